Context: an optimization exercise on an open-source flow, tuned for small area, a short achievable clock period and few clock cycles. The choices shown serve that exercise and are no tape-out recipe.
Where RTL was checked, it was by simulation tests only, not by an equivalence proof against the original.
The runs stand in the order in which they began. Some may have run side by side, so a run need not build on the results above it, and the first need not be the original design.
Some runs may be left out. An edit can pass the tests and still lose a function that they never use.
Function not checked in run 2: the RTL went through the layout flow alone.
Power and IR drop assume default switching activity.

==> flow/design.v <==
module s345_smstep (
    input  wire         en,           
    input  wire         b,            
    input  wire [31:0]  cfg_sync_pattern,
    input  wire [5:0]   cfg_sync_width,
    input  wire [31:0]  cfg_est_num,
    input  wire [15:0]  cfg_est_den,
    input  wire [3:0]   cfg_ch_min,
    input  wire [3:0]   cfg_ch_max,
    input  wire [31:0]  cfg_chan_vendor,
    input  wire [63:0]  cfg_poly,
    input  wire [63:0]  cfg_fxor,
    input  wire [15:0]  cfg_plan_len,
    input  wire [319:0] cfg_plan,
    input  wire [20:0]  lock_sum,
    input  wire [15:0]  lock_den,
    input  wire [2:0]   st_i,
    input  wire [3:0]   plan_idx_i,
    input  wire [31:0]  sync_shift_i,
    input  wire [31:0]  avg_num_i,
    input  wire [15:0]  avg_den_i,
    input  wire         pend_valid_i,
    input  wire         pend_level_i,
    input  wire [31:0]  man_acc_i,
    input  wire [5:0]   man_cnt_i,
    input  wire [15:0]  crc_reg_i,
    input  wire [1:0]   cur_vendor_i,
    input  wire [3:0]   cur_channel_i,
    input  wire         cur_hdr_i,
    input  wire [31:0]  cur_header_i,
    input  wire [31:0]  cur_txid_i,
    input  wire [7:0]   cur_state_i,
    output reg  [2:0]   st_o,
    output reg  [3:0]   plan_idx_o,
    output reg  [31:0]  sync_shift_o,
    output reg  [31:0]  avg_num_o,
    output reg  [15:0]  avg_den_o,
    output reg          pend_valid_o,
    output reg          pend_level_o,
    output reg  [31:0]  man_acc_o,
    output reg  [5:0]   man_cnt_o,
    output reg  [15:0]  crc_reg_o,
    output reg  [1:0]   cur_vendor_o,
    output reg  [3:0]   cur_channel_o,
    output reg          cur_hdr_o,
    output reg  [31:0]  cur_header_o,
    output reg  [31:0]  cur_txid_o,
    output reg  [7:0]   cur_state_o,
    output reg          ev_sync,
    output reg          ev_man_err,
    output reg          ev_chan_err,
    output reg          ev_zero_txid,
    output reg          ev_crc_err,
    output reg          ev_msg         
);
    localparam [2:0] S_SYNC    = 3'd0;
    localparam [2:0] S_CHANNEL = 3'd1;
    localparam [2:0] S_HEADER  = 3'd2;
    localparam [2:0] S_TXID    = 3'd3;
    localparam [2:0] S_STATE   = 3'd4;
    localparam [2:0] S_CRC     = 3'd5;
    function [15:0] crc_push;
        input [15:0] reg_in;
        input [31:0] data;
        input [5:0]  n;
        input [15:0] poly;
        integer i;
        reg [15:0] r;
        reg top;
        begin
            r = reg_in;
            for (i = 31; i >= 0; i = i - 1) begin
                if (i < n) begin
                    top = r[15];
                    r = {r[14:0], data[i]};
                    if (top) r = r ^ poly;
                end
            end
            crc_push = r;
        end
    endfunction
    function [15:0] crc_final;
        input [15:0] reg_in;
        input [15:0] poly;
        input [15:0] fxor;
        integer i;
        reg [15:0] r;
        reg top;
        begin
            r = reg_in;
            for (i = 0; i < 16; i = i + 1) begin
                top = r[15];
                r = {r[14:0], 1'b0};
                if (top) r = r ^ poly;
            end
            crc_final = r ^ fxor;
        end
    endfunction
    function [9:0] plan_entry;
        input [319:0] plan;
        input [1:0]   v;
        input [3:0]   e;
        begin
            plan_entry = plan[({v, e[2:0]}) * 10 +: 10];
        end
    endfunction
    function [2:0] next_state;
        input [319:0] plan;
        input [15:0]  plan_len;
        input [1:0]   v;
        input [3:0]   i;
        reg   [3:0]   len;
        reg   [9:0]   ent;
        begin
            len = plan_len[v * 4 +: 4];
            ent = plan_entry(plan, v, i);
            if (i < len && i < 4'd8) next_state = ent[2:0];
            else                     next_state = S_CRC;
        end
    endfunction
    reg  [31:0] sync_mask;
    reg  [9:0]  ent;
    reg  [5:0]  fw;
    reg  [31:0] fmask;
    reg  [31:0] v;
    reg  [63:0] wide;
    reg  [3:0]  c;
    reg  [1:0]  vd;
    reg  [3:0]  idx1;
    reg         decoded_bit;
    reg         is_field;
    always @* begin
        st_o          = st_i;
        plan_idx_o    = plan_idx_i;
        sync_shift_o  = sync_shift_i;
        avg_num_o     = avg_num_i;
        avg_den_o     = avg_den_i;
        pend_valid_o  = pend_valid_i;
        pend_level_o  = pend_level_i;
        man_acc_o     = man_acc_i;
        man_cnt_o     = man_cnt_i;
        crc_reg_o     = crc_reg_i;
        cur_vendor_o  = cur_vendor_i;
        cur_channel_o = cur_channel_i;
        cur_hdr_o     = cur_hdr_i;
        cur_header_o  = cur_header_i;
        cur_txid_o    = cur_txid_i;
        cur_state_o   = cur_state_i;
        ev_sync       = 1'b0;
        ev_man_err    = 1'b0;
        ev_chan_err   = 1'b0;
        ev_zero_txid  = 1'b0;
        ev_crc_err    = 1'b0;
        ev_msg        = 1'b0;
        sync_mask   = (cfg_sync_width >= 6'd32) ? 32'hFFFF_FFFF
                                                : ((32'd1 << cfg_sync_width) - 32'd1);
        ent         = plan_entry(cfg_plan, cur_vendor_i, plan_idx_i);
        fw          = 6'd0;
        fmask       = 32'd0;
        v           = 32'd0;
        wide        = 64'd0;
        c           = 4'd0;
        vd          = 2'd0;
        idx1        = 4'd0;
        decoded_bit = 1'b0;
        is_field    = (st_i == S_CHANNEL) || (st_i == S_HEADER) || (st_i == S_TXID) ||
                      (st_i == S_STATE)   || (st_i == S_CRC);
        if (en) begin
            if (st_i == S_SYNC) begin
                sync_shift_o = ((sync_shift_i << 1) | {31'd0, b}) & sync_mask;
                if (sync_shift_o == (cfg_sync_pattern & sync_mask)) begin
                    avg_num_o = {11'd0, lock_sum};
                    avg_den_o = lock_den;
                    ev_sync   = 1'b1;
                    st_o      = S_CHANNEL;
                end
            end else if (is_field) begin
                if (!pend_valid_i) begin
                    pend_level_o = b;
                    pend_valid_o = 1'b1;
                end else if (pend_level_i == b) begin
                    ev_man_err = 1'b1;         
                end else begin
                    decoded_bit  = ~pend_level_i;    
                    man_acc_o    = {man_acc_i[30:0], decoded_bit};
                    man_cnt_o    = (man_cnt_i >= 6'd32) ? 6'd32 : man_cnt_i + 6'd1;
                    pend_valid_o = 1'b0;
                    case (st_i)
                        S_CHANNEL: fw = 6'd4;
                        S_CRC:     fw = 6'd16;
                        default:   fw = ent[9:4];
                    endcase
                    if (man_cnt_o >= fw) begin
                        fmask     = (fw >= 6'd32) ? 32'hFFFF_FFFF : ((32'd1 << fw) - 32'd1);
                        v         = man_acc_o & fmask;
                        man_acc_o = 32'd0;
                        man_cnt_o = 6'd0;
                        case (st_i)
                            S_CHANNEL: begin
                                c = v[3:0];
                                if (c >= cfg_ch_min && c <= cfg_ch_max) begin
                                    vd            = cfg_chan_vendor[c * 2 +: 2];
                                    cur_vendor_o  = vd;
                                    cur_channel_o = c;
                                    cur_hdr_o     = 1'b0;
                                    cur_header_o  = 32'd0;
                                    cur_txid_o    = 32'd0;
                                    cur_state_o   = 8'd0;
                                    crc_reg_o     = crc_push(16'd0, {28'd0, c}, 6'd4,
                                                             cfg_poly[vd * 16 +: 16]);
                                    plan_idx_o    = 4'd0;
                                    st_o          = next_state(cfg_plan, cfg_plan_len, vd, 4'd0);
                                end else begin
                                    ev_chan_err = 1'b1;
                                    st_o        = S_SYNC;    
                                end
                            end
                            S_HEADER: begin
                                wide         = ({32'd0, cur_header_i} << fw) | {32'd0, v};
                                cur_header_o = wide[31:0];
                                cur_hdr_o    = 1'b1;
                                crc_reg_o    = crc_push(crc_reg_i, v, fw,
                                                        cfg_poly[cur_vendor_i * 16 +: 16]);
                                idx1         = plan_idx_i + 4'd1;
                                plan_idx_o   = idx1;
                                st_o         = next_state(cfg_plan, cfg_plan_len, cur_vendor_i, idx1);
                            end
                            S_TXID: begin
                                wide       = ({32'd0, cur_txid_i} << fw) | {32'd0, v};
                                cur_txid_o = wide[31:0];
                                if (ent[3] && cur_txid_o == 32'd0) begin
                                    ev_zero_txid = 1'b1;
                                    st_o         = S_SYNC;   
                                end else begin
                                    crc_reg_o  = crc_push(crc_reg_i, v, fw,
                                                          cfg_poly[cur_vendor_i * 16 +: 16]);
                                    idx1       = plan_idx_i + 4'd1;
                                    plan_idx_o = idx1;
                                    st_o       = next_state(cfg_plan, cfg_plan_len, cur_vendor_i, idx1);
                                end
                            end
                            S_STATE: begin
                                wide        = ({32'd0, 24'd0, cur_state_i} << fw) | {32'd0, v};
                                cur_state_o = wide[7:0];
                                crc_reg_o   = crc_push(crc_reg_i, v, fw,
                                                       cfg_poly[cur_vendor_i * 16 +: 16]);
                                idx1        = plan_idx_i + 4'd1;
                                plan_idx_o  = idx1;
                                st_o        = next_state(cfg_plan, cfg_plan_len, cur_vendor_i, idx1);
                            end
                            default: begin   
                                if (v[15:0] == crc_final(crc_reg_i,
                                                         cfg_poly[cur_vendor_i * 16 +: 16],
                                                         cfg_fxor[cur_vendor_i * 16 +: 16]))
                                    ev_msg     = 1'b1;
                                else
                                    ev_crc_err = 1'b1;
                                st_o = S_SYNC;       
                            end
                        endcase
                        if (st_o == S_SYNC) begin
                            plan_idx_o   = 4'd0;
                            sync_shift_o = 32'd0;
                            avg_num_o    = cfg_est_num;
                            avg_den_o    = cfg_est_den;
                            cur_vendor_o  = 2'd0;
                            cur_channel_o = 4'd0;
                            cur_hdr_o     = 1'b0;
                            cur_header_o  = 32'd0;
                            cur_txid_o    = 32'd0;
                            cur_state_o   = 8'd0;
                        end
                    end
                end
            end
        end
    end
endmodule
module s345_rx (
    input  wire         clk,
    input  wire         rst_n,
    input  wire [31:0]  cfg_sync_pattern,
    input  wire [5:0]   cfg_sync_width,     
    input  wire [31:0]  cfg_est_num,        
    input  wire [15:0]  cfg_est_den,        
    input  wire [3:0]   cfg_ch_min,
    input  wire [3:0]   cfg_ch_max,
    input  wire [31:0]  cfg_chan_vendor,    
    input  wire [63:0]  cfg_poly,           
    input  wire [63:0]  cfg_fxor,           
    input  wire [15:0]  cfg_plan_len,       
    input  wire [319:0] cfg_plan,           
    input  wire         in_valid,
    input  wire         in_level,
    output wire         in_ready,
    output reg          m_valid,
    output reg  [1:0]   m_vendor,
    output reg  [3:0]   m_channel,
    output reg          m_hdr_present,
    output reg  [31:0]  m_header,
    output reg  [31:0]  m_txid,
    output reg  [7:0]   m_state,
    output reg  [15:0]  cnt_sync,
    output reg  [15:0]  cnt_man_err,
    output reg  [15:0]  cnt_chan_err,
    output reg  [15:0]  cnt_zero_txid,
    output reg  [15:0]  cnt_crc_err
);
    assign in_ready = 1'b1;
    reg         prev_level;
    reg  [2:0]  st;
    reg  [3:0]  plan_idx;
    reg  [31:0] sync_shift;
    reg  [31:0] avg_num;
    reg  [15:0] avg_den;
    reg         pend_valid;
    reg         pend_level;
    reg  [31:0] man_acc;
    reg  [5:0]  man_cnt;
    reg  [15:0] crc_reg;
    reg  [1:0]  cur_vendor;
    reg  [3:0]  cur_channel;
    reg         cur_hdr;
    reg  [31:0] cur_header;
    reg  [31:0] cur_txid;
    reg  [7:0]  cur_state;
    reg  [4:0]  trk_cur;
    reg  [15:0] trk_slot [0:30];
    wire        push = in_valid && in_ready;
    wire        trans = push && (in_level != prev_level);
    wire [4:0]  trk_w    = cfg_sync_width[4:0] - 5'd1;    
    wire [4:0]  trk_prev = (trk_cur == 5'd0) ? trk_w - 5'd1 : trk_cur - 5'd1;
    wire [4:0]  trk_next = (trk_cur == trk_w - 5'd1) ? 5'd0 : trk_cur + 5'd1;
    wire [15:0] cur_slot = trk_slot[trk_cur];
    reg  [20:0] lock_sum;
    integer j;
    always @* begin
        lock_sum = 21'd0;
        for (j = 0; j < 31; j = j + 1) begin
            if (j < trk_w && j[4:0] != trk_cur && j[4:0] != trk_prev)
                lock_sum = lock_sum + {5'd0, trk_slot[j]};
        end
    end
    wire [15:0] lock_den = {11'd0, trk_w} - 16'd2;
    wire [31:0] c_den       = {16'd0, cur_slot} * {16'd0, avg_den};
    wire [33:0] two_c_den   = {1'b0, c_den, 1'b0};
    wire [33:0] three_num   = {2'd0, avg_num} + {1'b0, avg_num, 1'b0};
    reg  [1:0]  sym_count;
    always @* begin
        if (cur_slot == 16'd0)                 sym_count = 2'd0;
        else if (avg_num == 32'd0)             sym_count = 2'd2;
        else if (two_c_den >= three_num)       sym_count = 2'd2;
        else if (two_c_den >= {2'd0, avg_num}) sym_count = 2'd1;
        else                                   sym_count = 2'd0;
    end
    wire        en0 = trans && (sym_count >= 2'd1);
    wire        en1 = trans && (sym_count == 2'd2);
    wire [2:0]  st_1,         st_2;
    wire [3:0]  plan_idx_1,   plan_idx_2;
    wire [31:0] sync_shift_1, sync_shift_2;
    wire [31:0] avg_num_1,    avg_num_2;
    wire [15:0] avg_den_1,    avg_den_2;
    wire        pend_valid_1, pend_valid_2;
    wire        pend_level_1, pend_level_2;
    wire [31:0] man_acc_1,    man_acc_2;
    wire [5:0]  man_cnt_1,    man_cnt_2;
    wire [15:0] crc_reg_1,    crc_reg_2;
    wire [1:0]  cur_vendor_1, cur_vendor_2;
    wire [3:0]  cur_channel_1, cur_channel_2;
    wire        cur_hdr_1,    cur_hdr_2;
    wire [31:0] cur_header_1, cur_header_2;
    wire [31:0] cur_txid_1,   cur_txid_2;
    wire [7:0]  cur_state_1,  cur_state_2;
    wire        ev_sync_0, ev_man_err_0, ev_chan_err_0, ev_zero_txid_0, ev_crc_err_0, ev_msg_0;
    wire        ev_sync_1, ev_man_err_1, ev_chan_err_1, ev_zero_txid_1, ev_crc_err_1, ev_msg_1;
    s345_smstep u_step0 (
        .en(en0), .b(prev_level),
        .cfg_sync_pattern(cfg_sync_pattern), .cfg_sync_width(cfg_sync_width),
        .cfg_est_num(cfg_est_num), .cfg_est_den(cfg_est_den),
        .cfg_ch_min(cfg_ch_min), .cfg_ch_max(cfg_ch_max), .cfg_chan_vendor(cfg_chan_vendor),
        .cfg_poly(cfg_poly), .cfg_fxor(cfg_fxor), .cfg_plan_len(cfg_plan_len), .cfg_plan(cfg_plan),
        .lock_sum(lock_sum), .lock_den(lock_den),
        .st_i(st), .plan_idx_i(plan_idx), .sync_shift_i(sync_shift),
        .avg_num_i(avg_num), .avg_den_i(avg_den),
        .pend_valid_i(pend_valid), .pend_level_i(pend_level),
        .man_acc_i(man_acc), .man_cnt_i(man_cnt), .crc_reg_i(crc_reg),
        .cur_vendor_i(cur_vendor), .cur_channel_i(cur_channel), .cur_hdr_i(cur_hdr),
        .cur_header_i(cur_header), .cur_txid_i(cur_txid), .cur_state_i(cur_state),
        .st_o(st_1), .plan_idx_o(plan_idx_1), .sync_shift_o(sync_shift_1),
        .avg_num_o(avg_num_1), .avg_den_o(avg_den_1),
        .pend_valid_o(pend_valid_1), .pend_level_o(pend_level_1),
        .man_acc_o(man_acc_1), .man_cnt_o(man_cnt_1), .crc_reg_o(crc_reg_1),
        .cur_vendor_o(cur_vendor_1), .cur_channel_o(cur_channel_1), .cur_hdr_o(cur_hdr_1),
        .cur_header_o(cur_header_1), .cur_txid_o(cur_txid_1), .cur_state_o(cur_state_1),
        .ev_sync(ev_sync_0), .ev_man_err(ev_man_err_0), .ev_chan_err(ev_chan_err_0),
        .ev_zero_txid(ev_zero_txid_0), .ev_crc_err(ev_crc_err_0), .ev_msg(ev_msg_0)
    );
    s345_smstep u_step1 (
        .en(en1), .b(prev_level),
        .cfg_sync_pattern(cfg_sync_pattern), .cfg_sync_width(cfg_sync_width),
        .cfg_est_num(cfg_est_num), .cfg_est_den(cfg_est_den),
        .cfg_ch_min(cfg_ch_min), .cfg_ch_max(cfg_ch_max), .cfg_chan_vendor(cfg_chan_vendor),
        .cfg_poly(cfg_poly), .cfg_fxor(cfg_fxor), .cfg_plan_len(cfg_plan_len), .cfg_plan(cfg_plan),
        .lock_sum(lock_sum), .lock_den(lock_den),
        .st_i(st_1), .plan_idx_i(plan_idx_1), .sync_shift_i(sync_shift_1),
        .avg_num_i(avg_num_1), .avg_den_i(avg_den_1),
        .pend_valid_i(pend_valid_1), .pend_level_i(pend_level_1),
        .man_acc_i(man_acc_1), .man_cnt_i(man_cnt_1), .crc_reg_i(crc_reg_1),
        .cur_vendor_i(cur_vendor_1), .cur_channel_i(cur_channel_1), .cur_hdr_i(cur_hdr_1),
        .cur_header_i(cur_header_1), .cur_txid_i(cur_txid_1), .cur_state_i(cur_state_1),
        .st_o(st_2), .plan_idx_o(plan_idx_2), .sync_shift_o(sync_shift_2),
        .avg_num_o(avg_num_2), .avg_den_o(avg_den_2),
        .pend_valid_o(pend_valid_2), .pend_level_o(pend_level_2),
        .man_acc_o(man_acc_2), .man_cnt_o(man_cnt_2), .crc_reg_o(crc_reg_2),
        .cur_vendor_o(cur_vendor_2), .cur_channel_o(cur_channel_2), .cur_hdr_o(cur_hdr_2),
        .cur_header_o(cur_header_2), .cur_txid_o(cur_txid_2), .cur_state_o(cur_state_2),
        .ev_sync(ev_sync_1), .ev_man_err(ev_man_err_1), .ev_chan_err(ev_chan_err_1),
        .ev_zero_txid(ev_zero_txid_1), .ev_crc_err(ev_crc_err_1), .ev_msg(ev_msg_1)
    );
    integer k;
    always @(posedge clk) begin
        if (!rst_n) begin
            prev_level  <= 1'b0;
            st          <= 3'd0;
            plan_idx    <= 4'd0;
            sync_shift  <= 32'd0;
            avg_num     <= cfg_est_num;
            avg_den     <= cfg_est_den;
            pend_valid  <= 1'b0;
            pend_level  <= 1'b0;
            man_acc     <= 32'd0;
            man_cnt     <= 6'd0;
            crc_reg     <= 16'd0;
            cur_vendor  <= 2'd0;
            cur_channel <= 4'd0;
            cur_hdr     <= 1'b0;
            cur_header  <= 32'd0;
            cur_txid    <= 32'd0;
            cur_state   <= 8'd0;
            trk_cur     <= 5'd0;
            for (k = 0; k < 31; k = k + 1)
                trk_slot[k] <= 16'd0;
        end else if (push) begin
            if (!trans) begin
                if (cur_slot != 16'hFFFF)
                    trk_slot[trk_cur] <= cur_slot + 16'd1;
            end else begin
                st          <= st_2;
                plan_idx    <= plan_idx_2;
                sync_shift  <= sync_shift_2;
                avg_num     <= avg_num_2;
                avg_den     <= avg_den_2;
                pend_valid  <= pend_valid_2;
                pend_level  <= pend_level_2;
                man_acc     <= man_acc_2;
                man_cnt     <= man_cnt_2;
                crc_reg     <= crc_reg_2;
                cur_vendor  <= cur_vendor_2;
                cur_channel <= cur_channel_2;
                cur_hdr     <= cur_hdr_2;
                cur_header  <= cur_header_2;
                cur_txid    <= cur_txid_2;
                cur_state   <= cur_state_2;
                trk_cur     <= trk_next;
                trk_slot[trk_next] <= 16'd1;
                prev_level  <= in_level;
            end
        end
    end
    always @(posedge clk) begin
        if (!rst_n) begin
            m_valid       <= 1'b0;
            m_vendor      <= 2'd0;
            m_channel     <= 4'd0;
            m_hdr_present <= 1'b0;
            m_header      <= 32'd0;
            m_txid        <= 32'd0;
            m_state       <= 8'd0;
            cnt_sync      <= 16'd0;
            cnt_man_err   <= 16'd0;
            cnt_chan_err  <= 16'd0;
            cnt_zero_txid <= 16'd0;
            cnt_crc_err   <= 16'd0;
        end else begin
            m_valid <= ev_msg_0 || ev_msg_1;
            if (ev_msg_0) begin
                m_vendor      <= cur_vendor;
                m_channel     <= cur_channel;
                m_hdr_present <= cur_hdr;
                m_header      <= cur_header;
                m_txid        <= cur_txid;
                m_state       <= cur_state;
            end else if (ev_msg_1) begin
                m_vendor      <= cur_vendor_1;
                m_channel     <= cur_channel_1;
                m_hdr_present <= cur_hdr_1;
                m_header      <= cur_header_1;
                m_txid        <= cur_txid_1;
                m_state       <= cur_state_1;
            end
            cnt_sync      <= cnt_sync      + {15'd0, ev_sync_0}      + {15'd0, ev_sync_1};
            cnt_man_err   <= cnt_man_err   + {15'd0, ev_man_err_0}   + {15'd0, ev_man_err_1};
            cnt_chan_err  <= cnt_chan_err  + {15'd0, ev_chan_err_0}  + {15'd0, ev_chan_err_1};
            cnt_zero_txid <= cnt_zero_txid + {15'd0, ev_zero_txid_0} + {15'd0, ev_zero_txid_1};
            cnt_crc_err   <= cnt_crc_err   + {15'd0, ev_crc_err_0}   + {15'd0, ev_crc_err_1};
        end
    end
endmodule
==> flow/run.sh <==
#!/bin/bash
# synth_recipe.tcl (not shown) runs the flow's synth.tcl, then flattens the netlist and writes it again
# the make line also repeats each setting of config.mk as NAME=value (left out here)
make -C /OpenROAD-flow-scripts/flow DESIGN_CONFIG=/design/flow/config.mk WORK_HOME=/design/flow/orfs CLKGATE_MAP_FILE= SYNTH_SCRIPT=/design/flow/synth_recipe.tcl finish
==> flow/config.mk <==
export PLATFORM = sky130hd
export DESIGN_NAME = s345_rx
export DESIGN_NICKNAME = s345_rx
export VERILOG_FILES = /design/flow/design.v
export SDC_FILE = /design/flow/constraint.sdc
export NUM_CORES = 4
export LEC_CHECK = 0
export CAP_MARGIN = 20
export CORE_MARGIN = 2
export CORE_UTILIZATION = 35
export PLACE_DENSITY = 0.6
export SLEW_MARGIN = 20
==> flow/constraint.sdc <==
create_clock -name core_clock -period 36.0 [get_ports {clk}]
set_input_delay 7.2000 -clock core_clock [delete_from_list [all_inputs] [get_ports {clk}]]
set_output_delay 7.2000 -clock core_clock [all_outputs]
set_load 0.01 [all_outputs]
==> run_results.csv, run 1 <==
group,metric,value,unit
final_layout,stdcell_count,19463,
setup_path,worst_path_most_repeated_cell,"ha_1",
logic_synthesis,syn_area,115000,µm²
sta,period_share,0.974,
routing,first_pass_iters,6,
placed_design,place_hpwl,382000,µm
setup_path,cp_slowest_cell,"a222oi_1",
sta,finalHoldViolations,0,
logic_synthesis,synth-seq-cells,903,
global_routing,gr-usage-met3,0.0569,
logic_synthesis,synth_ff_type,"edfxtp_1",
floorplanning,die_h,576,µm
routing,routedWlPerCell,25.6,µm
routing,via_count,113767,
final_layout,drive_above_1_share,0.178,
clock_tree,cts_buffers,134,
final_layout,final_cell_area,139000,µm²
setup_path,crit_arrival,35.68,ns
global_routing,grt_pass1_wl,720000,µm
clock_tree,clock_path_buffers,4,
clock_tree,cts_sinks,903,
final_layout,regMostFlops,"trk_slot",
final_layout,regArea,23700,µm²
floorplanning,core-area,327000,µm²
clock_tree,clkLatencyLatePin,0.89,ns
logic_synthesis,ys_warn_count,2,
clock_tree,clkSlewWorstSetupHoldPaths,0.05,ns
clock_tree,htreeDepth,4,
floorplanning,pin_count,755,
sta,setup_tns,0,ns
global_routing,grt_antenna_before_repair,53,
logic_synthesis,ys_types,164,
sta,fin_crit,35.08,ns
global_routing,grt_use_met2,0.459,
global_routing,grt_max_degree,72,
logic_synthesis,syn_inst,13996,
logic_synthesis,yosysSeqAreaShare,0.207,
clock_tree,cts_hold_buf,0,
setup_path,endpoint_kind,"flip-flop",
placed_design,gp_congestion,1.03,
sta,setup_viol,0,
routing,via_per_inst,5.85,
final_layout,multi_input_area,87200,µm²
final_layout,fillers,32367,
routing,wirelength,498000,µm
final_layout,area_growth,21.7,%
flow_run,drv_cap,0,
clock_tree,root_buffer,"clkbuf_16",
final_layout,final_util,0.427,
global_routing,grt_pass1_vias,108018,
logic_synthesis,syn_area_per_cell,8.19,µm²
placed_design,dp_cells,19141,
logic_synthesis,synth_edf_count,560,
final_layout,largest_reg_flops,512,
clock_tree,tritoncts,"built",
sta,tightest_slew,1.30,ns
setup_path,crit_type,"input pin to flip-flop",
sta,finClkSkew,0.0978,ns
placed_design,place_area,131000,µm²
sta,maxSlewViolCount,0,
routing,drt-initial-drc-count,11449,
routing,drc_errors,0,
sta,max_freq,0.0285,GHz
floorplanning,initial_core_util,0.351,
setup_path,cp_max_fo,4,
global_routing,use_met1,0.353,
sta,max_slew_margin,0.128,
final_layout,num-nets-final,16580,
setup_path,cp-start-kind,"input pin",
routing,final_antenna_net_count,0,
floorplanning,rows,210,
global_routing,busiest_layer,"met2",
global_routing,grt_use_total,0.287,
setup_path,worstPathRequired,36.60,ns
setup_path,max_stage_delay,0.42,ns
hold_path,min_path_type,"flip-flop to flip-flop",
global_routing,grt_overflow,0,
placed_design,numPortBuffers,753,
floorplanning,die_w,576,µm
run_status,status,"finished clean",
logic_synthesis,postSynth.asyncResetShare,0,
floorplanning,dieArea,332000,µm²
worst paths after layout:
kind         slack (ns)  cells past startpoint                    start                 endpoint
max                0.92                    145        cfg_sync_width[2]    avg_num[20]$_DFFE_PP_
min                0.49                      2  m_txid[27]$_SDFFE_PN0P_  m_txid[27]$_SDFFE_PN0P_
max reg2reg        6.70                    141  trk_cur[0]$_SDFFE_PN0P_    avg_num[20]$_DFFE_PP_
min reg2reg        0.49                      2  m_txid[27]$_SDFFE_PN0P_  m_txid[27]$_SDFFE_PN0P_
timing repair:
item / 4_1_cts / 5_1_grt
endpoints found under the setup margin: 10 / 14
resized for setup: 175 / 658
hold endpoints to repair: 0 / 0
setup buffers: 8 / 53
pin swaps: 36 / 248
cell type report:
class,instances,share of cell area
multi-input cells,11309,0.626
flip-flops and latches,903,0.170
repair buffers,1791,0.111
well taps,4346,0.0390
clock buffers,168,0.0262
inverters,855,0.0231
clock inverters,59,0.00485
diodes,32,0.000574
synthesized netlist by cell type, types with 47 or more instances:
cell type,n,area share
a22oi_1,93,0.0061
a22o_1,92,0.0070
ha_1,762,0.083
edfxtp_1,560,0.15
mux2i_1,557,0.049
and3_1,89,0.0049
o21bai_1,164,0.011
a21o_1,118,0.0077
nand3_1,246,0.011
xnor2_1,832,0.064
nor2b_1,120,0.0066
buf_6,51,0.0050
nand4_1,98,0.0054
mux4_2,304,0.060
a31oi_1,89,0.0049
xor2_1,329,0.025
a21oi_1,955,0.042
o21a_1,90,0.0059
and2_1,224,0.012
mux2_2,267,0.026
o211ai_1,84,0.0055
nand2b_1,120,0.0066
clkbuf_1,646,0.021
a211oi_1,88,0.0058
nor2_1,1452,0.048
fa_1,230,0.040
nor3_1,205,0.0090
dfxtp_1,343,0.060
o31ai_1,94,0.0062
or3_1,52,0.0028
buf_1,129,0.0042
o21ai_1,52,0.0023
o22ai_1,85,0.0046
inv_1,842,0.028
nor4_1,75,0.0041
nand2_1,1597,0.052
a221oi_1,47,0.0036
o21ai_0,890,0.039
layout by cell type, fill, tap and decap left out, types with 209 or more instances in the layout:
master / instances
a21oi_1: 738
and2_1: 209
buf_4: 1028
clkdlybuf4s50_1: 748
dfxtp_1: 335
edfxtp_1: 560
fa_1: 226
ha_1: 687
inv_1: 815
mux2_2: 252
mux2i_1: 548
mux4_2: 304
nand2_1: 1582
nand3_1: 243
nor2_1: 1408
o21ai_0: 658
xnor2_1: 808
xor2_1: 328
per-layer routing:
metal	up-vias	part of all wire
li1	52234	-
met1	54996	0.39
met2	5339	0.45
met3	1178	0.092
met4	20	0.073
met5	-	0.00024
cell families (layout without fill, tap and decap cells):
family / after synthesis / count (layout) / share of synthesized area
buf+inv: 1785 / 2873 / 0.0655
xor+xnor: 1167 / 1167 / 0.0897
compound gates: 3514 / 3514 / 0.200
flops: 903 / 903 / 0.207
fa+ha+maj: 1004 / 1004 / 0.124
simple gates: 4480 / 4480 / 0.177
mux: 1141 / 1141 / 0.137
other cells: 2 / 35 / 0.0000655
critical path, delay by kind of cell:
| kind | cells | cell delay, ns |
|---|---|---|
| adder cells (fa/ha/maj) | 30 | 8.81 |
| AO/OA/AOI/OAI | 41 | 7.06 |
| AND/OR/NAND/NOR | 18 | 2.33 |
| multiplexers | 14 | 4.18 |
| buffers and inverters | 16 | 2.01 |
| XOR/XNOR | 26 | 4.01 |
per-stage QoR:
step	hold WS, ns	setup slack [ns]
2_1_floorplan	0.445	0.0245
3_3_place_gp	0.477	-1.80
3_5_place_dp	0.485	-2.27
4_1_cts	0.499	0.0106
5_1_grt	0.519	-0.366
6_report	0.492	0.920
Testbench counts, summed over its fixed seeds: cycles 113,360.
Power of run 1 is left out: the tool's default activity adds up to more than one toggle a clock period on the data nets, which glitch-free logic cannot reach.
==> run 2, diff against run 1 <==
==> flow/design.v (replaced) <==
module s345_rx (
    input  wire         clk,
    input  wire         rst_n,
    input  wire [31:0]  cfg_sync_pattern,
    input  wire [5:0]   cfg_sync_width,
    input  wire [31:0]  cfg_est_num,
    input  wire [15:0]  cfg_est_den,
    input  wire [3:0]   cfg_ch_min,
    input  wire [3:0]   cfg_ch_max,
    input  wire [31:0]  cfg_chan_vendor,
    input  wire [63:0]  cfg_poly,
    input  wire [63:0]  cfg_fxor,
    input  wire [15:0]  cfg_plan_len,
    input  wire [319:0] cfg_plan,
    input  wire         in_valid,
    input  wire         in_level,
    output wire         in_ready,
    output reg          m_valid,
    output wire [1:0]   m_vendor,
    output wire [3:0]   m_channel,
    output wire         m_hdr_present,
    output wire [31:0]  m_header,
    output wire [31:0]  m_txid,
    output wire [7:0]   m_state,
    output reg  [15:0]  cnt_sync,
    output reg  [15:0]  cnt_man_err,
    output reg  [15:0]  cnt_chan_err,
    output reg  [15:0]  cnt_zero_txid,
    output reg  [15:0]  cnt_crc_err
);
    localparam [2:0] S_SYNC = 3'd0, S_CH = 3'd1, S_HDR = 3'd2, S_TX = 3'd3,
                     S_ST = 3'd4, S_CRC = 3'd5;
    reg  [31:0] e_num;
    reg  [15:0] e_den;
    reg  [4:0]  w_m1;        
    reg  [4:0]  w_m2;        
    always @(posedge clk) begin
        e_num <= cfg_est_num;
        e_den <= cfg_est_den;
        w_m1  <= cfg_sync_width[4:0] - 5'd2;
        w_m2  <= cfg_sync_width[4:0] - 5'd3;
    end
    assign in_ready = 1'b1;
    wire push  = in_valid;
    reg  prev;
    wire trans = push & (in_level != prev);
    wire b     = prev;
    reg  [15:0] c;
    reg  [15:0] h [1:30];
    reg  [4:0]  ntr;         
    reg  [20:0] S;           
    reg  [15:0] hw;
    integer k;
    always @* begin
        hw = 16'd0;
        for (k = 2; k <= 30; k = k + 1)
            if (w_m1 == k[4:0]) hw = h[k];
    end
    wire [15:0] h1v = (ntr != 5'd0)  ? h[1] : 16'd0;
    wire [15:0] hwv = (ntr >= w_m1)  ? hw   : 16'd0;
    always @(posedge clk) begin
        if (trans) begin
            h[1] <= c;
            for (k = 2; k <= 30; k = k + 1)
                h[k] <= h[k-1];
        end
    end
    reg         mode;        
    reg  [20:0] snap;
    reg  [34:0] q;
    wire [31:0] n1  = mode ? {11'd0, snap} : e_num;
    wire [16:0] d2  = mode ? {11'd0, w_m2, 1'b0} : {e_den, 1'b0};
    wire        czero = (c == 16'd0);
    wire        ge1 = ~q[34];
    wire        ge2 = $signed(q) >= $signed({2'b00, n1, 1'b0});
    wire [1:0]  n   = czero ? 2'd0 : ge2 ? 2'd2 : ge1 ? 2'd1 : 2'd0;
    reg  [2:0]  st;
    reg  [2:0]  idx;
    reg  [4:0]  rem;         
    reg         zc;          
    reg         pv, pl;      
    reg  [31:0] sync;
    reg  [15:0] crc;
    reg  [1:0]  vend;
    reg  [3:0]  chan;
    reg         hdr;
    reg  [31:0] header;
    reg  [31:0] txid;
    reg  [7:0]  sst;
    assign m_vendor      = vend;
    assign m_channel     = chan;
    assign m_hdr_present = hdr;
    assign m_header      = header;
    assign m_txid        = txid;
    assign m_state       = sst;
    reg  [31:0] smask;
    integer i;
    always @* begin
        for (i = 0; i < 32; i = i + 1)
            smask[i] = (i < cfg_sync_width);
    end
    wire [31:0] s0 = {31'd0, b};
    wire [31:0] s1 = {sync[30:0], b};
    wire [31:0] s2 = {sync[29:0], b, b};
    wire m0 = (((s0 ^ cfg_sync_pattern) & smask) == 32'd0);
    wire m1 = (((s1 ^ cfg_sync_pattern) & smask) == 32'd0);
    wire m2 = (((s2 ^ cfg_sync_pattern) & smask) == 32'd0);
    wire is_sync = (st == S_SYNC);
    wire fld     = (st == S_CH) | (st == S_HDR) | (st == S_TX) | (st == S_ST) | (st == S_CRC);
    wire [15:0] poly_v = cfg_poly[vend * 16 +: 16];
    wire [15:0] fxor_v = cfg_fxor[vend * 16 +: 16];
    wire [15:0] crc_p  = {crc[14:0], b} ^ (crc[15] ? poly_v : 16'd0);
    wire [3:0]  chv    = crc_p[3:0];
    wire        ch_ok  = (chv >= cfg_ch_min) && (chv <= cfg_ch_max);
    wire [1:0]  vd_ch  = cfg_chan_vendor[chv * 2 +: 2];
    wire [31:0] tx_p   = {txid[30:0], b};
    wire [1:0]  lk_v   = (st == S_CH) ? vd_ch : vend;
    wire [3:0]  lk_i   = (st == S_CH) ? 4'd0 : {1'b0, idx} + 4'd1;
    wire [3:0]  lk_len = cfg_plan_len[lk_v * 4 +: 4];
    wire [9:0]  lk_ent = cfg_plan[{lk_v, lk_i[2:0]} * 10 +: 10];
    wire        lk_crc = !(lk_i < lk_len && !lk_i[3]);
    wire [2:0]  lk_st  = lk_crc ? S_CRC : lk_ent[2:0];
    wire [4:0]  lk_rem = lk_crc ? 5'd15 : lk_ent[8:4] - 5'd1;
    wire        lk_zc  = lk_ent[3];
    reg         ev_sync, ev_chan, ev_zero, ev_crc, ev_msg;
    reg  [1:0]  ev_man;
    reg  [2:0]  st_n;
    reg  [2:0]  idx_n;
    reg  [4:0]  rem_n;
    reg         zc_n, pv_n, pl_n;
    reg  [31:0] sync_n;
    reg  [15:0] crc_n;
    reg  [1:0]  vend_n;
    reg  [3:0]  chan_n;
    reg         hdr_n;
    reg  [31:0] header_n, txid_n;
    reg  [7:0]  sst_n;
    reg         mode_n;
    reg  [20:0] snap_n;
    reg         endf;
    always @* begin
        st_n = st; idx_n = idx; rem_n = rem; zc_n = zc; pv_n = pv; pl_n = pl;
        sync_n = sync; crc_n = crc; vend_n = vend; chan_n = chan; hdr_n = hdr;
        header_n = header; txid_n = txid; sst_n = sst; mode_n = mode; snap_n = snap;
        ev_sync = 1'b0; ev_chan = 1'b0; ev_zero = 1'b0; ev_crc = 1'b0; ev_msg = 1'b0;
        ev_man = 2'd0; endf = 1'b0;
        if (trans && n != 2'd0) begin
            if (is_sync) begin
                if (m1 || (n == 2'd2 && m2)) begin
                    ev_sync = 1'b1;
                    st_n    = S_CH;
                    rem_n   = 5'd3;
                    crc_n   = 16'd0;
                    mode_n  = 1'b1;
                    snap_n  = S;
                end
                sync_n = (n == 2'd2 && !m1) ? s2 : s1;
                if (n == 2'd2 && m1) begin
                    pv_n = 1'b1;
                    pl_n = b;
                end
            end else if (fld) begin
                if (!pv) begin
                    pv_n = 1'b1;
                    pl_n = b;
                    if (n == 2'd2) ev_man = 2'd1;
                end else if (pl == b) begin
                    ev_man = n;
                end else begin
                    pv_n  = 1'b0;
                    crc_n = crc_p;
                    case (st)
                        S_HDR: begin header_n = {header[30:0], b}; hdr_n = 1'b1; end
                        S_TX:  txid_n = tx_p;
                        S_ST:  sst_n  = {sst[6:0], b};
                        default: ;
                    endcase
                    if (rem != 5'd0) begin
                        rem_n = rem - 5'd1;
                    end else begin
                        case (st)
                            S_CH: begin
                                if (ch_ok) begin
                                    vend_n   = vd_ch;
                                    chan_n   = chv;
                                    hdr_n    = 1'b0;
                                    header_n = 32'd0;
                                    txid_n   = 32'd0;
                                    sst_n    = 8'd0;
                                end else begin
                                    ev_chan = 1'b1;
                                    endf    = 1'b1;
                                end
                            end
                            S_TX: begin
                                if (zc && tx_p == 32'd0) begin
                                    ev_zero = 1'b1;
                                    endf    = 1'b1;
                                end
                            end
                            S_CRC: begin
                                if (crc_p == fxor_v) ev_msg = 1'b1;
                                else                 ev_crc = 1'b1;
                                endf = 1'b1;
                            end
                            default: ;
                        endcase
                        idx_n = (st == S_CH) ? 3'd0 : idx + 3'd1;
                        st_n  = lk_st;
                        rem_n = lk_rem;
                        zc_n  = lk_zc;
                    end
                    if (endf) begin
                        st_n   = S_SYNC;
                        sync_n = 32'd0;
                        mode_n = 1'b0;
                        if (n == 2'd2) begin
                            sync_n = s0;
                            if (m0) begin
                                ev_sync = 1'b1;
                                st_n    = S_CH;
                                rem_n   = 5'd3;
                                crc_n   = 16'd0;
                                mode_n  = 1'b1;
                                snap_n  = S;
                            end
                        end
                    end else if (n == 2'd2) begin
                        pv_n = 1'b1;
                        pl_n = b;
                    end
                end
            end
        end
    end
    wire [31:0] n1_n = mode_n ? {11'd0, snap_n} : e_num;
    wire [16:0] d2_n = mode_n ? {11'd0, w_m2, 1'b0} : {e_den, 1'b0};
    always @(posedge clk) begin
        if (!rst_n) begin
            prev <= 1'b0;
            c    <= 16'd0;
            ntr  <= 5'd0;
            S    <= 21'd0;
            mode <= 1'b0;
            st   <= S_SYNC;
            pv   <= 1'b0;
            sync <= 32'd0;
        end else begin
            if (push) begin
                if (trans) begin
                    prev <= in_level;
                    c    <= 16'd1;
                    if (ntr != 5'd31) ntr <= ntr + 5'd1;
                    S    <= S + {5'd0, h1v} - {5'd0, hwv};
                    q    <= {18'd0, d2_n} - {3'd0, n1_n};
                end else begin
                    if (czero) begin
                        c <= 16'd1;
                        q <= {18'd0, d2} - {3'd0, n1};
                    end else if (c != 16'hFFFF) begin
                        c <= c + 16'd1;
                        q <= q + {18'd0, d2};
                    end
                end
            end
            st <= st_n; idx <= idx_n; rem <= rem_n; zc <= zc_n; pv <= pv_n; pl <= pl_n;
            sync <= sync_n; crc <= crc_n; vend <= vend_n; chan <= chan_n; hdr <= hdr_n;
            header <= header_n; txid <= txid_n; sst <= sst_n; mode <= mode_n; snap <= snap_n;
        end
    end
    always @(posedge clk) begin
        if (!rst_n) begin
            m_valid       <= 1'b0;
            cnt_sync      <= 16'd0;
            cnt_man_err   <= 16'd0;
            cnt_chan_err  <= 16'd0;
            cnt_zero_txid <= 16'd0;
            cnt_crc_err   <= 16'd0;
        end else begin
            m_valid       <= ev_msg;
            cnt_sync      <= cnt_sync      + {15'd0, ev_sync};
            cnt_man_err   <= cnt_man_err   + {14'd0, ev_man};
            cnt_chan_err  <= cnt_chan_err  + {15'd0, ev_chan};
            cnt_zero_txid <= cnt_zero_txid + {15'd0, ev_zero};
            cnt_crc_err   <= cnt_crc_err   + {15'd0, ev_crc};
        end
    end
endmodule
==> run 2 against run 1 <==
  * Clock-buffer cell count fell by 42
  * Hold slack got worse by 0.062 ns
  * Global-route usage fell by 4.2 points
==> run_results.csv, run 2 <==
group,metric,value,unit
pwr,p_sw_frac,0.262,
setup_path,cp_max_fo,35,
global_routing,grt_overflow,0,
pwr,ir_drop,35.6,µV
routing,final_antenna_net_count,0,
logic_synthesis,syn_inst,4179,
logic_synthesis,synth_common_cells,"641 x edfxtp_1, 526 x nand2_1, 324 x nor2_1, 261 x a21oi_1, 218 x dfxtp_1",
pwr,p_seq_frac,0.453,
global_routing,grt_pass1_vias,36027,
final_layout,drive_above_1_share,0.0683,
setup_path,endpoint_kind,"flip-flop",
global_routing,grt_antenna_before_repair,23,
routing,via_per_inst,5.53,
setup_path,max_stage_delay,0.75,ns
routing,via_count,36337,
setup_path,cp_slowest_cell,"clkdlybuf4s50_1",
pwr,comb_power_share,0.159,
floorplanning,initial_core_util,0.354,
hold_path,min_path_type,"flip-flop to flip-flop",
clock_tree,root_buffer,"clkbuf_16",
logic_synthesis,synth_top_area_share,0.432,
sta,finClkSkew,0.0402,ns
final_layout,area_growth,27.6,%
clock_tree,post_cts_resized,0,
placed_design,numPortBuffers,721,
sta,finalHoldViolations,0,
routing,wirelength,166000,µm
floorplanning,dieArea,130000,µm²
logic_synthesis,yosysSeqAreaShare,0.530,
final_layout,mostFrequentLayoutCells,"720 x clkdlybuf4s50_1, 641 x edfxtp_1, 522 x nand2_1",
clock_tree,cts_sinks,859,
global_routing,grt_pass1_wl,238000,µm
floorplanning,rows,130,
setup_path,worstPathRequired,36.53,ns
sta,max_slew_margin,0.187,
clock_tree,clkSlewWorstSetupHoldPaths,0.06,ns
run_status,status,"finished clean",
clock_tree,htreeDepth,3,
logic_synthesis,synth-seq-cells,859,
clock_tree,cts_hold_buf,0,
final_layout,num-nets-final,5595,
final_layout,regArea,23600,µm²
clock_tree,clock_path_buffers,3,
logic_synthesis,postSynth.asyncResetShare,0,
floorplanning,pin_count,755,
routing,first_pass_iters,7,
clock_tree,postCtsSetupRepairBufs,0,
setup_path,cp-start-kind,"input pin",
sta,period_share,0.425,
placed_design,place_hpwl,123000,µm
placed_design,gp_congestion,0.911,
final_layout,top_regs,"h: 480 flops, q: 35 flops",
final_layout,multi_input_area,19700,µm²
pwr,p_leak,0.0201,µW
floorplanning,core-area,126000,µm²
final_layout,final_cell_area,56900,µm²
clock_tree,clkLatencyLatePin,0.69,ns
floorplanning,die_h,361,µm
routing,drc_errors,0,
final_layout,largest_reg_flops,480,
logic_synthesis,ys_types,86,
setup_path,crit_type,"input pin to flip-flop",
sta,tightest_slew,1.22,ns
floorplanning,die_w,361,µm
logic_synthesis,synth_edf_count,641,
setup_path,crit_arrival,15.81,ns
logic_synthesis,synth.area.top_cells,"edfxtp_1 43%, dfxtp_1 9.8%, nand2_1 4.4%",
pwr,power_frac_clock,0.389,
final_layout,layout_commonest_cell,"clkdlybuf4s50_1",
logic_synthesis,synth.most_common_cell,"edfxtp_1",
sta,fin_crit,15.29,ns
clock_tree,cts_buffers,95,
sta,setup_viol,0,
pwr,p_switching,669,µW
global_routing,grt_max_degree,186,
sta,maxSlewViolCount,0,
sta,rsz0062_at_grt,"false",
logic_synthesis,yosysTopAreaCell,"edfxtp_1",
sta,max_freq,0.0654,GHz
routing,drt-initial-drc-count,3483,
logic_synthesis,syn_area,44600,µm²
global_routing,grt_use_total,0.245,
pwr,internal_power,1880,µW
clock_tree,tritoncts,"built",
placed_design,place_area,53700,µm²
logic_synthesis,ys_warn_count,2,
routing,routedWlPerCell,25.2,µm
final_layout,fillers,11768,
final_layout,regMostFlops,"h",
pwr,p_per_area,44.8,nW/µm²
flow_run,drv_cap,0,
logic_synthesis,syn_area_per_cell,10.7,µm²
sta,setup_tns,0,ns
logic_synthesis,synth_ff_type,"edfxtp_1",
-- run 2: changes by cell type after synthesis, sizes merged, moves of 210 or more --
| cell | delta |
|---|---|
| nor2 | -1133 |
| nand2 | -1077 |
| o21ai | -775 |
| xnor2 | -731 |
| inv | -720 |
| a21oi | -702 |
| ha | -623 |
| clkbuf | -469 |
| mux2i | -463 |
| mux4 | -266 |
| mux2 | -255 |
| buf | -222 |
| fa | -210 |
-- run 2: metal layers --
metal  vias to the layer above  GRT usage  routed length, µm
met4                        10     0.0901               6440
met1                     17909      0.294              65200
met5                         -          0                 65
met3                       246     0.0378               9070
li1                      16946          -                  -
met2                      1226      0.440              84700
-- run 2: area by class of cell --
cell class | count | area share
multi-input combinational | 2955 | 0.346
tap | 1650 | 0.0363
sequential | 859 | 0.415
antenna | 9 | 0.000396
clock inverter | 46 | 0.00957
inverter | 130 | 0.00882
timing repair buffer | 801 | 0.138
clock buffer | 126 | 0.0458
-- run 2: logic make-up after synthesis --
logic type	share of synthesized area
XOR/XNOR	0.0523
adder cells (fa/ha/maj)	0.0480
flip-flops	0.530
AO/OA/AOI/OAI	0.147
other	0.0000841
multiplexers	0.0474
buffers and inverters	0.0311
AND/OR/NAND/NOR	0.144
-- run 2: power groups by stage --
stage | Combinational [µW] | Clock [µW] | Sequential (µW)
after global routing | 446 | 1050 | 1160
final | 404 | 990 | 1150
after floorplan | 251 | 0 | 1180
after detailed placement | 399 | 0 | 1170
after CTS | 402 | 1010 | 1150
after global placement | 394 | 0 | 1170
-- run 2: worst paths after layout --
kind	slack (ns)	from	cells past startpoint	end
worst min-delay path	0.43	h[22][14]$_DFFE_PP_	0	h[23][14]$_DFFE_PP_
worst min register to register	0.43	h[22][14]$_DFFE_PP_	0	h[23][14]$_DFFE_PP_
worst max register to register	26.76	vend[0]$_DFFE_PP_	32	q[24]$_DFFE_PP_
worst max-delay path	20.71	cfg_sync_width[1]	30	q[24]$_DFFE_PP_
-- run 2: per-stage QoR --
stage,setup WS [ns],total power [µW],utilization,hold WS [ns],std cells
6_report,20.71,2550,0.451,0.429,6576
5_1_grt,20.36,2650,0.451,0.443,6572
4_1_cts,20.84,2570,0.451,0.426,6567
3_5_place_dp,20.16,1570,0.426,0.431,6395
3_3_place_gp,20.18,1570,0.426,0.426,6395
2_1_floorplan,13.86,1430,-,0.417,4179
-- run 2: worst max-delay path, delay by kind of cell --
kind | cells | cell delay [ns]
AND/OR/NAND/NOR | 6 | 2.07
multiplexers | 1 | 0.33
buffers and inverters | 6 | 2.10
AO/OA/AOI/OAI | 15 | 3.23
adder cells (fa/ha/maj) | 2 | 0.83
==> run 3, diff against run 2 <==
==> flow/design.v (replaced) <==
module s345_rx (
    input  wire         clk,
    input  wire         rst_n,
    input  wire [31:0]  cfg_sync_pattern,
    input  wire [5:0]   cfg_sync_width,
    input  wire [31:0]  cfg_est_num,
    input  wire [15:0]  cfg_est_den,
    input  wire [3:0]   cfg_ch_min,
    input  wire [3:0]   cfg_ch_max,
    input  wire [31:0]  cfg_chan_vendor,
    input  wire [63:0]  cfg_poly,
    input  wire [63:0]  cfg_fxor,
    input  wire [15:0]  cfg_plan_len,
    input  wire [319:0] cfg_plan,
    input  wire         in_valid,
    input  wire         in_level,
    output wire         in_ready,
    output reg          m_valid,
    output wire [1:0]   m_vendor,
    output wire [3:0]   m_channel,
    output wire         m_hdr_present,
    output wire [31:0]  m_header,
    output wire [31:0]  m_txid,
    output wire [7:0]   m_state,
    output reg  [15:0]  cnt_sync,
    output reg  [15:0]  cnt_man_err,
    output reg  [15:0]  cnt_chan_err,
    output reg  [15:0]  cnt_zero_txid,
    output reg  [15:0]  cnt_crc_err
);
    localparam [2:0] S_SYNC = 3'd0, S_CH = 3'd1, S_HDR = 3'd2, S_TX = 3'd3,
                     S_ST = 3'd4, S_CRC = 3'd5;
    assign in_ready = 1'b1;
    reg  [31:0] e_num;
    reg  [15:0] e_den;
    reg  [5:0]  sw;          
    reg         rst_r;       
    always @(posedge clk) begin
        e_num <= cfg_est_num;
        e_den <= cfg_est_den;
        sw    <= cfg_sync_width;
        rst_r <= rst_n;
    end
    wire [4:0]  w_m1 = sw[4:0] - 5'd2;      
    wire [4:0]  w_m2 = sw[4:0] - 5'd3;      
    wire        rst = ~rst_r;
    reg         prev;
    reg  [15:0] c;
    reg  [15:0] h [1:30];
    reg  [4:0]  ntr;         
    reg  [20:0] S;
    reg         mode;        
    reg  [20:0] snap;
    reg  [34:0] q;           
    reg  [2:0]  st;
    reg  [2:0]  idx;
    reg  [4:0]  rem;         
    reg         zc;          
    reg         pv, pl;      
    reg  [31:0] sync;
    reg  [15:0] crc;
    reg  [2:0]  lo;          
    reg         chk;         
    reg         crc_bad;
    reg  [1:0]  vend;
    reg  [3:0]  chan;
    reg         hdr;
    reg  [31:0] header;
    reg  [31:0] txid;
    reg  [7:0]  sst;
    reg         pm1, pm2;    
    reg         pz0, pz1;    
    reg  [2:0]  ne_st;       
    reg  [4:0]  ne_rem;
    reg         ne_zc;
    reg         cp_ok;       
    reg  [1:0]  cp_vd;       
    assign m_vendor      = vend;
    assign m_channel     = chan;
    assign m_hdr_present = hdr;
    assign m_header      = header;
    assign m_txid        = txid;
    assign m_state       = sst;
    reg  v_r, l_r;
    always @(posedge clk) begin
        v_r <= in_valid & rst_n;
        l_r <= in_level;
    end
    wire push  = v_r;
    wire trans = push & (l_r != prev);
    wire b     = prev;
    reg  [15:0] hw;
    integer k;
    always @* begin
        hw = 16'd0;
        for (k = 2; k <= 30; k = k + 1)
            if (w_m1 == k[4:0]) hw = h[k];
    end
    wire [15:0] h1v = (ntr != 5'd0) ? h[1] : 16'd0;
    wire [15:0] hwv = (ntr >= w_m1) ? hw   : 16'd0;
    always @(posedge clk) begin
        if (trans) begin
            h[1] <= c;
            for (k = 2; k <= 30; k = k + 1)
                h[k] <= h[k-1];
        end
    end
    wire [31:0] n1    = mode ? {11'd0, snap} : e_num;
    wire [16:0] d2    = mode ? {11'd0, w_m2, 1'b0} : {e_den, 1'b0};
    wire        czero = (c == 16'd0);
    wire        ge1   = ~q[34];
    wire        ge2   = ~q[34] & (q[33:0] >= {1'b0, n1, 1'b0});
    wire        nz    = ~czero & ge1;           
    wire        n2    = ~czero & ge2;           
    wire [34:0] q1_est  = {17'd0, e_den, 1'b0} - {3'd0, e_num};
    wire [34:0] q1_lk   = {28'd0, w_m2, 1'b0} - {14'd0, S};
    wire [34:0] q1_snap = {28'd0, w_m2, 1'b0} - {14'd0, snap};
    wire [34:0] q1_cur  = mode ? q1_snap : q1_est;
    wire is_sync = (st == S_SYNC);
    wire fld     = (st == S_CH) | (st == S_HDR) | (st == S_TX) | (st == S_ST) | (st == S_CRC);
    wire m0      = b ? pz1 : pz0;
    wire [15:0] poly_v = cfg_poly[vend * 16 +: 16];
    wire [15:0] crc_p  = {crc[14:0], b} ^ (crc[15] ? poly_v : 16'd0);
    wire        tz     = (txid[30:0] == 31'd0) & ~b;
    reg         ev_sync, ev_chan, ev_zero, ev_chk;
    reg  [2:0]  lo_n;
    reg  [1:0]  ev_man;
    reg  [2:0]  st_n;
    reg  [2:0]  idx_n;
    reg  [4:0]  rem_n;
    reg         zc_n, pv_n, pl_n;
    reg  [31:0] sync_n;
    reg  [15:0] crc_n;
    reg  [1:0]  vend_n;
    reg  [3:0]  chan_n;
    reg         hdr_n;
    reg  [31:0] header_n, txid_n;
    reg  [7:0]  sst_n;
    reg         mode_n;
    reg  [20:0] snap_n;
    reg         endf;
    always @* begin
        st_n = st; idx_n = idx; rem_n = rem; zc_n = zc; pv_n = pv; pl_n = pl;
        sync_n = sync; crc_n = crc; vend_n = vend; chan_n = chan; hdr_n = hdr;
        header_n = header; txid_n = txid; sst_n = sst; mode_n = mode; snap_n = snap;
        ev_sync = 1'b0; ev_chan = 1'b0; ev_zero = 1'b0; ev_chk = 1'b0; lo_n = lo;
        ev_man = 2'd0; endf = 1'b0;
        if (trans && nz) begin
            if (is_sync) begin
                if (pm1 || (n2 && pm2)) begin
                    ev_sync = 1'b1;
                    st_n    = S_CH;
                    rem_n   = 5'd4;
                    crc_n   = 16'd0;
                    lo_n    = 3'd0;
                    mode_n  = 1'b1;
                    snap_n  = S;
                end
                sync_n = (n2 && !pm1) ? {sync[29:0], b, b} : {sync[30:0], b};
                if (n2 && pm1) begin
                    pv_n = 1'b1;
                    pl_n = b;
                end
            end else if (fld) begin
                if (!pv) begin
                    pv_n = 1'b1;
                    pl_n = b;
                    ev_man = {1'b0, n2};
                end else if (pl == b) begin
                    ev_man = n2 ? 2'd2 : 2'd1;
                end else begin
                    pv_n  = 1'b0;
                    crc_n = crc_p;
                    lo_n  = {lo[1:0], b};
                    case (st)
                        S_HDR: begin header_n = {header[30:0], b}; hdr_n = 1'b1; end
                        S_TX:  txid_n = {txid[30:0], b};
                        S_ST:  sst_n  = {sst[6:0], b};
                        default: ;
                    endcase
                    if (rem != 5'd1) begin
                        rem_n = rem - 5'd1;
                    end else begin
                        case (st)
                            S_CH: begin
                                if (cp_ok) begin
                                    vend_n   = cp_vd;
                                    chan_n   = {lo, b};
                                    hdr_n    = 1'b0;
                                    header_n = 32'd0;
                                    txid_n   = 32'd0;
                                    sst_n    = 8'd0;
                                end else begin
                                    ev_chan = 1'b1;
                                    endf    = 1'b1;
                                end
                            end
                            S_TX: begin
                                if (zc && tz) begin
                                    ev_zero = 1'b1;
                                    endf    = 1'b1;
                                end
                            end
                            S_CRC: begin
                                ev_chk = 1'b1;       
                                endf   = 1'b1;
                            end
                            default: ;
                        endcase
                        idx_n = (st == S_CH) ? 3'd0 : idx + 3'd1;
                        st_n  = ne_st;
                        rem_n = ne_rem;
                        zc_n  = ne_zc;
                    end
                    if (endf) begin
                        st_n   = S_SYNC;
                        sync_n = 32'd0;
                        mode_n = 1'b0;
                        if (n2) begin
                            sync_n = {31'd0, b};
                            if (m0) begin
                                ev_sync = 1'b1;
                                st_n    = S_CH;
                                rem_n   = 5'd4;
                                crc_n   = 16'd0;
                                lo_n    = 3'd0;
                                mode_n  = 1'b1;
                                snap_n  = S;
                            end
                        end
                    end else if (n2) begin
                        pv_n = 1'b1;
                        pl_n = b;
                    end
                end
            end
        end
    end
    wire        prev_d = trans ? l_r : prev;
    wire [31:0] sync_d = sync_n;
    wire [2:0]  st_d   = st_n;
    wire [1:0]  vend_d = vend_n;
    wire [15:0] fxor_v = cfg_fxor[vend * 16 +: 16];
    wire        crc_eq = (crc == fxor_v);
    wire [2:0]  idx_d  = idx_n;
    reg  [31:0] smask;
    integer i;
    always @* begin
        for (i = 0; i < 32; i = i + 1)
            smask[i] = (i < sw);
    end
    wire [31:0] pat = cfg_sync_pattern & smask;
    wire        pm1_d = (({sync_d[30:0], prev_d} & smask) == pat);
    wire        pm2_d = (({sync_d[29:0], prev_d, prev_d} & smask) == pat);
    wire        pz0_d = (pat == 32'd0);
    wire        pz1_d = (pat == 32'd1);
    wire [3:0]  chv_d  = {lo_n, prev_d};
    wire        cpok_d = (chv_d >= cfg_ch_min) && (chv_d <= cfg_ch_max);
    wire [1:0]  cpvd_d = cfg_chan_vendor[chv_d * 2 +: 2];
    reg  [2:0]  e0_st [0:3];
    reg  [4:0]  e0_rem [0:3];
    reg         e0_zc [0:3];
    integer v;
    always @* begin
        for (v = 0; v < 4; v = v + 1) begin
            e0_st[v]  = (cfg_plan_len[v*4 +: 4] == 4'd0) ? S_CRC : cfg_plan[v*80 +: 3];
            e0_rem[v] = (cfg_plan_len[v*4 +: 4] == 4'd0) ? 5'd16 : cfg_plan[v*80+4 +: 5];
            e0_zc[v]  = cfg_plan[v*80+3];
        end
    end
    wire [3:0]  lk_i   = {1'b0, idx_d} + 4'd1;
    wire [3:0]  lk_len = cfg_plan_len[vend_d * 4 +: 4];
    wire [9:0]  lk_ent = cfg_plan[{vend_d, lk_i[2:0]} * 10 +: 10];
    wire        lk_crc = !(lk_i < lk_len && !lk_i[3]);
    wire        in_ch  = (st_d == S_CH);
    always @(posedge clk) begin
        pm1    <= pm1_d;
        pm2    <= pm2_d;
        pz0    <= pz0_d;
        pz1    <= pz1_d;
        cp_ok  <= cpok_d;
        cp_vd  <= cpvd_d;
        ne_st  <= in_ch ? e0_st[cpvd_d]  : lk_crc ? S_CRC : lk_ent[2:0];
        ne_rem <= in_ch ? e0_rem[cpvd_d] : lk_crc ? 5'd16 : lk_ent[8:4];
        ne_zc  <= in_ch ? e0_zc[cpvd_d]  : lk_ent[3];
    end
    always @(posedge clk) begin
        prev <= rst ? 1'b0   : prev_d;
        sync <= rst ? 32'd0  : sync_d;
        st   <= rst ? S_SYNC : st_d;
        crc  <= crc_n;
        lo   <= lo_n;
        vend <= vend_d;
        idx  <= idx_d;
        rem <= rem_n; zc <= zc_n; pl <= pl_n; chan <= chan_n; hdr <= hdr_n;
        header <= header_n; txid <= txid_n; sst <= sst_n; snap <= snap_n;
        if (rst) begin
            c    <= 16'd0;
            ntr  <= 5'd0;
            S    <= 21'd0;
            mode <= 1'b0;
            pv   <= 1'b0;
        end else begin
            pv   <= pv_n;
            mode <= mode_n;
            if (push) begin
                if (trans) begin
                    c <= 16'd1;
                    if (ntr != 5'd31) ntr <= ntr + 5'd1;
                    S <= S + {5'd0, h1v} - {5'd0, hwv};
                    q <= ev_sync ? q1_lk : endf ? q1_est : q1_cur;
                end else if (czero) begin
                    c <= 16'd1;
                    q <= q1_cur;
                end else if (c != 16'hFFFF) begin
                    c <= c + 16'd1;
                    q <= q + {18'd0, d2};
                end
            end
        end
    end
    always @(posedge clk) begin
        if (rst) begin
            m_valid       <= 1'b0;
            chk           <= 1'b0;
            crc_bad       <= 1'b0;
            cnt_sync      <= 16'd0;
            cnt_man_err   <= 16'd0;
            cnt_chan_err  <= 16'd0;
            cnt_zero_txid <= 16'd0;
            cnt_crc_err   <= 16'd0;
        end else begin
            chk           <= ev_chk;
            m_valid       <= chk & crc_eq & rst_n;
            crc_bad       <= chk & ~crc_eq;
            cnt_sync      <= cnt_sync      + {15'd0, ev_sync};
            cnt_man_err   <= cnt_man_err   + {14'd0, ev_man};
            cnt_chan_err  <= cnt_chan_err  + {15'd0, ev_chan};
            cnt_zero_txid <= cnt_zero_txid + {15'd0, ev_zero};
            cnt_crc_err   <= cnt_crc_err   + {15'd0, crc_bad};
        end
    end
endmodule
==> run 3 against run 2 <==
  * Register-to-register slack improved by 0.40 ns
  * Sequential share of layout area fell by 1.7 points
  * Still clean on timing, DRC and antenna
  * Hold slack got worse by 0.015 ns
  * First-iteration DRC count is 2.5% higher
  * Critical endpoint is now m_vendor[1]
  * Die area up 6.7%
  * Critical path depth decreased by 29
  * Area after synthesis rose by 6.8%
  * Combinational power decreased by 4%
  * Via count up 7.2%
  * Fmax grew 57%
  * Largest cell class unchanged
==> run_results.csv, run 3 <==
group,metric,value,unit
clock_tree,htreeDepth,3,
placed_design,gp_congestion,0.948,
routing,drt-met1-wl,69900,µm
logic_synthesis,synth-seq-cells,879,
global_routing,grt_overflow,0,
final_layout,final_cell_area,60200,µm²
floorplanning,pin_count,755,
final_layout,regArea,24000,µm²
setup_path,crit_arrival,2.55,ns
placed_design,place_hpwl,137000,µm
final_layout,mostFrequentLayoutCells,"721 x clkdlybuf4s50_1, 636 x edfxtp_1, 513 x nand2_1",
logic_synthesis,synth.area.top_cells,"edfxtp_1 40%, dfxtp_1 10%, mux4_2 5.1%",
routing,routedWlPerCell,25.6,µm
final_layout,largest_reg_flops,480,
pwr,p_leak,0.0210,µW
floorplanning,die_w,373,µm
setup_path,max_stage_delay,0.93,ns
floorplanning,initial_core_util,0.352,
logic_synthesis,yosysTopAreaCell,"edfxtp_1",
routing,dr_wl_met3,9450,µm
global_routing,grt_use_total,0.248,
logic_synthesis,ys_types,100,
final_layout,fillers,12663,
routing,final_antenna_net_count,0,
pwr,p_per_area,42.0,nW/µm²
clock_tree,clock_path_buffers,3,
logic_synthesis,synth.most_common_cell,"edfxtp_1",
routing,via_per_inst,5.59,
clock_tree,clkSlewWorstSetupHoldPaths,0.06,ns
logic_synthesis,synth_edf_count,636,
logic_synthesis,synth_ff_type,"edfxtp_1",
logic_synthesis,synthSimpleGateAreaFrac,0.145,
flow_run,drv_cap,0,
global_routing,grt_pass1_wl,257000,µm
floorplanning,die_h,373,µm
logic_synthesis,syn_area,47600,µm²
routing,met2WireLength,89900,µm
setup_path,crit_buf_inv,1,
placed_design,numPortBuffers,721,
routing,via_count,38955,
final_layout,regMostFlops,"h",
clock_tree,post_cts_resized,0,
setup_path,path_cells,"clkdlybuf4s50_1",
floorplanning,rows,135,
placed_design,place_area,56900,µm²
sta,finalHoldViolations,0,
logic_synthesis,ys_warn_count,5,
sta,max_slew_margin,0.223,
logic_synthesis,synth_common_cells,"636 x edfxtp_1, 514 x nand2_1, 282 x a21oi_1, 281 x nor2_1, 243 x dfxtp_1",
clock_tree,postCtsSetupRepairBufs,0,
pwr,ir_drop,35.8,µV
final_layout,top_regs,"h: 480 flops, q: 35 flops",
setup_path,cp-start-kind,"flip-flop",
logic_synthesis,synth_top_area_share,0.401,
sta,fin_crit,9.75,ns
clock_tree,cts_buffers,99,
final_layout,multi_input_area,22300,µm²
logic_synthesis,synth_comb_area_leader,"compound AO/OA/AOI/OAI gates",
logic_synthesis,synth_compound_area_frac,0.153,
logic_synthesis,synth-xor-area-share,0.0445,
routing,first_pass_iters,7,
sta,setup_tns,0,ns
logic_synthesis,postSynth.asyncResetShare,0,
sta,finClkSkew,0.0386,ns
clock_tree,cts_sinks,879,
hold_path,min_path_type,"flip-flop to flip-flop",
setup_path,worstPathRequired,28.80,ns
sta,rsz0062_at_grt,"false",
final_layout,num-nets-final,5852,
logic_synthesis,syn_area_per_cell,10.8,µm²
logic_synthesis,synthAdderAreaFrac,0.0456,
sta,max_freq,0.103,GHz
floorplanning,dieArea,139000,µm²
setup_path,cpLargestDelayFamily,"flip-flops",
clock_tree,root_buffer,"clkbuf_16",
routing,wirelength,179000,µm
sta,tightest_slew,1.17,ns
routing,route.top_layer_used,"met5",
logic_synthesis,syn_inst,4424,
sta,period_share,0.271,
run_status,status,"finished clean",
setup_path,crit_type,"flip-flop to primary output",
floorplanning,core-area,135000,µm²
global_routing,grt_max_degree,178,
logic_synthesis,synthMuxAreaShare,0.0770,
final_layout,drive_above_1_share,0.0842,
sta,maxSlewViolCount,0,
setup_path,cp_slowest_cell,"dfxtp_2",
clock_tree,clkLatencyLatePin,0.72,ns
sta,setup_viol,0,
global_routing,grt_antenna_before_repair,27,
final_layout,layout_commonest_cell,"clkdlybuf4s50_1",
routing,drc_errors,0,
global_routing,grt_pass1_vias,38220,
routing,drt-initial-drc-count,3571,
clock_tree,cts_hold_buf,0,
setup_path,endpoint_kind,"primary output",
final_layout,area_growth,26.4,%
clock_tree,tritoncts,"built",
logic_synthesis,yosysSeqAreaShare,0.503,
setup_path,cp_max_fo,34,
-- run 3: final timing paths --
| kind | to | start | cells past startpoint | slack [ns] |
|---|---|---|---|---|
| worst max-delay path | m_vendor[1] | vend[1]$_DFF_P_ | 1 | 26.25 |
| worst min-delay path | zc$_DFFE_PP_ | ne_zc$_DFF_P_ | 0 | 0.41 |
| worst max register to register | S[20]$_SDFFE_PN0P_ | sw[1]$_DFF_P_ | 32 | 27.16 |
| worst min register to register | zc$_DFFE_PP_ | ne_zc$_DFF_P_ | 0 | 0.41 |
-- run 3: area by class of cell --
| class | count | area share |
|---|---|---|
| diodes | 14 | 0.000582 |
| clock buffers | 128 | 0.0440 |
| clock inverters | 52 | 0.00875 |
| inverters | 144 | 0.00911 |
| multi-input cells | 3169 | 0.371 |
| flip-flops and latches | 879 | 0.398 |
| well taps | 1781 | 0.0370 |
| repair buffers | 805 | 0.131 |
-- run 3: metal layers --
metal,vias up,track usage
li1,18010,-
met1,19221,0.297
met2,1428,0.434
met3,294,0.0336
met4,2,0.127
met5,-,0
-- run 3: cell families after synthesis --
logic type	Yosys count
other	1
flip-flops	879
buffers and inverters	376
XOR/XNOR	241
multiplexers	227
AO/OA/AOI/OAI	1099
adder cells (fa/ha/maj)	161
AND/OR/NAND/NOR	1440
-- run 3: power breakdown --
part	internal [µW]	switching (µW)
logic	180	205
clock network	566	444
registers	1110	20.8
total	1860	670
-- run 3: stage by stage --
step | cells | total power [µW] | hold slack, ns | setup slack [ns] | util
global placement | 6777 | 1530 | 0.423 | 25.92 | 0.421
floorplan | 4424 | 1390 | 0.386 | 20.73 | -
global route | 6969 | 2630 | 0.437 | 26.16 | 0.445
CTS | 6957 | 2550 | 0.418 | 26.12 | 0.444
detailed placement | 6777 | 1540 | 0.412 | 25.86 | 0.421
finish | 6972 | 2530 | 0.414 | 26.25 | 0.445
Testbench counts for the RTL of run 3, summed over its fixed seeds: cycles 113,360.
==> run 4, diff against run 3 <==
--- a/flow/design.v
+++ b/flow/design.v
@@ -28,25 +28,43 @@
     output reg  [15:0]  cnt_zero_txid,
     output reg  [15:0]  cnt_crc_err
 );
+    reg  [31:0] smask_c;     
+    integer ic;
+    always @* begin
+        for (ic = 0; ic < 32; ic = ic + 1)
+            smask_c[ic] = (ic < cfg_sync_width);
+    end
     localparam [2:0] S_SYNC = 3'd0, S_CH = 3'd1, S_HDR = 3'd2, S_TX = 3'd3,
                      S_ST = 3'd4, S_CRC = 3'd5;
     assign in_ready = 1'b1;
     reg  [31:0] e_num;
     reg  [15:0] e_den;
     reg  [5:0]  sw;          
+    reg  [4:0]  w_m1;        
+    reg  [4:0]  w_m2;        
     reg         rst_r;       
+    reg  [4:0]  be;          
+    wire [4:0]  v_dl = cfg_sync_width[4:0] - 5'd3;    
+    wire        b14  = (v_dl >= 5'd16);
+    wire [4:0]  v_lo = b14 ? v_dl - 5'd14 : v_dl;
+    reg  [31:0] chv_tab;     
+    reg  [31:0] pat;         
     always @(posedge clk) begin
+        chv_tab <= cfg_chan_vendor;
+        pat   <= cfg_sync_pattern & smask_c;
         e_num <= cfg_est_num;
         e_den <= cfg_est_den;
         sw    <= cfg_sync_width;
+        w_m1  <= cfg_sync_width[4:0] - 5'd2;
+        w_m2  <= cfg_sync_width[4:0] - 5'd3;
         rst_r <= rst_n;
+        be    <= {b14, v_lo[3:0]};
     end
-    wire [4:0]  w_m1 = sw[4:0] - 5'd2;      
-    wire [4:0]  w_m2 = sw[4:0] - 5'd3;      
     wire        rst = ~rst_r;
     reg         prev;
     reg  [15:0] c;
-    reg  [15:0] h [1:30];
+    reg  [15:0] h1;
+    reg  [15:0] hd [0:28];   
     reg  [4:0]  ntr;         
     reg  [20:0] S;
     reg         mode;        
@@ -70,12 +88,14 @@
     reg  [7:0]  sst;
     reg         pm1, pm2;    
     reg         pz0, pz1;    
-    reg  [2:0]  ne_st;       
-    reg  [4:0]  ne_rem;
+    reg  [2:0]  ne_kind;     
+    reg  [4:0]  ne_w;
     reg         ne_zc;
+    reg  [3:0]  ne_len;      
     reg         cp_ok;       
     reg  [1:0]  cp_vd;       
-    assign m_vendor      = vend;
+    reg  [1:0]  vend_o;      
+    assign m_vendor      = vend_o;
     assign m_channel     = chan;
     assign m_hdr_present = hdr;
     assign m_header      = header;
@@ -89,20 +109,25 @@
     wire push  = v_r;
     wire trans = push & (l_r != prev);
     wire b     = prev;
-    reg  [15:0] hw;
+    wire [15:0] o1  = be[0] ? hd[0]  : h1;
+    wire [15:0] o2  = be[1] ? hd[2]  : o1;
+    wire [15:0] o4  = be[2] ? hd[6]  : o2;
+    wire [15:0] o8  = be[3] ? hd[14] : o4;
+    wire [15:0] hw  = be[4] ? hd[28] : o8;       
+    wire [15:0] h1v = (ntr != 5'd0) ? h1 : 16'd0;
+    wire [15:0] hwv = (ntr >= w_m1) ? hw : 16'd0;
     integer k;
-    always @* begin
-        hw = 16'd0;
-        for (k = 2; k <= 30; k = k + 1)
-            if (w_m1 == k[4:0]) hw = h[k];
-    end
-    wire [15:0] h1v = (ntr != 5'd0) ? h[1] : 16'd0;
-    wire [15:0] hwv = (ntr >= w_m1) ? hw   : 16'd0;
     always @(posedge clk) begin
         if (trans) begin
-            h[1] <= c;
-            for (k = 2; k <= 30; k = k + 1)
-                h[k] <= h[k-1];
+            h1     <= c;
+            hd[0]  <= h1;
+            hd[1]  <= o1;
+            hd[3]  <= o2;
+            hd[7]  <= o4;
+            hd[15] <= o8;
+            for (k = 1; k <= 28; k = k + 1)
+                if (k != 1 && k != 3 && k != 7 && k != 15)
+                    hd[k] <= hd[k-1];
         end
     end
     wire [31:0] n1    = mode ? {11'd0, snap} : e_num;
@@ -122,6 +147,8 @@
     wire [15:0] poly_v = cfg_poly[vend * 16 +: 16];
     wire [15:0] crc_p  = {crc[14:0], b} ^ (crc[15] ? poly_v : 16'd0);
     wire        tz     = (txid[30:0] == 31'd0) & ~b;
+    wire [3:0]  idx1   = {1'b0, idx} + 4'd1;
+    wire        ne_crc = (st == S_CH) ? (ne_len == 4'd0) : !(idx1 < ne_len && !idx1[3]);
     reg         ev_sync, ev_chan, ev_zero, ev_chk;
     reg  [2:0]  lo_n;
     reg  [1:0]  ev_man;
@@ -151,8 +178,6 @@
                     ev_sync = 1'b1;
                     st_n    = S_CH;
                     rem_n   = 5'd4;
-                    crc_n   = 16'd0;
-                    lo_n    = 3'd0;
                     mode_n  = 1'b1;
                     snap_n  = S;
                 end
@@ -170,7 +195,8 @@
                     ev_man = n2 ? 2'd2 : 2'd1;
                 end else begin
                     pv_n  = 1'b0;
-                    crc_n = crc_p;
+                    if (st != S_CH)          crc_n = crc_p;
+                    else if (rem == 5'd1)    crc_n = {12'd0, lo, b};
                     lo_n  = {lo[1:0], b};
                     case (st)
                         S_HDR: begin header_n = {header[30:0], b}; hdr_n = 1'b1; end
@@ -208,8 +234,8 @@
                             default: ;
                         endcase
                         idx_n = (st == S_CH) ? 3'd0 : idx + 3'd1;
-                        st_n  = ne_st;
-                        rem_n = ne_rem;
+                        st_n  = ne_crc ? S_CRC : ne_kind;
+                        rem_n = ne_crc ? 5'd16 : ne_w;
                         zc_n  = ne_zc;
                     end
                     if (endf) begin
@@ -222,8 +248,6 @@
                                 ev_sync = 1'b1;
                                 st_n    = S_CH;
                                 rem_n   = 5'd4;
-                                crc_n   = 16'd0;
-                                lo_n    = 3'd0;
                                 mode_n  = 1'b1;
                                 snap_n  = S;
                             end
@@ -249,30 +273,20 @@
         for (i = 0; i < 32; i = i + 1)
             smask[i] = (i < sw);
     end
-    wire [31:0] pat = cfg_sync_pattern & smask;
     wire        pm1_d = (({sync_d[30:0], prev_d} & smask) == pat);
     wire        pm2_d = (({sync_d[29:0], prev_d, prev_d} & smask) == pat);
     wire        pz0_d = (pat == 32'd0);
     wire        pz1_d = (pat == 32'd1);
     wire [3:0]  chv_d  = {lo_n, prev_d};
     wire        cpok_d = (chv_d >= cfg_ch_min) && (chv_d <= cfg_ch_max);
-    wire [1:0]  cpvd_d = cfg_chan_vendor[chv_d * 2 +: 2];
-    reg  [2:0]  e0_st [0:3];
-    reg  [4:0]  e0_rem [0:3];
-    reg         e0_zc [0:3];
-    integer v;
-    always @* begin
-        for (v = 0; v < 4; v = v + 1) begin
-            e0_st[v]  = (cfg_plan_len[v*4 +: 4] == 4'd0) ? S_CRC : cfg_plan[v*80 +: 3];
-            e0_rem[v] = (cfg_plan_len[v*4 +: 4] == 4'd0) ? 5'd16 : cfg_plan[v*80+4 +: 5];
-            e0_zc[v]  = cfg_plan[v*80+3];
-        end
-    end
-    wire [3:0]  lk_i   = {1'b0, idx_d} + 4'd1;
-    wire [3:0]  lk_len = cfg_plan_len[vend_d * 4 +: 4];
-    wire [9:0]  lk_ent = cfg_plan[{vend_d, lk_i[2:0]} * 10 +: 10];
-    wire        lk_crc = !(lk_i < lk_len && !lk_i[3]);
+    wire [1:0]  cpvd_d = chv_tab[chv_d * 2 +: 2];
     wire        in_ch  = (st_d == S_CH);
+    wire [2:0]  lk_e   = idx_d + 3'd1;
+    wire [9:0]  lk_ent1 = cfg_plan[{vend_d, lk_e} * 10 +: 10];
+    wire [3:0]  lk_len1 = cfg_plan_len[vend_d * 4 +: 4];
+    wire [9:0]  lk_ent0 = cfg_plan[cpvd_d * 80 +: 10];
+    wire [3:0]  lk_len0 = cfg_plan_len[cpvd_d * 4 +: 4];
+    wire [9:0]  lk_ent  = in_ch ? lk_ent0 : lk_ent1;
     always @(posedge clk) begin
         pm1    <= pm1_d;
         pm2    <= pm2_d;
@@ -280,9 +294,10 @@
         pz1    <= pz1_d;
         cp_ok  <= cpok_d;
         cp_vd  <= cpvd_d;
-        ne_st  <= in_ch ? e0_st[cpvd_d]  : lk_crc ? S_CRC : lk_ent[2:0];
-        ne_rem <= in_ch ? e0_rem[cpvd_d] : lk_crc ? 5'd16 : lk_ent[8:4];
-        ne_zc  <= in_ch ? e0_zc[cpvd_d]  : lk_ent[3];
+        ne_kind <= lk_ent[2:0];
+        ne_w    <= lk_ent[8:4];
+        ne_zc   <= lk_ent[3];
+        ne_len  <= in_ch ? lk_len0 : lk_len1;
     end
     always @(posedge clk) begin
         prev <= rst ? 1'b0   : prev_d;
@@ -291,6 +306,7 @@
         crc  <= crc_n;
         lo   <= lo_n;
         vend <= vend_d;
+        vend_o <= rst ? 2'd0 : vend_d;
         idx  <= idx_d;
         rem <= rem_n; zc <= zc_n; pl <= pl_n; chan <= chan_n; hdr <= hdr_n;
         header <= header_n; txid <= txid_n; sst <= sst_n; snap <= snap_n;
==> flow/flow/run.sh (new file) <==
#!/bin/bash
# The standard layout (standard.sh: ORFS synthesis to finish), with
# one change: the buffers that placement puts on every input and output port
# are sky130_fd_sc_hd__buf_1 instead of the buffer ORFS picks by default
# (clkdlybuf4s50_1, a delay cell).
set -euo pipefail
bash standard.sh finish "BUFFER_PORTS_ARGS=-buffer_cell sky130_fd_sc_hd__buf_1" > standard.log 2>&1
==> flow/standard.sh (new file) <==
#!/bin/bash
# synth_recipe.tcl (not shown) runs the flow's synth.tcl, then flattens the netlist and writes it again
# the make line also repeats each setting of config.mk as NAME=value (left out here)
make -C /OpenROAD-flow-scripts/flow DESIGN_CONFIG=/design/flow/config.mk WORK_HOME=/design/flow/orfs CLKGATE_MAP_FILE= SYNTH_SCRIPT=/design/flow/synth_recipe.tcl "${@:-finish}"
--- a/flow/config.mk
+++ b/flow/config.mk
@@ -8,5 +8,7 @@
 export CAP_MARGIN = 20
 export CORE_MARGIN = 2
 export CORE_UTILIZATION = 35
+export CTS_CLUSTER_DIAMETER = 100
+export CTS_CLUSTER_SIZE = 20
 export PLACE_DENSITY = 0.6
 export SLEW_MARGIN = 20
removed: flow/run.sh
==> run 4 against run 3 <==
  * Flip-flop and latch count grew 83
  * Final cell count shrank 6.6%
  * Register-to-register slack gained 1.7 ns
  * Die area shrank 2.3%
  * Routed wire length shrank 15%
  * First-iteration DRC count shrank 28%
  * Design area shrank 12%
  * Clock skew grew 0.015 ns
  * Synthesized cell count shrank 8.6%
  * Total power shrank 10%
==> run_results.csv, run 4 <==
group,metric,value,unit
run_status,status,"finished clean",
logic_synthesis,yosysSeqAreaShare,0.551,
floorplanning,die_w,369,µm
logic_synthesis,ys_warn_count,2,
sta,period_share,0.241,
routing,met2WireLength,75300,µm
logic_synthesis,ys_types,101,
logic_synthesis,synth.most_common_cell,"edfxtp_1",
logic_synthesis,synth_top_area_share,0.411,
sta,max_slew_margin,0.304,
placed_design,gp_congestion,0.992,
logic_synthesis,synth_ff_type,"edfxtp_1",
global_routing,grt_pass1_vias,33507,
placed_design,dp_cells,6383,
pwr,p_leak,0.0183,µW
sta,finClkSkew,0.0534,ns
pwr,p_per_area,42.9,nW/µm²
setup_path,cp_slowest_cell,"dfxtp_1",
clock_tree,post_cts_resized,0,
final_layout,top_regs,"hd: 464 flops, q: 35 flops",
final_layout,regMostFlops,"hd",
clock_tree,cts_buffers,59,
final_layout,area_growth,14.1,%
final_layout,mostFrequentLayoutCells,"721 x buf_1, 636 x edfxtp_1, 418 x nand2_1",
setup_path,critPathLaunch,"cnt_sync[3]$_SDFF_PN0_",
floorplanning,dieArea,136000,µm²
global_routing,grt_use_total,0.217,
routing,via_count,34447,
setup_path,endpoint_kind,"primary output",
setup_path,max_stage_delay,0.41,ns
hold_path,hold_start,"hd[11][11]$_DFFE_PP_",
setup_path,r2r_start,"mode$_SDFFE_PN0P_",
sta,fin_crit,8.68,ns
sta,setup_tns,0,ns
final_layout,drive_above_1_share,0.0815,
global_routing,grt_overflow,0,
final_layout,multi_input_area,19500,µm²
clock_tree,clkSlewWorstSetupHoldPaths,0.09,ns
global_routing,grt_pass1_wl,221000,µm
logic_synthesis,syn_inst,4044,
floorplanning,pin_count,755,
hold_path,min_path_type,"flip-flop to flip-flop",
routing,drt-initial-drc-count,2584,
setup_path,path_cells,"buf_1",
routing,dr_wl_met3,7540,µm
logic_synthesis,syn_area_per_cell,11.5,µm²
floorplanning,rows,133,
setup_path,crit_type,"flip-flop to primary output",
setup_path,cp-start-kind,"flip-flop",
final_layout,regArea,25600,µm²
routing,first_pass_iters,6,
sta,finalHoldViolations,0,
logic_synthesis,yosysTopAreaCell,"edfxtp_1",
logic_synthesis,synth.area.top_cells,"edfxtp_1 41%, dfxtp_1 14%, mux4_2 5.3%",
clock_tree,htreeDepth,2,
sta,max_freq,0.115,GHz
logic_synthesis,synth-seq-cells,962,
final_layout,stdcell_count,6510,
sta,tightest_slew,1.03,ns
setup_path,worstPathRequired,28.80,ns
final_layout,largest_reg_flops,464,
clock_tree,tritoncts,"built",
routing,routedWlPerCell,23.3,µm
clock_tree,root_buffer,"clkbuf_16",
final_layout,layout_commonest_cell,"buf_1",
routing,via_per_inst,5.29,
logic_synthesis,synth_edf_count,636,
placed_design,numPortBuffers,721,
routing,final_antenna_net_count,0,
sta,maxSlewViolCount,0,
final_layout,num-nets-final,5444,
flow_run,drv_cap,0,
routing,route.top_layer_used,"met5",
logic_synthesis,syn_area,46500,µm²
sta,setup_viol,0,
setup_path,cp_max_fo,5,
clock_tree,clkLatencyLatePin,0.70,ns
clock_tree,cts_hold_buf,0,
logic_synthesis,synth_common_cells,"636 x edfxtp_1, 419 x nand2_1, 338 x nor2_1, 326 x dfxtp_1, 254 x a21oi_1",
global_routing,grt_antenna_before_repair,26,
routing,drc_errors,0,
pwr,ir_drop,42.9,µV
floorplanning,initial_core_util,0.353,
routing,drt-met1-wl,60200,µm
setup_path,cpLargestDelayFamily,"flip-flops",
placed_design,place_hpwl,116000,µm
setup_path,crit_buf_inv,1,
floorplanning,die_h,369,µm
clock_tree,clock_path_buffers,3,
setup_path,crit_arrival,1.48,ns
final_layout,fillers,12743,
global_routing,grt_max_degree,168,
sta,rsz0062_at_grt,"false",
logic_synthesis,postSynth.asyncResetShare,0,
clock_tree,cts_sinks,962,
floorplanning,core-area,132000,µm²
clock_tree,postCtsSetupRepairBufs,0,
routing,wirelength,152000,µm
## run 4: final cells by class
type,count,area share
multi-input cells,2708,0.368
clock inverters,11,0.00257
inverters,180,0.0129
well taps,1755,0.0414
diodes,16,0.000754
clock buffers,99,0.0316
repair buffers,779,0.0599
flip-flops and latches,962,0.483
## run 4: routing by layer
layer / vias to the layer above / global-route usage
li1: 16119 / -
met1: 16882 / 0.266
met2: 1153 / 0.371
met3: 287 / 0.0312
met4: 6 / 0.115
met5: - / 0
## run 4: stage by stage
stage	util	total power (µW)	hold slack [ns]	cell area [µm²]	setup WS, ns
after detailed placement	0.389	1590	0.403	51200	26.62
after global placement	0.389	1590	0.390	51200	26.61
final	0.403	2280	0.393	53100	27.32
after floorplan	-	1490	0.386	46500	20.02
after CTS	0.403	2300	0.399	53000	27.29
after global routing	0.403	2380	0.409	53100	27.26
## run 4: cell families after synthesis
group	Yosys count	synth area share
buffers and inverters	374	0.0322
AO/OA/AOI/OAI	744	0.100
XOR/XNOR	229	0.0431
AND/OR/NAND/NOR	1268	0.129
other	1	0.0000806
adder cells (fa/ha/maj)	160	0.0464
multiplexers	306	0.0984
flip-flops	962	0.551
## run 4: power breakdown
part	switching (µW)	internal, µW
clock network	385	326
registers	28.3	1210
logic	186	139
total	599	1680
## run 4: worst paths after layout
path,end,slack [ns],cells past startpoint
max,cnt_sync[3],27.32,1
min,hd[12][11]$_DFFE_PP_,0.39,0
min reg2reg,hd[12][11]$_DFFE_PP_,0.39,0
max reg2reg,pm2$_DFF_P_,28.90,16
Testbench counts for the RTL of run 4, summed over its fixed seeds: cycles 113,360.
==> run 5, diff against run 4 <==
==> flow/run.sh (new file) <==
#!/bin/bash
# synth_recipe.tcl (not shown) runs the flow's synth.tcl, then flattens the netlist and writes it again
# the make line also repeats each setting of config.mk as NAME=value (left out here)
make -C /OpenROAD-flow-scripts/flow DESIGN_CONFIG=/design/flow/config.mk WORK_HOME=/design/flow/orfs CLKGATE_MAP_FILE= SYNTH_SCRIPT=/design/flow/synth_recipe.tcl finish
removed: flow/flow/run.sh
removed: flow/standard.sh
==> run 5 against run 4 <==
  * Synthesized cell count is the same
  * Combinational power grew 13%
  * Still clean on timing, DRC and antenna
  * Largest cell class unchanged
  * Critical path depth is the same
  * Largest power group unchanged
  * Die area is the same
  * Fmax shrank 4.6%
  * Highest routed layer is now met4
==> run_results.csv, run 5 <==
group,metric,value,unit
hold_path,min_path_type,"flip-flop to flip-flop",
clock_tree,clock_path_buffers,3,
clock_tree,post_cts_resized,0,
setup_path,r2r_start,"mode$_SDFFE_PN0P_",
routing,drc_errors,0,
global_routing,grt_max_degree,218,
logic_synthesis,synth.area.top_cells,"edfxtp_1 41%, dfxtp_1 14%, mux4_2 5.3%",
final_layout,drive_above_1_share,0.0805,
setup_path,crit_type,"flip-flop to primary output",
global_routing,grt_pass1_vias,33560,
setup_path,crit_arrival,1.89,ns
global_routing,grt_overflow,0,
setup_path,cp-start-kind,"flip-flop",
hold_path,worstHoldPathCells,0,
sta,setup_viol,0,
sta,max_freq,0.110,GHz
flow_run,drv_cap,0,
clock_tree,root_buffer,"clkbuf_16",
logic_synthesis,synth-seq-cells,962,
final_layout,final_util,0.437,
logic_synthesis,ys_types,101,
global_routing,grt_use_total,0.217,
logic_synthesis,synthAdderAreaFrac,0.0464,
setup_path,cp_slowest_cell,"clkdlybuf4s50_1",
floorplanning,pin_count,755,
final_layout,mostFrequentLayoutCells,"721 x clkdlybuf4s50_1, 636 x edfxtp_1, 418 x nand2_1",
logic_synthesis,synthSimpleGateAreaFrac,0.129,
placed_design,numPortBuffers,721,
routing,via_count,34340,
sta,tightest_slew,1.18,ns
setup_path,cp_max_fo,9,
placed_design,place_hpwl,117000,µm
sta,period_share,0.253,
sta,rsz0062_at_grt,"false",
floorplanning,die_w,369,µm
logic_synthesis,yosysTopAreaCell,"edfxtp_1",
setup_path,r2r_slack,29.37,ns
logic_synthesis,syn_area,46500,µm²
clock_tree,cts_buffers,58,
logic_synthesis,synth.most_common_cell,"edfxtp_1",
final_layout,num-nets-final,5439,
logic_synthesis,synth-xor-area-share,0.0431,
setup_path,reg2reg_to,"pm1$_DFF_P_",
logic_synthesis,synth_comb_area_leader,"simple AND/OR/NAND/NOR gates",
floorplanning,dieArea,136000,µm²
placed_design,gp_congestion,0.961,
routing,wirelength,153000,µm
clock_tree,cts_hold_buf,0,
sta,finalHoldViolations,0,
pwr,p_per_area,40.1,nW/µm²
clock_tree,cts_sinks,962,
final_layout,area_growth,23.6,%
floorplanning,die_h,369,µm
clock_tree,tritoncts,"built",
setup_path,cpLargestDelayFamily,"buffers and inverters",
setup_path,reg2regPathDepth,16,
logic_synthesis,synthMuxAreaShare,0.0984,
global_routing,grt_antenna_before_repair,25,
floorplanning,rows,133,
setup_path,path_cells,"clkdlybuf4s50_1",
logic_synthesis,synth_edf_count,636,
final_layout,largest_reg_flops,464,
logic_synthesis,syn_inst,4044,
setup_path,crit_buf_inv,1,
run_status,status,"finished clean",
floorplanning,initial_core_util,0.353,
routing,first_pass_iters,6,
final_layout,regMostFlops,"hd",
sta,finClkSkew,0.0374,ns
clock_tree,postCtsSetupRepairBufs,0,
setup_path,max_stage_delay,0.64,ns
logic_synthesis,syn_area_per_cell,11.5,µm²
sta,max_slew_margin,0.205,
floorplanning,core-area,132000,µm²
setup_path,worstPathRequired,28.80,ns
final_layout,top_regs,"hd: 464 flops, q: 35 flops",
final_layout,layout_commonest_cell,"clkdlybuf4s50_1",
logic_synthesis,synth_ff_type,"edfxtp_1",
routing,final_antenna_net_count,0,
clock_tree,clkLatencyLatePin,0.70,ns
sta,maxSlewViolCount,0,
global_routing,grt_pass1_wl,221000,µm
clock_tree,htreeDepth,2,
sta,fin_crit,9.09,ns
pwr,ir_drop,30.2,µV
routing,drt-initial-drc-count,2813,
logic_synthesis,postSynth.asyncResetShare,0,
routing,routedWlPerCell,23.5,µm
logic_synthesis,synth_top_area_share,0.411,
sta,setup_tns,0,ns
logic_synthesis,synth_common_cells,"636 x edfxtp_1, 419 x nand2_1, 338 x nor2_1, 326 x dfxtp_1, 254 x a21oi_1",
pwr,p_leak,0.0202,µW
hold_path,hold_path_end,"hd[17][6]$_DFFE_PP_",
setup_path,endpoint_kind,"primary output",
hold_path,hold_start,"hd[16][6]$_DFFE_PP_",
logic_synthesis,ys_warn_count,2,
routing,via_per_inst,5.28,
logic_synthesis,yosysSeqAreaShare,0.551,
clock_tree,clkSlewWorstSetupHoldPaths,0.09,ns
logic_synthesis,synth_compound_area_frac,0.100,
-- run 5: cell types whose count changed in the layout (fill, tap and decap cells not counted), sizes merged --
cell,delta
clkdlybuf4s50,+721
diode,-5
buf,-725
inv,+1
clkbuf,-2
bufinv,+1
-- run 5: layout make-up --
type                            instances  area [µm²]
Fill cell                           12284       74100
Sequential cell                       962       25600
Multi-Input combinational cell       2708       19500
Timing Repair Buffer                  775        7660
Tap cell                             1755        2200
Clock buffer                           97        1620
Inverter                              180         686
Clock inverter                         13         163
Antenna cell                           11        27.5
-- run 5: stage by stage --
step                      hold WS, ns  cell area [µm²]  instances  power (µW)  setup slack, ns
after floorplan                 0.386            46500       4044        1490            20.02
after global placement          0.392            55700       6379        1620            26.21
after detailed placement        0.389            55700       6379        1630            26.22
after CTS                       0.395            57500       6489        2330            26.87
after global routing            0.413            57500       6499        2410            26.84
final                           0.394            57500       6501        2310            26.91
-- run 5: cell families after synthesis --
family                     Yosys count
and+or+nand+nor                   1268
muxes                              306
adders and majority gates          160
other                                1
buffers and inverters              374
xor gates and xnor gates           229
DFF                                962
AOI/OAI and AO/OA                  744
-- run 5: routing by layer --
metal	GRT usage	vias up	routed length, µm
met5	0	-	0
met4	0.0931	0	7460
met3	0.0286	249	7070
met2	0.387	1071	77400
met1	0.263	16916	60900
li1	-	16104	-
-- run 5: where the power goes --
group	total (µW)	internal [µW]	switching [µW]
clock	705	320	386
sequential	1240	1210	25.1
combinational	366	178	188
total	2310	1710	599
-- run 5: worst max-delay path by stage --
stage	startpoint	end	slack, ns	depth (start not counted)
6_report	cnt_crc_err[2]$_SDFF_PN0_	cnt_crc_err[2]	26.91	1
5_1_grt	cnt_chan_err[2]$_SDFF_PN0_	cnt_chan_err[2]	26.84	1
3_3_place_gp	cfg_fxor[8]	m_valid$_SDFF_PN0_	26.21	6
2_1_floorplan	prev$_SDFF_PN0_	q[14]$_DFFE_PP_	20.02	6
3_5_place_dp	cfg_fxor[8]	m_valid$_SDFF_PN0_	26.22	6
4_1_cts	cnt_crc_err[2]$_SDFF_PN0_	cnt_crc_err[2]	26.87	1
==> run 6, diff against run 5 <==
--- a/flow/design.v
+++ b/flow/design.v
@@ -44,7 +44,7 @@
     reg  [4:0]  w_m2;        
     reg         rst_r;       
     reg  [4:0]  be;          
-    wire [4:0]  v_dl = cfg_sync_width[4:0] - 5'd3;    
+    wire [4:0]  v_dl = sw[4:0] - 5'd3;      
     wire        b14  = (v_dl >= 5'd16);
     wire [4:0]  v_lo = b14 ? v_dl - 5'd14 : v_dl;
     reg  [31:0] chv_tab;     
@@ -55,8 +55,8 @@
         e_num <= cfg_est_num;
         e_den <= cfg_est_den;
         sw    <= cfg_sync_width;
-        w_m1  <= cfg_sync_width[4:0] - 5'd2;
-        w_m2  <= cfg_sync_width[4:0] - 5'd3;
+        w_m1  <= sw[4:0] - 5'd2;
+        w_m2  <= sw[4:0] - 5'd3;
         rst_r <= rst_n;
         be    <= {b14, v_lo[3:0]};
     end
@@ -137,10 +137,6 @@
     wire        ge2   = ~q[34] & (q[33:0] >= {1'b0, n1, 1'b0});
     wire        nz    = ~czero & ge1;           
     wire        n2    = ~czero & ge2;           
-    wire [34:0] q1_est  = {17'd0, e_den, 1'b0} - {3'd0, e_num};
-    wire [34:0] q1_lk   = {28'd0, w_m2, 1'b0} - {14'd0, S};
-    wire [34:0] q1_snap = {28'd0, w_m2, 1'b0} - {14'd0, snap};
-    wire [34:0] q1_cur  = mode ? q1_snap : q1_est;
     wire is_sync = (st == S_SYNC);
     wire fld     = (st == S_CH) | (st == S_HDR) | (st == S_TX) | (st == S_ST) | (st == S_CRC);
     wire m0      = b ? pz1 : pz0;
@@ -260,6 +256,12 @@
             end
         end
     end
+    wire        q_rst = trans | czero;
+    wire [31:0] n1_n  = mode_n ? {11'd0, snap_n} : e_num;
+    wire [16:0] d2_n  = mode_n ? {11'd0, w_m2, 1'b0} : {e_den, 1'b0};
+    wire [34:0] q_a   = q_rst ? ~{3'd0, n1_n} : q;
+    wire [16:0] q_b   = q_rst ? d2_n : d2;
+    wire [34:0] q_sum = q_a + {18'd0, q_b} + {34'd0, q_rst};
     wire        prev_d = trans ? l_r : prev;
     wire [31:0] sync_d = sync_n;
     wire [2:0]  st_d   = st_n;
@@ -324,13 +326,13 @@
                     c <= 16'd1;
                     if (ntr != 5'd31) ntr <= ntr + 5'd1;
                     S <= S + {5'd0, h1v} - {5'd0, hwv};
-                    q <= ev_sync ? q1_lk : endf ? q1_est : q1_cur;
+                    q <= q_sum;
                 end else if (czero) begin
                     c <= 16'd1;
-                    q <= q1_cur;
+                    q <= q_sum;
                 end else if (c != 16'hFFFF) begin
                     c <= c + 16'd1;
-                    q <= q + {18'd0, d2};
+                    q <= q_sum;
                 end
             end
         end
==> flow/flow/run.sh (new file) <==
#!/bin/bash
# The standard layout (standard.sh: ORFS synthesis to finish), with
# one change: the buffers that placement puts on every input and output port
# are sky130_fd_sc_hd__buf_1 instead of the buffer ORFS picks by default
# (clkdlybuf4s50_1, a delay cell).
set -euo pipefail
bash standard.sh finish "BUFFER_PORTS_ARGS=-buffer_cell sky130_fd_sc_hd__buf_1" > standard.log 2>&1
==> flow/standard.sh (new file) <==
#!/bin/bash
# synth_recipe.tcl (not shown) runs the flow's synth.tcl, then flattens the netlist and writes it again
# the make line also repeats each setting of config.mk as NAME=value (left out here)
make -C /OpenROAD-flow-scripts/flow DESIGN_CONFIG=/design/flow/config.mk WORK_HOME=/design/flow/orfs CLKGATE_MAP_FILE= SYNTH_SCRIPT=/design/flow/synth_recipe.tcl "${@:-finish}"
removed: flow/run.sh
==> run 6 against run 5 <==
  * Area after synthesis is 6.8% lower
  * Via count is 13% lower
  * Highest routed layer unchanged
  * Clock power is 1% lower
  * Combinational power is about 30% lower
  * Total power is 5.4% lower
  * Critical endpoint is now q[22]$_DFFE_PP_
  * Global-route usage is 1.8 points lower
  * Design area is 13% lower
  * Clock-buffer cell count is 1 lower
  * Critical path depth is 29 higher
  * Flip-flop and latch count is 1 higher
  * Clock skew is 0.0082 ns higher
==> run_results.csv, run 6 <==
group,metric,value,unit
final_layout,mostFrequentLayoutCells,"721 x buf_1, 615 x edfxtp_1, 366 x nor2_1",
placed_design,gp_congestion,0.984,
final_layout,final_cell_area,49800,µm²
sta,finalHoldViolations,0,
global_routing,grt_use_total,0.200,
setup_path,max_stage_delay,0.79,ns
final_layout,num-nets-final,4910,
clock_tree,cts_buffers,57,
setup_path,cp_max_fo,24,
setup_path,cpLargestDelayFamily,"compound AO/OA/AOI/OAI gates",
global_routing,grt_max_degree,196,
logic_synthesis,yosysTopAreaCell,"edfxtp_1",
clock_tree,htreeDepth,2,
sta,max_freq,0.112,GHz
pwr,p_leak,0.0175,µW
floorplanning,die_h,356,µm
clock_tree,post_cts_resized,0,
pwr,power_frac_clock,0.319,
logic_synthesis,syn_area_per_cell,12.3,µm²
routing,wirelength,131000,µm
setup_path,cp_slowest_cell,"o21ai_0",
sta,finClkSkew,0.0457,ns
placed_design,place_hpwl,99300,µm
floorplanning,dieArea,127000,µm²
clock_tree,cts_hold_buf,0,
global_routing,grt_antenna_before_repair,12,
pwr,internal_power,1640,µW
pwr,comb_power_share,0.118,
routing,first_pass_iters,5,
sta,rsz0062_at_grt,"false",
logic_synthesis,synth_edf_count,615,
pwr,p_switching,547,µW
floorplanning,core-area,123000,µm²
routing,via_per_inst,5.05,
sta,fin_crit,8.92,ns
run_status,status,"finished clean",
clock_tree,clkLatencyLatePin,0.72,ns
global_routing,grt_pass1_vias,28699,
routing,routedWlPerCell,22.2,µm
setup_path,crit_arrival,9.39,ns
setup_path,crit_type,"flip-flop to flip-flop",
clock_tree,root_buffer,"clkbuf_16",
pwr,power,2180,µW
placed_design,place_area,48000,µm²
logic_synthesis,synth_common_cells,"615 x edfxtp_1, 367 x nor2_1, 348 x dfxtp_1, 325 x nand2_1, 205 x mux2i_1",
flow_run,drv_cap,0,
setup_path,cp-start-kind,"flip-flop",
pwr,ir_drop,44.3,µV
clock_tree,postCtsSetupRepairBufs,0,
clock_tree,clock_path_buffers,3,
floorplanning,pin_count,755,
clock_tree,tritoncts,"built",
logic_synthesis,ys_types,84,
pwr,p_per_area,43.8,nW/µm²
global_routing,grt_pass1_wl,188000,µm
final_layout,drive_above_1_share,0.0899,
logic_synthesis,syn_inst,3521,
sta,max_slew_margin,0.280,
logic_synthesis,synth.area.top_cells,"edfxtp_1 43%, dfxtp_1 16%, mux4_2 5.5%",
logic_synthesis,synth-seq-cells,963,
logic_synthesis,postSynth.asyncResetShare,0,
final_layout,area_growth,15.0,%
pwr,p_sw_frac,0.251,
hold_path,min_path_type,"flip-flop to flip-flop",
logic_synthesis,yosysSeqAreaShare,0.587,
setup_path,r2r_slack,27.08,ns
global_routing,grt_overflow,0,
logic_synthesis,syn_area,43400,µm²
pwr,p_seq_frac,0.563,
placed_design,numPortBuffers,721,
logic_synthesis,ys_warn_count,2,
clock_tree,clkSlewWorstSetupHoldPaths,0.09,ns
sta,period_share,0.248,
setup_path,worst_path_most_repeated_cell,"a21oi_1",
sta,setup_tns,0,ns
sta,tightest_slew,1.07,ns
routing,drt-initial-drc-count,2338,
final_layout,regMostFlops,"hd",
final_layout,top_regs,"hd: 464 flops, q: 34 flops",
logic_synthesis,synth_ff_type,"edfxtp_1",
final_layout,layout_commonest_cell,"buf_1",
sta,maxSlewViolCount,0,
final_layout,largest_reg_flops,464,
routing,final_antenna_net_count,0,
floorplanning,initial_core_util,0.352,
sta,setup_viol,0,
clock_tree,cts_sinks,963,
setup_path,worstPathRequired,36.47,ns
floorplanning,rows,129,
setup_path,endpoint_kind,"flip-flop",
setup_path,crit_buf_inv,3,
floorplanning,die_w,356,µm
routing,via_count,29720,
routing,drc_errors,0,
logic_synthesis,synth.most_common_cell,"edfxtp_1",
logic_synthesis,synth_top_area_share,0.426,
## run 6: layout make-up
type / count / area, µm²
flip-flops and latches: 963 / 25400
multi-input cells: 2270 / 16900
clock inverters: 11 / 168
repair buffers: 774 / 3140
well taps: 1637 / 2050
diodes: 15 / 37.5
fillers: 11883 / 73500
inverters: 123 / 473
clock buffers: 96 / 1600
## run 6: metal layers
metal | wire length [µm] | track usage | part of all wire
met3 | 6280 | 0.0294 | 0.048
met5 | 0 | 0 | 0
met2 | 64200 | 0.334 | 0.49
met4 | 6210 | 0.0999 | 0.048
met1 | 53800 | 0.252 | 0.41
## run 6: kinds of logic (layout without fill, tap and decap cells)
family | count (synthesis) | count (layout) | synth area share
flops | 963 | 963 | 0.587
buf+inv | 288 | 1004 | 0.0253
other cells | 1 | 16 | 0.0000865
simple gates | 1051 | 1051 | 0.111
mux | 419 | 419 | 0.131
fa+ha+maj | 127 | 127 | 0.0398
compound gates | 460 | 460 | 0.0638
xor+xnor | 212 | 212 | 0.0428
## run 6: path summary, 6_finish.rpt
path | startpoint | endpoint | cells after the start
worst max-delay path | mode$_SDFF_PN0_ | q[22]$_DFFE_PP_ | 30
worst max register to register | mode$_SDFF_PN0_ | q[22]$_DFFE_PP_ | 30
worst min-delay path | ne_zc$_DFF_P_ | zc$_DFFE_PP_ | 0
worst min register to register | ne_zc$_DFF_P_ | zc$_DFFE_PP_ | 0
## run 6: power groups by stage
| stage | clock network [µW] | logic, µW | registers, µW |
|---|---|---|---|
| 2_1_floorplan | 0 | 174 | 1260 |
| 3_3_place_gp | 0 | 253 | 1250 |
| 3_5_place_dp | 0 | 255 | 1250 |
| 4_1_cts | 725 | 257 | 1230 |
| 5_1_grt | 761 | 284 | 1230 |
| 6_report | 697 | 257 | 1230 |
## run 6: metrics by stage
stage | util | setup WS, ns | hold WS (ns) | instances
floorplan | - | 20.96 | 0.368 | 3521
global placement | 0.389 | 26.78 | 0.393 | 5766
detailed placement | 0.389 | 26.73 | 0.397 | 5766
CTS | 0.404 | 26.91 | 0.390 | 5873
global route | 0.404 | 26.45 | 0.387 | 5889
finish | 0.404 | 27.08 | 0.387 | 5889
Testbench counts for the RTL of run 6, summed over its fixed seeds: cycles 113,360.
==> run 7, diff against run 6 <==
--- a/flow/design.v
+++ b/flow/design.v
@@ -70,6 +70,9 @@
     reg         mode;        
     reg  [20:0] snap;
     reg  [34:0] q;           
+    reg         fresh;       
+    reg         fE1, fE2;    
+    reg         fL1, fL2;    
     reg  [2:0]  st;
     reg  [2:0]  idx;
     reg  [4:0]  rem;         
@@ -133,8 +136,8 @@
     wire [31:0] n1    = mode ? {11'd0, snap} : e_num;
     wire [16:0] d2    = mode ? {11'd0, w_m2, 1'b0} : {e_den, 1'b0};
     wire        czero = (c == 16'd0);
-    wire        ge1   = ~q[34];
-    wire        ge2   = ~q[34] & (q[33:0] >= {1'b0, n1, 1'b0});
+    wire        ge1   = fresh ? (mode ? fL1 : fE1) : ~q[34];
+    wire        ge2   = fresh ? (mode ? fL2 : fE2) : ~q[34] & (q[33:0] >= {1'b0, n1, 1'b0});
     wire        nz    = ~czero & ge1;           
     wire        n2    = ~czero & ge2;           
     wire is_sync = (st == S_SYNC);
@@ -256,12 +259,21 @@
             end
         end
     end
-    wire        q_rst = trans | czero;
-    wire [31:0] n1_n  = mode_n ? {11'd0, snap_n} : e_num;
-    wire [16:0] d2_n  = mode_n ? {11'd0, w_m2, 1'b0} : {e_den, 1'b0};
-    wire [34:0] q_a   = q_rst ? ~{3'd0, n1_n} : q;
-    wire [16:0] q_b   = q_rst ? d2_n : d2;
-    wire [34:0] q_sum = q_a + {18'd0, q_b} + {34'd0, q_rst};
+    wire [34:0] q_a   = fresh ? ~{3'd0, n1} : q;
+    wire [17:0] q_b   = fresh ? {d2, 1'b0} : {1'b0, d2};
+    wire [34:0] q_sum = q_a + {17'd0, q_b} + {34'd0, fresh};
+    wire [17:0] e3    = {2'd0, e_num[15:0]} + {1'b0, e_num[15:0], 1'b0};
+    wire        fE1_d = (e_num[31:17] == 15'd0) && ({e_den, 1'b0} >= e_num[16:0]);
+    wire        fE2_d = (e_num[31:16] == 16'd0) && ({1'b0, e_den, 1'b0} >= e3);
+    wire [22:0] s3    = {2'd0, snap_n} + {1'b0, snap_n, 1'b0};
+    wire        fL1_d = ({15'd0, w_m2, 1'b0} >= snap_n);
+    wire        fL2_d = ({17'd0, w_m2, 1'b0} >= s3);
+    always @(posedge clk) begin
+        fE1 <= fE1_d;
+        fE2 <= fE2_d;
+        fL1 <= fL1_d;
+        fL2 <= fL2_d;
+    end
     wire        prev_d = trans ? l_r : prev;
     wire [31:0] sync_d = sync_n;
     wire [2:0]  st_d   = st_n;
@@ -314,6 +326,7 @@
         header <= header_n; txid <= txid_n; sst <= sst_n; snap <= snap_n;
         if (rst) begin
             c    <= 16'd0;
+            fresh <= 1'b0;
             ntr  <= 5'd0;
             S    <= 21'd0;
             mode <= 1'b0;
@@ -324,14 +337,15 @@
             if (push) begin
                 if (trans) begin
                     c <= 16'd1;
+                    fresh <= 1'b1;
                     if (ntr != 5'd31) ntr <= ntr + 5'd1;
                     S <= S + {5'd0, h1v} - {5'd0, hwv};
-                    q <= q_sum;
                 end else if (czero) begin
                     c <= 16'd1;
-                    q <= q_sum;
+                    fresh <= 1'b1;
                 end else if (c != 16'hFFFF) begin
                     c <= c + 16'd1;
+                    fresh <= 1'b0;
                     q <= q_sum;
                 end
             end
==> run 7 against run 6 <==
  * Global-route usage increased by 2.3 points
  * Sequential share of layout area decreased by 4.2 points
  * Clock skew decreased by 0.0037 ns
  * Routed wire length increased by 24%
  * Via count increased by 21%
  * Flip-flop and latch count increased by 5
  * Worst setup slack improved by 0.034 ns
  * Sequential power about the same
  * Non-clock buffer count increased by 9
  * Critical path type is now flip-flop to primary output
  * Critical endpoint is now m_txid[31]
  * Largest cell class unchanged
  * Highest routed layer is now met5
==> run_results.csv, run 7 <==
group,metric,value,unit
logic_synthesis,ys_types,94,
routing,drt-initial-drc-count,3139,
routing,via_count,36030,
routing,wirelength,162000,µm
logic_synthesis,synth.most_common_cell,"edfxtp_1",
setup_path,reg2reg_to,"fL2$_DFF_P_",
pwr,p_sw_frac,0.262,
clock_tree,clkSlewWorstSetupHoldPaths,0.09,ns
setup_path,crit_arrival,1.69,ns
global_routing,grt_max_degree,146,
clock_tree,clkLatencyLatePin,0.72,ns
floorplanning,die_w,374,µm
logic_synthesis,synth_ff_type,"edfxtp_1",
sta,period_share,0.247,
sta,rsz0062_at_grt,"false",
setup_path,reg2regPathDepth,24,
global_routing,grt_overflow,0,
setup_path,r2r_start,"mode$_SDFFE_PN0P_",
final_layout,drive_above_1_share,0.0721,
setup_path,crit_type,"flip-flop to primary output",
routing,first_pass_iters,6,
clock_tree,post_cts_resized,0,
clock_tree,tritoncts,"built",
setup_path,worstPathRequired,28.80,ns
placed_design,place_hpwl,124000,µm
final_layout,mostFrequentLayoutCells,"721 x buf_1, 615 x edfxtp_1, 411 x nand2_1",
final_layout,area_growth,13.9,%
sta,setup_viol,0,
sta,tightest_slew,1.16,ns
logic_synthesis,yosysSeqAreaShare,0.533,
hold_path,hold_path_end,"hd[20][6]$_DFFE_PP_",
pwr,p_leak,0.0189,µW
pwr,comb_power_share,0.133,
clock_tree,cts_hold_buf,0,
routing,final_antenna_net_count,0,
pwr,internal_power,1660,µW
setup_path,max_stage_delay,0.60,ns
logic_synthesis,yosysTopAreaCell,"edfxtp_1",
logic_synthesis,synth-seq-cells,968,
clock_tree,clock_path_buffers,3,
setup_path,path_cells,"buf_1",
run_status,status,"finished clean",
floorplanning,die_h,374,µm
final_layout,num-nets-final,5718,
setup_path,r2r_slack,27.63,ns
logic_synthesis,syn_area,47900,µm²
clock_tree,cts_sinks,968,
logic_synthesis,postSynth.asyncResetShare,0,
final_layout,top_regs,"hd: 464 flops, q: 34 flops",
final_layout,largest_reg_flops,464,
clock_tree,cts_buffers,59,
global_routing,grt_use_total,0.223,
floorplanning,pin_count,755,
pwr,p_seq_frac,0.550,
logic_synthesis,synth.area.top_cells,"edfxtp_1 39%, dfxtp_1 15%, mux2i_1 5.4%",
routing,routedWlPerCell,24.1,µm
pwr,ir_drop,38.1,µV
sta,finalHoldViolations,0,
floorplanning,rows,135,
setup_path,cp_max_fo,2,
setup_path,cpLargestDelayFamily,"buffers and inverters",
hold_path,min_path_type,"flip-flop to flip-flop",
clock_tree,root_buffer,"clkbuf_16",
clock_tree,postCtsSetupRepairBufs,0,
sta,holdWs,0.410,ns
routing,drc_errors,0,
hold_path,worstHoldPathCells,0,
sta,finClkSkew,0.0420,ns
logic_synthesis,syn_inst,4256,
setup_path,endpoint_kind,"primary output",
final_layout,final_cell_area,54500,µm²
sta,maxSlewViolCount,0,
placed_design,gp_congestion,0.996,
global_routing,grt_pass1_vias,34475,
global_routing,grt_pass1_wl,232000,µm
sta,max_slew_margin,0.227,
sta,max_freq,0.113,GHz
logic_synthesis,synth_common_cells,"615 x edfxtp_1, 412 x nand2_1, 377 x nor2_1, 353 x dfxtp_1, 260 x mux2i_1",
hold_path,hold_start,"hd[19][6]$_DFFE_PP_",
pwr,power_frac_clock,0.317,
floorplanning,core-area,136000,µm²
global_routing,grt_antenna_before_repair,24,
pwr,p_switching,590,µW
final_layout,layout_commonest_cell,"buf_1",
clock_tree,htreeDepth,2,
pwr,p_per_area,41.3,nW/µm²
setup_path,cp-start-kind,"flip-flop",
sta,setup_tns,0,ns
logic_synthesis,synth_top_area_share,0.386,
setup_path,crit_buf_inv,1,
logic_synthesis,syn_area_per_cell,11.3,µm²
logic_synthesis,synth_edf_count,615,
setup_path,cp_slowest_cell,"buf_1",
flow_run,drv_cap,0,
floorplanning,dieArea,140000,µm²
final_layout,stdcell_count,6748,
logic_synthesis,ys_warn_count,2,
placed_design,place_area,52700,µm²
routing,via_per_inst,5.34,
placed_design,dp_cells,6621,
placed_design,numPortBuffers,721,
sta,fin_crit,8.89,ns
floorplanning,initial_core_util,0.353,
final_layout,regMostFlops,"hd",
[run 7: worst max path at each step]
| stage | startpoint | to | slack [ns] | cells after the start |
|---|---|---|---|---|
| after floorplan | prev$_SDFF_PN0_ | h1[0]$_DFFE_PP_ | 20.83 | 6 |
| after global placement | cfg_plan[246] | ne_w[2]$_DFF_P_ | 26.79 | 6 |
| after detailed placement | cfg_plan[246] | ne_w[2]$_DFF_P_ | 26.77 | 6 |
| after CTS | txid[31]$_DFFE_PP_ | m_txid[31] | 26.95 | 1 |
| after global routing | mode$_SDFFE_PN0P_ | fL2$_DFF_P_ | 27.01 | 24 |
| final | txid[31]$_DFFE_PP_ | m_txid[31] | 27.11 | 1 |
[run 7: cells by family after synthesis]
kind of cell / share of synthesized area
and+or+nand+nor: 0.124
DFF: 0.533
buffers and inverters: 0.0320
adders and majority gates: 0.0614
AOI/OAI and AO/OA: 0.110
muxes: 0.105
xor gates and xnor gates: 0.0347
other: 0.0000783
[run 7: worst reg2reg max path: stages (launching register included)]
cell and delay [ns]:
dfxtp_2 0.32, buf_4 0.54, mux2i_1 0.39, ha_1 0.28, a21oi_1 0.15, o21ai_0 0.21, a2111oi_0 0.92, a21oi_1 0.41
o21ai_1 0.22, buf_4 0.29, a21oi_1 0.19, o31ai_4 0.27, buf_4 0.41, mux2_2 0.48, ha_1 0.21, a21o_1 0.16
a21oi_1 0.25, o21ai_0 0.21, o41ai_1 0.65, o21ai_0 0.34, o21a_1 0.30, o21a_1 0.18, o311ai_0 0.46, nand4_1 0.16
nor3_1 0.24
[run 7: cell type report]
class	instances	area (µm²)
clock inverters	15	196
diodes	17	42.5
well taps	1781	2230
fillers	13220	81100
clock buffers	95	1630
repair buffers	783	3170
multi-input cells	2895	21000
inverters	194	743
flip-flops and latches	968	25500
[run 7: metal layers]
layer / vias to the layer above / global-route usage / share of wire
met4: 6 / 0.130 / 0.065
met2: 1252 / 0.372 / 0.48
met3: 320 / 0.0296 / 0.051
li1: 16933 / - / -
met5: - / 0 / 0.00020
met1: 17519 / 0.277 / 0.41
[run 7: power by group through the flow]
stage               clock [µW]  sequential, µW  combinational, µW
floorplan                    0            1270                201
global placement             0            1260                293
detailed placement           0            1260                296
CTS                        740            1240                298
global route               775            1240                330
finish                     713            1240                299
[run 7: through the flow]
stage	worst slack [ns]	util	total power (µW)
final	27.11	0.402	2250
after detailed placement	26.77	0.388	1560
after global routing	27.01	0.402	2350
after floorplan	20.83	-	1470
after global placement	26.79	0.388	1560
after CTS	26.95	0.402	2280
Testbench counts for the RTL of run 7, summed over its fixed seeds: cycles 113,360.
==> run 8, diff against run 7 <==
--- a/flow/design.v
+++ b/flow/design.v
@@ -47,10 +47,8 @@
     wire [4:0]  v_dl = sw[4:0] - 5'd3;      
     wire        b14  = (v_dl >= 5'd16);
     wire [4:0]  v_lo = b14 ? v_dl - 5'd14 : v_dl;
-    reg  [31:0] chv_tab;     
     reg  [31:0] pat;         
     always @(posedge clk) begin
-        chv_tab <= cfg_chan_vendor;
         pat   <= cfg_sync_pattern & smask_c;
         e_num <= cfg_est_num;
         e_den <= cfg_est_den;
@@ -70,9 +68,6 @@
     reg         mode;        
     reg  [20:0] snap;
     reg  [34:0] q;           
-    reg         fresh;       
-    reg         fE1, fE2;    
-    reg         fL1, fL2;    
     reg  [2:0]  st;
     reg  [2:0]  idx;
     reg  [4:0]  rem;         
@@ -91,12 +86,8 @@
     reg  [7:0]  sst;
     reg         pm1, pm2;    
     reg         pz0, pz1;    
-    reg  [2:0]  ne_kind;     
-    reg  [4:0]  ne_w;
-    reg         ne_zc;
-    reg  [3:0]  ne_len;      
     reg         cp_ok;       
-    reg  [1:0]  cp_vd;       
+    reg  [1:0]  vdc0, vdc1;  
     reg  [1:0]  vend_o;      
     assign m_vendor      = vend_o;
     assign m_channel     = chan;
@@ -136,8 +127,8 @@
     wire [31:0] n1    = mode ? {11'd0, snap} : e_num;
     wire [16:0] d2    = mode ? {11'd0, w_m2, 1'b0} : {e_den, 1'b0};
     wire        czero = (c == 16'd0);
-    wire        ge1   = fresh ? (mode ? fL1 : fE1) : ~q[34];
-    wire        ge2   = fresh ? (mode ? fL2 : fE2) : ~q[34] & (q[33:0] >= {1'b0, n1, 1'b0});
+    wire        ge1   = ~q[34];
+    wire        ge2   = ~q[34] & (q[33:0] >= {1'b0, n1, 1'b0});
     wire        nz    = ~czero & ge1;           
     wire        n2    = ~czero & ge2;           
     wire is_sync = (st == S_SYNC);
@@ -147,7 +138,12 @@
     wire [15:0] crc_p  = {crc[14:0], b} ^ (crc[15] ? poly_v : 16'd0);
     wire        tz     = (txid[30:0] == 31'd0) & ~b;
     wire [3:0]  idx1   = {1'b0, idx} + 4'd1;
-    wire        ne_crc = (st == S_CH) ? (ne_len == 4'd0) : !(idx1 < ne_len && !idx1[3]);
+    wire [9:0]  ne     = cfg_plan[{vend, idx1[2:0]} * 10 +: 10];
+    wire [3:0]  ne_len = cfg_plan_len[vend * 4 +: 4];
+    wire        ne_crc = !(idx1 < ne_len && !idx1[3]);
+    wire [1:0]  vd_ch  = b ? vdc1 : vdc0;
+    wire [9:0]  e0     = cfg_plan[vd_ch * 80 +: 10];
+    wire        e0_crc = (cfg_plan_len[vd_ch * 4 +: 4] == 4'd0);
     reg         ev_sync, ev_chan, ev_zero, ev_chk;
     reg  [2:0]  lo_n;
     reg  [1:0]  ev_man;
@@ -209,7 +205,7 @@
                         case (st)
                             S_CH: begin
                                 if (cp_ok) begin
-                                    vend_n   = cp_vd;
+                                    vend_n   = vd_ch;
                                     chan_n   = {lo, b};
                                     hdr_n    = 1'b0;
                                     header_n = 32'd0;
@@ -233,9 +229,15 @@
                             default: ;
                         endcase
                         idx_n = (st == S_CH) ? 3'd0 : idx + 3'd1;
-                        st_n  = ne_crc ? S_CRC : ne_kind;
-                        rem_n = ne_crc ? 5'd16 : ne_w;
-                        zc_n  = ne_zc;
+                        if (st == S_CH) begin
+                            st_n  = e0_crc ? S_CRC : e0[2:0];
+                            rem_n = e0_crc ? 5'd16 : e0[8:4];
+                            zc_n  = e0[3];
+                        end else begin
+                            st_n  = ne_crc ? S_CRC : ne[2:0];
+                            rem_n = ne_crc ? 5'd16 : ne[8:4];
+                            zc_n  = ne[3];
+                        end
                     end
                     if (endf) begin
                         st_n   = S_SYNC;
@@ -259,21 +261,12 @@
             end
         end
     end
-    wire [34:0] q_a   = fresh ? ~{3'd0, n1} : q;
-    wire [17:0] q_b   = fresh ? {d2, 1'b0} : {1'b0, d2};
-    wire [34:0] q_sum = q_a + {17'd0, q_b} + {34'd0, fresh};
-    wire [17:0] e3    = {2'd0, e_num[15:0]} + {1'b0, e_num[15:0], 1'b0};
-    wire        fE1_d = (e_num[31:17] == 15'd0) && ({e_den, 1'b0} >= e_num[16:0]);
-    wire        fE2_d = (e_num[31:16] == 16'd0) && ({1'b0, e_den, 1'b0} >= e3);
-    wire [22:0] s3    = {2'd0, snap_n} + {1'b0, snap_n, 1'b0};
-    wire        fL1_d = ({15'd0, w_m2, 1'b0} >= snap_n);
-    wire        fL2_d = ({17'd0, w_m2, 1'b0} >= s3);
-    always @(posedge clk) begin
-        fE1 <= fE1_d;
-        fE2 <= fE2_d;
-        fL1 <= fL1_d;
-        fL2 <= fL2_d;
-    end
+    wire        q_rst = trans | czero;
+    wire [31:0] n1_n  = mode_n ? {11'd0, snap_n} : e_num;
+    wire [16:0] d2_n  = mode_n ? {11'd0, w_m2, 1'b0} : {e_den, 1'b0};
+    wire [34:0] q_a   = q_rst ? ~{3'd0, n1_n} : q;
+    wire [16:0] q_b   = q_rst ? d2_n : d2;
+    wire [34:0] q_sum = q_a + {18'd0, q_b} + {34'd0, q_rst};
     wire        prev_d = trans ? l_r : prev;
     wire [31:0] sync_d = sync_n;
     wire [2:0]  st_d   = st_n;
@@ -293,25 +286,16 @@
     wire        pz1_d = (pat == 32'd1);
     wire [3:0]  chv_d  = {lo_n, prev_d};
     wire        cpok_d = (chv_d >= cfg_ch_min) && (chv_d <= cfg_ch_max);
-    wire [1:0]  cpvd_d = chv_tab[chv_d * 2 +: 2];
-    wire        in_ch  = (st_d == S_CH);
-    wire [2:0]  lk_e   = idx_d + 3'd1;
-    wire [9:0]  lk_ent1 = cfg_plan[{vend_d, lk_e} * 10 +: 10];
-    wire [3:0]  lk_len1 = cfg_plan_len[vend_d * 4 +: 4];
-    wire [9:0]  lk_ent0 = cfg_plan[cpvd_d * 80 +: 10];
-    wire [3:0]  lk_len0 = cfg_plan_len[cpvd_d * 4 +: 4];
-    wire [9:0]  lk_ent  = in_ch ? lk_ent0 : lk_ent1;
+    wire [1:0]  vdc0_d = cfg_chan_vendor[{lo_n, 1'b0} * 2 +: 2];
+    wire [1:0]  vdc1_d = cfg_chan_vendor[{lo_n, 1'b1} * 2 +: 2];
     always @(posedge clk) begin
         pm1    <= pm1_d;
         pm2    <= pm2_d;
         pz0    <= pz0_d;
         pz1    <= pz1_d;
         cp_ok  <= cpok_d;
-        cp_vd  <= cpvd_d;
-        ne_kind <= lk_ent[2:0];
-        ne_w    <= lk_ent[8:4];
-        ne_zc   <= lk_ent[3];
-        ne_len  <= in_ch ? lk_len0 : lk_len1;
+        vdc0   <= vdc0_d;
+        vdc1   <= vdc1_d;
     end
     always @(posedge clk) begin
         prev <= rst ? 1'b0   : prev_d;
@@ -326,7 +310,6 @@
         header <= header_n; txid <= txid_n; sst <= sst_n; snap <= snap_n;
         if (rst) begin
             c    <= 16'd0;
-            fresh <= 1'b0;
             ntr  <= 5'd0;
             S    <= 21'd0;
             mode <= 1'b0;
@@ -337,15 +320,14 @@
             if (push) begin
                 if (trans) begin
                     c <= 16'd1;
-                    fresh <= 1'b1;
                     if (ntr != 5'd31) ntr <= ntr + 5'd1;
                     S <= S + {5'd0, h1v} - {5'd0, hwv};
+                    q <= q_sum;
                 end else if (czero) begin
                     c <= 16'd1;
-                    fresh <= 1'b1;
+                    q <= q_sum;
                 end else if (c != 16'hFFFF) begin
                     c <= c + 16'd1;
-                    fresh <= 1'b0;
                     q <= q_sum;
                 end
             end
==> run 8 against run 7 <==
  * Fmax down 2.4%
  * Critical path depth up 11
  * Worst setup slack worse by 0.22 ns
  * First-iteration DRC count down 17%
  * Synthesized cell count down 20%
  * Flip-flop and latch count down 48
  * Routed wire length down 20%
  * Global-route usage down 2.1 points
  * Sequential share of layout area up 3.6 points
  * Register-to-register slack worse by 0.25 ns
  * Hold slack worse by 0.015 ns
  * Total power down 6.6%
==> run_results.csv, run 8 <==
group,metric,value,unit
clock_tree,clock_path_buffers,3,
global_routing,grt_max_degree,103,
setup_path,r2r_slack,27.38,ns
hold_path,min_path_type,"flip-flop to flip-flop",
hold_path,worstHoldPathCells,0,
setup_path,reg2reg_to,"q[26]$_DFFE_PP_",
pwr,ir_drop,38.4,µV
pwr,comb_power_share,0.123,
floorplanning,die_h,353,µm
pwr,p_switching,532,µW
sta,max_slew_margin,0.252,
global_routing,grt_antenna_before_repair,21,
final_layout,num-nets-final,4784,
logic_synthesis,syn_inst,3402,
setup_path,reg2regPathDepth,27,
sta,finClkSkew,0.0571,ns
pwr,p_per_area,43.1,nW/µm²
pwr,p_leak,0.0164,µW
pwr,power_frac_clock,0.314,
floorplanning,die_w,353,µm
routing,wirelength,130000,µm
logic_synthesis,postSynth.asyncResetShare,0,
pwr,internal_power,1570,µW
run_status,status,"finished clean",
flow_run,drv_cap,0,
global_routing,grt_pass1_wl,189000,µm
routing,drt-initial-drc-count,2615,
logic_synthesis,synth_edf_count,618,
final_layout,drive_above_1_share,0.100,
sta,finalHoldViolations,0,
pwr,p_sw_frac,0.253,
final_layout,stdcell_count,5737,
sta,setup_viol,0,
routing,final_antenna_net_count,0,
sta,max_freq,0.110,GHz
logic_synthesis,yosysTopAreaCell,"edfxtp_1",
final_layout,layout_commonest_cell,"buf_1",
placed_design,gp_congestion,0.974,
routing,via_count,29911,
setup_path,endpoint_kind,"flip-flop",
placed_design,dp_cells,5619,
sta,period_share,0.253,
logic_synthesis,synth.most_common_cell,"edfxtp_1",
global_routing,grt_overflow,0,
setup_path,r2r_start,"mode$_SDFF_PN0_",
final_layout,final_util,0.406,
clock_tree,post_cts_resized,0,
floorplanning,initial_core_util,0.354,
final_layout,top_regs,"hd: 464 flops, q: 34 flops",
final_layout,fillers,11545,
floorplanning,rows,127,
clock_tree,root_buffer,"clkbuf_16",
routing,drc_errors,0,
global_routing,grt_pass1_vias,29570,
clock_tree,clkLatencyLatePin,0.70,ns
final_layout,largest_reg_flops,464,
routing,via_per_inst,5.21,
pwr,p_seq_frac,0.562,
clock_tree,clkSlewWorstSetupHoldPaths,0.08,ns
clock_tree,tritoncts,"built",
sta,tightest_slew,1.12,ns
setup_path,crit_type,"input pin to flip-flop",
clock_tree,htreeDepth,2,
setup_path,cp-start-kind,"input pin",
final_layout,regMostFlops,"hd",
sta,fin_crit,9.11,ns
global_routing,grt_use_total,0.202,
sta,timing.final.ws_setup,26.89,ns
routing,first_pass_iters,6,
logic_synthesis,ys_warn_count,2,
setup_path,cp_max_fo,8,
setup_path,crit_arrival,9.71,ns
hold_path,hold_path_end,"hd[27][1]$_DFFE_PP_",
floorplanning,core-area,120000,µm²
sta,maxSlewViolCount,0,
logic_synthesis,syn_area,42500,µm²
logic_synthesis,ys_types,97,
placed_design,pre_cts_ws,26.20,ns
clock_tree,postCtsSetupRepairBufs,0,
hold_path,hold_start,"hd[26][1]$_DFFE_PP_",
floorplanning,pin_count,755,
final_layout,area_growth,14.8,%
logic_synthesis,synth-seq-cells,920,
logic_synthesis,synth_top_area_share,0.437,
logic_synthesis,yosysSeqAreaShare,0.579,
logic_synthesis,synth_common_cells,"618 x edfxtp_1, 353 x nand2_1, 302 x dfxtp_1, 223 x nor2_1, 183 x a21oi_1",
sta,setup_tns,0,ns
clock_tree,cts_sinks,920,
routing,routedWlPerCell,22.6,µm
placed_design,place_hpwl,96900,µm
sta,rsz0062_at_grt,"false",
logic_synthesis,syn_area_per_cell,12.5,µm²
logic_synthesis,synth.area.top_cells,"edfxtp_1 44%, dfxtp_1 14%, mux4_2 7.4%",
clock_tree,cts_buffers,55,
clock_tree,cts_hold_buf,0,
placed_design,numPortBuffers,721,
logic_synthesis,synth_ff_type,"edfxtp_1",
floorplanning,dieArea,124000,µm²
final_layout,mostFrequentLayoutCells,"721 x buf_1, 618 x edfxtp_1, 352 x nand2_1",
setup_path,worstPathRequired,36.60,ns
-- run 8: cell count changes after synthesis, moves of 18 or more --
cell       delta
a211oi_1     -18
nand2_1      -59
nor2b_1      -23
nand3_1      -25
mux2i_1     -181
dfxtp_1      -51
ha_1         -95
a21oi_1      -25
mux4_2       +83
o22ai_1      -27
inv_1        -64
a2111oi_0    -28
nor2_1      -154
-- run 8: power groups by stage --
| stage | logic, µW | registers [µW] | clock network [µW] |
|---|---|---|---|
| final | 259 | 1180 | 661 |
| after global placement | 255 | 1210 | 0 |
| after global routing | 286 | 1190 | 723 |
| after floorplan | 177 | 1210 | 0 |
| after CTS | 260 | 1180 | 688 |
| after detailed placement | 258 | 1210 | 0 |
-- run 8: worst max-delay path: stages --
cell       delay, ns
buf_1           0.09
mux4_2          0.47
inv_1           0.07
ha_1            0.21
a21boi_0        0.12
o21ai_0         0.20
nand2b_1        0.12
a2111oi_2       0.36
buf_4           0.25
a22oi_1         0.13
or3_1           0.37
a21oi_1         0.12
-- run 8: through the flow --
| step | total power (µW) | instance area, µm² | hold WS [ns] |
|---|---|---|---|
| finish | 2100 | 48800 | 0.394 |
| global route | 2190 | 48800 | 0.403 |
| CTS | 2130 | 48800 | 0.384 |
| detailed placement | 1460 | 47100 | 0.405 |
| global placement | 1460 | 47100 | 0.401 |
| floorplan | 1390 | 42500 | 0.368 |
-- run 8: per-layer routing --
metal / wire (µm) / part of all wire / track usage
met5: 0 / 0 / 0
met4: 7580 / 0.059 / 0.112
met3: 6470 / 0.050 / 0.0258
met2: 64500 / 0.50 / 0.347
met1: 51000 / 0.39 / 0.245
-- run 8: worst max-delay path by stage --
stage	from	to	slack [ns]	cells past startpoint
final	cfg_plan_len[9]	st[1]$_SDFFE_PN0P_	26.89	12
after floorplan	prev$_SDFF_PN0_	h1[0]$_DFFE_PP_	21.04	5
after CTS	cfg_plan_len[9]	st[1]$_SDFFE_PN0P_	26.93	12
after global placement	cfg_plan_len[9]	st[1]$_SDFFE_PN0P_	26.24	12
after global routing	mode$_SDFF_PN0_	q[26]$_DFFE_PP_	26.78	26
after detailed placement	cfg_plan_len[9]	st[1]$_SDFFE_PN0P_	26.20	12
-- run 8: layout make-up --
cell class | count | area, µm² | area share
diodes | 14 | 35.0 | 0.000718
clock buffers | 93 | 1520 | 0.0311
clock inverters | 11 | 149 | 0.00305
inverters | 129 | 494 | 0.0101
multi-input cells | 2185 | 16900 | 0.346
flip-flops and latches | 920 | 24600 | 0.504
well taps | 1612 | 2020 | 0.0413
repair buffers | 773 | 3100 | 0.0636
-- run 8: cell families (layout without fill, tap and decap cells) --
| family | Yosys count | in the layout | synth area share |
|---|---|---|---|
| other | 1 | 15 | 0.0000882 |
| AO/OA/AOI/OAI | 541 | 541 | 0.0809 |
| adder cells (fa/ha/maj) | 126 | 126 | 0.0403 |
| AND/OR/NAND/NOR | 998 | 998 | 0.112 |
| buffers and inverters | 297 | 1006 | 0.0273 |
| flip-flops | 920 | 920 | 0.579 |
| XOR/XNOR | 201 | 201 | 0.0414 |
| multiplexers | 318 | 318 | 0.119 |
Testbench counts for the RTL of run 8, summed over its fixed seeds: cycles 113,360.
==> run 9, diff against run 8 <==
--- a/flow/design.v
+++ b/flow/design.v
@@ -68,6 +68,9 @@
     reg         mode;        
     reg  [20:0] snap;
     reg  [34:0] q;           
+    reg         fresh;       
+    reg         fE1, fE2;    
+    reg         fL1, fL2;    
     reg  [2:0]  st;
     reg  [2:0]  idx;
     reg  [4:0]  rem;         
@@ -127,8 +130,8 @@
     wire [31:0] n1    = mode ? {11'd0, snap} : e_num;
     wire [16:0] d2    = mode ? {11'd0, w_m2, 1'b0} : {e_den, 1'b0};
     wire        czero = (c == 16'd0);
-    wire        ge1   = ~q[34];
-    wire        ge2   = ~q[34] & (q[33:0] >= {1'b0, n1, 1'b0});
+    wire        ge1   = fresh ? (mode ? fL1 : fE1) : ~q[34];
+    wire        ge2   = fresh ? (mode ? fL2 : fE2) : ~q[34] & (q[33:0] >= {1'b0, n1, 1'b0});
     wire        nz    = ~czero & ge1;           
     wire        n2    = ~czero & ge2;           
     wire is_sync = (st == S_SYNC);
@@ -261,12 +264,22 @@
             end
         end
     end
-    wire        q_rst = trans | czero;
-    wire [31:0] n1_n  = mode_n ? {11'd0, snap_n} : e_num;
-    wire [16:0] d2_n  = mode_n ? {11'd0, w_m2, 1'b0} : {e_den, 1'b0};
-    wire [34:0] q_a   = q_rst ? ~{3'd0, n1_n} : q;
-    wire [16:0] q_b   = q_rst ? d2_n : d2;
-    wire [34:0] q_sum = q_a + {18'd0, q_b} + {34'd0, q_rst};
+    wire [34:0] q_a   = fresh ? ~{3'd0, n1} : q;
+    wire [17:0] q_b   = fresh ? {d2, 1'b0} : {1'b0, d2};
+    wire [35:0] q_sx  = {q_a, fresh} + {17'd0, q_b, fresh};
+    wire [34:0] q_sum = q_sx[35:1];
+    wire [17:0] e3    = {2'd0, e_num[15:0]} + {1'b0, e_num[15:0], 1'b0};
+    wire        fE1_d = (e_num[31:17] == 15'd0) && ({e_den, 1'b0} >= e_num[16:0]);
+    wire        fE2_d = (e_num[31:16] == 16'd0) && ({1'b0, e_den, 1'b0} >= e3);
+    wire [22:0] s3    = {2'd0, snap_n} + {1'b0, snap_n, 1'b0};
+    wire        fL1_d = ({15'd0, w_m2, 1'b0} >= snap_n);
+    wire        fL2_d = ({17'd0, w_m2, 1'b0} >= s3);
+    always @(posedge clk) begin
+        fE1 <= fE1_d;
+        fE2 <= fE2_d;
+        fL1 <= fL1_d;
+        fL2 <= fL2_d;
+    end
     wire        prev_d = trans ? l_r : prev;
     wire [31:0] sync_d = sync_n;
     wire [2:0]  st_d   = st_n;
@@ -319,15 +332,17 @@
             mode <= mode_n;
             if (push) begin
                 if (trans) begin
+            fresh <= 1'b0;
                     c <= 16'd1;
                     if (ntr != 5'd31) ntr <= ntr + 5'd1;
                     S <= S + {5'd0, h1v} - {5'd0, hwv};
-                    q <= q_sum;
+                    fresh <= 1'b1;
                 end else if (czero) begin
                     c <= 16'd1;
-                    q <= q_sum;
+                    fresh <= 1'b1;
                 end else if (c != 16'hFFFF) begin
                     c <= c + 16'd1;
+                    fresh <= 1'b0;
                     q <= q_sum;
                 end
             end
==> run 9 against run 8 <==
  * Still clean on timing, DRC and antenna
  * Clock power increased by 2%
  * Routed wire length rose by 19%
  * Clock-buffer cell count unchanged
  * Final cell count is 11% higher
  * Area after synthesis up 8.0%
  * Non-clock buffer count grew 7
  * Total power up 2.6%
  * Core utilization shrank 0.19 points
  * Critical path depth unchanged
  * Global-route usage is 2.1 points higher
  * Highest routed layer is now met5
==> run_results.csv, run 9 <==
group,metric,value,unit
hold_path,min_path_type,"flip-flop to flip-flop",
placed_design,numPortBuffers,721,
routing,first_pass_iters,8,
floorplanning,core-area,130000,µm²
floorplanning,die_h,366,µm
global_routing,grt_use_total,0.223,
final_layout,regMostFlops,"hd",
global_routing,grt_pass1_wl,224000,µm
floorplanning,die_w,366,µm
clock_tree,cts_hold_buf,0,
sta,max_freq,0.109,GHz
setup_path,endpoint_kind,"flip-flop",
floorplanning,rows,132,
setup_path,path_cells,"buf_1 -> mux4_2 -> inv_1 -> ha_1 -> a21boi_0 -> o21ai_0 -> nand2b_1 -> a2111oi_2 -> buf_4 -> a22oi_1 -> or3_1 -> a21oi_1",
logic_synthesis,synth-xor-area-share,0.0380,
clock_tree,cts_buffers,56,
logic_synthesis,syn_inst,3863,
floorplanning,dieArea,134000,µm²
clock_tree,clock_path_buffers,3,
logic_synthesis,syn_area_per_cell,11.9,µm²
setup_path,r2r_slack,28.37,ns
hold_path,hold_start,"hd[11][14]$_DFFE_PP_",
logic_synthesis,synth_compound_area_frac,0.0966,
logic_synthesis,synth_top_area_share,0.405,
sta,setup_viol,0,
routing,drc_errors,0,
logic_synthesis,synthSimpleGateAreaFrac,0.114,
floorplanning,pin_count,755,
setup_path,reg2regPathDepth,26,
hold_path,hold_path_end,"hd[12][14]$_DFFE_PP_",
sta,period_share,0.255,
logic_synthesis,yosysSeqAreaShare,0.538,
global_routing,grt_pass1_vias,33674,
final_layout,top_regs,"hd: 464 flops, q: 34 flops",
clock_tree,root_buffer,"clkbuf_16",
sta,finClkSkew,0.0606,ns
sta,max_slew_margin,0.235,
logic_synthesis,postSynth.asyncResetShare,0,
logic_synthesis,synthMuxAreaShare,0.119,
logic_synthesis,synth_common_cells,"619 x edfxtp_1, 383 x nand2_1, 306 x dfxtp_1, 284 x nor2_1, 226 x a21oi_1",
sta,setup_tns,0,ns
global_routing,grt_max_degree,115,
logic_synthesis,ys_warn_count,2,
routing,via_per_inst,5.31,
final_layout,multi_input_area,19900,µm²
clock_tree,htreeDepth,2,
setup_path,cp_slowest_cell,"mux4_2",
pwr,p_leak,0.0182,µW
routing,final_antenna_net_count,0,
setup_path,cp_max_fo,8,
clock_tree,cts_sinks,925,
placed_design,place_hpwl,119000,µm
final_layout,final_util,0.404,
flow_run,drv_cap,0,
logic_synthesis,syn_area,45900,µm²
final_layout,area_growth,14.3,%
final_layout,fillers,12721,
final_layout,final_cell_area,52500,µm²
logic_synthesis,synth.area.top_cells,"edfxtp_1 40%, dfxtp_1 13%, mux4_2 6.6%",
clock_tree,tritoncts,"built",
final_layout,layout_commonest_cell,"buf_1",
setup_path,crit_type,"input pin to flip-flop",
sta,timing.final.ws_setup,26.83,ns
final_layout,largest_reg_flops,464,
sta,maxSlewViolCount,0,
sta,fin_crit,9.17,ns
logic_synthesis,synth_edf_count,619,
placed_design,pre_cts_ws,26.12,ns
logic_synthesis,yosysTopAreaCell,"edfxtp_1",
final_layout,regArea,24700,µm²
setup_path,reg2reg_to,"fL2$_DFF_P_",
logic_synthesis,synthAdderAreaFrac,0.0633,
pwr,ir_drop,37.2,µV
routing,wirelength,154000,µm
clock_tree,clkLatencyLatePin,0.70,ns
sta,rsz0062_at_grt,"false",
setup_path,r2r_start,"mode$_SDFFE_PN0P_",
floorplanning,initial_core_util,0.354,
final_layout,num-nets-final,5342,
clock_tree,post_cts_resized,0,
routing,routedWlPerCell,24.3,µm
sta,finalHoldViolations,0,
logic_synthesis,synth_ff_type,"edfxtp_1",
global_routing,grt_antenna_before_repair,29,
clock_tree,postCtsSetupRepairBufs,0,
setup_path,max_stage_delay,0.49,ns
global_routing,grt_overflow,0,
final_layout,mostFrequentLayoutCells,"721 x buf_1, 619 x edfxtp_1, 383 x nand2_1",
setup_path,worstPathRequired,36.58,ns
pwr,p_per_area,41.1,nW/µm²
sta,tightest_slew,1.14,ns
final_layout,drive_above_1_share,0.0940,
routing,via_count,33709,
logic_synthesis,synth-seq-cells,925,
placed_design,gp_congestion,0.977,
routing,drt-initial-drc-count,2977,
run_status,status,"finished clean",
setup_path,cp-start-kind,"input pin",
hold_path,worstHoldPathCells,0,
setup_path,crit_arrival,9.75,ns
placed_design,place_area,50700,µm²
logic_synthesis,ys_types,89,
logic_synthesis,synth.most_common_cell,"edfxtp_1",
clock_tree,clkSlewWorstSetupHoldPaths,0.09,ns
logic_synthesis,synth_comb_area_leader,"multiplexers",
[run 9: changes by cell type after synthesis, moves of 13 or more]
cell	delta
nor2b_1	+17
o21ai_0	-21
nor2_1	+61
ha_1	+94
nand2_1	+30
a21oi_1	+43
mux2_2	+20
a31oi_1	+16
inv_1	+56
and3_1	+13
and2_1	-13
mux2i_1	+34
a211oi_1	+15
[run 9: layout make-up]
cell class,count,area share
diodes,29,0.00138
clock buffers,93,0.0302
clock inverters,11,0.00267
inverters,186,0.0135
multi-input cells,2578,0.380
flip-flops and latches,925,0.471
well taps,1742,0.0415
repair buffers,780,0.0601
[run 9: cells by family after synthesis]
family | count (synthesis)
simple gates | 1118
flops | 925
compound gates | 676
mux | 363
buf+inv | 360
fa+ha+maj | 221
xor+xnor | 199
other cells | 1
[run 9: power breakdown]
part | internal (µW) | leakage [µW] | switching, µW | total, µW
logic | 127 | 0.00919 | 166 | 293
clock network | 308 | 0.000824 | 365 | 673
registers | 1170 | 0.00817 | 24.3 | 1190
[run 9: metal layers]
metal / track usage / wire (µm)
met2: 0.387 / 76400
met1: 0.256 / 58500
met5: 0 / 82
met3: 0.0383 / 8200
met4: 0.138 / 10900
[run 9: worst max-delay path by stage]
stage / from / to / slack, ns
detailed placement: cfg_plan[104] / rem[0]$_SDFFCE_PP0P_ / 26.12
finish: cfg_plan_len[5] / st[1]$_SDFFE_PN0P_ / 26.83
global route: cfg_plan_len[5] / st[1]$_SDFFE_PN0P_ / 26.77
global placement: cfg_plan[14] / rem[0]$_SDFFCE_PP0P_ / 26.15
CTS: cfg_plan[104] / rem[0]$_SDFFCE_PP0P_ / 26.90
floorplan: prev$_SDFF_PN0_ / h1[0]$_DFFE_PP_ / 20.83
[run 9: per-stage QoR]
step | std cells | hold slack, ns | power, µW
floorplan | 3863 | 0.368 | 1420
global placement | 6211 | 0.401 | 1500
detailed placement | 6211 | 0.405 | 1510
CTS | 6315 | 0.395 | 2180
global route | 6338 | 0.413 | 2260
finish | 6344 | 0.401 | 2160
[run 9: critical path: cells and delay by family]
family,cells,cell delay (ns)
fa+ha+maj,1,0.21
simple gates,2,0.46
compound gates,5,0.90
buf+inv,3,0.50
mux,1,0.49
Testbench counts for the RTL of run 9, summed over its fixed seeds: cycles 113,360.
==> run 10, diff against run 9 <==
--- a/flow/design.v
+++ b/flow/design.v
@@ -68,9 +68,6 @@
     reg         mode;        
     reg  [20:0] snap;
     reg  [34:0] q;           
-    reg         fresh;       
-    reg         fE1, fE2;    
-    reg         fL1, fL2;    
     reg  [2:0]  st;
     reg  [2:0]  idx;
     reg  [4:0]  rem;         
@@ -91,6 +88,8 @@
     reg         pz0, pz1;    
     reg         cp_ok;       
     reg  [1:0]  vdc0, vdc1;  
+    reg         e0c0, e0c1;  
+    reg         ne_crc;      
     reg  [1:0]  vend_o;      
     assign m_vendor      = vend_o;
     assign m_channel     = chan;
@@ -130,8 +129,8 @@
     wire [31:0] n1    = mode ? {11'd0, snap} : e_num;
     wire [16:0] d2    = mode ? {11'd0, w_m2, 1'b0} : {e_den, 1'b0};
     wire        czero = (c == 16'd0);
-    wire        ge1   = fresh ? (mode ? fL1 : fE1) : ~q[34];
-    wire        ge2   = fresh ? (mode ? fL2 : fE2) : ~q[34] & (q[33:0] >= {1'b0, n1, 1'b0});
+    wire        ge1   = ~q[34];
+    wire        ge2   = ~q[34] & (q[33:0] >= {1'b0, n1, 1'b0});
     wire        nz    = ~czero & ge1;           
     wire        n2    = ~czero & ge2;           
     wire is_sync = (st == S_SYNC);
@@ -142,11 +141,9 @@
     wire        tz     = (txid[30:0] == 31'd0) & ~b;
     wire [3:0]  idx1   = {1'b0, idx} + 4'd1;
     wire [9:0]  ne     = cfg_plan[{vend, idx1[2:0]} * 10 +: 10];
-    wire [3:0]  ne_len = cfg_plan_len[vend * 4 +: 4];
-    wire        ne_crc = !(idx1 < ne_len && !idx1[3]);
     wire [1:0]  vd_ch  = b ? vdc1 : vdc0;
     wire [9:0]  e0     = cfg_plan[vd_ch * 80 +: 10];
-    wire        e0_crc = (cfg_plan_len[vd_ch * 4 +: 4] == 4'd0);
+    wire        e0_crc = b ? e0c1 : e0c0;
     reg         ev_sync, ev_chan, ev_zero, ev_chk;
     reg  [2:0]  lo_n;
     reg  [1:0]  ev_man;
@@ -264,22 +261,12 @@
             end
         end
     end
-    wire [34:0] q_a   = fresh ? ~{3'd0, n1} : q;
-    wire [17:0] q_b   = fresh ? {d2, 1'b0} : {1'b0, d2};
-    wire [35:0] q_sx  = {q_a, fresh} + {17'd0, q_b, fresh};
-    wire [34:0] q_sum = q_sx[35:1];
-    wire [17:0] e3    = {2'd0, e_num[15:0]} + {1'b0, e_num[15:0], 1'b0};
-    wire        fE1_d = (e_num[31:17] == 15'd0) && ({e_den, 1'b0} >= e_num[16:0]);
-    wire        fE2_d = (e_num[31:16] == 16'd0) && ({1'b0, e_den, 1'b0} >= e3);
-    wire [22:0] s3    = {2'd0, snap_n} + {1'b0, snap_n, 1'b0};
-    wire        fL1_d = ({15'd0, w_m2, 1'b0} >= snap_n);
-    wire        fL2_d = ({17'd0, w_m2, 1'b0} >= s3);
-    always @(posedge clk) begin
-        fE1 <= fE1_d;
-        fE2 <= fE2_d;
-        fL1 <= fL1_d;
-        fL2 <= fL2_d;
-    end
+    wire        q_rst = trans | czero;
+    wire [31:0] n1_n  = mode_n ? {11'd0, snap_n} : e_num;
+    wire [16:0] d2_n  = mode_n ? {11'd0, w_m2, 1'b0} : {e_den, 1'b0};
+    wire [34:0] q_a   = q_rst ? ~{3'd0, n1_n} : q;
+    wire [16:0] q_b   = q_rst ? d2_n : d2;
+    wire [34:0] q_sum = q_a + {18'd0, q_b} + {34'd0, q_rst};
     wire        prev_d = trans ? l_r : prev;
     wire [31:0] sync_d = sync_n;
     wire [2:0]  st_d   = st_n;
@@ -299,6 +286,7 @@
     wire        pz1_d = (pat == 32'd1);
     wire [3:0]  chv_d  = {lo_n, prev_d};
     wire        cpok_d = (chv_d >= cfg_ch_min) && (chv_d <= cfg_ch_max);
+    wire [3:0]  idx1_d = {1'b0, idx_d} + 4'd1;
     wire [1:0]  vdc0_d = cfg_chan_vendor[{lo_n, 1'b0} * 2 +: 2];
     wire [1:0]  vdc1_d = cfg_chan_vendor[{lo_n, 1'b1} * 2 +: 2];
     always @(posedge clk) begin
@@ -309,6 +297,9 @@
         cp_ok  <= cpok_d;
         vdc0   <= vdc0_d;
         vdc1   <= vdc1_d;
+        e0c0   <= (cfg_plan_len[vdc0_d * 4 +: 4] == 4'd0);
+        e0c1   <= (cfg_plan_len[vdc1_d * 4 +: 4] == 4'd0);
+        ne_crc <= !(idx1_d < cfg_plan_len[vend_d * 4 +: 4] && !idx1_d[3]);
     end
     always @(posedge clk) begin
         prev <= rst ? 1'b0   : prev_d;
@@ -332,17 +323,15 @@
             mode <= mode_n;
             if (push) begin
                 if (trans) begin
-            fresh <= 1'b0;
                     c <= 16'd1;
                     if (ntr != 5'd31) ntr <= ntr + 5'd1;
                     S <= S + {5'd0, h1v} - {5'd0, hwv};
-                    fresh <= 1'b1;
+                    q <= q_sum;
                 end else if (czero) begin
                     c <= 16'd1;
-                    fresh <= 1'b1;
+                    q <= q_sum;
                 end else if (c != 16'hFFFF) begin
                     c <= c + 16'd1;
-                    fresh <= 1'b0;
                     q <= q_sum;
                 end
             end
--- a/flow/config.mk
+++ b/flow/config.mk
@@ -7,8 +7,8 @@
 export LEC_CHECK = 0
 export CAP_MARGIN = 20
 export CORE_MARGIN = 2
-export CORE_UTILIZATION = 35
+export CORE_UTILIZATION = 55
 export CTS_CLUSTER_DIAMETER = 100
 export CTS_CLUSTER_SIZE = 20
-export PLACE_DENSITY = 0.6
+export PLACE_DENSITY = 0.7
 export SLEW_MARGIN = 20
==> run 10 against run 9 <==
  * Still clean
  * Area after synthesis fell by 7.2%
  * Synthesized cell count fell by 10%
  * Global-route usage rose by 11 points
  * Clock power fell by 6.7%
  * Core utilization rose by 22 points
  * Non-clock buffer count fell by 11
  * Register-to-register slack got worse by 0.77 ns
  * Die area fell by 41%
  * Fmax rose by 3.0%
  * Critical path type unchanged
==> run_results.csv, run 10 <==
group,metric,value,unit
placed_design,numPortBuffers,721,
logic_synthesis,yosysSeqAreaShare,0.578,
global_routing,use_met1,0.433,
logic_synthesis,syn_area_per_cell,12.2,µm²
setup_path,endpoint_kind,"flip-flop",
pwr,ir_drop,37.8,µV
clock_tree,cts_hold_buf,0,
setup_path,worstPathRequired,36.52,ns
sta,setup_tns,0,ns
sta,maxSlewViolCount,0,
logic_synthesis,synth.most_common_cell,"edfxtp_1",
placed_design,dp_cells,5123,
logic_synthesis,synth_ff_type,"edfxtp_1",
setup_path,critPathLaunch,"cfg_plan[81]",
routing,first_pass_iters,7,
logic_synthesis,ys_warn_count,2,
routing,final_antenna_net_count,0,
placed_design,gp_congestion,1.04,
logic_synthesis,postSynth.asyncResetShare,0,
floorplanning,dieArea,79700,µm²
setup_path,cp_max_fo,2,
routing,wirelength,136000,µm
global_routing,grt_pass1_wl,192000,µm
pwr,p_seq_frac,0.567,
logic_synthesis,syn_area,42600,µm²
sta,max_slew_margin,0.267,
floorplanning,initial_core_util,0.552,
hold_path,worstHoldPathCells,0,
clock_tree,tritoncts,"built",
final_layout,stdcell_count,5238,
sta,max_freq,0.112,GHz
setup_path,crit_type,"input pin to flip-flop",
floorplanning,die_h,282,µm
floorplanning,rows,102,
logic_synthesis,synth.area.top_cells,"edfxtp_1 43%, dfxtp_1 14%, mux4_2 7.4%",
sta,rsz0062_at_grt,"false",
final_layout,layout_commonest_cell,"buf_1",
final_layout,regMostFlops,"hd",
clock_tree,clkSlewWorstSetupHoldPaths,0.08,ns
clock_tree,postCtsSetupRepairBufs,0,
sta,period_share,0.247,
global_routing,grt_use_met2,0.521,
sta,finalHoldViolations,0,
pwr,internal_power,1570,µW
global_routing,grt_pass1_vias,28986,
flow_run,drv_cap,0,
routing,routedWlPerCell,25.9,µm
setup_path,reg2regPathDepth,26,
pwr,comb_power_share,0.133,
global_routing,grt_use_total,0.335,
final_layout,drive_above_1_share,0.0904,
placed_design,place_hpwl,104000,µm
global_routing,grt_overflow,0,
sta,tightest_slew,1.09,ns
hold_path,hold_path_end,"hd[28][0]$_DFFE_PP_",
global_routing,gr-usage-met3,0.0573,
logic_synthesis,synth_edf_count,615,
clock_tree,root_buffer,"clkbuf_16",
logic_synthesis,syn_inst,3478,
hold_path,min_path_type,"flip-flop to flip-flop",
setup_path,r2r_start,"prev$_SDFF_PN0_",
pwr,power,2100,µW
floorplanning,core-area,77100,µm²
logic_synthesis,ys_types,93,
final_layout,largest_reg_flops,464,
routing,via_per_inst,5.93,
pwr,p_leak,0.0163,µW
logic_synthesis,synth_common_cells,"615 x edfxtp_1, 387 x nand2_1, 308 x dfxtp_1, 299 x nor2_1, 175 x a21oi_1",
floorplanning,pin_count,755,
clock_tree,htreeDepth,2,
global_routing,grt_max_degree,120,
pwr,p_switching,530,µW
final_layout,area_growth,12.8,%
floorplanning,die_w,282,µm
global_routing,busiest_layer,"met2",
clock_tree,post_cts_resized,0,
pwr,p_per_area,43.7,nW/µm²
run_status,status,"finished clean",
final_layout,top_regs,"hd: 464 flops, q: 34 flops",
logic_synthesis,synth-seq-cells,923,
logic_synthesis,synth_top_area_share,0.434,
setup_path,reg2reg_to,"q[34]$_DFFE_PP_",
routing,via_count,31051,
sta,fin_crit,8.91,ns
clock_tree,clock_path_buffers,3,
logic_synthesis,yosysTopAreaCell,"edfxtp_1",
sta,setup_viol,0,
clock_tree,clkLatencyLatePin,0.66,ns
pwr,p_sw_frac,0.253,
setup_path,crit_arrival,9.43,ns
setup_path,r2r_slack,27.60,ns
setup_path,cp-start-kind,"input pin",
final_layout,mostFrequentLayoutCells,"721 x buf_1, 615 x edfxtp_1, 387 x nand2_1",
clock_tree,cts_buffers,52,
clock_tree,cts_sinks,923,
pwr,power_frac_clock,0.300,
global_routing,grt_antenna_before_repair,28,
routing,drt-initial-drc-count,3255,
sta,finClkSkew,0.0440,ns
routing,drc_errors,0,
final_layout,num-nets-final,4859,
hold_path,hold_start,"hd[27][0]$_DFFE_PP_",
-- run 10: changes by cell type after synthesis, sizes merged, moves of 11 or more --
cell	previous run	this run
ha	202	109
o21ai	109	161
a21oi	228	178
inv	183	134
mux2i	113	89
mux2	115	94
nand4	52	36
and3	42	27
nor2	285	299
nor3	52	38
o211ai	17	3
xnor2	97	83
o21a	32	19
a22o	11	0
-- run 10: logic make-up (layout without fill, tap and decap cells) --
logic type	after synthesis	after routing	synth area share
xor gates and xnor gates	181	181	0.0372
AOI/OAI and AO/OA	549	549	0.0806
and+or+nand+nor	1078	1078	0.117
adders and majority gates	127	127	0.0405
muxes	322	322	0.119
other	1	17	0.0000881
DFF	923	923	0.578
buffers and inverters	297	1001	0.0269
-- run 10: worst max-delay path, stage by stage --
cell	delay (ns)
buf_1	0.27
mux4_2	0.62
mux4_2	0.55
mux2_2	0.30
a22oi_1	0.27
or4_1	0.16
a21oi_1	0.05
-- run 10: area by class of cell --
class	instances	area, µm²
diodes	16	40.0
clock buffers	90	1440
clock inverters	8	133
fillers	6214	29000
inverters	134	514
multi-input cells	2258	16900
flip-flops and latches	923	24600
well taps	1040	1300
repair buffers	769	3090
-- run 10: how the worst max path moves through the flow --
stage | end | slack [ns] | depth (start not counted)
3_5_place_dp | st[1]$_SDFFE_PN0P_ | 26.45 | 7
5_1_grt | q[34]$_DFFE_PP_ | 26.84 | 26
3_3_place_gp | st[1]$_SDFFE_PN0P_ | 26.45 | 7
2_1_floorplan | h1[0]$_DFFE_PP_ | 20.64 | 6
6_report | st[1]$_SDFFE_PN0P_ | 27.09 | 7
4_1_cts | st[1]$_SDFFE_PN0P_ | 27.15 | 7
-- run 10: metal layers --
| metal | share of wire | up-vias |
|---|---|---|
| met3 | 0.073 | 291 |
| met1 | 0.39 | 15272 |
| met5 | 0.00017 | - |
| li1 | - | 14065 |
| met2 | 0.46 | 1419 |
| met4 | 0.074 | 4 |
-- run 10: power by group through the flow --
stage / registers, µW / clock network [µW] / logic (µW)
floorplan: 1220 / 0 / 186
global placement: 1210 / 0 / 270
detailed placement: 1210 / 0 / 273
CTS: 1190 / 644 / 276
global route: 1190 / 680 / 304
finish: 1190 / 628 / 279
-- run 10: metrics by stage --
step | cell area, µm² | util | hold WS (ns) | setup slack, ns
detailed placement | 46400 | 0.602 | 0.405 | 26.45
floorplan | 42600 | - | 0.368 | 20.64
finish | 48000 | 0.623 | 0.390 | 27.09
global placement | 46400 | 0.602 | 0.401 | 26.45
CTS | 48000 | 0.622 | 0.378 | 27.15
global route | 48000 | 0.623 | 0.380 | 26.84
Testbench counts for the RTL of run 10, summed over its fixed seeds: cycles 113,360.
==> run 11, diff against run 10 <==
--- a/flow/design.v
+++ b/flow/design.v
@@ -28,12 +28,6 @@
     output reg  [15:0]  cnt_zero_txid,
     output reg  [15:0]  cnt_crc_err
 );
-    reg  [31:0] smask_c;     
-    integer ic;
-    always @* begin
-        for (ic = 0; ic < 32; ic = ic + 1)
-            smask_c[ic] = (ic < cfg_sync_width);
-    end
     localparam [2:0] S_SYNC = 3'd0, S_CH = 3'd1, S_HDR = 3'd2, S_TX = 3'd3,
                      S_ST = 3'd4, S_CRC = 3'd5;
     assign in_ready = 1'b1;
@@ -47,9 +41,7 @@
     wire [4:0]  v_dl = sw[4:0] - 5'd3;      
     wire        b14  = (v_dl >= 5'd16);
     wire [4:0]  v_lo = b14 ? v_dl - 5'd14 : v_dl;
-    reg  [31:0] pat;         
     always @(posedge clk) begin
-        pat   <= cfg_sync_pattern & smask_c;
         e_num <= cfg_est_num;
         e_den <= cfg_est_den;
         sw    <= cfg_sync_width;
@@ -280,6 +272,7 @@
         for (i = 0; i < 32; i = i + 1)
             smask[i] = (i < sw);
     end
+    wire [31:0] pat   = cfg_sync_pattern & smask;
     wire        pm1_d = (({sync_d[30:0], prev_d} & smask) == pat);
     wire        pm2_d = (({sync_d[29:0], prev_d, prev_d} & smask) == pat);
     wire        pz0_d = (pat == 32'd0);
==> run 11 against run 10 <==
  * Final cell count shrank 6.5%
  * Core utilization rose by 0.52 points
  * Flip-flop and latch count is 32 lower
  * Combinational power shrank 3%
  * Register-to-register slack got worse by 0.31 ns
  * Fmax decreased by 2.3%
  * Largest cell class unchanged
  * Hold slack gained 0.017 ns
==> run_results.csv, run 11 <==
group,metric,value,unit
pwr,p_per_area,42.9,nW/µm²
hold_path,hold_path_end,"hd[11][3]$_DFFE_PP_",
final_layout,stdcell_count,4900,
logic_synthesis,synth_ff_type,"edfxtp_1",
routing,first_pass_iters,6,
pwr,ir_drop,35.2,µV
logic_synthesis,yosysTopAreaCell,"edfxtp_1",
floorplanning,die_w,279,µm
logic_synthesis,synth_edf_count,615,
hold_path,hold_start,"hd[10][3]$_DFFE_PP_",
logic_synthesis,synth.area.top_cells,"edfxtp_1 44%, dfxtp_1 13%, mux4_2 7.7%",
logic_synthesis,synth.most_common_cell,"edfxtp_1",
sta,max_slew_margin,0.219,
clock_tree,cts_sinks,891,
sta,tightest_slew,1.16,ns
floorplanning,dieArea,77800,µm²
routing,drt-initial-drc-count,2748,
floorplanning,core-area,74700,µm²
sta,finalHoldViolations,0,
floorplanning,initial_core_util,0.557,
setup_path,worst_path_most_repeated_cell,"mux4_2",
sta,setup_viol,0,
clock_tree,htreeDepth,2,
setup_path,max_stage_delay,0.65,ns
floorplanning,die_h,279,µm
placed_design,place_hpwl,101000,µm
clock_tree,root_buffer,"clkbuf_16",
floorplanning,pin_count,755,
global_routing,grt_overflow,0,
logic_synthesis,ys_types,88,
sta,finClkSkew,0.0256,ns
flow_run,drv_cap,0,
setup_path,reg2regPathDepth,27,
final_layout,layout_commonest_cell,"buf_1",
routing,wirelength,130000,µm
clock_tree,tritoncts,"built",
final_layout,drive_above_1_share,0.100,
setup_path,path_cells,"buf_1 -> mux4_2 -> mux4_2 -> mux2_2 -> a221oi_1 -> a21oi_1 -> or2_2",
setup_path,cpLargestDelayFamily,"multiplexers",
logic_synthesis,synth-seq-cells,891,
final_layout,largest_reg_flops,464,
setup_path,crit_type,"input pin to flip-flop",
final_layout,regMostFlops,"hd",
logic_synthesis,synth_top_area_share,0.444,
hold_path,min_path_type,"flip-flop to flip-flop",
setup_path,worstPathRequired,36.40,ns
placed_design,numPortBuffers,721,
clock_tree,cts_hold_buf,0,
logic_synthesis,syn_area_per_cell,13.0,µm²
placed_design,gp_congestion,1.04,
sta,period_share,0.253,
setup_path,r2r_start,"mode$_SDFF_PN0_",
clock_tree,clkSlewWorstSetupHoldPaths,0.09,ns
clock_tree,postCtsSetupRepairBufs,0,
run_status,status,"finished clean",
final_layout,area_growth,12.9,%
setup_path,endpoint_kind,"flip-flop",
routing,via_count,28964,
global_routing,grt_use_total,0.327,
sta,maxSlewViolCount,0,
global_routing,grt_max_degree,211,
global_routing,grt_pass1_wl,184000,µm
clock_tree,cts_buffers,50,
setup_path,crit_arrival,9.52,ns
final_layout,top_regs,"hd: 464 flops, q: 34 flops",
setup_path,crit_buf_inv,1,
hold_path,worstHoldPathCells,0,
setup_path,cp_max_fo,1,
final_layout,num-nets-final,4589,
logic_synthesis,syn_area,41600,µm²
logic_synthesis,yosysSeqAreaShare,0.577,
clock_tree,post_cts_resized,0,
logic_synthesis,postSynth.asyncResetShare,0,
global_routing,grt_antenna_before_repair,37,
routing,drc_errors,0,
setup_path,cp-start-kind,"input pin",
sta,max_freq,0.110,GHz
routing,final_antenna_net_count,0,
pwr,p_leak,0.0162,µW
clock_tree,clock_path_buffers,3,
placed_design,dp_cells,4785,
sta,fin_crit,9.12,ns
logic_synthesis,ys_warn_count,2,
sta,rsz0062_at_grt,"false",
logic_synthesis,syn_inst,3194,
final_layout,mostFrequentLayoutCells,"721 x buf_1, 615 x edfxtp_1, 271 x dfxtp_1",
floorplanning,rows,100,
routing,via_per_inst,5.91,
setup_path,r2r_slack,27.29,ns
setup_path,cp_slowest_cell,"mux4_2",
clock_tree,clkLatencyLatePin,0.64,ns
routing,routedWlPerCell,26.5,µm
setup_path,reg2reg_to,"q[34]$_DFFE_PP_",
sta,setup_tns,0,ns
logic_synthesis,synth_common_cells,"615 x edfxtp_1, 276 x dfxtp_1, 242 x nor2_1, 232 x nand2_1, 158 x mux2i_1",
global_routing,grt_pass1_vias,27091,
## run 11: changes by cell type in the layout (fill, tap and decap cells not counted), sizes merged, moves of 32 or more
| cell | delta |
|---|---|
| a21oi | -104 |
| and2 | +100 |
| dfxtp | -32 |
| mux2i | +69 |
| nand2 | -155 |
| nor2 | -57 |
| o21ai | -55 |
| xnor2 | +47 |
## run 11: worst register-to-register path, stage by stage (launching register included)
cell and delay, ns:
dfxtp_2 0.99, inv_1 0.47, nand2_1 0.17, ha_1 0.16, nand4b_1 0.20, nor4_2 0.50, nand2_1 0.21, a311o_2 0.49
a2111oi_4 0.56, a211o_1 0.19, a21o_1 0.47, buf_4 0.37, mux2i_1 0.25, a21o_1 0.16, inv_1 0.06, fa_1 0.44
nor2b_1 0.12, o21ai_0 0.09, a21boi_0 0.24, o21ai_0 0.14, a21oi_1 0.22, o21ai_0 0.15, a21oi_1 0.22, o41ai_1 0.18
o211a_1 0.35, or4b_4 0.57, or4_1 0.48, nand3_1 0.10
## run 11: cell families (layout without fill, tap and decap cells)
family	after synthesis	count (layout)	synth area share
multiplexers	395	395	0.141
XOR/XNOR	234	234	0.0493
adder cells (fa/ha/maj)	128	128	0.0417
buffers and inverters	274	987	0.0253
AO/OA/AOI/OAI	365	365	0.0587
other	1	25	0.0000902
flip-flops	891	891	0.577
AND/OR/NAND/NOR	906	906	0.107
## run 11: worst max-delay path by stage
| stage | from | end | slack, ns | cells after the start |
|---|---|---|---|---|
| finish | cfg_plan[286] | rem[2]$_SDFFCE_PP1P_ | 26.88 | 7 |
| detailed placement | cfg_plan[286] | rem[2]$_SDFFCE_PP1P_ | 26.25 | 7 |
| floorplan | prev$_SDFF_PN0_ | S[20]$_SDFFE_PN0P_ | 20.42 | 7 |
| global placement | cfg_plan[286] | rem[2]$_SDFFCE_PP1P_ | 26.27 | 7 |
| global route | mode$_SDFF_PN0_ | q[34]$_DFFE_PP_ | 26.91 | 27 |
| CTS | cfg_plan[286] | rem[2]$_SDFFCE_PP1P_ | 26.94 | 7 |
## run 11: area by class of cell
type	instances	area, µm²
multi-input combinational	2029	16600
fill	5916	27800
antenna	24	60.1
sequential	891	24000
timing repair buffer	770	3080
clock buffer	87	1400
inverter	126	480
clock inverter	4	65.1
tap	969	1210
## run 11: report_power, final
group          internal, µW  leakage, µW  total (µW)  switching, µW
logic                   114      0.00789         272            157
registers              1130      0.00762        1140           16.6
clock network           269     0.000700         599            330
total                  1510       0.0162        2010            503
## run 11: per-stage QoR
step	util	hold slack, ns	setup WS (ns)	power [µW]	instance area [µm²]
detailed placement	0.608	0.405	26.25	1430	45400
floorplan	-	0.368	20.42	1350	41600
global placement	0.608	0.400	26.27	1430	45400
CTS	0.628	0.402	26.94	2020	46900
global route	0.628	0.411	26.91	2090	46900
finish	0.628	0.407	26.88	2010	46900
## run 11: routing by layer
layer	vias up	global-route usage	part of all wire
met1	14358	0.448	0.41
li1	13105	-	-
met2	1251	0.501	0.45
met3	240	0.0527	0.069
met4	10	0.184	0.064
met5	-	0	0.00049
Testbench counts for the RTL of run 11, summed over its fixed seeds: cycles 113,360.
==> run 12, diff against run 11 <==
--- a/flow/design.v
+++ b/flow/design.v
@@ -82,6 +82,7 @@
     reg  [1:0]  vdc0, vdc1;  
     reg         e0c0, e0c1;  
     reg         ne_crc;      
+    reg  [8:0]  ne;          
     reg  [1:0]  vend_o;      
     assign m_vendor      = vend_o;
     assign m_channel     = chan;
@@ -132,7 +133,6 @@
     wire [15:0] crc_p  = {crc[14:0], b} ^ (crc[15] ? poly_v : 16'd0);
     wire        tz     = (txid[30:0] == 31'd0) & ~b;
     wire [3:0]  idx1   = {1'b0, idx} + 4'd1;
-    wire [9:0]  ne     = cfg_plan[{vend, idx1[2:0]} * 10 +: 10];
     wire [1:0]  vd_ch  = b ? vdc1 : vdc0;
     wire [9:0]  e0     = cfg_plan[vd_ch * 80 +: 10];
     wire        e0_crc = b ? e0c1 : e0c0;
@@ -293,6 +293,7 @@
         e0c0   <= (cfg_plan_len[vdc0_d * 4 +: 4] == 4'd0);
         e0c1   <= (cfg_plan_len[vdc1_d * 4 +: 4] == 4'd0);
         ne_crc <= !(idx1_d < cfg_plan_len[vend_d * 4 +: 4] && !idx1_d[3]);
+        ne     <= cfg_plan[{vend_d, idx1_d[2:0]} * 10 +: 9];
     end
     always @(posedge clk) begin
         prev <= rst ? 1'b0   : prev_d;
==> run 12 against run 11 <==
  * Still clean
  * Synthesized cell count rose by 7.3%
  * Sequential power barely moved
  * Non-clock buffer count is 3 lower
  * Die area grew 1.4%
  * Core utilization decreased by 0.36 points
  * Total power is 1.2% higher
  * Clock skew grew 0.012 ns
  * First-iteration DRC count is 5.4% higher
  * Hold slack worse by 0.011 ns
  * Critical endpoint is now pm2$_DFF_P_
==> run_results.csv, run 12 <==
group,metric,value,unit
logic_synthesis,yosysTopAreaCell,"edfxtp_1",
setup_path,crit_buf_inv,1,
global_routing,grt_overflow,0,
routing,routedWlPerCell,25.7,µm
final_layout,top_regs,"hd: 464 flops, q: 34 flops",
final_layout,num-nets-final,4803,
floorplanning,initial_core_util,0.555,
setup_path,worst_path_most_repeated_cell,"a222oi_1",
sta,maxSlewViolCount,0,
sta,finClkSkew,0.0376,ns
setup_path,reg2regPathDepth,28,
setup_path,crit_arrival,10.74,ns
sta,setup_tns,0,ns
setup_path,cp_slowest_cell,"a2111oi_0",
logic_synthesis,syn_area_per_cell,12.3,µm²
setup_path,cpLargestDelayFamily,"compound AO/OA/AOI/OAI gates",
clock_tree,postCtsSetupRepairBufs,0,
global_routing,grt_antenna_before_repair,36,
pwr,p_leak,0.0166,µW
routing,via_count,30364,
routing,via_per_inst,5.87,
pwr,ir_drop,40.2,µV
hold_path,min_path_type,"flip-flop to flip-flop",
final_layout,largest_reg_flops,464,
setup_path,r2r_start,"prev$_SDFF_PN0_",
sta,rsz0062_at_grt,"false",
setup_path,cp-start-kind,"input pin",
sta,tightest_slew,1.19,ns
clock_tree,post_cts_resized,0,
logic_synthesis,syn_area,42200,µm²
final_layout,regMostFlops,"hd",
routing,met2WireLength,61800,µm
routing,drc_errors,0,
floorplanning,die_h,281,µm
routing,drt-met1-wl,56300,µm
floorplanning,die_w,281,µm
routing,final_antenna_net_count,0,
final_layout,fillers,6151,
clock_tree,clock_path_buffers,3,
logic_synthesis,ys_warn_count,2,
floorplanning,rows,101,
setup_path,r2r_slack,26.93,ns
final_layout,final_util,0.625,
global_routing,grt_pass1_wl,189000,µm
sta,setup_viol,0,
setup_path,reg2reg_to,"q[34]$_DFFE_PP_",
logic_synthesis,synth.area.top_cells,"edfxtp_1 44%, dfxtp_1 14%, mux4_2 6.7%",
routing,first_pass_iters,5,
global_routing,grt_max_degree,199,
logic_synthesis,synth.most_common_cell,"edfxtp_1",
final_layout,layout_commonest_cell,"buf_1",
floorplanning,dieArea,78900,µm²
routing,wirelength,133000,µm
routing,route.top_layer_used,"met5",
final_layout,mostFrequentLayoutCells,"721 x buf_1, 615 x edfxtp_1, 391 x nand2_1",
placed_design,gp_congestion,1.00,
logic_synthesis,synth_ff_type,"edfxtp_1",
sta,finalHoldViolations,0,
setup_path,crit_type,"input pin to flip-flop",
routing,drt-initial-drc-count,2897,
placed_design,numPortBuffers,721,
clock_tree,htreeDepth,2,
global_routing,grt_use_total,0.330,
run_status,status,"finished clean",
sta,period_share,0.285,
clock_tree,tritoncts,"built",
clock_tree,cts_sinks,900,
placed_design,dp_cells,5059,
setup_path,max_stage_delay,0.96,ns
setup_path,worstPathRequired,36.48,ns
logic_synthesis,synth_top_area_share,0.438,
logic_synthesis,yosysSeqAreaShare,0.573,
global_routing,grt_pass1_vias,28424,
logic_synthesis,ys_types,96,
logic_synthesis,synth_edf_count,615,
hold_path,worstHoldPathCells,0,
final_layout,drive_above_1_share,0.0959,
floorplanning,pin_count,755,
hold_path,hold_path_end,"hd[6][2]$_DFFE_PP_",
setup_path,path_cells,"buf_1 -> nor2_1 -> a222oi_1 -> and3_1 -> nand3_1 -> a222oi_1 -> o311ai_0 -> a2111oi_0 -> nand4_1 -> nor3_1",
clock_tree,cts_hold_buf,0,
final_layout,stdcell_count,5169,
pwr,p_per_area,42.9,nW/µm²
setup_path,cp_max_fo,4,
logic_synthesis,postSynth.asyncResetShare,0,
clock_tree,root_buffer,"clkbuf_16",
sta,max_slew_margin,0.189,
hold_path,hold_start,"hd[5][2]$_DFFE_PP_",
floorplanning,core-area,75900,µm²
final_layout,area_growth,12.6,%
clock_tree,cts_buffers,51,
logic_synthesis,synth_common_cells,"615 x edfxtp_1, 392 x nand2_1, 285 x dfxtp_1, 247 x nor2_1, 152 x a21oi_1",
logic_synthesis,syn_inst,3427,
clock_tree,clkLatencyLatePin,0.65,ns
routing,dr_wl_met3,9430,µm
flow_run,drv_cap,0,
logic_synthesis,synth-seq-cells,900,
clock_tree,clkSlewWorstSetupHoldPaths,0.09,ns
setup_path,endpoint_kind,"flip-flop",
placed_design,place_hpwl,103000,µm
sta,fin_crit,10.26,ns
sta,max_freq,0.0974,GHz
-- run 12: cell types whose count changed in the layout (fill, tap and decap cells not counted), sizes merged, moves of 12 or more --
cell	before	now
a21oi	74	152
and2	141	89
mux2	94	115
mux2i	158	110
mux4	143	125
nand2	233	392
nor3	36	48
o211ai	4	16
o21ai	106	140
o22ai	3	18
or3	12	28
xnor2	130	92
-- run 12: worst reg2reg max path, delay by kind of cell, from the launching register on --
family / cells / cell delay, ns
DFF: 1 / 0.64
adders and majority gates: 1 / 0.46
buffers and inverters: 6 / 1.91
AOI/OAI and AO/OA: 11 / 2.76
and+or+nand+nor: 9 / 2.89
xor gates and xnor gates: 1 / 0.19
-- run 12: worst max path at each step --
stage,from,end,depth (start not counted)
floorplan,prev$_SDFF_PN0_,S[19]$_SDFFE_PN0P_,8
global placement,cfg_sync_pattern[15],pm2$_DFF_P_,10
detailed placement,cfg_sync_pattern[15],pm2$_DFF_P_,10
CTS,cfg_sync_pattern[15],pm2$_DFF_P_,10
global route,cfg_sync_pattern[15],pm2$_DFF_P_,10
finish,cfg_sync_pattern[15],pm2$_DFF_P_,10
-- run 12: metrics by stage --
step           total power [µW]  worst slack, ns  cell area, µm²  hold WS [ns]
4_1_cts                    2040            26.15           47400         0.404
3_5_place_dp               1440            25.51           45900         0.405
2_1_floorplan              1360            20.68           42200         0.368
3_3_place_gp               1440            25.38           45900         0.400
5_1_grt                    2110            25.90           47400         0.409
6_report                   2040            25.74           47500         0.397
-- run 12: kinds of logic (layout without fill, tap and decap cells) --
logic type	after synthesis	after routing	share of synthesized area
flip-flops	900	900	0.573
multiplexers	350	350	0.124
buffers and inverters	293	984	0.0287
AND/OR/NAND/NOR	1074	1074	0.120
AO/OA/AOI/OAI	495	495	0.0744
XOR/XNOR	187	187	0.0389
other	1	22	0.0000890
adder cells (fa/ha/maj)	127	127	0.0409
-- run 12: area by class of cell --
type	count	area [µm²]	area share
clock inverter	5	97.6	0.00206
inverter	128	488	0.0103
timing repair buffer	767	3060	0.0646
tap	1030	1290	0.0272
clock buffer	84	1420	0.0299
sequential	900	24200	0.509
multi-input combinational	2234	16900	0.356
antenna	21	52.6	0.00111
-- run 12: metal layers --
metal,up-vias,GRT usage
li1,13855,-
met4,10,0.125
met5,-,0
met2,1328,0.519
met3,235,0.0505
met1,14936,0.463
-- run 12: where the power goes --
group          switching (µW)  leakage [µW]  internal (µW)
clock network             338      0.000719            275
logic                     159       0.00793            112
registers                17.1       0.00794           1140
Testbench counts for the RTL of run 12, summed over its fixed seeds: cycles 113,360.
==> run 13, diff against run 12 <==
--- a/flow/design.v
+++ b/flow/design.v
@@ -28,6 +28,12 @@
     output reg  [15:0]  cnt_zero_txid,
     output reg  [15:0]  cnt_crc_err
 );
+    reg  [31:0] smask_c;     
+    integer ic;
+    always @* begin
+        for (ic = 0; ic < 32; ic = ic + 1)
+            smask_c[ic] = (ic < cfg_sync_width);
+    end
     localparam [2:0] S_SYNC = 3'd0, S_CH = 3'd1, S_HDR = 3'd2, S_TX = 3'd3,
                      S_ST = 3'd4, S_CRC = 3'd5;
     assign in_ready = 1'b1;
@@ -37,6 +43,7 @@
     reg  [4:0]  w_m1;        
     reg  [4:0]  w_m2;        
     reg         rst_r;       
+    reg  [31:0] pat;         
     reg  [4:0]  be;          
     wire [4:0]  v_dl = sw[4:0] - 5'd3;      
     wire        b14  = (v_dl >= 5'd16);
@@ -48,6 +55,7 @@
         w_m1  <= sw[4:0] - 5'd2;
         w_m2  <= sw[4:0] - 5'd3;
         rst_r <= rst_n;
+        pat   <= cfg_sync_pattern & smask_c;
         be    <= {b14, v_lo[3:0]};
     end
     wire        rst = ~rst_r;
@@ -272,7 +280,6 @@
         for (i = 0; i < 32; i = i + 1)
             smask[i] = (i < sw);
     end
-    wire [31:0] pat   = cfg_sync_pattern & smask;
     wire        pm1_d = (({sync_d[30:0], prev_d} & smask) == pat);
     wire        pm2_d = (({sync_d[29:0], prev_d, prev_d} & smask) == pat);
     wire        pz0_d = (pat == 32'd0);
==> run 13 against run 12 <==
  * Clock power grew 1%
  * Total power grew 3.7%
  * First-iteration DRC count grew 16%
  * Core utilization grew 0.21 points
  * Synthesized cell count grew 4.8%
  * Hold slack gained 0.019 ns
  * Register-to-register slack gained 0.96 ns
  * Flip-flop and latch count grew 32
  * Routed wire length grew 5.1%
  * Combinational power grew 7%
  * Largest power group unchanged
  * Highest routed layer unchanged
==> run_results.csv, run 13 <==
group,metric,value,unit
setup_path,r2r_start,"mode$_SDFF_PN0_",
sta,max_slew_margin,0.216,
logic_synthesis,synth_common_cells,"615 x edfxtp_1, 416 x nand2_1, 317 x dfxtp_1, 311 x nor2_1, 181 x a21oi_1",
final_layout,largest_reg_flops,464,
clock_tree,post_cts_resized,0,
pwr,ir_drop,42.1,µV
final_layout,drive_above_1_share,0.0873,
setup_path,endpoint_kind,"primary output",
global_routing,grt_antenna_before_repair,36,
floorplanning,core-area,77700,µm²
global_routing,grt_pass1_wl,203000,µm
setup_path,max_stage_delay,0.67,ns
setup_path,r2r_slack,27.89,ns
setup_path,crit_cells,1,
floorplanning,initial_core_util,0.557,
pwr,comb_power_share,0.137,
setup_path,crit_end,"cnt_crc_err[2]",
clock_tree,cts_hold_buf,0,
placed_design,place_hpwl,107000,µm
floorplanning,die_w,285,µm
setup_path,reg2regPathDepth,25,
clock_tree,clock_path_buffers,3,
final_layout,regMostFlops,"hd",
final_layout,layout_commonest_cell,"buf_1",
pwr,internal_power,1580,µW
pwr,p_sw_frac,0.253,
final_layout,mostFrequentLayoutCells,"721 x buf_1, 615 x edfxtp_1, 415 x nand2_1",
setup_path,crit_arrival,1.52,ns
setup_path,cp_max_fo,9,
final_layout,top_regs,"hd: 464 flops, q: 34 flops",
final_layout,final_cell_area,48700,µm²
flow_run,drv_cap,0,
routing,drc_errors,0,
logic_synthesis,synth_top_area_share,0.426,
placed_design,place_area,47200,µm²
sta,rsz0062_at_grt,"false",
global_routing,grt_overflow,0,
routing,first_pass_iters,5,
logic_synthesis,ys_warn_count,2,
routing,drt-initial-drc-count,3351,
pwr,p_leak,0.0168,µW
logic_synthesis,synth_ff_type,"edfxtp_1",
pwr,power_frac_clock,0.294,
logic_synthesis,syn_inst,3593,
clock_tree,cts_sinks,932,
logic_synthesis,yosysSeqAreaShare,0.573,
global_routing,grt_pass1_vias,30899,
routing,via_per_inst,5.99,
setup_path,path_cells,"buf_1",
sta,tightest_slew,1.16,ns
final_layout,area_growth,12.5,%
clock_tree,root_buffer,"clkbuf_16",
setup_path,worstPathRequired,28.80,ns
logic_synthesis,syn_area,43300,µm²
pwr,p_switching,534,µW
setup_path,crit_buf_inv,1,
setup_path,cp_slowest_cell,"dfxtp_1",
logic_synthesis,syn_area_per_cell,12.1,µm²
clock_tree,postCtsSetupRepairBufs,0,
logic_synthesis,postSynth.asyncResetShare,0,
routing,final_antenna_net_count,0,
hold_path,min_path_type,"flip-flop to flip-flop",
floorplanning,rows,102,
placed_design,gp_congestion,1.04,
logic_synthesis,synth.area.top_cells,"edfxtp_1 43%, dfxtp_1 15%, mux4_2 6.5%",
logic_synthesis,synth.most_common_cell,"edfxtp_1",
hold_path,hold_start,"hd[19][10]$_DFFE_PP_",
setup_path,cpLargestDelayFamily,"flip-flops",
clock_tree,htreeDepth,2,
setup_path,critPathLaunch,"cnt_crc_err[2]$_SDFF_PN0_",
sta,setup_viol,0,
run_status,status,"finished clean",
logic_synthesis,ys_types,93,
routing,routedWlPerCell,26.1,µm
pwr,p_seq_frac,0.570,
setup_path,cp-start-kind,"flip-flop",
clock_tree,clkLatencyLatePin,0.65,ns
pwr,p_per_area,43.4,nW/µm²
global_routing,grt_use_total,0.339,
clock_tree,tritoncts,"built",
clock_tree,clkSlewWorstSetupHoldPaths,0.08,ns
sta,period_share,0.242,
logic_synthesis,synth-seq-cells,932,
final_layout,num-nets-final,4974,
floorplanning,die_h,285,µm
sta,fin_crit,8.72,ns
routing,wirelength,140000,µm
floorplanning,dieArea,81000,µm²
global_routing,grt_max_degree,186,
setup_path,reg2reg_to,"q[30]$_DFFE_PP_",
sta,maxSlewViolCount,0,
clock_tree,cts_buffers,52,
logic_synthesis,yosysTopAreaCell,"edfxtp_1",
routing,via_count,32060,
setup_path,crit_type,"flip-flop to primary output",
sta,finClkSkew,0.0253,ns
sta,setup_tns,0,ns
logic_synthesis,synth_edf_count,615,
sta,max_freq,0.115,GHz
sta,finalHoldViolations,0,
placed_design,numPortBuffers,721,
floorplanning,pin_count,755,
==> run 13: changes by cell type after synthesis, moves of 13 or more <==
| cell | before | now |
|---|---|---|
| mux2_2 | 114 | 82 |
| o22ai_1 | 18 | 5 |
| dfxtp_1 | 285 | 317 |
| nand2_1 | 392 | 416 |
| mux2i_1 | 109 | 136 |
| a22oi_1 | 10 | 23 |
| nor4_1 | 19 | 39 |
| a31oi_1 | 12 | 35 |
| nor2_1 | 247 | 311 |
| and2_1 | 88 | 52 |
| o21a_1 | 7 | 22 |
| a21oi_1 | 152 | 181 |
==> run 13: cell families after synthesis <==
| kind of cell | Yosys count | synth area share |
|---|---|---|
| AOI/OAI and AO/OA | 575 | 0.0847 |
| and+or+nand+nor | 1136 | 0.120 |
| DFF | 932 | 0.573 |
| xor gates and xnor gates | 181 | 0.0368 |
| adders and majority gates | 127 | 0.0398 |
| other | 1 | 0.0000865 |
| muxes | 345 | 0.118 |
| buffers and inverters | 296 | 0.0273 |
==> run 13: worst min path at each step <==
stage	to	slack (ns)	depth (start not counted)
6_report	hd[20][10]$_DFFE_PP_	0.42	0
3_3_place_gp	hd[20][2]$_DFFE_PP_	0.40	0
5_1_grt	hd[10][3]$_DFFE_PP_	0.42	0
4_1_cts	hd[10][3]$_DFFE_PP_	0.42	0
3_5_place_dp	hd[10][7]$_DFFE_PP_	0.40	0
2_1_floorplan	w_m1[0]$_DFF_P_	0.37	0
==> run 13: metal layers <==
layer | wire [µm] | track usage | vias to the layer above | part of all wire
li1 | - | - | 14510 | -
met1 | 55200 | 0.450 | 15772 | 0.40
met2 | 64200 | 0.526 | 1458 | 0.46
met3 | 11800 | 0.0680 | 304 | 0.085
met4 | 8250 | 0.184 | 16 | 0.059
met5 | 100 | 0 | - | 0.00072
==> run 13: power groups by stage <==
| stage | clock network [µW] | registers, µW | logic, µW |
|---|---|---|---|
| 4_1_cts | 633 | 1200 | 285 |
| 3_5_place_dp | 0 | 1230 | 283 |
| 5_1_grt | 669 | 1210 | 317 |
| 2_1_floorplan | 0 | 1230 | 199 |
| 3_3_place_gp | 0 | 1230 | 278 |
| 6_report | 620 | 1200 | 289 |
==> run 13: cell type report <==
type | instances | area [µm²]
multi-input combinational | 2365 | 17400
sequential | 932 | 24800
fill | 6247 | 29000
tap | 1040 | 1300
clock inverter | 5 | 78.8
timing repair buffer | 772 | 3110
antenna | 12 | 30.0
clock buffer | 93 | 1460
inverter | 130 | 498
==> run 13: worst register-to-register path, delay by kind of cell, from the launching register on <==
kind	cells	cell delay (ns)
adder cells (fa/ha/maj)	2	0.69
flip-flops	1	0.33
buffers and inverters	3	0.83
XOR/XNOR	1	0.18
AND/OR/NAND/NOR	8	2.45
AO/OA/AOI/OAI	11	3.39
==> run 13: per-stage QoR <==
| step | cells | utilization | total power, µW | worst slack (ns) | hold slack (ns) |
|---|---|---|---|---|---|
| CTS | 5336 | 0.626 | 2120 | 27.24 | 0.419 |
| global placement | 5238 | 0.607 | 1500 | 26.99 | 0.400 |
| finish | 5349 | 0.627 | 2110 | 27.28 | 0.416 |
| floorplan | 3593 | - | 1430 | 21.07 | 0.368 |
| detailed placement | 5238 | 0.607 | 1510 | 26.95 | 0.405 |
| global route | 5348 | 0.627 | 2190 | 27.26 | 0.421 |
Testbench counts for the RTL of run 13, summed over its fixed seeds: cycles 113,360.
==> run 14, diff against run 13 <==
--- a/flow/design.v
+++ b/flow/design.v
@@ -28,36 +28,33 @@
     output reg  [15:0]  cnt_zero_txid,
     output reg  [15:0]  cnt_crc_err
 );
-    reg  [31:0] smask_c;     
-    integer ic;
-    always @* begin
-        for (ic = 0; ic < 32; ic = ic + 1)
-            smask_c[ic] = (ic < cfg_sync_width);
-    end
     localparam [2:0] S_SYNC = 3'd0, S_CH = 3'd1, S_HDR = 3'd2, S_TX = 3'd3,
                      S_ST = 3'd4, S_CRC = 3'd5;
     assign in_ready = 1'b1;
     reg  [31:0] e_num;
     reg  [15:0] e_den;
     reg  [5:0]  sw;          
-    reg  [4:0]  w_m1;        
     reg  [4:0]  w_m2;        
     reg         rst_r;       
     reg  [31:0] pat;         
-    reg  [4:0]  be;          
-    wire [4:0]  v_dl = sw[4:0] - 5'd3;      
-    wire        b14  = (v_dl >= 5'd16);
-    wire [4:0]  v_lo = b14 ? v_dl - 5'd14 : v_dl;
+    reg  [31:0] smask_c;     
+    integer ic;
+    always @* begin
+        for (ic = 0; ic < 32; ic = ic + 1)
+            smask_c[ic] = (ic < cfg_sync_width);
+    end
     always @(posedge clk) begin
         e_num <= cfg_est_num;
         e_den <= cfg_est_den;
         sw    <= cfg_sync_width;
-        w_m1  <= sw[4:0] - 5'd2;
         w_m2  <= sw[4:0] - 5'd3;
         rst_r <= rst_n;
         pat   <= cfg_sync_pattern & smask_c;
-        be    <= {b14, v_lo[3:0]};
     end
+    wire [4:0]  w_m1 = sw[4:0] - 5'd2;      
+    wire        b14  = (w_m2 >= 5'd16);
+    wire [4:0]  v_lo = b14 ? w_m2 - 5'd14 : w_m2;
+    wire [4:0]  be   = {b14, v_lo[3:0]};
     wire        rst = ~rst_r;
     reg         prev;
     reg  [15:0] c;
==> run 14 against run 13 <==
  * Still clean on timing, DRC and antenna
  * Final cell count fell by 1.2%
  * Combinational power fell by 8.3%
  * Area after synthesis shrank 1.9%
  * Clock-buffer cell count down 1
  * Fmax grew 0.48%
  * Critical path depth stayed put
  * Largest power group unchanged
==> run_results.csv, run 14 <==
group,metric,value,unit
final_layout,final_cell_area,47900,µm²
clock_tree,cts_sinks,923,
routing,via_count,30306,
pwr,p_switching,513,µW
sta,finClkSkew,0.0472,ns
sta,setup_viol,0,
global_routing,grt_pass1_vias,28681,
setup_path,crit_arrival,1.48,ns
placed_design,place_area,46300,µm²
setup_path,cp-start-kind,"flip-flop",
logic_synthesis,syn_area_per_cell,12.0,µm²
floorplanning,die_w,282,µm
placed_design,numPortBuffers,721,
hold_path,worstHoldPathCells,0,
final_layout,layout_commonest_cell,"buf_1",
logic_synthesis,synth.most_common_cell,"edfxtp_1",
setup_path,cpLargestDelayFamily,"flip-flops",
logic_synthesis,synth_ff_type,"edfxtp_1",
floorplanning,dieArea,79500,µm²
sta,fin_crit,8.68,ns
global_routing,grt_max_degree,143,
final_layout,stdcell_count,5283,
run_status,status,"finished clean",
global_routing,grt_overflow,0,
global_routing,grt_use_total,0.307,
clock_tree,cts_hold_buf,0,
sta,holdWs,0.390,ns
logic_synthesis,synth_compound_area_frac,0.0718,
setup_path,crit_cells,1,
logic_synthesis,postSynth.asyncResetShare,0,
floorplanning,initial_core_util,0.558,
clock_tree,tritoncts,"built",
final_layout,largest_reg_flops,464,
final_layout,drive_above_1_share,0.0818,
clock_tree,clkLatencyLatePin,0.65,ns
floorplanning,core-area,76200,µm²
setup_path,worstPathRequired,28.80,ns
pwr,p_sw_frac,0.247,
clock_tree,root_buffer,"clkbuf_16",
setup_path,crit_buf_inv,1,
sta,tightest_slew,1.07,ns
logic_synthesis,synth_common_cells,"615 x edfxtp_1, 372 x nand2_1, 367 x nor2_1, 308 x dfxtp_1, 207 x a21oi_1",
routing,first_pass_iters,5,
pwr,p_per_area,43.3,nW/µm²
setup_path,crit_type,"flip-flop to primary output",
floorplanning,die_h,282,µm
final_layout,top_regs,"hd: 464 flops, q: 34 flops",
sta,maxSlewViolCount,0,
sta,finalHoldViolations,0,
routing,routedWlPerCell,23.7,µm
placed_design,gp_congestion,0.981,
routing,via_per_inst,5.74,
flow_run,drv_cap,0,
logic_synthesis,ys_types,92,
setup_path,endpoint_kind,"primary output",
placed_design,dp_cells,5165,
logic_synthesis,synth.area.top_cells,"edfxtp_1 43%, dfxtp_1 15%, mux4_2 6.0%",
sta,rsz0062_at_grt,"false",
routing,wirelength,125000,µm
final_layout,mostFrequentLayoutCells,"721 x buf_1, 615 x edfxtp_1, 370 x nand2_1",
logic_synthesis,ys_warn_count,2,
logic_synthesis,synth-xor-area-share,0.0449,
logic_synthesis,yosysSeqAreaShare,0.580,
floorplanning,rows,101,
logic_synthesis,synth_edf_count,615,
pwr,internal_power,1560,µW
final_layout,regMostFlops,"hd",
placed_design,place_hpwl,95800,µm
logic_synthesis,synth_comb_area_leader,"simple AND/OR/NAND/NOR gates",
logic_synthesis,synth_top_area_share,0.434,
pwr,power_frac_clock,0.301,
global_routing,grt_antenna_before_repair,34,
logic_synthesis,syn_inst,3534,
routing,drt-initial-drc-count,2987,
final_layout,fillers,6198,
pwr,ir_drop,34.0,µV
floorplanning,pin_count,755,
global_routing,grt_pass1_wl,180000,µm
clock_tree,clock_path_buffers,3,
sta,max_freq,0.115,GHz
final_layout,num-nets-final,4910,
sta,max_slew_margin,0.283,
setup_path,max_stage_delay,0.44,ns
setup_path,path_cells,"buf_1",
logic_synthesis,syn_area,42500,µm²
setup_path,cp_slowest_cell,"dfxtp_1",
clock_tree,cts_buffers,52,
final_layout,area_growth,12.6,%
routing,final_antenna_net_count,0,
pwr,comb_power_share,0.128,
pwr,p_leak,0.0168,µW
sta,setup_tns,0,ns
clock_tree,post_cts_resized,0,
clock_tree,postCtsSetupRepairBufs,0,
setup_path,reg2regPathDepth,28,
routing,drc_errors,0,
logic_synthesis,yosysTopAreaCell,"edfxtp_1",
logic_synthesis,synthAdderAreaFrac,0.0406,
hold_path,min_path_type,"flip-flop to flip-flop",
logic_synthesis,synthMuxAreaShare,0.110,
logic_synthesis,synthSimpleGateAreaFrac,0.124,
logic_synthesis,synth-seq-cells,923,
clock_tree,htreeDepth,2,
clock_tree,clkSlewWorstSetupHoldPaths,0.08,ns
sta,period_share,0.241,
pwr,p_seq_frac,0.571,
setup_path,cp_max_fo,5,
[run 14: cell count changes after synthesis, moves of 17 or more]
cell     previous run  this run
a21oi_1           181       207
mux2_2             82        64
nand2_1           416       372
nor2_1            311       367
xor2_1             87       115
a22oi_1            23         4
a31oi_1            35        18
[run 14: per-stage QoR]
| stage | setup WS (ns) | utilization | power (µW) |
|---|---|---|---|
| 4_1_cts | 27.33 | 0.627 | 2090 |
| 5_1_grt | 27.30 | 0.628 | 2150 |
| 6_report | 27.32 | 0.628 | 2070 |
| 3_3_place_gp | 26.84 | 0.607 | 1470 |
| 2_1_floorplan | 20.87 | - | 1400 |
| 3_5_place_dp | 26.87 | 0.607 | 1470 |
[run 14: kinds of logic (layout without fill, tap and decap cells)]
family | count (synthesis) | after routing
DFF | 923 | 923
other | 1 | 23
adders and majority gates | 127 | 127
muxes | 316 | 316
AOI/OAI and AO/OA | 500 | 500
xor gates and xnor gates | 217 | 217
buffers and inverters | 313 | 1010
and+or+nand+nor | 1137 | 1137
[run 14: cell type report]
type / count / area, µm² / area share
Clock buffer: 92 / 1490 / 0.0312
Inverter: 149 / 569 / 0.0119
Clock inverter: 4 / 57.6 / 0.00120
Tap cell: 1030 / 1290 / 0.0269
Timing Repair Buffer: 765 / 3040 / 0.0635
Multi-Input combinational cell: 2298 / 16700 / 0.350
Sequential cell: 923 / 24600 / 0.515
Antenna cell: 22 / 55.1 / 0.00115
[run 14: power groups by stage]
stage,sequential (µW),combinational [µW],clock [µW]
3_3_place_gp,1210,257,0
5_1_grt,1190,294,672
4_1_cts,1190,263,639
6_report,1180,265,624
2_1_floorplan,1210,182,0
3_5_place_dp,1210,261,0
[run 14: per-layer routing]
layer,vias up,track usage,share of wire
li1,14053,-,-
met1,14820,0.430,0.42
met5,-,0.0134,0.0018
met2,1209,0.469,0.46
met3,210,0.0708,0.084
met4,14,0.107,0.037
[run 14: path summary, 6_finish.rpt]
path	from	end	slack, ns
worst min-delay path	hd[1][13]$_DFFE_PP_	hd[2][13]$_DFFE_PP_	0.39
worst max-delay path	cnt_crc_err[8]$_SDFF_PN0_	cnt_crc_err[8]	27.32
worst min register to register	hd[1][13]$_DFFE_PP_	hd[2][13]$_DFFE_PP_	0.39
worst max register to register	mode$_SDFF_PN0_	q[32]$_DFFE_PP_	28.39
[run 14: worst register-to-register path: cells and delay by family (launching register included)]
| kind | cells | cell delay, ns |
|---|---|---|
| AO/OA/AOI/OAI | 12 | 3.29 |
| adder cells (fa/ha/maj) | 2 | 0.77 |
| buffers and inverters | 3 | 0.89 |
| flip-flops | 1 | 0.32 |
| multiplexers | 2 | 0.59 |
| AND/OR/NAND/NOR | 9 | 1.49 |
Testbench counts for the RTL of run 14, summed over its fixed seeds: cycles 113,360.
==> run 15, diff against run 14 <==
--- a/flow/config.mk
+++ b/flow/config.mk
@@ -8,7 +8,7 @@
 export CAP_MARGIN = 20
 export CORE_MARGIN = 2
 export CORE_UTILIZATION = 55
-export CTS_CLUSTER_DIAMETER = 100
-export CTS_CLUSTER_SIZE = 20
+export CTS_CLUSTER_DIAMETER = 130
+export CTS_CLUSTER_SIZE = 25
 export PLACE_DENSITY = 0.7
 export SLEW_MARGIN = 20
==> run 15 against run 14 <==
  * Via count hardly changed
  * Global-route usage about the same
  * Die area stayed put
  * Clock power down 11%
  * Sequential share of layout area up 0.35 points
  * Largest cell class unchanged
==> run_results.csv, run 15 <==
group,metric,value,unit
run_status,status,"finished clean",
sta,finalHoldViolations,0,
clock_tree,post_cts_resized,0,
hold_path,min_path_type,"flip-flop to flip-flop",
pwr,p_leak,0.0167,µW
floorplanning,initial_core_util,0.558,
global_routing,grt_antenna_before_repair,34,
logic_synthesis,synth-seq-cells,923,
routing,first_pass_iters,6,
logic_synthesis,synth.most_common_cell,"edfxtp_1",
routing,wirelength,125000,µm
floorplanning,rows,101,
routing,routedWlPerCell,23.7,µm
final_layout,final_cell_area,47600,µm²
floorplanning,dieArea,79500,µm²
logic_synthesis,yosysSeqAreaShare,0.580,
setup_path,cpLargestDelayFamily,"flip-flops",
clock_tree,tritoncts,"built",
global_routing,busiest_layer,"met2",
logic_synthesis,ys_types,92,
setup_path,r2r_start,"mode$_SDFF_PN0_",
logic_synthesis,yosysTopAreaCell,"edfxtp_1",
clock_tree,postCtsSetupRepairBufs,0,
logic_synthesis,synth_common_cells,"615 x edfxtp_1, 372 x nand2_1, 367 x nor2_1, 308 x dfxtp_1, 207 x a21oi_1",
final_layout,top_regs,"hd: 464 flops, q: 34 flops",
clock_tree,cts_hold_buf,0,
final_layout,mostFrequentLayoutCells,"721 x buf_1, 615 x edfxtp_1, 370 x nand2_1",
sta,tightest_slew,1.12,ns
sta,period_share,0.240,
clock_tree,clkSlewWorstSetupHoldPaths,0.11,ns
hold_path,hold_path_end,"hd[24][14]$_DFFE_PP_",
setup_path,worstPathRequired,28.80,ns
final_layout,area_growth,11.9,%
setup_path,cp-start-kind,"flip-flop",
clock_tree,cts_buffers,42,
placed_design,place_hpwl,95800,µm
global_routing,grt_overflow,0,
global_routing,gr-usage-met3,0.0651,
sta,rsz0062_at_grt,"false",
logic_synthesis,syn_inst,3534,
floorplanning,die_w,282,µm
placed_design,gp_congestion,0.981,
setup_path,r2r_slack,28.35,ns
setup_path,crit_arrival,1.45,ns
setup_path,path_cells,"buf_1",
sta,max_slew_margin,0.250,
global_routing,grt_pass1_wl,180000,µm
final_layout,num-nets-final,4900,
floorplanning,pin_count,755,
logic_synthesis,postSynth.asyncResetShare,0,
global_routing,use_met1,0.434,
final_layout,drive_above_1_share,0.0790,
logic_synthesis,syn_area,42500,µm²
placed_design,numPortBuffers,721,
routing,drc_errors,0,
logic_synthesis,synth_ff_type,"edfxtp_1",
sta,setup_tns,0,ns
global_routing,grt_use_total,0.306,
pwr,ir_drop,29.0,µV
clock_tree,cts_sinks,923,
clock_tree,clock_path_buffers,3,
setup_path,reg2regPathDepth,28,
placed_design,place_area,46300,µm²
sta,maxSlewViolCount,0,
routing,via_per_inst,5.76,
logic_synthesis,syn_area_per_cell,12.0,µm²
setup_path,max_stage_delay,0.58,ns
sta,fin_crit,8.65,ns
final_layout,layout_commonest_cell,"buf_1",
routing,drt-initial-drc-count,3225,
global_routing,grt_max_degree,143,
final_layout,regMostFlops,"hd",
setup_path,cp_slowest_cell,"dfxtp_1",
setup_path,reg2reg_to,"q[32]$_DFFE_PP_",
sta,setup_viol,0,
setup_path,crit_type,"flip-flop to primary output",
pwr,power,2000,µW
pwr,p_per_area,42.1,nW/µm²
clock_tree,root_buffer,"clkbuf_16",
global_routing,grt_use_met2,0.463,
hold_path,hold_start,"hd[23][14]$_DFFE_PP_",
logic_synthesis,ys_warn_count,2,
routing,via_count,30324,
clock_tree,htreeDepth,2,
final_layout,largest_reg_flops,464,
setup_path,endpoint_kind,"primary output",
logic_synthesis,synth.area.top_cells,"edfxtp_1 43%, dfxtp_1 15%, mux4_2 6.0%",
floorplanning,die_h,282,µm
setup_path,cp_max_fo,9,
hold_path,worstHoldPathCells,0,
setup_path,crit_buf_inv,1,
floorplanning,core-area,76200,µm²
global_routing,grt_pass1_vias,28473,
sta,finClkSkew,0.0313,ns
clock_tree,clkLatencyLatePin,0.62,ns
flow_run,drv_cap,0,
logic_synthesis,synth_edf_count,615,
sta,max_freq,0.116,GHz
logic_synthesis,synth_top_area_share,0.434,
routing,final_antenna_net_count,0,
## run 15: cell counts after synthesis
Identical to the previous run, type by type.
## run 15: cell families after synthesis
| logic type | after synthesis | synth area share |
|---|---|---|
| other | 1 | 0.0000882 |
| XOR/XNOR | 217 | 0.0449 |
| AO/OA/AOI/OAI | 500 | 0.0718 |
| multiplexers | 316 | 0.110 |
| AND/OR/NAND/NOR | 1137 | 0.124 |
| flip-flops | 923 | 0.580 |
| adder cells (fa/ha/maj) | 127 | 0.0406 |
| buffers and inverters | 313 | 0.0294 |
## run 15: per-layer routing
layer	routed length [µm]	vias up
met3	10800	192
li1	-	14029
met1	52200	14804
met2	56800	1281
met5	105	-
met4	4900	18
## run 15: worst max-delay path by stage
| stage | start | end | slack [ns] | cells after the start |
|---|---|---|---|---|
| after floorplan | prev$_SDFF_PN0_ | h1[0]$_DFFE_PP_ | 20.87 | 6 |
| after global placement | cfg_fxor[48] | m_valid$_SDFF_PN0_ | 26.84 | 6 |
| after detailed placement | cfg_fxor[48] | m_valid$_SDFF_PN0_ | 26.87 | 6 |
| after CTS | cnt_chan_err[2]$_SDFF_PN0_ | cnt_chan_err[2] | 27.36 | 1 |
| after global routing | cnt_crc_err[8]$_SDFF_PN0_ | cnt_crc_err[8] | 27.32 | 1 |
| final | cnt_chan_err[2]$_SDFF_PN0_ | cnt_chan_err[2] | 27.35 | 1 |
## run 15: final cells by class
cell class / instances / area (µm²)
multi-input combinational: 2298 / 16700
fill: 6235 / 28600
antenna: 22 / 55.1
clock inverter: 3 / 36.3
timing repair buffer: 765 / 3040
clock buffer: 75 / 1200
inverter: 149 / 569
sequential: 923 / 24600
tap: 1030 / 1290
## run 15: where the power goes
group          switching, µW  internal [µW]  total (µW)  leakage [µW]
sequential              19.9           1170        1180       0.00813
combinational            154            111         265       0.00798
clock                    324            230         554      0.000583
## run 15: metrics by stage
step / setup WS, ns / utilization / hold WS, ns / std cells
2_1_floorplan: 20.87 / - / 0.400 / 3534
3_3_place_gp: 26.84 / 0.607 / 0.401 / 5165
3_5_place_dp: 26.87 / 0.607 / 0.405 / 5165
4_1_cts: 27.36 / 0.623 / 0.408 / 5243
5_1_grt: 27.32 / 0.624 / 0.424 / 5257
6_report: 27.35 / 0.624 / 0.417 / 5265
==> run 16, diff against run 15 <==
--- a/flow/config.mk
+++ b/flow/config.mk
@@ -7,8 +7,8 @@
 export LEC_CHECK = 0
 export CAP_MARGIN = 20
 export CORE_MARGIN = 2
-export CORE_UTILIZATION = 55
+export CORE_UTILIZATION = 62
 export CTS_CLUSTER_DIAMETER = 130
 export CTS_CLUSTER_SIZE = 25
-export PLACE_DENSITY = 0.7
+export PLACE_DENSITY = 0.75
 export SLEW_MARGIN = 20
==> run 16 against run 15 <==
  * Sequential power is essentially flat
  * Flip-flop and latch count is the same
  * Core utilization grew 7.8 points
  * Area after synthesis is the same
  * Sequential share of layout area grew 0.20 points
  * Worst setup slack lost 0.027 ns
  * Synthesized cell count is the same
  * Routed wire length grew 0.74%
  * Clock skew grew 0.0072 ns
  * Critical endpoint is now m_channel[3]
==> run_results.csv, run 16 <==
group,metric,value,unit
run_status,status,"finished clean",
global_routing,busiest_layer,"met2",
placed_design,gp_congestion,1.06,
floorplanning,die_w,266,µm
final_layout,largest_reg_flops,464,
logic_synthesis,syn_area_per_cell,12.0,µm²
setup_path,cpLargestDelayFamily,"flip-flops",
logic_synthesis,synth_compound_area_frac,0.0718,
clock_tree,postCtsSetupRepairBufs,0,
sta,fin_crit,8.67,ns
setup_path,endpoint_kind,"primary output",
setup_path,r2r_slack,27.97,ns
setup_path,max_stage_delay,0.64,ns
hold_path,worstHoldPathCells,0,
final_layout,regMostFlops,"hd",
clock_tree,clkLatencyLatePin,0.64,ns
pwr,power,2010,µW
clock_tree,post_cts_resized,0,
sta,max_slew_margin,0.197,
pwr,comb_power_share,0.134,
final_layout,num-nets-final,4898,
routing,via_count,30692,
logic_synthesis,yosysTopAreaCell,"edfxtp_1",
routing,first_pass_iters,6,
setup_path,worstPathRequired,28.80,ns
logic_synthesis,synthSimpleGateAreaFrac,0.124,
clock_tree,cts_buffers,42,
hold_path,min_path_type,"flip-flop to flip-flop",
routing,drc_errors,0,
logic_synthesis,synth.area.top_cells,"edfxtp_1 43%, dfxtp_1 15%, mux4_2 6.0%",
logic_synthesis,synth.most_common_cell,"edfxtp_1",
global_routing,use_met1,0.480,
final_layout,drive_above_1_share,0.0781,
sta,maxSlewViolCount,0,
sta,setup_tns,0,ns
logic_synthesis,synth_comb_area_leader,"simple AND/OR/NAND/NOR gates",
floorplanning,initial_core_util,0.630,
sta,setup_viol,0,
final_layout,layout_commonest_cell,"buf_1",
final_layout,mostFrequentLayoutCells,"721 x buf_1, 615 x edfxtp_1, 371 x nand2_1",
flow_run,drv_cap,0,
pwr,power_frac_clock,0.275,
setup_path,path_cells,"buf_1",
global_routing,grt_pass1_wl,180000,µm
placed_design,place_hpwl,95600,µm
setup_path,reg2regPathDepth,28,
sta,period_share,0.241,
setup_path,cp_slowest_cell,"edfxtp_1",
pwr,p_switching,502,µW
floorplanning,rows,95,
setup_path,crit_buf_inv,1,
routing,via_per_inst,6.00,
setup_path,crit_arrival,1.47,ns
setup_path,crit_type,"flip-flop to primary output",
floorplanning,die_h,266,µm
sta,tightest_slew,1.20,ns
logic_synthesis,yosysSeqAreaShare,0.580,
global_routing,grt_overflow,0,
setup_path,crit_cells,1,
logic_synthesis,synth-seq-cells,923,
logic_synthesis,synthMuxAreaShare,0.110,
placed_design,place_area,46100,µm²
global_routing,grt_antenna_before_repair,43,
pwr,p_sw_frac,0.250,
routing,final_antenna_net_count,0,
clock_tree,root_buffer,"clkbuf_16",
setup_path,cp-start-kind,"flip-flop",
setup_path,reg2reg_to,"q[32]$_DFFE_PP_",
logic_synthesis,synth_top_area_share,0.434,
floorplanning,core-area,67500,µm²
global_routing,grt_max_degree,220,
logic_synthesis,postSynth.asyncResetShare,0,
setup_path,critPathLaunch,"chan[3]$_DFFE_PP_",
routing,routedWlPerCell,24.6,µm
logic_synthesis,synth-xor-area-share,0.0449,
floorplanning,dieArea,70700,µm²
logic_synthesis,ys_warn_count,2,
logic_synthesis,syn_inst,3534,
routing,wirelength,126000,µm
placed_design,numPortBuffers,721,
final_layout,area_growth,11.5,%
pwr,p_leak,0.0167,µW
logic_synthesis,synth_ff_type,"edfxtp_1",
floorplanning,pin_count,755,
global_routing,grt_use_met2,0.534,
sta,finalHoldViolations,0,
logic_synthesis,synth_edf_count,615,
global_routing,grt_use_total,0.346,
clock_tree,htreeDepth,2,
setup_path,crit_end,"m_channel[3]",
clock_tree,cts_hold_buf,0,
logic_synthesis,syn_area,42500,µm²
pwr,p_seq_frac,0.591,
final_layout,top_regs,"hd: 464 flops, q: 34 flops",
clock_tree,clock_path_buffers,3,
final_layout,final_cell_area,47400,µm²
pwr,internal_power,1510,µW
pwr,p_per_area,42.4,nW/µm²
global_routing,grt_pass1_vias,28469,
pwr,ir_drop,35.1,µV
setup_path,r2r_start,"mode$_SDFF_PN0_",
sta,rsz0062_at_grt,"false",
setup_path,cp_max_fo,1,
sta,max_freq,0.115,GHz
clock_tree,tritoncts,"built",
logic_synthesis,synth_common_cells,"615 x edfxtp_1, 372 x nand2_1, 367 x nor2_1, 308 x dfxtp_1, 207 x a21oi_1",
logic_synthesis,ys_types,92,
final_layout,final_util,0.702,
logic_synthesis,synthAdderAreaFrac,0.0406,
clock_tree,cts_sinks,923,
clock_tree,clkSlewWorstSetupHoldPaths,0.10,ns
sta,finClkSkew,0.0385,ns
routing,drt-initial-drc-count,3447,
global_routing,gr-usage-met3,0.0687,
-- run 16: cell counts after synthesis --
Identical to the previous run, type by type.
-- run 16: cells by family (layout without fill, tap and decap cells) --
family | count (synthesis) | count (layout)
AO/OA/AOI/OAI | 500 | 500
XOR/XNOR | 217 | 217
adder cells (fa/ha/maj) | 127 | 127
buffers and inverters | 313 | 990
flip-flops | 923 | 923
multiplexers | 316 | 316
other | 1 | 32
AND/OR/NAND/NOR | 1137 | 1137
-- run 16: layout make-up --
| cell class | count | area [µm²] |
|---|---|---|
| antenna | 31 | 77.6 |
| clock buffer | 75 | 1180 |
| clock inverter | 3 | 58.8 |
| fill | 5008 | 20100 |
| inverter | 149 | 569 |
| multi-input combinational | 2298 | 16700 |
| sequential | 923 | 24600 |
| tap | 873 | 1090 |
| timing repair buffer | 763 | 3030 |
-- run 16: per-stage QoR --
step                hold slack (ns)  std cells  worst slack [ns]
finish                        0.416       5115             27.33
global route                  0.426       5103             27.32
CTS                           0.417       5084             27.36
detailed placement            0.405       5006             26.98
global placement              0.400       5006             27.00
floorplan                     0.400       3534             20.87
-- run 16: metal layers --
layer / share of wire / wire, µm / up-vias
met2: 0.46 / 58000 / 1445
met1: 0.40 / 50500 / 14970
met5: 0.0017 / 216 / -
met4: 0.045 / 5710 / 22
li1: - / - / 14017
met3: 0.090 / 11300 / 238
-- run 16: power by group through the flow --
stage | registers, µW | clock network [µW] | logic (µW)
after detailed placement | 1210 | 0 | 262
after floorplan | 1210 | 0 | 182
after global placement | 1210 | 0 | 257
after CTS | 1190 | 561 | 264
after global routing | 1190 | 596 | 295
final | 1190 | 552 | 268
-- run 16: worst min-delay path by stage --
stage	start	endpoint	slack, ns
2_1_floorplan	hd[9][0]$_DFFE_PP_	hd[10][0]$_DFFE_PP_	0.40
3_3_place_gp	hd[3][15]$_DFFE_PP_	hd[4][15]$_DFFE_PP_	0.40
3_5_place_dp	hd[9][10]$_DFFE_PP_	hd[10][10]$_DFFE_PP_	0.40
4_1_cts	hd[21][4]$_DFFE_PP_	hd[22][4]$_DFFE_PP_	0.42
5_1_grt	hd[19][9]$_DFFE_PP_	hd[20][9]$_DFFE_PP_	0.43
6_report	hd[19][9]$_DFFE_PP_	hd[20][9]$_DFFE_PP_	0.42
-- run 16: worst register-to-register path: cells and delay by family (launching register included) --
kind	cells	cell delay, ns
AO/OA/AOI/OAI	13	3.30
adder cells (fa/ha/maj)	2	0.75
buffers and inverters	3	0.88
flip-flops	1	0.96
multiplexers	1	0.13
AND/OR/NAND/NOR	9	1.77

==> afterwards: timing with drivers on the ports <==
The flow's constraints put no driver on any port. The routed layouts listed below were extracted and timed again, unchanged, in two steps.
Step 1, drivers: a clkbuf_16 drives clk and a buf_2 each remaining input, both assumed.
Step 2 moves the port delays by t, midway between the first and last clock arrival at a register: inputs arrive t later, outputs are due t later. That takes back most of the time a late clock gives input paths.
Slacks: no drivers / after step 1 / after step 2; pairs: no drivers / after step 1.
run	t, ns	setup WS [ns]	hold WS [ns]	worst register clock-pin slew, ns	worst slew at a driven data input, ns
run 1	0.940	0.920 / 1.002 / 0.062	0.492 / 0.492 / 0.492	0.07 / 0.07	0.47
run 2	0.739	20.714 / 20.748 / 20.009	0.429 / 0.429 / 0.429	0.06 / 0.06	0.25
run 3	0.778	26.247 / 26.171 / 25.661	0.414 / 0.414 / 0.414	0.07 / 0.07	0.24
run 4	0.746	27.320 / 27.243 / 26.731	0.393 / 0.393 / 0.393	0.09 / 0.09	0.19
run 5	0.752	26.905 / 26.832 / 26.261	0.394 / 0.394 / 0.394	0.10 / 0.10	0.18
run 6	0.767	27.078 / 27.031 / 26.635	0.387 / 0.387 / 0.387	0.10 / 0.10	0.15
run 7	0.772	27.111 / 27.034 / 26.795	0.410 / 0.410 / 0.410	0.09 / 0.09	0.18
run 8	0.742	26.889 / 26.936 / 26.194	0.394 / 0.394 / 0.394	0.09 / 0.09	0.17
run 9	0.742	26.829 / 26.872 / 26.131	0.401 / 0.401 / 0.401	0.09 / 0.09	0.24
run 10	0.708	27.092 / 27.140 / 26.432	0.390 / 0.390 / 0.390	0.10 / 0.10	0.25
run 11	0.698	26.882 / 26.908 / 26.210	0.407 / 0.407 / 0.407	0.10 / 0.10	0.31
run 12	0.703	25.737 / 25.733 / 25.031	0.397 / 0.397 / 0.397	0.09 / 0.09	0.26
run 13	0.684	27.281 / 27.229 / 26.887	0.416 / 0.416 / 0.416	0.10 / 0.10	0.26
run 14	0.671	27.323 / 27.278 / 26.876	0.390 / 0.390 / 0.390	0.09 / 0.09	0.28
run 15	0.653	27.354 / 27.309 / 26.884	0.417 / 0.417 / 0.417	0.11 / 0.11	0.30
run 16	0.684	27.327 / 27.268 / 26.953	0.416 / 0.416 / 0.416	0.11 / 0.11	0.25
After both steps every run listed still meets setup and hold. For run 1, which loses most, drivers alone change the setup slack by +0.082 ns; drivers and shift together by -0.858 ns.
